What follows belongs to an exercise in optimizing a design on an open flow for small area, a short achievable clock period and few clock cycles per item; a production flow would make more cautious choices. Where RTL was checked, it was by simulation tests only, not by an equivalence proof against the original. Order is by start time. A run may have started before the one above it ended, and the first run may already hold edits. Not every run is shown, and edits may drop behaviour that the tests do not exercise. No functional check of the RTL was part of runs 2 to 9, 11, 12 and 18.

==> design.v <==
module ssrb_intensity (
    input  wire [31:0] mag,
    output reg  [7:0]  q
);
    localparam [255*31-1:0] THR = {
        31'h457a4924,   
        31'h456f3ca7,   
        31'h4564ad07,   
        31'h455a94c0,   
        31'h4550ee8f,   
        31'h4547b569,   
        31'h453ee47f,   
        31'h45367736,   
        31'h452e6929,   
        31'h4526b623,   
        31'h451f5a1f,   
        31'h45185147,   
        31'h451197ef,   
        31'h450b2a93,   
        31'h450505da,   
        31'h44fe4d1b,   
        31'h44f3133d,   
        31'h44e8583d,   
        31'h44de1680,   
        31'h44d448ad,   
        31'h44cae9a6,   
        31'h44c1f486,   
        31'h44b964a1,   
        31'h44b1357e,   
        31'h44a962d9,   
        31'h44a1e89c,   
        31'h449ac2df,   
        31'h4493ede9,   
        31'h448d6627,   
        31'h44872833,   
        31'h448130c8,   
        31'h4476f997,   
        31'h446c1284,   
        31'h4461a6a7,   
        31'h4457b08f,   
        31'h444e2b0b,   
        31'h44451121,   
        31'h443c5e11,   
        31'h44340d52,   
        31'h442c1a8b,   
        31'h44248198,   
        31'h441d3e80,   
        31'h44164d7b,   
        31'h440faae7,   
        31'h4409534f,   
        31'h44034364,   
        31'h43faeff4,   
        31'h43efdc1a,   
        31'h43e54570,   
        31'h43db266f,   
        31'h43d179cf,   
        31'h43c83a84,   
        31'h43bf63b9,   
        31'h43b6f0d2,   
        31'h43aedd67,   
        31'h43a7253f,   
        31'h439fc454,   
        31'h4398b6cc,   
        31'h4391f8f8,   
        31'h438b8754,   
        31'h43855e82,   
        31'h437ef698,   
        31'h4373b53f,   
        31'h4368f317,   
        31'h435eaa85,   
        31'h4354d629,   
        31'h434b70e3,   
        31'h434275cb,   
        31'h4339e031,   
        31'h4331ab9a,   
        31'h4329d3be,   
        31'h43225485,   
        31'h431b2a05,   
        31'h43145081,   
        31'h430dc465,   
        31'h43078247,   
        31'h430186e3,   
        31'h42f79e32,   
        31'h42ecafda,   
        31'h42e23d0b,   
        31'h42d84051,   
        31'h42ceb473,   
        31'h42c59479,   
        31'h42bcdb9d,   
        31'h42b48552,   
        31'h42ac8d40,   
        31'h42a4ef3c,   
        31'h429da74e,   
        31'h4296b1a7,   
        31'h42900aa8,   
        31'h4289aed6,   
        31'h42839ae0,   
        31'h427b9734,   
        31'h42707bf7,   
        31'h4265de3e,   
        31'h425bb87e,   
        31'h4252056c,   
        31'h4248bff7,   
        31'h423fe348,   
        31'h42376ac0,   
        31'h422f51f2,   
        31'h422794a6,   
        31'h42202ed0,   
        31'h42191c94,   
        31'h42125a42,   
        31'h420be452,   
        31'h4205b766,   
        31'h41ffa086,   
        31'h41f457ac,   
        31'h41e98e59,   
        31'h41df3eec,   
        31'h41d56403,   
        31'h41cbf87a,   
        31'h41c2f765,   
        31'h41ba5c13,   
        31'h41b22204,   
        31'h41aa44ee,   
        31'h41a2c0b5,   
        31'h419b916f,   
        31'h4194b35a,   
        31'h418e22e1,   
        31'h4187dc98,   
        31'h4181dd37,   
        31'h4178433a,   
        31'h416d4d9a,   
        31'h4162d3d4,   
        31'h4158d072,   
        31'h414f3e38,   
        31'h41461828,   
        31'h413d597c,   
        31'h4134fda3,   
        31'h412d0041,   
        31'h41255d29,   
        31'h411e1061,   
        31'h41171617,   
        31'h41106aa8,   
        31'h410a0a99,   
        31'h4103f296,   
        31'h40fc3ee2,   
        31'h40f11c3f,   
        31'h40e67773,   
        31'h40dc4aef,   
        31'h40d29166,   
        31'h40c945c3,   
        31'h40c0632c,   
        31'h40b7e4ff,   
        31'h40afc6cc,   
        31'h40a80456,   
        31'h40a09992,   
        31'h409982a0,   
        31'h4092bbcd,   
        31'h408c418f,   
        31'h40861085,   
        31'h40802573,   
        31'h4074fa86,   
        31'h406a2a03,   
        31'h405fd3b7,   
        31'h4055f23c,   
        31'h404c806c,   
        31'h40437957,   
        31'h403ad848,   
        31'h403298bd,   
        31'h402ab669,   
        31'h40232d2f,   
        31'h401bf91e,   
        31'h40151676,   
        31'h400e819d,   
        31'h40083725,   
        31'h400233c4,   
        31'h3ff8e8b1,   
        31'h3fedebc3,   
        31'h3fe36b02,   
        31'h3fd960f3,   
        31'h3fcfc858,   
        31'h3fc69c2f,   
        31'h3fbdd7af,   
        31'h3fb57644,   
        31'h3fad738e,   
        31'h3fa5cb60,   
        31'h3f9e79ba,   
        31'h3f977ac9,   
        31'h3f90cae9,   
        31'h3f8a669a,   
        31'h3f844a88,   
        31'h3f7ce701,   
        31'h3f71bcf1,   
        31'h3f67110d,   
        31'h3f5cddc2,   
        31'h3f531dbd,   
        31'h3f49cbe8,   
        31'h3f40e366,   
        31'h3f385f8f,   
        31'h3f303bf3,   
        31'h3f287452,   
        31'h3f21049c,   
        31'h3f19e8f0,   
        31'h3f131d99,   
        31'h3f0c9f09,   
        31'h3f0669df,   
        31'h3f007adc,   
        31'h3ef59dcd,   
        31'h3eeac614,   
        31'h3ee068e4,   
        31'h3ed680d4,   
        31'h3ecd08b8,   
        31'h3ec3fb9f,   
        31'h3ebb54cf,   
        31'h3eb30fc5,   
        31'h3eab2830,   
        31'h3ea399f0,   
        31'h3e9c6112,   
        31'h3e9579d3,   
        31'h3e8ee097,   
        31'h3e8891ee,   
        31'h3e828a8c,   
        31'h3e798e96,   
        31'h3e6e8a55,   
        31'h3e640294,   
        31'h3e59f1d4,   
        31'h3e5052d4,   
        31'h3e47208e,   
        31'h3e3e5636,   
        31'h3e35ef35,   
        31'h3e2de729,   
        31'h3e2639e0,   
        31'h3e1ee359,   
        31'h3e17dfbf,   
        31'h3e112b69,   
        31'h3e0ac2d8,   
        31'h3e04a2b3,   
        31'h3dfd8f8f,   
        31'h3df25e0f,   
        31'h3de7ab0e,   
        31'h3ddd70f6,   
        31'h3dd3aa72,   
        31'h3dca5267,   
        31'h3dc163f4,   
        31'h3db8da71,   
        31'h3db0b168,   
        31'h3da8e498,   
        31'h3da16fed,   
        31'h3d9a4f85,   
        31'h3d937fa6,   
        31'h3d8cfcc2,   
        31'h3d86c375,   
        31'h3d80d07d,   
        31'h3d764180,   
        31'h3d6b628e,   
        31'h3d60fe75,   
        31'h3d570fcb,   
        31'h3d4d915f,   
        31'h3d447e3e,   
        31'h3d3bd1aa,   
        31'h3d33871d,   
        31'h3d2b9a43    
    };
    reg [255:0] ge;
    reg [7:0]   sum [0:510];
    integer k;
    always @(*) begin
        for (k = 0; k < 255; k = k + 1)
            ge[k] = (mag[30:0] >= THR[k*31 +: 31]);
        ge[255] = 1'b0;
        for (k = 0; k < 256; k = k + 1)
            sum[255 + k] = {7'd0, ge[k]};
        for (k = 254; k >= 0; k = k - 1)
            sum[k] = sum[2*k + 1] + sum[2*k + 2];
        if (mag[31] || mag[30:0] > 31'h7f800000)
            q = 8'd0;
        else
            q = sum[0];
    end
endmodule
module ssrb_raster (
    input  wire        clk,
    input  wire        rst,         
    input  wire        sp_valid,
    output wire        sp_ready,
    input  wire [31:0] sp_data,
    output reg         done,
    input  wire [3:0]  rd_col,
    input  wire [2:0]  rd_row,
    output reg  [23:0] rd_pix
);
    localparam W   = 16;
    localparam H   = 8;
    localparam NB  = 2049;
    localparam [7:0]  HUE   = 8'h96;
    localparam [23:0] FLOOR = {HUE, 8'hff, 8'h00};
    localparam [H*12-1:0] BIN = {
        12'd696, 12'd495, 12'd364, 12'd265, 12'd183, 12'd114, 12'd53, 12'd0
    };
    reg  [11:0] bin_cnt;            
    reg  [23:0] col   [0:H-1];      
    reg  [23:0] ras   [0:W*H-1];    
    wire        take = sp_valid && sp_ready;
    wire        last = (bin_cnt == NB - 1);
    wire [7:0]  q;
    ssrb_intensity u_int (.mag(sp_data), .q(q));
    wire [23:0] pix = {HUE, 8'hff - q, q};
    assign sp_ready = 1'b1;
    integer i, c;
    always @(posedge clk) begin
        if (rst) begin
            bin_cnt <= 12'd0;
            done    <= 1'b0;
            for (i = 0; i < W*H; i = i + 1)
                ras[i] <= FLOOR;
        end else begin
            done <= 1'b0;
            if (take) begin
                if (last) begin
                    bin_cnt <= 12'd0;
                    for (c = 0; c < W-1; c = c + 1)
                        for (i = 0; i < H; i = i + 1)
                            ras[c*H + i] <= ras[(c+1)*H + i];
                    for (i = 0; i < H; i = i + 1)
                        ras[(W-1)*H + i] <= col[i];
                    done <= 1'b1;
                end else begin
                    bin_cnt <= bin_cnt + 12'd1;
                end
            end
        end
    end
    always @(posedge clk) begin
        if (take)
            for (i = 0; i < H; i = i + 1)
                if (bin_cnt == BIN[i*12 +: 12])
                    col[i] <= pix;
    end
    always @(posedge clk)
        rd_pix <= ras[{rd_col, rd_row}];
endmodule
==> run.sh <==
#!/bin/bash
# synth_recipe.tcl (not shown) runs the flow's synth.tcl, then flattens the netlist and writes it again
# the make line also repeats each setting of config.mk as NAME=value (left out here)
make -C /OpenROAD-flow-scripts/flow DESIGN_CONFIG=/design/flow/config.mk WORK_HOME=/design/flow/orfs CLKGATE_MAP_FILE= SYNTH_SCRIPT=/design/flow/synth_recipe.tcl finish
==> config.mk <==
export PLATFORM = sky130hd
export DESIGN_NAME = ssrb_raster
export DESIGN_NICKNAME = ssrb_raster
export VERILOG_FILES = /design/flow/design.v
export SDC_FILE = /design/flow/constraint.sdc
export NUM_CORES = 8
export LEC_CHECK = 0
export CAP_MARGIN = 20
export CORE_MARGIN = 2
export CORE_UTILIZATION = 25
export SLEW_MARGIN = 20
==> constraint.sdc <==
create_clock -name core_clock -period 15.0 [get_ports {clk}]
set_input_delay 3.0000 -clock core_clock [delete_from_list [all_inputs] [get_ports {clk}]]
set_output_delay 3.0000 -clock core_clock [all_outputs]
set_load 0.01 [all_outputs]
==> results.txt, run 1 <==
* Vias in the first global route at 98400
* Layout area overhead at 26.0%
* Die Height at around 640 um
* Asr flop ratio synth at 0%
* TritonCTS clock tree: done
* Hold Crit Start: col[6][10]$_DFFE_PP_
* Compound-cell area share of the yosys netlist at between 30% and 40%
* Worst skew pair latency at roughly 880 ps
* Register area share after synthesis at 44.5%
* Root buffer cell: clkbuf_16
* Largest net degree at the start of global routing at between 200 and 250
* GPL Wtd Cong at between 1 and 1.5
* CP most frequent cell: fa_1
* Cells after synthesis at between 10000 and 15000
* Critical path type: primary input to flip-flop
* Post_cts resized at 0
* Worst Clk Skew at 42.9 ps
* Total routing usage reported by global routing at 33.9%
* Reg clk slew, reported paths at 70 ps
* Ranking of synthesized cells by area: dfxtp_1, a22o_1, o22a_1, fa_1, a22oi_1
* Post-CTS setup buffer count at 0
* I/O pins at between 60 and 70
* Most common cell in the synthesized netlist: dfxtp_1
* Drt initial violations at 18800
* Global-route wire length before repair at about 950000 um
* Fillers at between 40000 and 50000
* Final Critical Period at about 15000 ps
* Arrival time worst endpoint at 15300 ps
* Yosys top cell by area: dfxtp_1
* Post-Syn Area at 0.102 mm^2
* Netlist cell types at 100
* Core footprint at roughly 0.41 mm^2
* Final worst path period share at approximately 100%
* Grt total ovfl at 0
* Req. time, crit path at roughly 16000 ps
* Worst-path maximum fanout at 16
* Worst Setup SP: sp_data[4]
* Status: timing/DRC/antenna clean
* Max Freq at 68.6 MHz
* Final Max Tran Viols at 0
* R2R Setup Slk at 9370 ps
* Slew HR at between 10% and 20%
* Post-synthesis mux area share at less than 1%
* Adder-Cell Fraction of Synth Area at under 10%
* Die area at between 0.4 and 0.5 mm^2
* Final core utilization at a little under a third
* R2R Path Start: bin_cnt[0]$_SDFFE_PP0P_
* Post-route cell area at around 0.13 mm^2
* Via count at around 110k
* Crit end category: flip-flop
* Worst hold path type: flip-flop to flip-flop
* Drt pass-1 iters at 14
* Width of the die at roughly 640 um
* Multi-input logic area at 0.0520 mm^2
* Max stage delay on crit path at ~670 ps
* Initial Util at 25.1%
* Share of post-route cells with drive strength above 1 at roughly a fifth
* Reg area at ~0.045 mm^2
* Port bufs at between 50 and 60
* Num rows at ~230
* Post-Route WL at 735000 um
* Hold Buf Count CTS at 0
* Drt wl/cell at around 43 um
* Unrepaired setup endpoints after global routing: false
* Syn Area/Cell at roughly 9.9 um^2
* Fin. Hold Viols at 0
* Post-synth top cells: dfxtp_1, a22o_1, o22a_1
* Placed Area at around 0.12 mm^2
* Drt drc at 0
* Final nets at 11900
* Routed Antenna Nets at 0
* Vias/cell at 6.30
* Synthesized flop and latch total at 2205
* Worst slew pin tran at approximately 1300 ps
* XOR/XNOR Fraction of Synth Area at 0.155%
* Number of H-tree levels at 4
* Worst path slowest cell: o21ai_0
* Simple-Gate Fraction of Synth Area at a little under a tenth
* Initial antenna violation count at 111
* Detail Placement HPWL at 539000 um
* Critical Path Source Type: primary input
* Post-synth top area share at 40.7%
* Synth warnings at 5
* Number of flops mapped to enable cells by yosys at roughly 130
* Clock sink count at ~2200
* Ys flop type: dfxtp_1
* Main combinational cell family by area after synthesis: compound AO/OA/AOI/OAI gates
* Worst-case clock buffer depth at 4
* Finish-stage setup viols at 0
* CTS buffer count at ~200
* Max cap viols at 0
worst max-delay path, delay by kind of cell:
| family | cells | cell delay [ps] |
|---|---|---|
| XOR/XNOR | 1 | 230 |
| buffers and inverters | 9 | 1870 |
| adder cells (fa/ha/maj) | 13 | 6230 |
| AND/OR/NAND/NOR | 2 | 940 |
| AO/OA/AOI/OAI | 10 | 2980 |
layout make-up:
| cell class | instances | share of cell area, % |
|---|---|---|
| Sequential cell | 2205 | 35.3 |
| Clock inverter | 70 | 0.580 |
| Inverter | 365 | 1.08 |
| Multi-Input combinational cell | 6732 | 40.4 |
| Antenna cell | 92 | 0.179 |
| Clock buffer | 291 | 4.60 |
| Tap cell | 5428 | 5.28 |
| Timing Repair Buffer | 1945 | 12.5 |
sequential cells by signal (all words and copies together), names as in the netlist:
name,count
ras,2048
col,128
rd_pix,16
bin_cnt,12
done,1
cell usage in the layout, fill, tap and decap left out, types with 59 or more instances in the layout:
cell type     n
a21oi_1     358
a221oi_1     59
a222oi_1     90
a22o_1     1111
a22oi_1     565
a31oi_1     134
a32oi_1      95
buf_12      113
buf_4      1778
clkbuf_16   208
dfxtp_1    2077
diode_2      92
edfxtp_1    128
fa_1        256
ha_1        163
inv_1       362
nand2_1     380
nand2b_1     60
nand3_1     217
nand4_1     155
nor2_1      373
nor3_1      180
nor4_1      129
o211ai_1     88
o21ai_0     377
o22a_1     1030
o22ai_1     110
worst paths after layout:
check,to,depth (start not counted)
hold / removal,ras[126][10]$_SDFFE_PP1P_,1
setup / recovery,col[2][7]$_DFFE_PP_,35
hold reg to reg,ras[126][10]$_SDFFE_PP1P_,1
setup reg to reg,ras[46][15]$_SDFFE_PP1P_,12
stage by stage:
step / setup slack, ps / cells / setup TNS, ps / hold WS, ps
2_1_floorplan: 2480 / 10300 / 0 / 424
3_3_place_gp: -184 / 16700 / -1470 / 430
3_5_place_dp: -54.3 / 16700 / -434 / 437
4_1_cts: 831 / 17000 / 0 / 429
5_1_grt: 391 / 17100 / 0 / 457
6_report: 416 / 17100 / 0 / 425
metal layers:
layer / global-route usage (%) / routed length, um / vias to the layer above
met2: 48.5 / 300000 / 8590
met4: 31.9 / 82200 / 52
met5: 0.116 / 400 / -
li1: - / - / 42600
met3: 10.2 / 80700 / 2711
met1: 40.3 / 272000 / 53900
cells by family (layout without fill, tap and decap cells):
logic type	count (synthesis)	count (layout)
compound gates	4354	4354
xor+xnor	18	18
fa+ha+maj	419	419
buf+inv	1362	2671
flops	2205	2205
mux	19	19
other cells	2	101
simple gates	1913	1913
Testbench counts, summed over its fixed seeds: cycles 524,560, columns 256.
Power of run 1 is not shown: the default activity estimate is doubtful for this run.
==> inputs of run 2 (changes only) <==
==> design.v (replaced) <==
module ssrb_intensity (
    input  wire [7:0]  k,
    output reg  [30:0] thr
);
    always @(*) begin
        case (k)
            8'd1: thr = 31'h3d2b9a43;
            8'd2: thr = 31'h3d33871d;
            8'd3: thr = 31'h3d3bd1aa;
            8'd4: thr = 31'h3d447e3e;
            8'd5: thr = 31'h3d4d915f;
            8'd6: thr = 31'h3d570fcb;
            8'd7: thr = 31'h3d60fe75;
            8'd8: thr = 31'h3d6b628e;
            8'd9: thr = 31'h3d764180;
            8'd10: thr = 31'h3d80d07d;
            8'd11: thr = 31'h3d86c375;
            8'd12: thr = 31'h3d8cfcc2;
            8'd13: thr = 31'h3d937fa6;
            8'd14: thr = 31'h3d9a4f85;
            8'd15: thr = 31'h3da16fed;
            8'd16: thr = 31'h3da8e498;
            8'd17: thr = 31'h3db0b168;
            8'd18: thr = 31'h3db8da71;
            8'd19: thr = 31'h3dc163f4;
            8'd20: thr = 31'h3dca5267;
            8'd21: thr = 31'h3dd3aa72;
            8'd22: thr = 31'h3ddd70f6;
            8'd23: thr = 31'h3de7ab0e;
            8'd24: thr = 31'h3df25e0f;
            8'd25: thr = 31'h3dfd8f8f;
            8'd26: thr = 31'h3e04a2b3;
            8'd27: thr = 31'h3e0ac2d8;
            8'd28: thr = 31'h3e112b69;
            8'd29: thr = 31'h3e17dfbf;
            8'd30: thr = 31'h3e1ee359;
            8'd31: thr = 31'h3e2639e0;
            8'd32: thr = 31'h3e2de729;
            8'd33: thr = 31'h3e35ef35;
            8'd34: thr = 31'h3e3e5636;
            8'd35: thr = 31'h3e47208e;
            8'd36: thr = 31'h3e5052d4;
            8'd37: thr = 31'h3e59f1d4;
            8'd38: thr = 31'h3e640294;
            8'd39: thr = 31'h3e6e8a55;
            8'd40: thr = 31'h3e798e96;
            8'd41: thr = 31'h3e828a8c;
            8'd42: thr = 31'h3e8891ee;
            8'd43: thr = 31'h3e8ee097;
            8'd44: thr = 31'h3e9579d3;
            8'd45: thr = 31'h3e9c6112;
            8'd46: thr = 31'h3ea399f0;
            8'd47: thr = 31'h3eab2830;
            8'd48: thr = 31'h3eb30fc5;
            8'd49: thr = 31'h3ebb54cf;
            8'd50: thr = 31'h3ec3fb9f;
            8'd51: thr = 31'h3ecd08b8;
            8'd52: thr = 31'h3ed680d4;
            8'd53: thr = 31'h3ee068e4;
            8'd54: thr = 31'h3eeac614;
            8'd55: thr = 31'h3ef59dcd;
            8'd56: thr = 31'h3f007adc;
            8'd57: thr = 31'h3f0669df;
            8'd58: thr = 31'h3f0c9f09;
            8'd59: thr = 31'h3f131d99;
            8'd60: thr = 31'h3f19e8f0;
            8'd61: thr = 31'h3f21049c;
            8'd62: thr = 31'h3f287452;
            8'd63: thr = 31'h3f303bf3;
            8'd64: thr = 31'h3f385f8f;
            8'd65: thr = 31'h3f40e366;
            8'd66: thr = 31'h3f49cbe8;
            8'd67: thr = 31'h3f531dbd;
            8'd68: thr = 31'h3f5cddc2;
            8'd69: thr = 31'h3f67110d;
            8'd70: thr = 31'h3f71bcf1;
            8'd71: thr = 31'h3f7ce701;
            8'd72: thr = 31'h3f844a88;
            8'd73: thr = 31'h3f8a669a;
            8'd74: thr = 31'h3f90cae9;
            8'd75: thr = 31'h3f977ac9;
            8'd76: thr = 31'h3f9e79ba;
            8'd77: thr = 31'h3fa5cb60;
            8'd78: thr = 31'h3fad738e;
            8'd79: thr = 31'h3fb57644;
            8'd80: thr = 31'h3fbdd7af;
            8'd81: thr = 31'h3fc69c2f;
            8'd82: thr = 31'h3fcfc858;
            8'd83: thr = 31'h3fd960f3;
            8'd84: thr = 31'h3fe36b02;
            8'd85: thr = 31'h3fedebc3;
            8'd86: thr = 31'h3ff8e8b1;
            8'd87: thr = 31'h400233c4;
            8'd88: thr = 31'h40083725;
            8'd89: thr = 31'h400e819d;
            8'd90: thr = 31'h40151676;
            8'd91: thr = 31'h401bf91e;
            8'd92: thr = 31'h40232d2f;
            8'd93: thr = 31'h402ab669;
            8'd94: thr = 31'h403298bd;
            8'd95: thr = 31'h403ad848;
            8'd96: thr = 31'h40437957;
            8'd97: thr = 31'h404c806c;
            8'd98: thr = 31'h4055f23c;
            8'd99: thr = 31'h405fd3b7;
            8'd100: thr = 31'h406a2a03;
            8'd101: thr = 31'h4074fa86;
            8'd102: thr = 31'h40802573;
            8'd103: thr = 31'h40861085;
            8'd104: thr = 31'h408c418f;
            8'd105: thr = 31'h4092bbcd;
            8'd106: thr = 31'h409982a0;
            8'd107: thr = 31'h40a09992;
            8'd108: thr = 31'h40a80456;
            8'd109: thr = 31'h40afc6cc;
            8'd110: thr = 31'h40b7e4ff;
            8'd111: thr = 31'h40c0632c;
            8'd112: thr = 31'h40c945c3;
            8'd113: thr = 31'h40d29166;
            8'd114: thr = 31'h40dc4aef;
            8'd115: thr = 31'h40e67773;
            8'd116: thr = 31'h40f11c3f;
            8'd117: thr = 31'h40fc3ee2;
            8'd118: thr = 31'h4103f296;
            8'd119: thr = 31'h410a0a99;
            8'd120: thr = 31'h41106aa8;
            8'd121: thr = 31'h41171617;
            8'd122: thr = 31'h411e1061;
            8'd123: thr = 31'h41255d29;
            8'd124: thr = 31'h412d0041;
            8'd125: thr = 31'h4134fda3;
            8'd126: thr = 31'h413d597c;
            8'd127: thr = 31'h41461828;
            8'd128: thr = 31'h414f3e38;
            8'd129: thr = 31'h4158d072;
            8'd130: thr = 31'h4162d3d4;
            8'd131: thr = 31'h416d4d9a;
            8'd132: thr = 31'h4178433a;
            8'd133: thr = 31'h4181dd37;
            8'd134: thr = 31'h4187dc98;
            8'd135: thr = 31'h418e22e1;
            8'd136: thr = 31'h4194b35a;
            8'd137: thr = 31'h419b916f;
            8'd138: thr = 31'h41a2c0b5;
            8'd139: thr = 31'h41aa44ee;
            8'd140: thr = 31'h41b22204;
            8'd141: thr = 31'h41ba5c13;
            8'd142: thr = 31'h41c2f765;
            8'd143: thr = 31'h41cbf87a;
            8'd144: thr = 31'h41d56403;
            8'd145: thr = 31'h41df3eec;
            8'd146: thr = 31'h41e98e59;
            8'd147: thr = 31'h41f457ac;
            8'd148: thr = 31'h41ffa086;
            8'd149: thr = 31'h4205b766;
            8'd150: thr = 31'h420be452;
            8'd151: thr = 31'h42125a42;
            8'd152: thr = 31'h42191c94;
            8'd153: thr = 31'h42202ed0;
            8'd154: thr = 31'h422794a6;
            8'd155: thr = 31'h422f51f2;
            8'd156: thr = 31'h42376ac0;
            8'd157: thr = 31'h423fe348;
            8'd158: thr = 31'h4248bff7;
            8'd159: thr = 31'h4252056c;
            8'd160: thr = 31'h425bb87e;
            8'd161: thr = 31'h4265de3e;
            8'd162: thr = 31'h42707bf7;
            8'd163: thr = 31'h427b9734;
            8'd164: thr = 31'h42839ae0;
            8'd165: thr = 31'h4289aed6;
            8'd166: thr = 31'h42900aa8;
            8'd167: thr = 31'h4296b1a7;
            8'd168: thr = 31'h429da74e;
            8'd169: thr = 31'h42a4ef3c;
            8'd170: thr = 31'h42ac8d40;
            8'd171: thr = 31'h42b48552;
            8'd172: thr = 31'h42bcdb9d;
            8'd173: thr = 31'h42c59479;
            8'd174: thr = 31'h42ceb473;
            8'd175: thr = 31'h42d84051;
            8'd176: thr = 31'h42e23d0b;
            8'd177: thr = 31'h42ecafda;
            8'd178: thr = 31'h42f79e32;
            8'd179: thr = 31'h430186e3;
            8'd180: thr = 31'h43078247;
            8'd181: thr = 31'h430dc465;
            8'd182: thr = 31'h43145081;
            8'd183: thr = 31'h431b2a05;
            8'd184: thr = 31'h43225485;
            8'd185: thr = 31'h4329d3be;
            8'd186: thr = 31'h4331ab9a;
            8'd187: thr = 31'h4339e031;
            8'd188: thr = 31'h434275cb;
            8'd189: thr = 31'h434b70e3;
            8'd190: thr = 31'h4354d629;
            8'd191: thr = 31'h435eaa85;
            8'd192: thr = 31'h4368f317;
            8'd193: thr = 31'h4373b53f;
            8'd194: thr = 31'h437ef698;
            8'd195: thr = 31'h43855e82;
            8'd196: thr = 31'h438b8754;
            8'd197: thr = 31'h4391f8f8;
            8'd198: thr = 31'h4398b6cc;
            8'd199: thr = 31'h439fc454;
            8'd200: thr = 31'h43a7253f;
            8'd201: thr = 31'h43aedd67;
            8'd202: thr = 31'h43b6f0d2;
            8'd203: thr = 31'h43bf63b9;
            8'd204: thr = 31'h43c83a84;
            8'd205: thr = 31'h43d179cf;
            8'd206: thr = 31'h43db266f;
            8'd207: thr = 31'h43e54570;
            8'd208: thr = 31'h43efdc1a;
            8'd209: thr = 31'h43faeff4;
            8'd210: thr = 31'h44034364;
            8'd211: thr = 31'h4409534f;
            8'd212: thr = 31'h440faae7;
            8'd213: thr = 31'h44164d7b;
            8'd214: thr = 31'h441d3e80;
            8'd215: thr = 31'h44248198;
            8'd216: thr = 31'h442c1a8b;
            8'd217: thr = 31'h44340d52;
            8'd218: thr = 31'h443c5e11;
            8'd219: thr = 31'h44451121;
            8'd220: thr = 31'h444e2b0b;
            8'd221: thr = 31'h4457b08f;
            8'd222: thr = 31'h4461a6a7;
            8'd223: thr = 31'h446c1284;
            8'd224: thr = 31'h4476f997;
            8'd225: thr = 31'h448130c8;
            8'd226: thr = 31'h44872833;
            8'd227: thr = 31'h448d6627;
            8'd228: thr = 31'h4493ede9;
            8'd229: thr = 31'h449ac2df;
            8'd230: thr = 31'h44a1e89c;
            8'd231: thr = 31'h44a962d9;
            8'd232: thr = 31'h44b1357e;
            8'd233: thr = 31'h44b964a1;
            8'd234: thr = 31'h44c1f486;
            8'd235: thr = 31'h44cae9a6;
            8'd236: thr = 31'h44d448ad;
            8'd237: thr = 31'h44de1680;
            8'd238: thr = 31'h44e8583d;
            8'd239: thr = 31'h44f3133d;
            8'd240: thr = 31'h44fe4d1b;
            8'd241: thr = 31'h450505da;
            8'd242: thr = 31'h450b2a93;
            8'd243: thr = 31'h451197ef;
            8'd244: thr = 31'h45185147;
            8'd245: thr = 31'h451f5a1f;
            8'd246: thr = 31'h4526b623;
            8'd247: thr = 31'h452e6929;
            8'd248: thr = 31'h45367736;
            8'd249: thr = 31'h453ee47f;
            8'd250: thr = 31'h4547b569;
            8'd251: thr = 31'h4550ee8f;
            8'd252: thr = 31'h455a94c0;
            8'd253: thr = 31'h4564ad07;
            8'd254: thr = 31'h456f3ca7;
            8'd255: thr = 31'h457a4924;
            default: thr = 31'h00000000;
        endcase
    end
endmodule
module ssrb_raster (
    input  wire        clk,
    input  wire        rst,         
    input  wire        sp_valid,
    output wire        sp_ready,
    input  wire [31:0] sp_data,
    output reg         done,
    input  wire [3:0]  rd_col,
    input  wire [2:0]  rd_row,
    output wire [23:0] rd_pix
);
    localparam W   = 16;
    localparam H   = 8;
    localparam NB  = 2049;
    localparam [7:0] HUE = 8'h96;
    assign sp_ready = 1'b1;
    wire take = sp_valid;
    reg  [11:0] bin_cnt;            
    wire        last = (bin_cnt == NB - 1);
    reg         hit;                
    always @(*) begin
        case (bin_cnt)
            12'd0, 12'd53, 12'd114, 12'd183,
            12'd265, 12'd364, 12'd495, 12'd696: hit = 1'b1;
            default: hit = 1'b0;
        endcase
    end
    reg  [31:0] m;                  
    reg  [2:0]  row;                
    reg  [2:0]  nrow;               
    reg         busy;               
    reg         srch;               
    reg  [7:0]  t;                  
    reg  [3:0]  off;                
    reg  [W-1:0] vld;               
    wire [30:0] thr;
    ssrb_intensity u_thr (.k(t), .thr(thr));
    wire        ge  = (m[30:0] >= thr);
    wire [7:0]  low = t & (~t + 8'd1);           
    wire [7:0]  tn  = (ge ? t : (t & ~low)) | (low >> 1);
    wire        bad = m[31] || (m[30:23] == 8'hff && m[22:0] != 23'd0);
    wire [7:0]  qv  = bad ? 8'd0 : t;
    wire        ins = busy && !srch && (off == W - 1);
    always @(posedge clk) begin
        if (rst) begin
            bin_cnt <= 12'd0;
            done    <= 1'b0;
            nrow    <= 3'd0;
            busy    <= 1'b0;
            srch    <= 1'b0;
            off     <= 4'd0;
            vld     <= {W{1'b0}};
        end else begin
            done <= 1'b0;
            off  <= off + 4'd1;
            if (take) begin
                if (last) begin
                    bin_cnt <= 12'd0;
                    off     <= off + 4'd2;
                    vld     <= {1'b1, vld[W-1:1]};
                    done    <= 1'b1;
                end else begin
                    bin_cnt <= bin_cnt + 12'd1;
                end
                if (hit) begin
                    nrow <= nrow + 3'd1;
                    busy <= 1'b1;
                    srch <= 1'b1;
                end
            end
            if (srch && low[0])
                srch <= 1'b0;
            if (ins)
                busy <= 1'b0;
        end
    end
    always @(posedge clk) begin
        if (take && hit) begin
            m   <= sp_data;
            row <= nrow;
            t   <= 8'h80;
        end else if (srch) begin
            t   <= tn;
        end
    end
    reg  [8*W*H-1:0] ring;          
    integer r;
    always @(posedge clk) begin
        for (r = 0; r < H; r = r + 1)
            ring[8*W*r +: 8*W] <= {ring[8*W*r +: 8*(W-1)],
                                   (ins && row == r) ? qv : ring[8*W*r + 8*(W-1) +: 8]};
    end
    wire [3:0]  pos  = rd_col + off;
    wire [8*W-1:0] rsel = ring[8*W*rd_row +: 8*W];
    wire [7:0]  rq = vld[rd_col] ? rsel[8*pos +: 8] : 8'd0;
    reg  [7:0]  rd_q, rd_s;
    always @(posedge clk) begin
        rd_q <= rq;
        rd_s <= ~rq;
    end
    assign rd_pix = {HUE, rd_s, rd_q};
endmodule
--- a/config.mk
+++ b/config.mk
@@ -7,5 +7,6 @@
 export LEC_CHECK = 0
 export CAP_MARGIN = 20
 export CORE_MARGIN = 2
-export CORE_UTILIZATION = 25
+export CORE_UTILIZATION = 45
 export SLEW_MARGIN = 20
+export SYNTH_MEMORY_MAX_BITS = 16384
==> results.txt, run 2 <==
* Worst-case clock buffer depth at 3 (was 4)
* Hold Crit Start: ring[862]$_DFF_P_ (was col[6][10]$_DFFE_PP_)
* Post-synth top cells: dfxtp_1, mux4_2, a21oi_1, nand2_1, nor2_1 (was dfxtp_1, a22o_1, o22a_1)
* Largest net degree at the start of global routing at 112 (was 239)
* Largest register FFs at 1024 (was 2048)
* Setup tns final at 0 ps (unchanged)
* Initial antenna violation count at 17 (was 111)
* Top reg by flops: ring (was ras)
* Post_cts resized at 0 (unchanged)
* Total routing usage reported by global routing at 34.5% (was 33.9%)
* Reg2reg path depth at 17 (was 12)
* Crit end category: flip-flop (unchanged)
* Global-route wire length before repair at 239000 um (was 950000 um)
* Final Max Tran Viols at 0 (unchanged)
* Multi-input logic area at 0.0178 mm^2 (was 0.0520 mm^2)
* Fillers at 7972 (was 42600)
* Hold endpoint: ring[870]$_DFF_P_ (was ras[126][10]$_SDFFE_PP1P_)
* Hold Buf Count CTS at 0 (unchanged)
* Clock sink count at 1150 (was 2205)
* Cells after synthesis at 3337 (was 10300)
* Critical Path Source Type: primary input (unchanged)
* Most frequent cells in the layout: dfxtp_1, mux4_2, nand2_1, a21oi_1, nor2_1 (was dfxtp_1, buf_4, a22o_1, o22a_1, a22oi_1)
* Final worst path period share at 57.1% (was 97.2%)
* Reg-to-reg endpoint: thr[17]$_DFF_P_ (was ras[46][15]$_SDFFE_PP1P_)
* Max cap viols at 0 (unchanged)
* Fin. Hold Viols at 0 (unchanged)
* Initial Util at 45.4% (was 25.1%)
* Root buffer cell: clkbuf_16 (unchanged)
* R2R Setup Slk at 6800 ps (was 9370 ps)
* Worst-path maximum fanout at 16 (unchanged)
* R2R Path Start: thr[10]$_DFF_P_ (was bin_cnt[0]$_SDFFE_PP0P_)
* Synthesized flop and latch total at 1150 (was 2205)
* Worst Clk Skew at 39.2 ps (was 42.9 ps)
* Yosys top cell by area: dfxtp_1 (unchanged)
* Reg area at 0.0234 mm^2 (was 0.0454 mm^2)
* Arrival time worst endpoint at 9120 ps (was 15300 ps)
* Layout area overhead at 13.2% (was 26.0%)
* Via count at 31000 (was 108000)
* Reg clk slew, reported paths at 70 ps (about the same)
* Detail Placement HPWL at 113000 um (was 539000 um)
* Most common cell in the synthesized netlist: dfxtp_1 (unchanged)
* Width of the die at 311 um (was 643 um)
* Vias/cell at 6.59 (was 6.30)
* CTS buffer count at 107 (was 204)
* Drt initial violations at 3905 (was 18800)
* Routed Antenna Nets at 0 (unchanged)
* Worst hold path type: flip-flop to flip-flop (unchanged)
* Die Height at 311 um (was 643 um)
* Port bufs at 58 (unchanged)
* TritonCTS clock tree: done (unchanged)
* Final Critical Period at 8560 ps (was 14580 ps)
* Syn Area/Cell at 12.7 um^2 (was 9.91 um^2)
* Netlist cell types at 117 (was 100)
* Vias in the first global route at 31500 (was 98400)
* Max Freq at 117 MHz (was 68.6 MHz)
* Hold Path Depth at 0 (was 1)
* Ys flop type: dfxtp_1 (unchanged)
* Unrepaired setup endpoints after global routing: false (unchanged)
* Drt pass-1 iters at 8 (was 14)
* Post-synth top area share at 52.6% (was 40.7%)
* Finish-stage setup viols at 0 (unchanged)
* Number of flops mapped to enable cells by yosys at 35 (was 128)
* Commonest non-fill, non-tap cell in the layout: dfxtp_1 (unchanged)
* Drt drc at 0 (unchanged)
* Post-Syn Area at 0.0424 mm^2 (was 0.102 mm^2)
* I/O pins at 68 (unchanged)
* Share of post-route cells with drive strength above 1 at 23.3% (was 20.9%)
* Grt total ovfl at 0 (unchanged)
* Register area share after synthesis at 55.1% (was 44.5%)
* Drt wl/cell at 36.0 um (was 42.9 um)
* Asr flop ratio synth at 0% (unchanged)
* Synth warnings at 2 (was 5)
* Post-CTS setup buffer count at 0 (unchanged)
* Req. time, crit path at 15560 ps (was 15720 ps)
* Worst slew pin tran at 1240 ps (was 1320 ps)
* Num rows at 112 (was 234)
* Slew HR at 16.6% (was 11.7%)
* Critical path type: primary input to flip-flop (unchanged)
* Final nets at 3452 (was 11900)
* Status: timing/DRC/antenna clean (unchanged)
* Number of H-tree levels at 3 (was 4)
* Die area at 0.0968 mm^2 (was 0.413 mm^2)
* Worst skew pair latency at 720 ps (was 880 ps)
* Post-Route WL at 169000 um (was 735000 um)
* Ranking of synthesized cells by area: dfxtp_1, mux4_2, edfxtp_1, a21oi_1, mux2_2 (was dfxtp_1, a22o_1, o22a_1, fa_1, a22oi_1)
* GPL Wtd Cong at 1.09 (was 1.11)
* Core footprint at 0.0935 mm^2 (was 0.406 mm^2)
==> run 2: changes by cell type in the layout (fill, tap and decap cells not counted), sizes merged, moves of 157 or more <==
| cell | before | now |
|---|---|---|
| nand2 | 380 | 204 |
| fa | 256 | 1 |
| o22a | 1030 | 0 |
| mux4 | 0 | 341 |
| a21oi | 360 | 202 |
| dfxtp | 2077 | 1115 |
| nand3 | 218 | 61 |
| o21ai | 388 | 161 |
| buf | 1904 | 113 |
| a22o | 1111 | 4 |
| nor2 | 459 | 154 |
| a22oi | 565 | 21 |
| inv | 369 | 71 |
==> run 2: kinds of logic after synthesis <==
family,count (synthesis),synth area share (%)
muxes,413,20.0
DFF,1150,55.1
xor gates and xnor gates,23,0.519
and+or+nand+nor,601,6.97
AOI/OAI and AO/OA,752,12.1
other,2,0.0177
buffers and inverters,338,3.63
adders and majority gates,58,1.73
==> run 2: metal layers <==
layer | track usage (%) | vias to the layer above | part of all wire, %
li1 | - | 12700 | -
met1 | 45.7 | 15800 | 41
met2 | 50.1 | 1956 | 42
met3 | 11.1 | 607 | 10
met4 | 19.3 | 16 | 6.3
met5 | 0 | - | 0.068
==> run 2: area by class of cell <==
cell class                 count  area share, %
antenna                        9         0.0469
clock buffer                 160           6.45
clock inverter                36          0.987
inverter                      68          0.542
multi-input combinational   1856           37.0
sequential                  1150           48.6
tap                         1254           3.27
timing repair buffer         169           3.07
==> run 2: worst max path at each step <==
stage                  start               to  slack (ps)  depth (start not counted)
floorplan           sp_valid  thr[15]$_DFF_P_        8320                         11
global placement    sp_valid  thr[17]$_DFF_P_        6130                         15
detailed placement  sp_valid  thr[17]$_DFF_P_        6230                         15
CTS                 sp_valid  thr[17]$_DFF_P_        6970                         15
global route        sp_valid  thr[17]$_DFF_P_        6610                         15
finish              sp_valid  thr[17]$_DFF_P_        6440                         15
==> run 2: critical path, cell delays in order <==
cell	delay, ps
clkdlybuf4s50_1	540
nor2b_1	220
nand2b_1	220
nor2_1	120
a21oi_2	280
buf_4	210
nand2_1	450
ha_1	680
inv_1	500
nand2_2	620
nand2_1	790
nor2_1	120
o311a_1	400
a211oi_1	730
o32ai_1	200
==> run 2: metrics by stage <==
stage / setup slack [ps] / instance area, um^2 / cells / hold WS (ps) / utilization [%]
2_1_floorplan: 8320 / 42500 / 3344 / 326 / -
3_3_place_gp: 6130 / 44400 / 4494 / 328 / 47.5
3_5_place_dp: 6230 / 44400 / 4495 / 331 / 47.5
4_1_cts: 6970 / 48000 / 4691 / 318 / 51.3
5_1_grt: 6610 / 48000 / 4693 / 332 / 51.4
6_report: 6440 / 48100 / 4702 / 322 / 51.4
Power of run 2 is not shown: the default activity estimate is doubtful for this run.
==> inputs of run 3 (changes only) <==
==> design.v (replaced) <==
module ssrb_intensity (
    input  wire        clk,
    input  wire        rst,         
    input  wire        ld,          
    input  wire [31:0] din,
    output wire        fin,         
    output wire [7:0]  q
);
    localparam F  = 27;             
    localparam [1:0] S_IDLE = 2'd0, S_DEC = 2'd1, S_SCL = 2'd2, S_SRC = 2'd3;
    localparam [63:0] R0 = 64'h0000008000400000;
    localparam [63:0] R1 = 64'h0000010000200040;
    localparam [63:0] R2 = 64'h00012ddc67a94380;
    localparam [63:0] R3 = 64'h0007d17a9ab4f98f;
    localparam [63:0] R4 = 64'h00111223d42a2848;
    localparam [63:0] R5 = 64'h0017a7d206ff1bdf;
    localparam [63:0] R6 = 64'hffc7b38fd2b609af;
    localparam [63:0] R7 = 64'h0009eabf1f03129f;
    localparam [63:0] R8 = 64'h0039327e1e506a30;
    localparam [63:0] R9 = 64'hff9d7c8fb1c4836c;
    localparam [63:0] R10 = 64'h003061a21b2023ef;
    localparam [63:0] R11 = 64'h006d80e1ef3e1d23;
    localparam [63:0] R12 = 64'hff9259b89111aaeb;
    localparam [63:0] R13 = 64'h006096ca0a8d55e4;
    localparam [63:0] R14 = 64'h0037f4b27184663c;
    localparam [63:0] R15 = 64'hffee8a5585517733;
    localparam [63:0] R16 = 64'h0045578e503ad493;
    localparam [63:0] R17 = 64'h0076fc40fdf70527;
    localparam [63:0] R18 = 64'hff80bb15ef9042fb;
    localparam [63:0] R19 = 64'h0003e480c7160930;
    localparam [63:0] R20 = 64'h000c42e87de685df;
    localparam [63:0] R21 = 64'hff857e5a83530374;
    localparam [63:0] R22 = 64'h000e7e3300dbff18;
    localparam [63:0] R23 = 64'hffcd2b56aa8955b4;
    localparam [63:0] R24 = 64'hff81b39b33126627;
    localparam [63:0] R25 = 64'hffa63c1c3c1c7838;
    localparam [63:0] R26 = 64'hffcfc01fc01f803f;
    localparam [63:0] R27 = 64'hfff7ffe0001fffc0;
    localparam [63:0] R28 = 64'hffffffffffe00000;
    reg  [1:0]   st;
    reg  [7:0]   E;                 
    reg  [F-1:0] P;                 
    reg          bad;               
    reg  [2:0]   d;                 
    reg  [5:0]   t;                 
    wire [5:0]   a = (st == S_DEC) ? (6'd51 + {3'd0, d}) : t;
    reg  [F+1:0] rom;
    always @(*) begin
        rom[0] = R0[a];
        rom[1] = R1[a];
        rom[2] = R2[a];
        rom[3] = R3[a];
        rom[4] = R4[a];
        rom[5] = R5[a];
        rom[6] = R6[a];
        rom[7] = R7[a];
        rom[8] = R8[a];
        rom[9] = R9[a];
        rom[10] = R10[a];
        rom[11] = R11[a];
        rom[12] = R12[a];
        rom[13] = R13[a];
        rom[14] = R14[a];
        rom[15] = R15[a];
        rom[16] = R16[a];
        rom[17] = R17[a];
        rom[18] = R18[a];
        rom[19] = R19[a];
        rom[20] = R20[a];
        rom[21] = R21[a];
        rom[22] = R22[a];
        rom[23] = R23[a];
        rom[24] = R24[a];
        rom[25] = R25[a];
        rom[26] = R26[a];
        rom[27] = R27[a];
        rom[28] = R28[a];
    end
    wire [7:0]   re  = 8'd123 + {6'd0, rom[F+1:F]};
    wire         ge  = ({E, P} >= {re, rom[F-1:0]});
    wire [5:0]   low = t & (~t + 6'd1);
    wire         tk  = ge && (t <= 6'd50);
    wire [5:0]   tn  = (tk ? t : (t & ~low)) | (low >> 1);
    wire [F:0]   X   = {1'b1, P};
    wire [F+1:0] S   = {1'b0, X} + {3'b0, X[F:2]};
    wire         nrm = S[F+1];
    wire [F-1:0] Pn  = nrm ? S[F:1] : S[F-1:0];
    always @(posedge clk) begin
        if (rst)
            st <= S_IDLE;
        else if (ld)
            st <= S_DEC;
        else begin
            case (st)
                S_DEC: begin
                    if (ge) begin
                        if (d == 3'd4) st <= S_IDLE;
                    end else begin
                        st <= (d == 3'd4) ? S_SRC : S_SCL;
                    end
                end
                S_SCL: if (t == 6'd3) st <= S_SRC;
                S_SRC: if (low[0]) st <= S_IDLE;
                default: ;
            endcase
        end
    end
    always @(posedge clk) begin
        if (ld) begin
            E   <= din[30:23];
            P   <= {din[22:0], {(F-23){1'b0}}};
            bad <= din[31] || (din[30:23] == 8'hff && din[22:0] != 23'd0);
            d   <= 3'd0;
        end else begin
            case (st)
                S_DEC: begin
                    if (ge) begin
                        d <= d + 3'd1;
                        E <= E - 8'd3;
                    end else begin
                        t <= (d == 3'd4) ? 6'd32 : {3'd0, d};
                    end
                end
                S_SCL: begin
                    P <= Pn;
                    E <= E + {7'd0, nrm};
                    t <= (t == 6'd3) ? 6'd32 : t + 6'd1;
                end
                S_SRC: t <= tn;
                default: ;
            endcase
        end
    end
    reg  [7:0] base;
    always @(*) begin
        case (d)
            3'd0:    base = 8'd0;
            3'd1:    base = 8'd51;
            3'd2:    base = 8'd102;
            3'd3:    base = 8'd153;
            default: base = 8'd204;
        endcase
    end
    assign fin = (st == S_IDLE);
    assign q   = bad ? 8'd0 : (d == 3'd5) ? 8'd255 : base + {2'd0, t};
endmodule
module ssrb_raster (
    input  wire        clk,
    input  wire        rst,         
    input  wire        sp_valid,
    output wire        sp_ready,
    input  wire [31:0] sp_data,
    output reg         done,
    input  wire [3:0]  rd_col,
    input  wire [2:0]  rd_row,
    output wire [23:0] rd_pix
);
    localparam W   = 16;
    localparam H   = 8;
    localparam NB  = 2049;
    localparam [7:0] HUE = 8'h96;
    assign sp_ready = 1'b1;
    wire take = sp_valid;
    reg  [11:0] bin_cnt;            
    wire        last = (bin_cnt == NB - 1);
    reg         hit;                
    always @(*) begin
        case (bin_cnt)
            12'd0, 12'd53, 12'd114, 12'd183,
            12'd265, 12'd364, 12'd495, 12'd696: hit = 1'b1;
            default: hit = 1'b0;
        endcase
    end
    reg  [2:0]  row;                
    reg  [2:0]  nrow;               
    reg         pend;               
    reg  [3:0]  off;                
    reg  [W-1:0] vld;               
    wire        ld = take && hit;
    wire        fin;
    wire [7:0]  qv;
    ssrb_intensity u_int (.clk(clk), .rst(rst), .ld(ld), .din(sp_data), .fin(fin), .q(qv));
    wire        ins = pend && fin && (off == W - 1);
    always @(posedge clk) begin
        if (rst) begin
            bin_cnt <= 12'd0;
            done    <= 1'b0;
            nrow    <= 3'd0;
            pend    <= 1'b0;
            off     <= 4'd0;
            vld     <= {W{1'b0}};
        end else begin
            done <= 1'b0;
            off  <= off + 4'd1;
            if (take) begin
                if (last) begin
                    bin_cnt <= 12'd0;
                    off     <= off + 4'd2;
                    vld     <= {1'b1, vld[W-1:1]};
                    done    <= 1'b1;
                end else begin
                    bin_cnt <= bin_cnt + 12'd1;
                end
            end
            if (ld) begin
                nrow <= nrow + 3'd1;
                pend <= 1'b1;
            end else if (ins) begin
                pend <= 1'b0;
            end
        end
    end
    always @(posedge clk)
        if (ld)
            row <= nrow;
    reg  [8*W*H-1:0] ring;          
    integer r;
    always @(posedge clk) begin
        for (r = 0; r < H; r = r + 1)
            ring[8*W*r +: 8*W] <= {ring[8*W*r +: 8*(W-1)],
                                   (ins && row == r) ? qv : ring[8*W*r + 8*(W-1) +: 8]};
    end
    wire [3:0]  pos  = rd_col + off;
    wire [8*W-1:0] rsel = ring[8*W*rd_row +: 8*W];
    wire [7:0]  rq = vld[rd_col] ? rsel[8*pos +: 8] : 8'd0;
    reg  [7:0]  rd_q, rd_s;
    always @(posedge clk) begin
        rd_q <= rq;
        rd_s <= ~rq;
    end
    assign rd_pix = {HUE, rd_s, rd_q};
endmodule
==> results.txt, run 3 <==
* Status: timing/DRC/antenna clean (unchanged)
* Reg area at 0.0230 mm^2 (was 0.0234 mm^2)
* Max cap viols at 0 (unchanged)
* Worst skew pair latency at 700 ps (was 720 ps)
* Post-synth top cells: dfxtp_1, mux4_2, nand2_1 (was dfxtp_1, mux4_2, a21oi_1, nand2_1, nor2_1)
* Post-Route WL at 86200 um (was 169000 um)
* Ys flop type: dfxtp_1 (unchanged)
* Max Freq at 140 MHz (was 117 MHz)
* Largest net degree at the start of global routing at 152 (was 112)
* Num rows at 108 (was 112)
* Reg2reg path depth at 17 (unchanged)
* TritonCTS clock tree: done (unchanged)
* Drt initial violations at 1464 (was 3905)
* Synth warnings at 2 (unchanged)
* CTS buffer count at 108 (was 107)
* Worst hold path type: flip-flop to flip-flop (unchanged)
* Worst-path maximum fanout at 54 (was 16)
* Routed Antenna Nets at 0 (unchanged)
* Global-route wire length before repair at 137000 um (was 239000 um)
* Commonest non-fill, non-tap cell in the layout: dfxtp_1 (unchanged)
* Reg-to-reg endpoint: u_int.t[1]$_DFFE_PP_ (was thr[17]$_DFF_P_)
* Asr flop ratio synth at 0% (unchanged)
* Finish-stage setup viols at 0 (unchanged)
* Most common cell in the synthesized netlist: dfxtp_1 (unchanged)
* Arrival time worst endpoint at 7570 ps (was 9120 ps)
* Layout area overhead at 13.8% (was 13.2%)
* Drt wl/cell at 20.7 um (was 36.0 um)
* Vias in the first global route at 24000 (was 31500)
* Yosys top cell by area: dfxtp_1 (unchanged)
* Reg clk slew, reported paths at 60 ps (was 70 ps)
* Detail Placement HPWL at 55900 um (was 113000 um)
* Metal3 WL at 3740 um (was 17600 um)
* Top layer reached by signal wires: met4 (was met5)
* Critical Path Source Type: flip-flop (was primary input)
* Req. time, crit path at 15410 ps (was 15560 ps)
* Final nets at 3074 (was 3452)
* Worst slew pin tran at 1100 ps (was 1240 ps)
* R2R Path Start: u_int.st[0]$_SDFFE_PP0P_ (was thr[10]$_DFF_P_)
* Crit path capture: u_int.t[1]$_DFFE_PP_ (was thr[17]$_DFF_P_)
* DP Worst Slack at 7810 ps (was 6230 ps)
* Netlist cell types at 74 (was 117)
* GPL Wtd Cong at 0.900 (was 1.09)
* Number of H-tree levels at 3 (unchanged)
* Fin. Hold Viols at 0 (unchanged)
* Hold Buf Count CTS at 0 (unchanged)
* Vias/cell at 5.48 (was 6.59)
* Syn Area/Cell at 13.6 um^2 (was 12.7 um^2)
* Width of the die at 300 um (was 311 um)
* Critical-path cell list: nor2b_1 > mux2_2 > buf_4 > clkinv_1 > buf_4 > ha_1 > o311ai_0 > o21ai_0 > ha_1 > nand2_1 > nor4_1 > o221ai_1 > nand4_1 > a21oi_1 > nor3_1 > o2111ai_1 > a22o_1 (was clkdlybuf4s50_1 > nor2b_1 > nand2b_1 > nor2_1 > a21oi_2 > buf_4 > nand2_1 > ha_1 > inv_1 > nand2_2 > nand2_1 > nor2_1 > o311a_1 > a211oi_1 > o32ai_1)
* Post-synth top area share at 55.2% (was 52.6%)
* Core footprint at 0.0868 mm^2 (was 0.0935 mm^2)
* Ranking of synthesized cells by area: dfxtp_1, mux4_2, ha_1, edfxtp_1, mux2_2 (was dfxtp_1, mux4_2, edfxtp_1, a21oi_1, mux2_2)
* Max stage delay on crit path at 770 ps (was 790 ps)
* Initial antenna violation count at 1 (was 17)
* Critical path type: flip-flop to flip-flop (was primary input to flip-flop)
* Drt drc at 0 (unchanged)
* Via count at 22800 (was 31000)
* Final worst path period share at 47.7% (was 57.1%)
* Die area at 0.0900 mm^2 (was 0.0968 mm^2)
* Post_cts resized at 0 (unchanged)
* Cells after synthesis at 2897 (was 3337)
* Wire length on met2 at 41500 um (was 71700 um)
* Register area share after synthesis at 58.3% (was 55.1%)
* Final Max Tran Viols at 0 (unchanged)
* Crit end category: flip-flop (unchanged)
* Synthesized flop and latch total at 1127 (was 1150)
* Number of flops mapped to enable cells by yosys at 41 (was 35)
* Clock sink count at 1127 (was 1150)
* Unrepaired setup endpoints after global routing: false (unchanged)
* Metal1 wirelength at 38700 um (was 69200 um)
* Die Height at 300 um (was 311 um)
* Multi-input logic area at 0.0156 mm^2 (was 0.0178 mm^2)
* Final WS setup at 7840 ps (was 6440 ps)
* Post-Syn Area at 0.0394 mm^2 (was 0.0424 mm^2)
* Initial Util at 45.4% (about the same)
* Fillers at 7249 (was 7972)
* Share of post-route cells with drive strength above 1 at 21.6% (was 23.3%)
* Top reg by flops: ring (unchanged)
* R2R Setup Slk at 7840 ps (was 6800 ps)
* Largest register FFs at 1024 (unchanged)
* Post-CTS setup buffer count at 0 (unchanged)
* Port bufs at 58 (unchanged)
* Grt total ovfl at 0 (unchanged)
* Setup tns final at 0 ps (unchanged)
* Worst-case clock buffer depth at 3 (unchanged)
* Worst path slowest cell: nor3_1 (was nand2_1)
* Slew HR at 26.4% (was 16.6%)
* Drt pass-1 iters at 6 (was 8)
* Final Critical Period at 7160 ps (was 8560 ps)
* I/O pins at 68 (unchanged)
* Worst Clk Skew at 46.5 ps (was 39.2 ps)
* Total routing usage reported by global routing at 19.3% (was 34.5%)
* Worst Setup SP: u_int.st[0]$_SDFFE_PP0P_ (was sp_valid)
* Root buffer cell: clkbuf_16 (unchanged)
* Most frequent cells in the layout: dfxtp_1, mux4_2, nand2_1, a21oi_1, nor2_1 (unchanged)
## run 3: changes by cell type after synthesis, sizes merged, moves of 22 or more
| cell | change |
|---|---|
| buf | -76 |
| o21ai | -58 |
| ha | +55 |
| a21oi | -50 |
| mux2i | +44 |
| nand3 | -34 |
| dfxtp | -29 |
| o22ai | -26 |
| nor3 | -24 |
| o211ai | -22 |
## run 3: kinds of logic (layout without fill, tap and decap cells)
| kind of cell | count (synthesis) | count (layout) | synth area share, % |
|---|---|---|---|
| other | 2 | 10 | 0.0191 |
| DFF | 1127 | 1127 | 58.3 |
| AOI/OAI and AO/OA | 446 | 446 | 7.06 |
| adders and majority gates | 115 | 115 | 3.71 |
| muxes | 447 | 447 | 21.9 |
| buffers and inverters | 227 | 331 | 2.42 |
| and+or+nand+nor | 483 | 483 | 5.47 |
| xor gates and xnor gates | 50 | 50 | 1.11 |
## run 3: area by class of cell
class	count	share of cell area, %
antenna	1	0.00558
clock buffer	146	6.90
clock inverter	55	1.66
inverter	48	0.402
multi-input combinational	1550	34.8
sequential	1127	51.2
tap	1155	3.22
timing repair buffer	82	1.77
## run 3: metrics by stage
stage	utilization (%)	hold slack [ps]	cells	instance area, um^2
global route	51.7	301	4163	44800
floorplan	-	326	2904	39400
global placement	47.3	329	3962	41000
finish	51.7	311	4164	44900
detailed placement	47.3	331	3962	41000
CTS	51.7	295	4163	44800
## run 3: worst max-delay path: cells and delay by family (launching register included)
| kind | cells | cell delay (ps) |
|---|---|---|
| AOI/OAI and AO/OA | 6 | 1340 |
| adders and majority gates | 2 | 670 |
| buffers and inverters | 3 | 1690 |
| DFF | 1 | 680 |
| muxes | 1 | 290 |
| and+or+nand+nor | 5 | 2180 |
## run 3: worst min path at each step
stage	start	end	slack (ps)	depth (start not counted)
3_3_place_gp	ring[994]$_DFF_P_	ring[1002]$_DFF_P_	330	0
4_1_cts	ring[285]$_DFF_P_	ring[293]$_DFF_P_	290	0
2_1_floorplan	ring[256]$_DFF_P_	ring[264]$_DFF_P_	330	0
3_5_place_dp	ring[866]$_DFF_P_	ring[874]$_DFF_P_	330	0
5_1_grt	ring[285]$_DFF_P_	ring[293]$_DFF_P_	300	0
6_report	ring[420]$_DFF_P_	ring[428]$_DFF_P_	310	0
## run 3: metal layers
layer  vias to the layer above  GRT usage (%)
met2                       559           31.9
met5                         -              0
li1                      10700              -
met4                         0           5.79
met1                     11400           26.1
met3                       154           3.10
Power of run 3 is not shown: the default activity estimate is doubtful for this run.
==> inputs of run 4 (changes only) <==
--- a/design.v
+++ b/design.v
@@ -1,13 +1,10 @@
 module ssrb_intensity (
-    input  wire        clk,
-    input  wire        rst,         
-    input  wire        ld,          
-    input  wire [31:0] din,
-    output wire        fin,         
-    output wire [7:0]  q
+    input  wire [5:0]  a,
+    input  wire [7:0]  E,
+    input  wire [26:0] P,
+    output wire        ge
 );
-    localparam F  = 27;             
-    localparam [1:0] S_IDLE = 2'd0, S_DEC = 2'd1, S_SCL = 2'd2, S_SRC = 2'd3;
+    localparam F = 27;
     localparam [63:0] R0 = 64'h0000008000400000;
     localparam [63:0] R1 = 64'h0000010000200040;
     localparam [63:0] R2 = 64'h00012ddc67a94380;
@@ -37,13 +34,6 @@
     localparam [63:0] R26 = 64'hffcfc01fc01f803f;
     localparam [63:0] R27 = 64'hfff7ffe0001fffc0;
     localparam [63:0] R28 = 64'hffffffffffe00000;
-    reg  [1:0]   st;
-    reg  [7:0]   E;                 
-    reg  [F-1:0] P;                 
-    reg          bad;               
-    reg  [2:0]   d;                 
-    reg  [5:0]   t;                 
-    wire [5:0]   a = (st == S_DEC) ? (6'd51 + {3'd0, d}) : t;
     reg  [F+1:0] rom;
     always @(*) begin
         rom[0] = R0[a];
@@ -76,73 +66,7 @@
         rom[27] = R27[a];
         rom[28] = R28[a];
     end
-    wire [7:0]   re  = 8'd123 + {6'd0, rom[F+1:F]};
-    wire         ge  = ({E, P} >= {re, rom[F-1:0]});
-    wire [5:0]   low = t & (~t + 6'd1);
-    wire         tk  = ge && (t <= 6'd50);
-    wire [5:0]   tn  = (tk ? t : (t & ~low)) | (low >> 1);
-    wire [F:0]   X   = {1'b1, P};
-    wire [F+1:0] S   = {1'b0, X} + {3'b0, X[F:2]};
-    wire         nrm = S[F+1];
-    wire [F-1:0] Pn  = nrm ? S[F:1] : S[F-1:0];
-    always @(posedge clk) begin
-        if (rst)
-            st <= S_IDLE;
-        else if (ld)
-            st <= S_DEC;
-        else begin
-            case (st)
-                S_DEC: begin
-                    if (ge) begin
-                        if (d == 3'd4) st <= S_IDLE;
-                    end else begin
-                        st <= (d == 3'd4) ? S_SRC : S_SCL;
-                    end
-                end
-                S_SCL: if (t == 6'd3) st <= S_SRC;
-                S_SRC: if (low[0]) st <= S_IDLE;
-                default: ;
-            endcase
-        end
-    end
-    always @(posedge clk) begin
-        if (ld) begin
-            E   <= din[30:23];
-            P   <= {din[22:0], {(F-23){1'b0}}};
-            bad <= din[31] || (din[30:23] == 8'hff && din[22:0] != 23'd0);
-            d   <= 3'd0;
-        end else begin
-            case (st)
-                S_DEC: begin
-                    if (ge) begin
-                        d <= d + 3'd1;
-                        E <= E - 8'd3;
-                    end else begin
-                        t <= (d == 3'd4) ? 6'd32 : {3'd0, d};
-                    end
-                end
-                S_SCL: begin
-                    P <= Pn;
-                    E <= E + {7'd0, nrm};
-                    t <= (t == 6'd3) ? 6'd32 : t + 6'd1;
-                end
-                S_SRC: t <= tn;
-                default: ;
-            endcase
-        end
-    end
-    reg  [7:0] base;
-    always @(*) begin
-        case (d)
-            3'd0:    base = 8'd0;
-            3'd1:    base = 8'd51;
-            3'd2:    base = 8'd102;
-            3'd3:    base = 8'd153;
-            default: base = 8'd204;
-        endcase
-    end
-    assign fin = (st == S_IDLE);
-    assign q   = bad ? 8'd0 : (d == 3'd5) ? 8'd255 : base + {2'd0, t};
+    assign ge = ({E, P} >= {8'd123 + {6'd0, rom[F+1:F]}, rom[F-1:0]});
 endmodule
 module ssrb_raster (
     input  wire        clk,
@@ -177,10 +101,82 @@
     reg  [3:0]  off;                
     reg  [W-1:0] vld;               
     wire        ld = take && hit;
-    wire        fin;
-    wire [7:0]  qv;
-    ssrb_intensity u_int (.clk(clk), .rst(rst), .ld(ld), .din(sp_data), .fin(fin), .q(qv));
-    wire        ins = pend && fin && (off == W - 1);
+    localparam [1:0] S_IDLE = 2'd0, S_DEC = 2'd1, S_SCL = 2'd2, S_SRC = 2'd3;
+    reg  [1:0]  st;
+    reg  [7:0]  E;                  
+    reg  [26:0] P;                  
+    reg         bad;                
+    reg  [2:0]  d;                  
+    reg  [5:0]  t;                  
+    wire        ge;
+    ssrb_intensity u_thr (.a(t), .E(E), .P(P), .ge(ge));
+    wire [5:0]  low = t & (~t + 6'd1);
+    wire        tk  = ge && (t <= 6'd50);
+    wire [5:0]  tn  = (tk ? t : (t & ~low)) | (low >> 1);
+    wire [27:0] X   = {1'b1, P};
+    wire [28:0] S   = {1'b0, X} + {3'b0, X[27:2]};
+    wire        nrm = S[28];
+    wire [26:0] Pn  = nrm ? S[27:1] : S[26:0];
+    always @(posedge clk) begin
+        if (rst)
+            st <= S_IDLE;
+        else if (ld)
+            st <= S_DEC;
+        else begin
+            case (st)
+                S_DEC: begin
+                    if (ge) begin
+                        if (d == 3'd4) st <= S_IDLE;
+                    end else begin
+                        st <= (d == 3'd4) ? S_SRC : S_SCL;
+                    end
+                end
+                S_SCL: if (t == 6'd3) st <= S_SRC;
+                S_SRC: if (low[0]) st <= S_IDLE;
+                default: ;
+            endcase
+        end
+    end
+    always @(posedge clk) begin
+        if (ld) begin
+            E   <= sp_data[30:23];
+            P   <= {sp_data[22:0], 4'd0};
+            bad <= sp_data[31] || (sp_data[30:23] == 8'hff && sp_data[22:0] != 23'd0);
+            d   <= 3'd0;
+            t   <= 6'd51;
+        end else begin
+            case (st)
+                S_DEC: begin
+                    if (ge) begin
+                        d <= d + 3'd1;
+                        t <= t + 6'd1;
+                        E <= E - 8'd3;
+                    end else begin
+                        t <= (d == 3'd4) ? 6'd32 : {3'd0, d};
+                    end
+                end
+                S_SCL: begin
+                    P <= Pn;
+                    E <= E + {7'd0, nrm};
+                    t <= (t == 6'd3) ? 6'd32 : t + 6'd1;
+                end
+                S_SRC: t <= tn;
+                default: ;
+            endcase
+        end
+    end
+    reg  [7:0]  base;
+    always @(*) begin
+        case (d)
+            3'd0:    base = 8'd0;
+            3'd1:    base = 8'd51;
+            3'd2:    base = 8'd102;
+            3'd3:    base = 8'd153;
+            default: base = 8'd204;
+        endcase
+    end
+    wire [7:0]  qv  = bad ? 8'd0 : (d == 3'd5) ? 8'd255 : base + {2'd0, t};
+    wire        ins = pend && (st == S_IDLE) && (off == W - 1);
     always @(posedge clk) begin
         if (rst) begin
             bin_cnt <= 12'd0;
@@ -220,9 +216,47 @@
             ring[8*W*r +: 8*W] <= {ring[8*W*r +: 8*(W-1)],
                                    (ins && row == r) ? qv : ring[8*W*r + 8*(W-1) +: 8]};
     end
-    wire [3:0]  pos  = rd_col + off;
-    wire [8*W-1:0] rsel = ring[8*W*rd_row +: 8*W];
-    wire [7:0]  rq = vld[rd_col] ? rsel[8*pos +: 8] : 8'd0;
+    localparam NS = W * H;          
+    localparam NG = (NS + 2) / 3;   
+    wire [3:0]  pos = rd_col + off;
+    wire [H-1:0] rh = {{(H-1){1'b0}}, 1'b1} << rd_row;
+    wire [W-1:0] ph = {{(W-1){1'b0}}, 1'b1} << pos;
+    wire [3*NG-1:0] sel;
+    genvar gr, gp, gb, gg;
+    generate
+        for (gr = 0; gr < H; gr = gr + 1) begin : g_sr
+            for (gp = 0; gp < W; gp = gp + 1) begin : g_sp
+                assign sel[W*gr + gp] = rh[gr] & ph[gp];
+            end
+        end
+        if (3*NG > NS) begin : g_spad
+            assign sel[3*NG-1:NS] = {(3*NG-NS){1'b0}};
+        end
+    endgenerate
+    wire [7:0]  rsel;
+    generate
+        for (gb = 0; gb < 8; gb = gb + 1) begin : g_bit
+            wire [3*NG-1:0] dv;
+            wire [NG-1:0]   y;
+            for (gr = 0; gr < H; gr = gr + 1) begin : g_dr
+                for (gp = 0; gp < W; gp = gp + 1) begin : g_dp
+                    assign dv[W*gr + gp] = ring[8*W*gr + 8*gp + gb];
+                end
+            end
+            if (3*NG > NS) begin : g_dpad
+                assign dv[3*NG-1:NS] = {(3*NG-NS){1'b0}};
+            end
+            for (gg = 0; gg < NG; gg = gg + 1) begin : g_grp
+                ssrb_aoi222 u_aoi (
+                    .a1(sel[3*gg]),   .b1(dv[3*gg]),
+                    .a2(sel[3*gg+1]), .b2(dv[3*gg+1]),
+                    .a3(sel[3*gg+2]), .b3(dv[3*gg+2]),
+                    .y(y[gg]));
+            end
+            assign rsel[gb] = ~&y;
+        end
+    endgenerate
+    wire [7:0]  rq = vld[rd_col] ? rsel : 8'd0;
     reg  [7:0]  rd_q, rd_s;
     always @(posedge clk) begin
         rd_q <= rq;
@@ -230,3 +264,9 @@
     end
     assign rd_pix = {HUE, rd_s, rd_q};
 endmodule
+module ssrb_aoi222 (
+    input  wire a1, b1, a2, b2, a3, b3,
+    output wire y
+);
+    assign y = ~((a1 & b1) | (a2 & b2) | (a3 & b3));
+endmodule
--- a/config.mk
+++ b/config.mk
@@ -9,4 +9,6 @@
 export CORE_MARGIN = 2
 export CORE_UTILIZATION = 45
 export SLEW_MARGIN = 20
+export SYNTH_HIERARCHICAL = 1
 export SYNTH_MEMORY_MAX_BITS = 16384
+export SYNTH_MINIMUM_KEEP_SIZE = 0
==> results.txt, run 4 <==
* Status: timing/DRC/antenna clean (unchanged)
* Post_cts resized at 0 (unchanged)
* Die Height at 288 um (was 300 um)
* Drt wl/cell at 25.0 um (was 20.7 um)
* TritonCTS clock tree: done (unchanged)
* Global-route wire length before repair at 161000 um (was 137000 um)
* Cells after synthesis at 3051 (was 2897)
* Width of the die at 288 um (was 300 um)
* Adder-Cell Fraction of Synth Area at 3.82% (was 3.71%)
* Reg2reg path depth at 20 (was 17)
* Vias/cell at 6.19 (was 5.48)
* Req. time, crit path at 15560 ps (was 15410 ps)
* Synthesized flop and latch total at 1127 (unchanged)
* Worst hold path type: flip-flop to flip-flop (unchanged)
* Initial Util at 45.2% (was 45.4%)
* Critical path's top delay family: simple AND/OR/NAND/NOR gates (unchanged)
* Grt total ovfl at 0 (unchanged)
* Post-synth top cells: dfxtp_1, a222oi_1, nor2_1 (was dfxtp_1, mux4_2, nand2_1)
* Reg clk slew, reported paths at 60 ps (about the same)
* DP Cell Count at 4095 (was 3962)
* Worst-path maximum fanout at 8 (was 54)
* Post-synthesis mux area share at 3.12% (was 21.9%)
* Compound-cell area share of the yosys netlist at 17.0% (was 7.06%)
* Setup tns final at 0 ps (unchanged)
* CTS buffer count at 104 (was 108)
* Main combinational cell family by area after synthesis: compound AO/OA/AOI/OAI gates (was multiplexers)
* Hold Path Depth at 0 (unchanged)
* Root buffer cell: clkbuf_16 (unchanged)
* Detail Placement HPWL at 77700 um (was 55900 um)
* Register area share after synthesis at 63.2% (was 58.3%)
* Slew HR at 13.1% (was 26.4%)
* Post-Route WL at 107000 um (was 86200 um)
* Final worst path period share at 50.9% (was 47.7%)
* Finish-stage setup viols at 0 (unchanged)
* R2R Path Start: t[1]$_SDFFE_PP1P_ (was u_int.st[0]$_SDFFE_PP0P_)
* Hold endpoint: ring[10]$_DFF_P_ (was ring[428]$_DFF_P_)
* Top reg by flops: ring (unchanged)
* Simple-Gate Fraction of Synth Area at 9.60% (was 5.47%)
* Most common cell in the synthesized netlist: dfxtp_1 (unchanged)
* Worst Clk Skew at 62.1 ps (was 46.5 ps)
* Drt pass-1 iters at 10 (was 6)
* Arrival time worst endpoint at 8200 ps (was 7570 ps)
* XOR/XNOR Fraction of Synth Area at 1.33% (was 1.11%)
* Drt drc at 0 (unchanged)
* Vias in the first global route at 25500 (was 24000)
* Ys flop type: dfxtp_1 (unchanged)
* Worst path slowest cell: o41ai_1 (was nor3_1)
* Final nets at 3292 (was 3074)
* Max cap viols at 0 (unchanged)
* Netlist cell types at 77 (was 74)
* Worst-case clock buffer depth at 3 (unchanged)
* Post-synth top area share at 60.3% (was 55.2%)
* Via count at 26600 (was 22800)
* Core footprint at 0.0802 mm^2 (was 0.0868 mm^2)
* Final Critical Period at 7640 ps (was 7160 ps)
* Layout area overhead at 15.0% (was 13.8%)
* Routed Antenna Nets at 0 (unchanged)
* Initial antenna violation count at 1 (unchanged)
* Unrepaired setup endpoints after global routing: false (unchanged)
* Number of flops mapped to enable cells by yosys at 35 (was 41)
* Largest register FFs at 1024 (unchanged)
* Clock sink count at 1127 (unchanged)
* Hold Crit Start: ring[2]$_DFF_P_ (was ring[420]$_DFF_P_)
* Ranking of synthesized cells by area: dfxtp_1, a222oi_1, ha_1, edfxtp_1, nor2_1 (was dfxtp_1, mux4_2, ha_1, edfxtp_1, mux2_2)
* Num rows at 104 (was 108)
* Critical Path Source Type: primary input (was flip-flop)
* Drt initial violations at 4271 (was 1464)
* Max Freq at 131 MHz (was 140 MHz)
* Crit end category: flip-flop (unchanged)
* R2R Setup Slk at 8580 ps (was 7840 ps)
* Reg-to-reg endpoint: t[1]$_SDFFE_PP1P_ (was u_int.t[1]$_DFFE_PP_)
* I/O pins at 68 (unchanged)
* Fin. Hold Viols at 0 (unchanged)
* Commonest non-fill, non-tap cell in the layout: dfxtp_1 (unchanged)
* Worst slew pin tran at 1300 ps (was 1100 ps)
* Most frequent cells in the layout: dfxtp_1, a222oi_1, nor2_1, nand2_1, a21oi_1 (was dfxtp_1, mux4_2, nand2_1, a21oi_1, nor2_1)
* Post-Syn Area at 0.0363 mm^2 (was 0.0394 mm^2)
* Number of H-tree levels at 3 (unchanged)
* Syn Area/Cell at 11.9 um^2 (was 13.6 um^2)
* Post-CTS setup buffer count at 0 (unchanged)
* Die area at 0.0828 mm^2 (was 0.0900 mm^2)
* Asr flop ratio synth at 0% (unchanged)
* Total routing usage reported by global routing at 25.3% (was 19.3%)
* Post-Layout Cell Count at 4289 (was 4164)
* Hold Buf Count CTS at 0 (unchanged)
* Synth warnings at 8 (was 2)
* Yosys top cell by area: dfxtp_1 (unchanged)
* Largest net degree at the start of global routing at 88 (was 152)
* Worst skew pair latency at 700 ps (about the same)
* Bufs and invs on worst path at 3 (unchanged)
* Share of post-route cells with drive strength above 1 at 9.08% (was 21.6%)
* Port bufs at 58 (unchanged)
* Critical-path cell list: clkdlybuf4s50_1 > ha_1 > inv_1 > fa_1 > nor2_1 > nand2_1 > nor2_1 > a222oi_1 > nand4_1 > nor4_1 > nand2_1 > o41ai_1 > inv_1 (was nor2b_1 > mux2_2 > buf_4 > clkinv_1 > buf_4 > ha_1 > o311ai_0 > o21ai_0 > ha_1 > nand2_1 > nor4_1 > o221ai_1 > nand4_1 > a21oi_1 > nor3_1 > o2111ai_1 > a22o_1)
* Final Max Tran Viols at 0 (unchanged)
* GPL Wtd Cong at 0.948 (was 0.900)
* Critical path type: primary input to flip-flop (was flip-flop to flip-flop)
* Max stage delay on crit path at 940 ps (was 770 ps)
[run 4: changes by cell type in the layout (fill, tap and decap cells not counted), sizes merged, moves of 21 or more]
| cell | previous run | this run |
|---|---|---|
| a21oi | 152 | 131 |
| a222oi | 2 | 344 |
| mux4 | 326 | 9 |
| nand4 | 21 | 94 |
| nor2 | 142 | 241 |
| nor2b | 9 | 32 |
[run 4: final cells by class]
cell class,instances,area (um^2)
Multi-Input combinational cell,1788,12800
Tap cell,1060,1330
Clock buffer,138,2960
Timing Repair Buffer,73,693
Sequential cell,1127,22900
Fill cell,6953,38500
Antenna cell,1,2.50
Clock inverter,55,827
Inverter,47,176
[run 4: how the worst max path moves through the flow]
| stage | startpoint | cells past startpoint | to | slack [ps] |
|---|---|---|---|---|
| floorplan | rd_col[1] | 13 | rd_q[0]$_DFF_P_ | 9370 |
| global placement | rd_col[0] | 14 | rd_q[3]$_DFF_P_ | 6610 |
| detailed placement | rd_col[0] | 14 | rd_q[3]$_DFF_P_ | 6590 |
| CTS | rd_col[0] | 13 | rd_q[3]$_DFF_P_ | 7290 |
| global route | rd_col[0] | 13 | rd_q[3]$_DFF_P_ | 7010 |
| finish | rd_col[0] | 13 | rd_q[3]$_DFF_P_ | 7360 |
[run 4: metal layers]
metal / wire length (um) / vias to the layer above / track usage [%]
li1: - / 12000 / -
met3: 8450 / 216 / 4.11
met1: 46600 / 13000 / 35.5
met4: 3990 / 0 / 8.85
met5: 0 / - / 0
met2: 48400 / 1317 / 39.7
[run 4: cells by family after synthesis]
kind of cell,after synthesis
other,2
multiplexers,95
adder cells (fa/ha/maj),109
XOR/XNOR,55
buffers and inverters,159
AND/OR/NAND/NOR,729
flip-flops,1127
AO/OA/AOI/OAI,775
[run 4: modules after synthesis, one instance, submodules excluded]
| module | cell area, um^2 | copies in the design |
|---|---|---|
| ssrb_aoi222 | 10.0 | 344 |
| ssrb_intensity | 3050 | 1 |
| ssrb_raster | 29800 | 1 |
[run 4: metrics by stage]
| step | util (%) | hold WS [ps] | worst slack, ps | area [um^2] |
|---|---|---|---|---|
| floorplan | - | 330 | 9370 | 36300 |
| global placement | 47.3 | 332 | 6610 | 37900 |
| detailed placement | 47.3 | 335 | 6590 | 37900 |
| CTS | 52.0 | 326 | 7290 | 41700 |
| global route | 52.0 | 325 | 7010 | 41700 |
| finish | 52.0 | 332 | 7360 | 41700 |
Power of run 4 is not shown: the default activity estimate is doubtful for this run.
==> inputs of run 5 (changes only) <==
--- a/design.v
+++ b/design.v
@@ -2,7 +2,8 @@
     input  wire [5:0]  a,
     input  wire [7:0]  E,
     input  wire [26:0] P,
-    output wire        ge
+    output wire [6:0]  cg,          
+    output wire [6:0]  ce           
 );
     localparam F = 27;
     localparam [63:0] R0 = 64'h0000008000400000;
@@ -32,9 +33,15 @@
     localparam [63:0] R24 = 64'hff81b39b33126627;
     localparam [63:0] R25 = 64'hffa63c1c3c1c7838;
     localparam [63:0] R26 = 64'hffcfc01fc01f803f;
-    localparam [63:0] R27 = 64'hfff7ffe0001fffc0;
-    localparam [63:0] R28 = 64'hffffffffffe00000;
-    reg  [F+1:0] rom;
+    localparam [63:0] R27 = 64'h0008001fffe0003f;
+    localparam [63:0] R28 = 64'hfff7ffe00000003f;
+    localparam [63:0] R29 = 64'hffffffffffffffc0;
+    localparam [63:0] R30 = 64'hffffffffffffffff;
+    localparam [63:0] R31 = 64'hffffffffffffffff;
+    localparam [63:0] R32 = 64'hffffffffffffffff;
+    localparam [63:0] R33 = 64'hffffffffffffffff;
+    localparam [63:0] R34 = 64'h0000000000000000;
+    reg  [F+7:0] rom;
     always @(*) begin
         rom[0] = R0[a];
         rom[1] = R1[a];
@@ -65,8 +72,21 @@
         rom[26] = R26[a];
         rom[27] = R27[a];
         rom[28] = R28[a];
-    end
-    assign ge = ({E, P} >= {8'd123 + {6'd0, rom[F+1:F]}, rom[F-1:0]});
+        rom[29] = R29[a];
+        rom[30] = R30[a];
+        rom[31] = R31[a];
+        rom[32] = R32[a];
+        rom[33] = R33[a];
+        rom[34] = R34[a];
+    end
+    wire [F+7:0] x = {E, P};
+    genvar i;
+    generate
+        for (i = 0; i < 7; i = i + 1) begin : chunk
+            assign cg[i] = (x[5*i +: 5] > rom[5*i +: 5]);
+            assign ce[i] = (x[5*i +: 5] == rom[5*i +: 5]);
+        end
+    endgenerate
 endmodule
 module ssrb_raster (
     input  wire        clk,
@@ -99,17 +119,29 @@
     reg  [2:0]  nrow;               
     reg         pend;               
     reg  [3:0]  off;                
-    reg  [W-1:0] vld;               
     wire        ld = take && hit;
     localparam [1:0] S_IDLE = 2'd0, S_DEC = 2'd1, S_SCL = 2'd2, S_SRC = 2'd3;
     reg  [1:0]  st;
+    reg         f;                  
     reg  [7:0]  E;                  
     reg  [26:0] P;                  
-    reg         bad;                
+    reg         sgn;                
     reg  [2:0]  d;                  
     reg  [5:0]  t;                  
-    wire        ge;
-    ssrb_intensity u_thr (.a(t), .E(E), .P(P), .ge(ge));
+    reg  [6:0]  cg, ce;             
+    wire [6:0]  cg_n, ce_n;
+    ssrb_intensity u_thr (.a(t), .E(E), .P(P), .cg(cg_n), .ce(ce_n));
+    always @(posedge clk) begin
+        cg <= cg_n;
+        ce <= ce_n;
+    end
+    reg         ge;
+    integer c;
+    always @(*) begin
+        ge = 1'b1;
+        for (c = 0; c < 7; c = c + 1)
+            ge = cg[c] | (ce[c] & ge);
+    end
     wire [5:0]  low = t & (~t + 6'd1);
     wire        tk  = ge && (t <= 6'd50);
     wire [5:0]  tn  = (tk ? t : (t & ~low)) | (low >> 1);
@@ -118,21 +150,29 @@
     wire        nrm = S[28];
     wire [26:0] Pn  = nrm ? S[27:1] : S[26:0];
     always @(posedge clk) begin
-        if (rst)
+        if (rst) begin
             st <= S_IDLE;
-        else if (ld)
+            f  <= 1'b0;
+        end else if (ld) begin
             st <= S_DEC;
-        else begin
+            f  <= 1'b0;
+        end else begin
             case (st)
                 S_DEC: begin
-                    if (ge) begin
-                        if (d == 3'd4) st <= S_IDLE;
-                    end else begin
-                        st <= (d == 3'd4) ? S_SRC : S_SCL;
+                    f <= !f;
+                    if (f) begin
+                        if (ge) begin
+                            if (d == 3'd4) st <= S_IDLE;
+                        end else begin
+                            st <= (d == 3'd4) ? S_SRC : S_SCL;
+                        end
                     end
                 end
                 S_SCL: if (t == 6'd3) st <= S_SRC;
-                S_SRC: if (low[0]) st <= S_IDLE;
+                S_SRC: begin
+                    f <= !f;
+                    if (f && low[0]) st <= S_IDLE;
+                end
                 default: ;
             endcase
         end
@@ -141,18 +181,20 @@
         if (ld) begin
             E   <= sp_data[30:23];
             P   <= {sp_data[22:0], 4'd0};
-            bad <= sp_data[31] || (sp_data[30:23] == 8'hff && sp_data[22:0] != 23'd0);
+            sgn <= sp_data[31];
             d   <= 3'd0;
             t   <= 6'd51;
         end else begin
             case (st)
                 S_DEC: begin
-                    if (ge) begin
-                        d <= d + 3'd1;
-                        t <= t + 6'd1;
-                        E <= E - 8'd3;
-                    end else begin
-                        t <= (d == 3'd4) ? 6'd32 : {3'd0, d};
+                    if (f) begin
+                        if (ge) begin
+                            d <= d + 3'd1;
+                            t <= t + 6'd1;
+                            E <= E - 8'd3;
+                        end else begin
+                            t <= (d == 3'd4) ? 6'd32 : {3'd0, d};
+                        end
                     end
                 end
                 S_SCL: begin
@@ -160,7 +202,7 @@
                     E <= E + {7'd0, nrm};
                     t <= (t == 6'd3) ? 6'd32 : t + 6'd1;
                 end
-                S_SRC: t <= tn;
+                S_SRC: if (f) t <= tn;
                 default: ;
             endcase
         end
@@ -175,6 +217,7 @@
             default: base = 8'd204;
         endcase
     end
+    wire        bad = sgn || (d == 3'd5 && E == 8'd240 && P != 27'd0);
     wire [7:0]  qv  = bad ? 8'd0 : (d == 3'd5) ? 8'd255 : base + {2'd0, t};
     wire        ins = pend && (st == S_IDLE) && (off == W - 1);
     always @(posedge clk) begin
@@ -184,7 +227,6 @@
             nrow    <= 3'd0;
             pend    <= 1'b0;
             off     <= 4'd0;
-            vld     <= {W{1'b0}};
         end else begin
             done <= 1'b0;
             off  <= off + 4'd1;
@@ -192,7 +234,6 @@
                 if (last) begin
                     bin_cnt <= 12'd0;
                     off     <= off + 4'd2;
-                    vld     <= {1'b1, vld[W-1:1]};
                     done    <= 1'b1;
                 end else begin
                     bin_cnt <= bin_cnt + 12'd1;
@@ -210,53 +251,54 @@
         if (ld)
             row <= nrow;
     reg  [8*W*H-1:0] ring;          
+    reg  [W-1:0]     vp;            
     integer r;
     always @(posedge clk) begin
         for (r = 0; r < H; r = r + 1)
             ring[8*W*r +: 8*W] <= {ring[8*W*r +: 8*(W-1)],
                                    (ins && row == r) ? qv : ring[8*W*r + 8*(W-1) +: 8]};
-    end
-    localparam NS = W * H;          
-    localparam NG = (NS + 2) / 3;   
-    wire [3:0]  pos = rd_col + off;
+        if (rst)
+            vp <= {W{1'b0}};
+        else
+            vp <= {vp[W-2:0], ins | vp[W-1]};
+    end
     wire [H-1:0] rh = {{(H-1){1'b0}}, 1'b1} << rd_row;
-    wire [W-1:0] ph = {{(W-1){1'b0}}, 1'b1} << pos;
-    wire [3*NG-1:0] sel;
-    genvar gr, gp, gb, gg;
+    wire [W-1:0] ph;
+    wire [8*W-1:0] yp;              
+    genvar gp, gb, gr;
     generate
-        for (gr = 0; gr < H; gr = gr + 1) begin : g_sr
-            for (gp = 0; gp < W; gp = gp + 1) begin : g_sp
-                assign sel[W*gr + gp] = rh[gr] & ph[gp];
+        for (gp = 0; gp < W; gp = gp + 1) begin : g_place
+            wire [3:0] k = gp - off;
+            assign ph[gp] = (rd_col == k) && vp[gp];
+            for (gb = 0; gb < 8; gb = gb + 1) begin : g_bit
+                wire [H-1:0] dv;
+                wire [2:0]   y;
+                for (gr = 0; gr < H; gr = gr + 1) begin : g_row
+                    assign dv[gr] = ring[8*W*gr + 8*gp + gb];
+                end
+                ssrb_aoi222 u_a0 (.a1(rh[0]), .b1(dv[0]), .a2(rh[1]), .b2(dv[1]),
+                                  .a3(rh[2]), .b3(dv[2]), .y(y[0]));
+                ssrb_aoi222 u_a1 (.a1(rh[3]), .b1(dv[3]), .a2(rh[4]), .b2(dv[4]),
+                                  .a3(rh[5]), .b3(dv[5]), .y(y[1]));
+                ssrb_aoi22  u_a2 (.a1(rh[6]), .b1(dv[6]), .a2(rh[7]), .b2(dv[7]),
+                                  .y(y[2]));
+                assign yp[8*gp + gb] = ~&y;
             end
         end
-        if (3*NG > NS) begin : g_spad
-            assign sel[3*NG-1:NS] = {(3*NG-NS){1'b0}};
-        end
     endgenerate
-    wire [7:0]  rsel;
+    wire [7:0]  rq;
     generate
-        for (gb = 0; gb < 8; gb = gb + 1) begin : g_bit
-            wire [3*NG-1:0] dv;
-            wire [NG-1:0]   y;
-            for (gr = 0; gr < H; gr = gr + 1) begin : g_dr
-                for (gp = 0; gp < W; gp = gp + 1) begin : g_dp
-                    assign dv[W*gr + gp] = ring[8*W*gr + 8*gp + gb];
-                end
+        for (gb = 0; gb < 8; gb = gb + 1) begin : g_out
+            wire [5:0] z;
+            for (gp = 0; gp < 5; gp = gp + 1) begin : g_grp
+                ssrb_aoi222 u_b (.a1(ph[3*gp]),   .b1(yp[8*(3*gp) + gb]),
+                                 .a2(ph[3*gp+1]), .b2(yp[8*(3*gp+1) + gb]),
+                                 .a3(ph[3*gp+2]), .b3(yp[8*(3*gp+2) + gb]), .y(z[gp]));
             end
-            if (3*NG > NS) begin : g_dpad
-                assign dv[3*NG-1:NS] = {(3*NG-NS){1'b0}};
-            end
-            for (gg = 0; gg < NG; gg = gg + 1) begin : g_grp
-                ssrb_aoi222 u_aoi (
-                    .a1(sel[3*gg]),   .b1(dv[3*gg]),
-                    .a2(sel[3*gg+1]), .b2(dv[3*gg+1]),
-                    .a3(sel[3*gg+2]), .b3(dv[3*gg+2]),
-                    .y(y[gg]));
-            end
-            assign rsel[gb] = ~&y;
+            assign z[5] = ~(ph[15] & yp[8*15 + gb]);
+            assign rq[gb] = ~&z;
         end
     endgenerate
-    wire [7:0]  rq = vld[rd_col] ? rsel : 8'd0;
     reg  [7:0]  rd_q, rd_s;
     always @(posedge clk) begin
         rd_q <= rq;
@@ -270,3 +312,9 @@
 );
     assign y = ~((a1 & b1) | (a2 & b2) | (a3 & b3));
 endmodule
+module ssrb_aoi22 (
+    input  wire a1, b1, a2, b2,
+    output wire y
+);
+    assign y = ~((a1 & b1) | (a2 & b2));
+endmodule
--- a/config.mk
+++ b/config.mk
@@ -7,7 +7,10 @@
 export LEC_CHECK = 0
 export CAP_MARGIN = 20
 export CORE_MARGIN = 2
-export CORE_UTILIZATION = 45
+export CORE_UTILIZATION = 70
+export CTS_CLUSTER_DIAMETER = 50
+export CTS_CLUSTER_SIZE = 30
+export PLACE_DENSITY = 0.85
 export SLEW_MARGIN = 20
 export SYNTH_HIERARCHICAL = 1
 export SYNTH_MEMORY_MAX_BITS = 16384
==> results.txt, run 5 <==
* Status: timing/DRC/antenna clean (unchanged)
* Netlist cell types at 101 (was 77)
* Final nets at 3289 (was 3292)
* Hold Buf Count CTS at 0 (unchanged)
* Fin. Hold Viols at 0 (unchanged)
* CTS buffer count at 68 (was 104)
* Setup tns final at 0 ps (unchanged)
* Critical path type: primary input to flip-flop (unchanged)
* GPL Wtd Cong at 0.968 (was 0.948)
* Most common cell in the synthesized netlist: dfxtp_1 (unchanged)
* Bufs and invs on worst path at 3 (unchanged)
* Drt drc at 0 (unchanged)
* Die Height at 236 um (was 288 um)
* Synthesized flop and latch total at 1142 (was 1127)
* I/O pins at 68 (unchanged)
* Worst skew pair latency at 650 ps (was 700 ps)
* Initial antenna violation count at 1 (unchanged)
* Detail Placement HPWL at 63100 um (was 77700 um)
* Cells after synthesis at 3055 (was 3051)
* Critical Path Source Type: primary input (unchanged)
* Worst path slowest cell: clkdlybuf4s50_1 (was o41ai_1)
* Core footprint at 0.0529 mm^2 (was 0.0802 mm^2)
* Clock sink count at 1142 (was 1127)
* Routed Antenna Nets at 0 (unchanged)
* Commonest non-fill, non-tap cell in the layout: dfxtp_1 (unchanged)
* Post-synth top cells: dfxtp_1, a222oi_1, nand3_1 (was dfxtp_1, a222oi_1, nor2_1)
* Number of flops mapped to enable cells by yosys at 35 (unchanged)
* Worst Clk Skew at 56.3 ps (was 62.1 ps)
* Worst hold path type: flip-flop to flip-flop (unchanged)
* Vias/cell at 6.93 (was 6.19)
* Via count at 26800 (was 26600)
* Arrival time worst endpoint at 6490 ps (was 8200 ps)
* Final worst path period share at 39.9% (was 50.9%)
* Synth warnings at 8 (unchanged)
* Unrepaired setup endpoints after global routing: false (unchanged)
* Vias in the first global route at 27100 (was 25500)
* Post-Route WL at 100000 um (was 107000 um)
* Ranking of synthesized cells by area: dfxtp_1, a222oi_1, a22oi_2, ha_1, edfxtp_1 (was dfxtp_1, a222oi_1, ha_1, edfxtp_1, nor2_1)
* Max Freq at 167 MHz (was 131 MHz)
* Ys flop type: dfxtp_1 (unchanged)
* Hold endpoint: ring[584]$_DFF_P_ (was ring[10]$_DFF_P_)
* Num rows at 84 (was 104)
* Register area share after synthesis at 61.7% (was 63.2%)
* Top reg by flops: ring (unchanged)
* R2R Setup Slk at 10420 ps (was 8580 ps)
* Width of the die at 236 um (was 288 um)
* TritonCTS clock tree: done (unchanged)
* Syn Area/Cell at 12.3 um^2 (was 11.9 um^2)
* Post-Syn Area at 0.0376 mm^2 (was 0.0363 mm^2)
* Post_cts resized at 0 (unchanged)
* Hold Crit Start: ring[576]$_DFF_P_ (was ring[2]$_DFF_P_)
* Final Max Tran Viols at 0 (unchanged)
* Critical path's top delay family: buffers and inverters (was simple AND/OR/NAND/NOR gates)
* Reg clk slew, reported paths at 100 ps (was 60 ps)
* Largest register FFs at 1024 (unchanged)
* N_diodes at 0 (was 1)
* Global-route wire length before repair at 155000 um (was 161000 um)
* Grt total ovfl at 0 (unchanged)
* Post-CTS setup buffer count at 0 (unchanged)
* Number of H-tree levels at 3 (unchanged)
* Most frequent cells in the layout: dfxtp_1, a222oi_1, nand3_1, nand2_1, a22oi_2 (was dfxtp_1, a222oi_1, nor2_1, nand2_1, a21oi_1)
* Max cap viols at 0 (unchanged)
* Finish-stage setup viols at 0 (unchanged)
* Asr flop ratio synth at 0% (unchanged)
* Hold Path Depth at 0 (unchanged)
* Yosys top cell by area: dfxtp_1 (unchanged)
* Crit end category: flip-flop (unchanged)
* R2R Path Start: P[2]$_SDFFE_PP0P_ (was t[1]$_SDFFE_PP1P_)
* Worst-path maximum fanout at 73 (was 8)
* Critical-path cell list: clkdlybuf4s50_1 > nor3b_2 > buf_4 > buf_4 > a222oi_1 > nand3_1 > a222oi_1 > nand2_1 > or3_1 (was clkdlybuf4s50_1 > ha_1 > inv_1 > fa_1 > nor2_1 > nand2_1 > nor2_1 > a222oi_1 > nand4_1 > nor4_1 > nand2_1 > o41ai_1 > inv_1)
* Drt wl/cell at 25.9 um (was 25.0 um)
* Drt pass-1 iters at 12 (was 10)
* Largest net degree at the start of global routing at 86 (was 88)
* Share of post-route cells with drive strength above 1 at 12.9% (was 9.08%)
* Req. time, crit path at 15510 ps (was 15560 ps)
* Reg-to-reg endpoint: E[7]$_DFFE_PP_ (was t[1]$_SDFFE_PP1P_)
* Slew HR at 19.7% (was 13.1%)
* Drt initial violations at 3982 (was 4271)
* Max stage delay on crit path at 600 ps (was 940 ps)
* Worst Setup SP: rd_row[1] (was rd_col[0])
* Die area at 0.0556 mm^2 (was 0.0828 mm^2)
* Worst slew pin tran at 1200 ps (was 1300 ps)
* Post-synth top area share at 58.9% (was 60.3%)
* Initial Util at 71.1% (was 45.2%)
* Port bufs at 58 (unchanged)
* Total routing usage reported by global routing at 35.4% (was 25.3%)
* Reg2reg path depth at 18 (was 20)
* Worst-case clock buffer depth at 3 (unchanged)
* Root buffer cell: clkbuf_16 (unchanged)
* Final Critical Period at 5980 ps (was 7640 ps)
* Layout area overhead at 10.4% (was 15.0%)
## run 5: area by class of cell
cell class	instances	area, um^2
clock buffer	78	1860
clock inverter	44	636
fill	3111	11400
inverter	68	255
multi-input combinational	1762	13900
sequential	1142	23200
tap	688	861
timing repair buffer	89	813
## run 5: how the worst max path moves through the flow
stage	end	slack, ps	cells after the start
floorplan	rd_s[0]$_DFF_P_	3810	7
global placement	rd_s[4]$_DFF_P_	8680	10
detailed placement	rd_q[1]$_DFF_P_	8570	9
CTS	rd_q[2]$_DFF_P_	9160	9
global route	rd_s[6]$_DFF_P_	8920	10
finish	rd_q[2]$_DFF_P_	9020	9
## run 5: layer usage
metal / routed length, um / global-route usage [%] / vias up
met1: 38700 / 44.7 / 13100
met5: 18 / 0 / -
met2: 48300 / 59.6 / 1438
met4: 4450 / 15.6 / 2
li1: - / - / 12000
met3: 8890 / 6.66 / 302
## run 5: cell families (layout without fill, tap and decap cells)
| kind of cell | after synthesis | in the layout | share of synthesized area (%) |
|---|---|---|---|
| AOI/OAI and AO/OA | 824 | 824 | 19.3 |
| xor gates and xnor gates | 65 | 65 | 1.51 |
| adders and majority gates | 116 | 116 | 3.90 |
| buffers and inverters | 158 | 279 | 1.96 |
| and+or+nand+nor | 654 | 654 | 8.86 |
| DFF | 1142 | 1142 | 61.7 |
| other | 2 | 9 | 0.0200 |
| muxes | 94 | 94 | 2.76 |
## run 5: metrics by stage
step / worst slack, ps / hold WS [ps] / cell area [um^2] / utilization [%] / cells
after detailed placement: 8570 / 335 / 39000 / 73.8 / 3749
after CTS: 9160 / 314 / 41500 / 78.5 / 3871
after global placement: 8680 / 332 / 39000 / 73.8 / 3749
after global routing: 8920 / 316 / 41500 / 78.5 / 3871
after floorplan: 3810 / 330 / 37600 / - / 3062
final: 9020 / 309 / 41500 / 78.5 / 3871
## run 5: Yosys stat by module, one instance, submodules excluded
module	cells	area (um^2)
ssrb_aoi22	1	12.5
ssrb_intensity	480	3180
ssrb_aoi222	1	10.0
ssrb_raster	2151	29900
Power of run 5 is not shown: the default activity estimate is doubtful for this run.
==> inputs of run 6 (changes only) <==
--- a/design.v
+++ b/design.v
@@ -286,24 +286,30 @@
             end
         end
     endgenerate
-    wire [7:0]  rq;
+    reg  [7:0]  rd_lo, rd_hi;
     generate
         for (gb = 0; gb < 8; gb = gb + 1) begin : g_out
-            wire [5:0] z;
-            for (gp = 0; gp < 5; gp = gp + 1) begin : g_grp
-                ssrb_aoi222 u_b (.a1(ph[3*gp]),   .b1(yp[8*(3*gp) + gb]),
-                                 .a2(ph[3*gp+1]), .b2(yp[8*(3*gp+1) + gb]),
-                                 .a3(ph[3*gp+2]), .b3(yp[8*(3*gp+2) + gb]), .y(z[gp]));
+            wire [2:0] zl, zh;
+            ssrb_aoi222 u_l0 (.a1(ph[0]),  .b1(yp[8*0 + gb]),  .a2(ph[1]),  .b2(yp[8*1 + gb]),
+                              .a3(ph[2]),  .b3(yp[8*2 + gb]),  .y(zl[0]));
+            ssrb_aoi222 u_l1 (.a1(ph[3]),  .b1(yp[8*3 + gb]),  .a2(ph[4]),  .b2(yp[8*4 + gb]),
+                              .a3(ph[5]),  .b3(yp[8*5 + gb]),  .y(zl[1]));
+            ssrb_aoi22  u_l2 (.a1(ph[6]),  .b1(yp[8*6 + gb]),  .a2(ph[7]),  .b2(yp[8*7 + gb]),
+                              .y(zl[2]));
+            ssrb_aoi222 u_h0 (.a1(ph[8]),  .b1(yp[8*8 + gb]),  .a2(ph[9]),  .b2(yp[8*9 + gb]),
+                              .a3(ph[10]), .b3(yp[8*10 + gb]), .y(zh[0]));
+            ssrb_aoi222 u_h1 (.a1(ph[11]), .b1(yp[8*11 + gb]), .a2(ph[12]), .b2(yp[8*12 + gb]),
+                              .a3(ph[13]), .b3(yp[8*13 + gb]), .y(zh[1]));
+            ssrb_aoi22  u_h2 (.a1(ph[14]), .b1(yp[8*14 + gb]), .a2(ph[15]), .b2(yp[8*15 + gb]),
+                              .y(zh[2]));
+            always @(posedge clk) begin
+                rd_lo[gb] <= ~&zl;
+                rd_hi[gb] <= ~&zh;
             end
-            assign z[5] = ~(ph[15] & yp[8*15 + gb]);
-            assign rq[gb] = ~&z;
         end
     endgenerate
-    reg  [7:0]  rd_q, rd_s;
-    always @(posedge clk) begin
-        rd_q <= rq;
-        rd_s <= ~rq;
-    end
+    wire [7:0]  rd_q = rd_lo | rd_hi;
+    wire [7:0]  rd_s = ~(rd_lo | rd_hi);
     assign rd_pix = {HUE, rd_s, rd_q};
 endmodule
 module ssrb_aoi222 (
==> flow/run.sh (new file) <==
#!/bin/bash
# Layout flow: the standard flow's own layout (standard.sh, all ORFS steps from the
# standard synthesis to finish) with one change: the buffers that
# buffer_ports puts on every input and output port are buf_4 cells, not the
# cell it picks by default. make's full output goes to standard.log here.
set -euo pipefail
bash standard.sh "BUFFER_PORTS_ARGS=-buffer_cell sky130_fd_sc_hd__buf_4" finish > standard.log 2>&1
==> standard.sh (new file) <==
#!/bin/bash
# synth_recipe.tcl (not shown) runs the flow's synth.tcl, then flattens the netlist and writes it again
# the make line also repeats each setting of config.mk as NAME=value (left out here)
make -C /OpenROAD-flow-scripts/flow DESIGN_CONFIG=/design/flow/config.mk WORK_HOME=/design/flow/orfs CLKGATE_MAP_FILE= SYNTH_SCRIPT=/design/flow/synth_recipe.tcl "${@:-finish}"
removed: run.sh
==> results.txt, run 6 <==
* Core footprint at 0.0535 mm^2 (was 0.0529 mm^2)
* Post-Syn Area at 0.0377 mm^2 (was 0.0376 mm^2)
* Worst-case clock buffer depth at 3 (unchanged)
* Drt initial violations at 4488 (was 3982)
* CP most frequent cell: buf_4
* Largest net degree at the start of global routing at 129 (was 86)
* Max cap viols at 0 (unchanged)
* Crit end category: flip-flop (unchanged)
* Fin. Hold Viols at 0 (unchanged)
* Drt wl/cell at 26.6 um (was 25.9 um)
* Arrival time worst endpoint at 6020 ps (was 6490 ps)
* DP Cell Count at 3751 (was 3749)
* Bufs and invs on worst path at 3 (unchanged)
* Synthesized flop and latch total at 1142 (unchanged)
* Cells after synthesis at 3038 (was 3055)
* Vias in the first global route at 26800 (was 27100)
* Synth warnings at 8 (unchanged)
* Netlist cell types at 105 (was 101)
* Reg clk slew, reported paths at 100 ps (about the same)
* Max stage delay on crit path at 790 ps (was 600 ps)
* Layout area overhead at 10.5% (was 10.4%)
* Yosys top cell by area: dfxtp_1 (unchanged)
* Worst slew pin tran at 1140 ps (was 1200 ps)
* Commonest non-fill, non-tap cell in the layout: dfxtp_1 (unchanged)
* Final nets at 3284 (was 3289)
* Routed Antenna Nets at 0 (unchanged)
* Setup tns final at 0 ps (unchanged)
* Top reg by flops: ring (unchanged)
* Initial Util at 70.4% (was 71.1%)
* Syn Area/Cell at 12.4 um^2 (was 12.3 um^2)
* Final Critical Period at 5450 ps (was 5980 ps)
* Critical path type: primary input to flip-flop (unchanged)
* Critical Path Source Type: primary input (unchanged)
* Post-synth top cells: dfxtp_1, a222oi_1, nand3_1 (unchanged)
* Final worst path period share at 36.3% (was 39.9%)
* Asr flop ratio synth at 0% (unchanged)
* Number of flops mapped to enable cells by yosys at 35 (unchanged)
* Worst path slowest cell: buf_4 (was clkdlybuf4s50_1)
* Global-route wire length before repair at 157000 um (was 155000 um)
* Slew HR at 24.0% (was 19.7%)
* Die Height at 236 um (about the same)
* Total routing usage reported by global routing at 36.3% (was 35.4%)
* Clock sink count at 1142 (unchanged)
* Worst Clk Skew at 39.7 ps (was 56.3 ps)
* Via count at 27100 (was 26800)
* Critical path's top delay family: buffers and inverters (unchanged)
* Most frequent cells in the layout: dfxtp_1, a222oi_1, nand3_1, a22oi_2, nand2_1 (was dfxtp_1, a222oi_1, nand3_1, nand2_1, a22oi_2)
* Hold Buf Count CTS at 0 (unchanged)
* Register area share after synthesis at 61.6% (was 61.7%)
* Ranking of synthesized cells by area: dfxtp_1, a222oi_1, a22oi_2, ha_1, edfxtp_1 (unchanged)
* Post-synth top area share at 58.8% (was 58.9%)
* Drt drc at 0 (unchanged)
* Grt total ovfl at 0 (unchanged)
* Worst hold path type: flip-flop to flip-flop (unchanged)
* Num rows at 85 (was 84)
* Drt pass-1 iters at 10 (was 12)
* Post-Layout Cell Count at 3878 (was 3871)
* CTS buffer count at 69 (was 68)
* Initial antenna violation count at 2 (was 1)
* Critical-path cell list: buf_4 > and3_4 > buf_4 > buf_4 > a22oi_2 > nand3_1 > a222oi_1 > nand3_1 (was clkdlybuf4s50_1 > nor3b_2 > buf_4 > buf_4 > a222oi_1 > nand3_1 > a222oi_1 > nand2_1 > or3_1)
* Most common cell in the synthesized netlist: dfxtp_1 (unchanged)
* Width of the die at 236 um (about the same)
* Largest register FFs at 1024 (unchanged)
* Worst-path maximum fanout at 45 (was 73)
* Post-CTS setup buffer count at 0 (unchanged)
* Die area at 0.0557 mm^2 (was 0.0556 mm^2)
* Vias/cell at 7.00 (was 6.93)
* Ys flop type: dfxtp_1 (unchanged)
* Share of post-route cells with drive strength above 1 at 15.8% (was 12.9%)
* Detail Placement HPWL at 62300 um (was 63100 um)
* Number of H-tree levels at 3 (unchanged)
* I/O pins at 68 (unchanged)
* GPL Wtd Cong at 0.939 (was 0.968)
* Req. time, crit path at 15570 ps (was 15510 ps)
* Post_cts resized at 0 (unchanged)
* Root buffer cell: clkbuf_16 (unchanged)
* Port bufs at 58 (unchanged)
* Finish-stage setup viols at 0 (unchanged)
* Status: timing/DRC/antenna clean (unchanged)
* Final Max Tran Viols at 0 (unchanged)
* TritonCTS clock tree: done (unchanged)
* Max Freq at 184 MHz (was 167 MHz)
* Worst skew pair latency at 650 ps (about the same)
* Unrepaired setup endpoints after global routing: false (unchanged)
* Post-Route WL at 103000 um (was 100000 um)
run 6: cell count changes in the layout (fill, tap and decap cells not counted), moves of 12 or more:
cell / change
a22oi_2: +16
buf_4: +64
clkdlybuf4s50_1: -58
o21ai_0: -12
or3_1: -15
run 6: metal layers:
metal / vias to the layer above / part of all wire (%) / track usage [%]
li1: 11900 / - / -
met1: 13200 / 39 / 47.6
met4: 0 / 4.2 / 15.2
met3: 294 / 10 / 8.20
met2: 1687 / 47 / 58.1
met5: - / 0 / 0
run 6: cell families (layout without fill, tap and decap cells):
| family | count (synthesis) | in the layout | share of synthesized area, % |
|---|---|---|---|
| DFF | 1142 | 1142 | 61.6 |
| AOI/OAI and AO/OA | 818 | 818 | 19.4 |
| and+or+nand+nor | 649 | 649 | 8.76 |
| buffers and inverters | 144 | 278 | 1.88 |
| adders and majority gates | 116 | 116 | 3.89 |
| muxes | 97 | 97 | 2.83 |
| xor gates and xnor gates | 70 | 70 | 1.63 |
| other | 2 | 12 | 0.0199 |
run 6: worst register-to-register path, stage by stage (launching register included):
cell and delay, ps:
dfxtp_1 370, ha_1 230, fa_1 440, a211oi_2 260
o211ai_2 170, a2111oi_4 550, or4b_4 260, a31o_1 160
buf_4 360, nand2_1 120, ha_1 240, a31oi_1 290
nor2b_1 80, o21ai_0 140, nand2_1 110, a21oi_1 180
o21bai_1 100, xnor2_1 190, o21ai_0 100
run 6: final cells by class:
| type | instances | area, um^2 |
|---|---|---|
| Clock inverter | 48 | 842 |
| Inverter | 58 | 218 |
| Multi-Input combinational cell | 1759 | 13900 |
| Sequential cell | 1142 | 23200 |
| Antenna cell | 3 | 7.51 |
| Tap cell | 696 | 871 |
| Clock buffer | 76 | 1840 |
| Fill cell | 3127 | 11800 |
| Timing Repair Buffer | 96 | 733 |
run 6: final timing paths:
kind	cells past startpoint	endpoint	slack [ps]	start
worst max-delay path	8	rd_lo[5]$_DFF_P_	9550	rd_row[0]
worst min-delay path	0	ring[446]$_DFF_P_	320	ring[438]$_DFF_P_
worst max register to register	18	E[7]$_DFFE_PP_	10370	P[2]$_SDFFE_PP0P_
worst min register to register	0	ring[446]$_DFF_P_	320	ring[438]$_DFF_P_
run 6: stage by stage:
stage	cell area [um^2]	util [%]	worst slack [ps]	hold WS (ps)
floorplan	37700	-	3660	330
global placement	39000	72.8	9090	331
detailed placement	39000	72.8	9010	335
CTS	41600	77.9	9580	322
global route	41600	77.9	9460	324
finish	41700	77.9	9550	325
run 6: Yosys stat by module (local to each module, per instance):
module          area, um^2  copies in the design
ssrb_raster          29800                     1
ssrb_aoi22            12.5                   144
ssrb_intensity        3180                     1
ssrb_aoi222           10.0                   288
Power of run 6 is not shown: the default activity estimate is doubtful for this run.
==> inputs of run 7 (changes only) <==
==> run.sh (new file) <==
#!/bin/bash
# synth_recipe.tcl (not shown) runs the flow's synth.tcl, then flattens the netlist and writes it again
# the make line also repeats each setting of config.mk as NAME=value (left out here)
make -C /OpenROAD-flow-scripts/flow DESIGN_CONFIG=/design/flow/config.mk WORK_HOME=/design/flow/orfs CLKGATE_MAP_FILE= SYNTH_SCRIPT=/design/flow/synth_recipe.tcl finish
removed: flow/run.sh
removed: standard.sh
==> results.txt, run 7 <==
* Via count at 27200 (was 27100)
* Final Critical Period at 5530 ps (was 5450 ps)
* Finish-stage setup viols at 0 (unchanged)
* Grt total ovfl at 0 (unchanged)
* CTS buffer count at 69 (unchanged)
* Post-synth top area share at 58.8% (unchanged)
* Critical Path Source Type: primary input (unchanged)
* Vias/cell at 7.02 (was 7.00)
* Slew HR at 22.1% (was 24.0%)
* Crit end category: flip-flop (unchanged)
* Die area at 0.0557 mm^2 (unchanged)
* Post_cts resized at 0 (unchanged)
* Width of the die at 236 um (unchanged)
* Die Height at 236 um (unchanged)
* Share of post-route cells with drive strength above 1 at 14.0% (was 15.8%)
* Worst Clk Skew at 48.8 ps (was 39.7 ps)
* Max Freq at 181 MHz (was 184 MHz)
* Post-Layout Cell Count at 3877 (was 3878)
* Arrival time worst endpoint at 6050 ps (was 6020 ps)
* Synth warnings at 8 (unchanged)
* Post-synth top cells: dfxtp_1, a222oi_1, nand3_1 (unchanged)
* Final Max Tran Viols at 0 (unchanged)
* Clock sink count at 1142 (unchanged)
* Post-Syn Area at 0.0377 mm^2 (unchanged)
* Fillers at 3175 (was 3127)
* Netlist cell types at 105 (unchanged)
* Initial antenna violation count at 5 (was 2)
* Drt pass-1 iters at 11 (was 10)
* Setup tns final at 0 ps (unchanged)
* Max cap viols at 0 (unchanged)
* Critical path type: primary input to flip-flop (unchanged)
* Initial Util at 70.4% (unchanged)
* Post-CTS setup buffer count at 0 (unchanged)
* Cells after synthesis at 3038 (unchanged)
* Root buffer cell: clkbuf_16 (unchanged)
* Commonest non-fill, non-tap cell in the layout: dfxtp_1 (unchanged)
* Detail Placement HPWL at 61600 um (was 62300 um)
* Ranking of synthesized cells by area: dfxtp_1, a222oi_1, a22oi_2, ha_1, edfxtp_1 (unchanged)
* DP Cell Count at 3750 (was 3751)
* Layout area overhead at 10.6% (was 10.5%)
* Status: timing/DRC/antenna clean (unchanged)
* Yosys top cell by area: dfxtp_1 (unchanged)
* Final nets at 3283 (was 3284)
* Worst skew pair latency at 660 ps (was 650 ps)
* Number of flops mapped to enable cells by yosys at 35 (unchanged)
* Worst slew pin tran at 1160 ps (was 1140 ps)
* Num rows at 85 (unchanged)
* Total routing usage reported by global routing at 35.9% (was 36.3%)
* Most common cell in the synthesized netlist: dfxtp_1 (unchanged)
* Drt initial violations at 4594 (was 4488)
* Final worst path period share at 36.9% (was 36.3%)
* Ys flop type: dfxtp_1 (unchanged)
* Unrepaired setup endpoints after global routing: false (unchanged)
* Worst-path maximum fanout at 85 (was 45)
* Largest register FFs at 1024 (unchanged)
* Most frequent cells in the layout: dfxtp_1, a222oi_1, nand3_1, a22oi_2, nand2_1 (unchanged)
* Drt wl/cell at 26.4 um (was 26.6 um)
* I/O pins at 68 (unchanged)
* Vias in the first global route at 26900 (was 26800)
* Routed Antenna Nets at 0 (unchanged)
* Reg clk slew, reported paths at 100 ps (about the same)
* Req. time, crit path at 15520 ps (was 15570 ps)
* Register area share after synthesis at 61.6% (unchanged)
* Asr flop ratio synth at 0% (unchanged)
* Largest net degree at the start of global routing at 129 (unchanged)
* Hold Buf Count CTS at 0 (unchanged)
* Top reg by flops: ring (unchanged)
* Worst-case clock buffer depth at 3 (unchanged)
* Post-Route WL at 102000 um (was 103000 um)
* TritonCTS clock tree: done (unchanged)
* GPL Wtd Cong at 0.909 (was 0.939)
* Core footprint at 0.0535 mm^2 (unchanged)
* Worst hold path type: flip-flop to flip-flop (unchanged)
* Syn Area/Cell at 12.4 um^2 (unchanged)
* Fin. Hold Viols at 0 (unchanged)
* Global-route wire length before repair at 156000 um (was 157000 um)
* Synthesized flop and latch total at 1142 (unchanged)
* Number of H-tree levels at 3 (unchanged)
* Port bufs at 58 (unchanged)
* Drt drc at 0 (unchanged)
run 7: routing by layer:
layer	wire length, um	global-route usage [%]
met5	30	0
met4	4250	16.1
met1	40300	48.0
met3	10600	6.87
met2	47100	57.0
run 7: area by class of cell:
cell class,instances,area (um^2),area share (%)
clock buffers,75,1800,4.32
well taps,696,871,2.09
flip-flops and latches,1142,23200,55.7
diodes,2,5.00,0.0120
repair buffers,95,903,2.17
inverters,58,218,0.522
multi-input cells,1759,13900,33.4
clock inverters,50,748,1.79
run 7: cell families after synthesis:
family                     synth area share, %
DFF                                       61.6
buffers and inverters                     1.88
other                                   0.0199
AOI/OAI and AO/OA                         19.4
and+or+nand+nor                           8.76
adders and majority gates                 3.89
muxes                                     2.83
xor gates and xnor gates                  1.63
run 7: modules after synthesis (local to each module, per instance):
module / cell area (um^2) / cells inside
ssrb_raster: 29800 / 2126
ssrb_aoi222: 10.0 / 1
ssrb_intensity: 3180 / 480
ssrb_aoi22: 12.5 / 1
run 7: final timing paths:
path              slack [ps]         startpoint               end  cells past startpoint
setup / recovery        9470          rd_row[2]  rd_hi[0]$_DFF_P_                      8
hold / removal           310   ring[58]$_DFF_P_  ring[66]$_DFF_P_                      0
setup reg to reg       10300  P[2]$_SDFFE_PP0P_    E[6]$_DFFE_PP_                     17
hold reg to reg          310   ring[58]$_DFF_P_  ring[66]$_DFF_P_                      0
run 7: critical path, cell delays in order:
cell and delay (ps):
clkdlybuf4s50_1 670, and3b_4 250, buf_4 420, buf_4 480
a222oi_1 480, nand3_1 150, a222oi_1 380, nand3_1 120
run 7: stage by stage:
step | worst slack [ps] | area (um^2) | hold slack (ps) | utilization, %
3_3_place_gp | 9090 | 39100 | 332 | 73.2
3_5_place_dp | 8970 | 39100 | 335 | 73.2
5_1_grt | 9400 | 41700 | 318 | 77.9
6_report | 9470 | 41700 | 315 | 77.9
4_1_cts | 9590 | 41700 | 318 | 77.9
2_1_floorplan | 3660 | 37700 | 330 | -
Power of run 7 is not shown: the default activity estimate is doubtful for this run.
==> inputs of run 8 (changes only) <==
--- a/design.v
+++ b/design.v
@@ -147,7 +147,7 @@
     wire [5:0]  tn  = (tk ? t : (t & ~low)) | (low >> 1);
     wire [27:0] X   = {1'b1, P};
     wire [28:0] S   = {1'b0, X} + {3'b0, X[27:2]};
-    wire        nrm = S[28];
+    wire        nrm = (P >= 27'h4cccccd);    
     wire [26:0] Pn  = nrm ? S[27:1] : S[26:0];
     always @(posedge clk) begin
         if (rst) begin
@@ -262,16 +262,22 @@
         else
             vp <= {vp[W-2:0], ins | vp[W-1]};
     end
-    wire [H-1:0] rh = {{(H-1){1'b0}}, 1'b1} << rd_row;
     wire [W-1:0] ph;
     wire [8*W-1:0] yp;              
     genvar gp, gb, gr;
+    wire [8*H-1:0] rhb;
+    generate
+        for (gb = 0; gb < 8; gb = gb + 1) begin : g_dec
+            ssrb_dec3 u_dec (.a(rd_row), .y(rhb[H*gb +: H]));
+        end
+    endgenerate
     generate
         for (gp = 0; gp < W; gp = gp + 1) begin : g_place
             wire [3:0] k = gp - off;
             assign ph[gp] = (rd_col == k) && vp[gp];
             for (gb = 0; gb < 8; gb = gb + 1) begin : g_bit
                 wire [H-1:0] dv;
+                wire [H-1:0] rh = rhb[H*gb +: H];
                 wire [2:0]   y;
                 for (gr = 0; gr < H; gr = gr + 1) begin : g_row
                     assign dv[gr] = ring[8*W*gr + 8*gp + gb];
@@ -312,6 +318,12 @@
     wire [7:0]  rd_s = ~(rd_lo | rd_hi);
     assign rd_pix = {HUE, rd_s, rd_q};
 endmodule
+module ssrb_dec3 (
+    input  wire [2:0] a,
+    output wire [7:0] y
+);
+    assign y = 8'd1 << a;
+endmodule
 module ssrb_aoi222 (
     input  wire a1, b1, a2, b2, a3, b3,
     output wire y
==> flow/run.sh (new file) <==
#!/bin/bash
# Layout flow: the standard flow's own layout (standard.sh, all ORFS steps from the
# standard synthesis to finish) with one change: the buffers that
# buffer_ports puts on every input and output port are buf_4 cells, not the
# cell it picks by default. make's full output goes to standard.log here.
set -euo pipefail
bash standard.sh "BUFFER_PORTS_ARGS=-buffer_cell sky130_fd_sc_hd__buf_4" finish > standard.log 2>&1
==> standard.sh (new file) <==
#!/bin/bash
# synth_recipe.tcl (not shown) runs the flow's synth.tcl, then flattens the netlist and writes it again
# the make line also repeats each setting of config.mk as NAME=value (left out here)
make -C /OpenROAD-flow-scripts/flow DESIGN_CONFIG=/design/flow/config.mk WORK_HOME=/design/flow/orfs CLKGATE_MAP_FILE= SYNTH_SCRIPT=/design/flow/synth_recipe.tcl "${@:-finish}"
removed: run.sh
==> results.txt, run 8 <==
* I/O pins at 68 (unchanged)
* Reg-to-reg endpoint: cg[4]$_DFF_P_ (was E[6]$_DFFE_PP_)
* Initial antenna violation count at 0 (was 5)
* Width of the die at 237 um (was 236 um)
* Slew HR at 18.0% (was 22.1%)
* Final worst path period share at 34.2% (was 36.9%)
* Share of post-route cells with drive strength above 1 at 16.7% (was 14.0%)
* Worst Setup SP: rd_row[0] (was rd_row[2])
* Drt drc at 0 (unchanged)
* Final Max Tran Viols at 0 (unchanged)
* Most common cell in the synthesized netlist: dfxtp_1 (unchanged)
* Final Critical Period at 5130 ps (was 5530 ps)
* Die area at 0.0564 mm^2 (was 0.0557 mm^2)
* Fin. Hold Viols at 0 (unchanged)
* Vias/cell at 6.98 (was 7.02)
* Reg clk slew, reported paths at 100 ps (about the same)
* Layout area overhead at 10.3% (was 10.6%)
* Post-CTS setup buffer count at 0 (unchanged)
* Critical-path cell list: buf_4 > nor3_1 > buf_4 > a222oi_1 > nand3_1 > a222oi_1 > nand3_1 (was clkdlybuf4s50_1 > and3b_4 > buf_4 > buf_4 > a222oi_1 > nand3_1 > a222oi_1 > nand3_1)
* Yosys top cell by area: dfxtp_1 (unchanged)
* Synth warnings at 8 (unchanged)
* Worst-case clock buffer depth at 3 (unchanged)
* Num rows at 85 (unchanged)
* Critical path type: primary input to flip-flop (unchanged)
* Req. time, crit path at 15520 ps (about the same)
* GPL Wtd Cong at 0.965 (was 0.909)
* Worst slew pin tran at 1230 ps (was 1160 ps)
* Critical path's top delay family: compound AO/OA/AOI/OAI gates (was buffers and inverters)
* R2R Setup Slk at 10960 ps (was 10300 ps)
* Worst Clk Skew at 73.4 ps (was 48.8 ps)
* Critical Path Source Type: primary input (unchanged)
* Ys flop type: dfxtp_1 (unchanged)
* Unrepaired setup endpoints after global routing: false (unchanged)
* Ranking of synthesized cells by area: dfxtp_1, a222oi_1, a22oi_2, ha_1, edfxtp_1 (unchanged)
* Core footprint at 0.0538 mm^2 (was 0.0535 mm^2)
* Max cap viols at 0 (unchanged)
* Netlist cell types at 104 (was 105)
* Die Height at 237 um (was 236 um)
* Post-synth top cells: dfxtp_1, a222oi_1, nand3_1 (unchanged)
* Post_cts resized at 0 (unchanged)
* Cell count along the critical path at 7 (was 8)
* Clock sink count at 1142 (unchanged)
* CTS buffer count at 67 (was 69)
* Crit end category: flip-flop (unchanged)
* Vias in the first global route at 27400 (was 26900)
* Bufs and invs on worst path at 2 (was 3)
* Via count at 27500 (was 27200)
* Drt pass-1 iters at 10 (was 11)
* Final nets at 3351 (was 3283)
* Detail Placement HPWL at 65100 um (was 61600 um)
* Synthesized flop and latch total at 1142 (unchanged)
* Largest register FFs at 1024 (unchanged)
* Routed Antenna Nets at 0 (unchanged)
* Total routing usage reported by global routing at 35.6% (was 35.9%)
* Max stage delay on crit path at 660 ps (was 670 ps)
* Grt total ovfl at 0 (unchanged)
* Setup tns final at 0 ps (unchanged)
* Post-Route WL at 102000 um (about the same)
* TritonCTS clock tree: done (unchanged)
* Post-synth top area share at 58.1% (was 58.8%)
* Port bufs at 58 (unchanged)
* Max Freq at 195 MHz (was 181 MHz)
* Hold Buf Count CTS at 0 (unchanged)
* Root buffer cell: clkbuf_16 (unchanged)
* Worst path slowest cell: buf_4 (was clkdlybuf4s50_1)
* Post-Syn Area at 0.0381 mm^2 (was 0.0377 mm^2)
* Arrival time worst endpoint at 5640 ps (was 6050 ps)
* Initial Util at 70.9% (was 70.4%)
* Number of H-tree levels at 3 (unchanged)
* Finish-stage setup viols at 0 (unchanged)
* Largest net degree at the start of global routing at 81 (was 129)
* Cells after synthesis at 3108 (was 3038)
* Worst skew pair latency at 670 ps (was 660 ps)
* Worst hold path type: flip-flop to flip-flop (unchanged)
* Commonest non-fill, non-tap cell in the layout: dfxtp_1 (unchanged)
* Global-route wire length before repair at 157000 um (was 156000 um)
* Top reg by flops: ring (unchanged)
* Most frequent cells in the layout: dfxtp_1, a222oi_1, nand3_1, a22oi_2, nand2_1 (unchanged)
* Register area share after synthesis at 60.9% (was 61.6%)
* Drt wl/cell at 26.0 um (was 26.4 um)
* Crit path capture: rd_hi[4]$_DFF_P_ (was rd_hi[0]$_DFF_P_)
* R2R Path Start: t[1]$_SDFFE_PP1P_ (was P[2]$_SDFFE_PP0P_)
* Worst-path maximum fanout at 64 (was 85)
* Asr flop ratio synth at 0% (unchanged)
* Drt initial violations at 4227 (was 4594)
* Status: timing/DRC/antenna clean (unchanged)
* Syn Area/Cell at 12.3 um^2 (was 12.4 um^2)
* N_diodes at 0 (was 2)
* Reg2reg path depth at 12 (was 17)
* Number of flops mapped to enable cells by yosys at 35 (unchanged)
## run 8: cell count changes after synthesis, sizes merged, moves of 11 or more
cell | before | now
inv | 57 | 69
mux2i | 29 | 18
and3b | 2 | 24
nor3b | 6 | 28
## run 8: cell type report
| type | instances | area (um^2) |
|---|---|---|
| inverters | 70 | 263 |
| fillers | 3176 | 11800 |
| clock buffers | 71 | 1730 |
| flip-flops and latches | 1142 | 23200 |
| clock inverters | 50 | 681 |
| repair buffers | 94 | 709 |
| multi-input cells | 1817 | 14600 |
| well taps | 696 | 871 |
## run 8: worst reg2reg max path: cells and delay by family (launching register included)
kind / cells / cell delay (ps)
adder cells (fa/ha/maj): 3 / 1300
AND/OR/NAND/NOR: 3 / 620
buffers and inverters: 2 / 770
AO/OA/AOI/OAI: 4 / 830
flip-flops: 1 / 340
## run 8: per-stage QoR
stage	setup WS [ps]	area, um^2	util [%]	hold slack [ps]	instances
floorplan	10000	38200	-	330	3115
global placement	9520	39500	73.4	331	3818
CTS	10150	42000	78.0	334	3940
global route	9740	42000	78.1	332	3940
detailed placement	9440	39500	73.5	335	3819
finish	9870	42000	78.1	336	3940
## run 8: per-module statistics from Yosys, one instance, submodules excluded
module	area (um^2)	flip-flops and latches	cells
ssrb_raster	29700	1142	2132
ssrb_aoi222	10.0	0	1
ssrb_aoi22	12.5	0	1
ssrb_intensity	3180	0	480
ssrb_dec3	65.1	0	8
## run 8: kinds of logic (layout without fill, tap and decap cells)
logic type	after synthesis	count (layout)	synth area share, %
flops	1142	1142	60.9
compound gates	836	836	19.6
simple gates	703	703	9.73
buf+inv	156	285	1.93
fa+ha+maj	117	117	3.88
mux	82	82	2.40
xor+xnor	70	70	1.61
other cells	2	9	0.0197
## run 8: per-layer routing
layer,GRT usage [%],share of wire (%),up-vias
li1,-,-,12200
met1,45.3,38,13400
met2,58.5,48,1533
met3,6.09,8.8,324
met4,18.3,5.2,0
met5,0,0,-
## run 8: how the worst min path moves through the flow
stage                            startpoint           endpoint  slack [ps]  cells after the start
final                     ring[680]$_DFF_P_  ring[688]$_DFF_P_         340                      0
after global routing      ring[557]$_DFF_P_  ring[565]$_DFF_P_         330                      0
after CTS                 ring[557]$_DFF_P_  ring[565]$_DFF_P_         330                      0
after detailed placement  ring[184]$_DFF_P_  ring[192]$_DFF_P_         340                      0
after global placement     ring[74]$_DFF_P_   ring[82]$_DFF_P_         330                      0
after floorplan            ring[92]$_DFF_P_  ring[100]$_DFF_P_         330                      0
Power of run 8 is not shown: the default activity estimate is doubtful for this run.
==> inputs of run 9 (changes only) <==
--- a/design.v
+++ b/design.v
@@ -178,10 +178,21 @@
         end
     end
     always @(posedge clk) begin
-        if (ld) begin
+        if (hit) begin
             E   <= sp_data[30:23];
-            P   <= {sp_data[22:0], 4'd0};
             sgn <= sp_data[31];
+        end else if (st == S_SCL) begin
+            E   <= E + {7'd0, nrm};
+        end else if (st == S_DEC && f && ge) begin
+            E   <= E - 8'd3;
+        end
+        if (hit)
+            P   <= {sp_data[22:0], 4'd0};
+        else if (st == S_SCL)
+            P   <= Pn;
+    end
+    always @(posedge clk) begin
+        if (ld) begin
             d   <= 3'd0;
             t   <= 6'd51;
         end else begin
@@ -191,17 +202,12 @@
                         if (ge) begin
                             d <= d + 3'd1;
                             t <= t + 6'd1;
-                            E <= E - 8'd3;
                         end else begin
                             t <= (d == 3'd4) ? 6'd32 : {3'd0, d};
                         end
                     end
                 end
-                S_SCL: begin
-                    P <= Pn;
-                    E <= E + {7'd0, nrm};
-                    t <= (t == 6'd3) ? 6'd32 : t + 6'd1;
-                end
+                S_SCL: t <= (t == 6'd3) ? 6'd32 : t + 6'd1;
                 S_SRC: if (f) t <= tn;
                 default: ;
             endcase
@@ -248,15 +254,26 @@
         end
     end
     always @(posedge clk)
-        if (ld)
+        if (hit)
             row <= nrow;
     reg  [8*W*H-1:0] ring;          
     reg  [W-1:0]     vp;            
     integer r;
+    genvar gi, gj;
+    wire [8*H-1:0] rin;             
+    generate
+        for (gi = 0; gi < H; gi = gi + 1) begin : g_ins
+            wire wr  = ins && (row == gi);
+            wire wrn = !wr;
+            for (gj = 0; gj < 8; gj = gj + 1) begin : g_ib
+                ssrb_ao22 u_m (.a1(wr), .b1(qv[gj]), .a2(wrn), .b2(ring[8*W*gi + 8*(W-1) + gj]),
+                               .y(rin[8*gi + gj]));
+            end
+        end
+    endgenerate
     always @(posedge clk) begin
         for (r = 0; r < H; r = r + 1)
-            ring[8*W*r +: 8*W] <= {ring[8*W*r +: 8*(W-1)],
-                                   (ins && row == r) ? qv : ring[8*W*r + 8*(W-1) +: 8]};
+            ring[8*W*r +: 8*W] <= {ring[8*W*r +: 8*(W-1)], rin[8*r +: 8]};
         if (rst)
             vp <= {W{1'b0}};
         else
@@ -278,7 +295,7 @@
             for (gb = 0; gb < 8; gb = gb + 1) begin : g_bit
                 wire [H-1:0] dv;
                 wire [H-1:0] rh = rhb[H*gb +: H];
-                wire [2:0]   y;
+                wire [3:0]   y;
                 for (gr = 0; gr < H; gr = gr + 1) begin : g_row
                     assign dv[gr] = ring[8*W*gr + 8*gp + gb];
                 end
@@ -286,8 +303,8 @@
                                   .a3(rh[2]), .b3(dv[2]), .y(y[0]));
                 ssrb_aoi222 u_a1 (.a1(rh[3]), .b1(dv[3]), .a2(rh[4]), .b2(dv[4]),
                                   .a3(rh[5]), .b3(dv[5]), .y(y[1]));
-                ssrb_aoi22  u_a2 (.a1(rh[6]), .b1(dv[6]), .a2(rh[7]), .b2(dv[7]),
-                                  .y(y[2]));
+                ssrb_nand2  u_a2 (.a(rh[6]), .b(dv[6]), .y(y[2]));
+                ssrb_nand2  u_a3 (.a(rh[7]), .b(dv[7]), .y(y[3]));
                 assign yp[8*gp + gb] = ~&y;
             end
         end
@@ -295,19 +312,19 @@
     reg  [7:0]  rd_lo, rd_hi;
     generate
         for (gb = 0; gb < 8; gb = gb + 1) begin : g_out
-            wire [2:0] zl, zh;
+            wire [3:0] zl, zh;
             ssrb_aoi222 u_l0 (.a1(ph[0]),  .b1(yp[8*0 + gb]),  .a2(ph[1]),  .b2(yp[8*1 + gb]),
                               .a3(ph[2]),  .b3(yp[8*2 + gb]),  .y(zl[0]));
             ssrb_aoi222 u_l1 (.a1(ph[3]),  .b1(yp[8*3 + gb]),  .a2(ph[4]),  .b2(yp[8*4 + gb]),
                               .a3(ph[5]),  .b3(yp[8*5 + gb]),  .y(zl[1]));
-            ssrb_aoi22  u_l2 (.a1(ph[6]),  .b1(yp[8*6 + gb]),  .a2(ph[7]),  .b2(yp[8*7 + gb]),
-                              .y(zl[2]));
+            ssrb_nand2  u_l2 (.a(ph[6]), .b(yp[8*6 + gb]), .y(zl[2]));
+            ssrb_nand2  u_l3 (.a(ph[7]), .b(yp[8*7 + gb]), .y(zl[3]));
             ssrb_aoi222 u_h0 (.a1(ph[8]),  .b1(yp[8*8 + gb]),  .a2(ph[9]),  .b2(yp[8*9 + gb]),
                               .a3(ph[10]), .b3(yp[8*10 + gb]), .y(zh[0]));
             ssrb_aoi222 u_h1 (.a1(ph[11]), .b1(yp[8*11 + gb]), .a2(ph[12]), .b2(yp[8*12 + gb]),
                               .a3(ph[13]), .b3(yp[8*13 + gb]), .y(zh[1]));
-            ssrb_aoi22  u_h2 (.a1(ph[14]), .b1(yp[8*14 + gb]), .a2(ph[15]), .b2(yp[8*15 + gb]),
-                              .y(zh[2]));
+            ssrb_nand2  u_h2 (.a(ph[14]), .b(yp[8*14 + gb]), .y(zh[2]));
+            ssrb_nand2  u_h3 (.a(ph[15]), .b(yp[8*15 + gb]), .y(zh[3]));
             always @(posedge clk) begin
                 rd_lo[gb] <= ~&zl;
                 rd_hi[gb] <= ~&zh;
@@ -330,9 +347,15 @@
 );
     assign y = ~((a1 & b1) | (a2 & b2) | (a3 & b3));
 endmodule
-module ssrb_aoi22 (
+module ssrb_nand2 (
+    input  wire a, b,
+    output wire y
+);
+    assign y = ~(a & b);
+endmodule
+module ssrb_ao22 (
     input  wire a1, b1, a2, b2,
     output wire y
 );
-    assign y = ~((a1 & b1) | (a2 & b2));
+    assign y = (a1 & b1) | (a2 & b2);
 endmodule
==> results.txt, run 9 <==
* Status: timing/DRC/antenna clean (unchanged)
* Post-route cell area at 0.0414 mm^2 (was 0.0420 mm^2)
* Worst Clk Skew at 51.8 ps (was 73.4 ps)
* Final worst path period share at 32.3% (was 34.2%)
* Critical path's top delay family: compound AO/OA/AOI/OAI gates (unchanged)
* Worst path slowest cell: buf_4 (unchanged)
* Post-CTS setup buffer count at 0 (unchanged)
* Initial Util at 71.0% (was 70.9%)
* Final Max Tran Viols at 0 (unchanged)
* Commonest non-fill, non-tap cell in the layout: dfxtp_1 (unchanged)
* Arrival time worst endpoint at 5340 ps (was 5640 ps)
* Worst hold path type: flip-flop to flip-flop (unchanged)
* Number of flops mapped to enable cells by yosys at 35 (unchanged)
* Hold Buf Count CTS at 0 (unchanged)
* Met1 Usage GRT at 47.1% (was 45.3%)
* Max stage delay on crit path at 560 ps (was 660 ps)
* Post-synth top area share at 59.3% (was 58.1%)
* Ys flop type: dfxtp_1 (unchanged)
* Routed Antenna Nets at 0 (unchanged)
* Crit end category: flip-flop (unchanged)
* Netlist cell types at 96 (was 104)
* Multi-input logic area at 0.0137 mm^2 (was 0.0146 mm^2)
* Top Usage Layer GRT: met2 (unchanged)
* Drt pass-1 iters at 13 (was 10)
* Post-Route WL at 103000 um (was 102000 um)
* Post_cts resized at 0 (unchanged)
* Req. time, crit path at 15490 ps (was 15520 ps)
* Worst slew pin tran at 1070 ps (was 1230 ps)
* I/O pins at 68 (unchanged)
* Die area at 0.0553 mm^2 (was 0.0564 mm^2)
* Unrepaired setup endpoints after global routing: false (unchanged)
* Final nets at 3509 (was 3351)
* Setup tns final at 0 ps (unchanged)
* Worst-path maximum fanout at 64 (unchanged)
* Drt wl/cell at 25.1 um (was 26.0 um)
* Post-Syn Area at 0.0374 mm^2 (was 0.0381 mm^2)
* Worst-case clock buffer depth at 3 (unchanged)
* Bufs and invs on worst path at 2 (unchanged)
* Ranking of synthesized cells by area: dfxtp_1, a222oi_1, nand2_1, ha_1, edfxtp_1 (was dfxtp_1, a222oi_1, a22oi_2, ha_1, edfxtp_1)
* Fillers at 3079 (was 3176)
* Largest net degree at the start of global routing at 92 (was 81)
* GR Util met3 at 7.81% (was 6.09%)
* GPL Wtd Cong at 0.972 (was 0.965)
* Fin. Hold Viols at 0 (unchanged)
* Layout area overhead at 10.6% (was 10.3%)
* Yosys top cell by area: dfxtp_1 (unchanged)
* Final Critical Period at 4850 ps (was 5130 ps)
* Syn Area/Cell at 11.5 um^2 (was 12.3 um^2)
* Cells after synthesis at 3248 (was 3108)
* Width of the die at 235 um (was 237 um)
* Drt initial violations at 4770 (was 4227)
* Register area share after synthesis at 62.1% (was 60.9%)
* Top reg by flops: ring (unchanged)
* Largest register FFs at 1024 (unchanged)
* Slew HR at 28.5% (was 18.0%)
* Post-synth top cells: dfxtp_1, nand2_1, a222oi_1 (was dfxtp_1, a222oi_1, nand3_1)
* Final WS setup at 10150 ps (was 9870 ps)
* Clock sink count at 1142 (unchanged)
* Drt drc at 0 (unchanged)
* Most common cell in the synthesized netlist: dfxtp_1 (unchanged)
* Detail Placement HPWL at 65300 um (was 65100 um)
* Vias/cell at 6.95 (was 6.98)
* Worst skew pair latency at 650 ps (was 670 ps)
* Max cap viols at 0 (unchanged)
* Vias in the first global route at 27600 (was 27400)
* Global-route wire length before repair at 157000 um (about the same)
* Port bufs at 58 (unchanged)
* Synthesized flop and latch total at 1142 (unchanged)
* Asr flop ratio synth at 0% (unchanged)
* Most frequent cells in the layout: dfxtp_1, nand2_1, a222oi_1, nand4_1, nor2_1 (was dfxtp_1, a222oi_1, nand3_1, a22oi_2, nand2_1)
* Root buffer cell: clkbuf_16 (unchanged)
* Reg area at 0.0232 mm^2 (unchanged)
* Core footprint at 0.0527 mm^2 (was 0.0538 mm^2)
* Max Freq at 206 MHz (was 195 MHz)
* Finish-stage setup viols at 0 (unchanged)
* TritonCTS clock tree: done (unchanged)
* Grt total ovfl at 0 (unchanged)
* Num rows at 84 (was 85)
* Placed Area at 0.0388 mm^2 (was 0.0395 mm^2)
* Reg clk slew, reported paths at 100 ps (about the same)
* Share of post-route cells with drive strength above 1 at 9.89% (was 16.7%)
* CTS buffer count at 70 (was 67)
* Via count at 28500 (was 27500)
* GR Util met2 at 56.7% (was 58.5%)
* Critical Path Source Type: primary input (unchanged)
* DP Worst Slack at 9600 ps (was 9440 ps)
* Total routing usage reported by global routing at 35.8% (was 35.6%)
* Synth warnings at 8 (unchanged)
* Initial antenna violation count at 1 (was 0)
* Die Height at 235 um (was 237 um)
* Critical path type: primary input to flip-flop (unchanged)
* Number of H-tree levels at 3 (unchanged)
* Critical-path cell list: buf_4 > nor3b_1 > buf_4 > a222oi_1 > nand4_1 > a222oi_1 > nand4_1 (was buf_4 > nor3_1 > buf_4 > a222oi_1 > nand3_1 > a222oi_1 > nand3_1)
-- run 9: routing by layer --
metal | part of all wire (%) | vias up
li1 | - | 12600
met5 | 0.020 | -
met1 | 39 | 13700
met3 | 10 | 373
met4 | 5.0 | 2
met2 | 46 | 1833
-- run 9: area by class of cell --
type / instances / share of cell area [%]
Tap cell: 688 / 2.08
Timing Repair Buffer: 107 / 1.94
Sequential cell: 1142 / 56.1
Antenna cell: 2 / 0.0121
Clock buffer: 85 / 4.69
Clock inverter: 43 / 1.46
Multi-Input combinational cell: 1957 / 33.0
Inverter: 72 / 0.653
-- run 9: path summary, 6_finish.rpt --
kind                                   startpoint                end  slack [ps]  cells past startpoint
worst max-delay path                    rd_row[0]   rd_lo[3]$_DFF_P_       10150                      7
worst min-delay path            ring[937]$_DFF_P_  ring[945]$_DFF_P_         320                      0
worst min register to register  ring[937]$_DFF_P_  ring[945]$_DFF_P_         320                      0
worst max register to register  t[0]$_SDFFE_PP1P_      cg[4]$_DFF_P_       11020                     13
-- run 9: worst reg2reg max path, stage by stage (launching register included) --
cell and delay [ps]:
dfxtp_1 310, buf_4 350, inv_1 290, ha_1 710
inv_1 170, ha_1 300, nor2_1 110, a22oi_1 80
o221ai_1 350, o32a_1 300, ha_1 280, and3_1 200
a221oi_1 310, nor2_1 80
-- run 9: kinds of logic (layout without fill, tap and decap cells) --
family | after synthesis | after routing | synth area share, %
flip-flops | 1142 | 1142 | 62.1
other | 2 | 11 | 0.0201
AO/OA/AOI/OAI | 727 | 727 | 15.9
multiplexers | 40 | 40 | 1.13
buffers and inverters | 156 | 307 | 1.96
adder cells (fa/ha/maj) | 117 | 117 | 3.95
AND/OR/NAND/NOR | 990 | 990 | 13.3
XOR/XNOR | 74 | 74 | 1.73
-- run 9: stage by stage --
stage / hold slack (ps) / std cells / utilization (%)
6_report: 324 / 4096 / 78.6
4_1_cts: 313 / 4094 / 78.5
3_5_place_dp: 334 / 3966 / 73.7
2_1_floorplan: 330 / 3255 / -
5_1_grt: 323 / 4094 / 78.6
3_3_place_gp: 331 / 3966 / 73.6
-- run 9: modules after synthesis, one instance, submodules excluded --
module	flip-flops and latches	cells	copies in the design
ssrb_dec3	0	8	8
ssrb_intensity	0	480	1
ssrb_raster	1142	2064	1
ssrb_ao22	0	1	64
ssrb_nand2	0	1	288
ssrb_aoi222	0	1	288
Power of run 9 is not shown: the default activity estimate is doubtful for this run.
==> inputs of run 10 (changes only) <==
--- a/design.v
+++ b/design.v
@@ -259,21 +259,10 @@
     reg  [8*W*H-1:0] ring;          
     reg  [W-1:0]     vp;            
     integer r;
-    genvar gi, gj;
-    wire [8*H-1:0] rin;             
-    generate
-        for (gi = 0; gi < H; gi = gi + 1) begin : g_ins
-            wire wr  = ins && (row == gi);
-            wire wrn = !wr;
-            for (gj = 0; gj < 8; gj = gj + 1) begin : g_ib
-                ssrb_ao22 u_m (.a1(wr), .b1(qv[gj]), .a2(wrn), .b2(ring[8*W*gi + 8*(W-1) + gj]),
-                               .y(rin[8*gi + gj]));
-            end
-        end
-    endgenerate
     always @(posedge clk) begin
         for (r = 0; r < H; r = r + 1)
-            ring[8*W*r +: 8*W] <= {ring[8*W*r +: 8*(W-1)], rin[8*r +: 8]};
+            ring[8*W*r +: 8*W] <= {ring[8*W*r +: 8*(W-1)],
+                                   (ins && row == r) ? qv : ring[8*W*r + 8*(W-1) +: 8]};
         if (rst)
             vp <= {W{1'b0}};
         else
@@ -295,7 +284,7 @@
             for (gb = 0; gb < 8; gb = gb + 1) begin : g_bit
                 wire [H-1:0] dv;
                 wire [H-1:0] rh = rhb[H*gb +: H];
-                wire [3:0]   y;
+                wire [2:0]   y;
                 for (gr = 0; gr < H; gr = gr + 1) begin : g_row
                     assign dv[gr] = ring[8*W*gr + 8*gp + gb];
                 end
@@ -303,8 +292,8 @@
                                   .a3(rh[2]), .b3(dv[2]), .y(y[0]));
                 ssrb_aoi222 u_a1 (.a1(rh[3]), .b1(dv[3]), .a2(rh[4]), .b2(dv[4]),
                                   .a3(rh[5]), .b3(dv[5]), .y(y[1]));
-                ssrb_nand2  u_a2 (.a(rh[6]), .b(dv[6]), .y(y[2]));
-                ssrb_nand2  u_a3 (.a(rh[7]), .b(dv[7]), .y(y[3]));
+                ssrb_aoi22  u_a2 (.a1(rh[6]), .b1(dv[6]), .a2(rh[7]), .b2(dv[7]),
+                                  .y(y[2]));
                 assign yp[8*gp + gb] = ~&y;
             end
         end
@@ -312,19 +301,19 @@
     reg  [7:0]  rd_lo, rd_hi;
     generate
         for (gb = 0; gb < 8; gb = gb + 1) begin : g_out
-            wire [3:0] zl, zh;
+            wire [2:0] zl, zh;
             ssrb_aoi222 u_l0 (.a1(ph[0]),  .b1(yp[8*0 + gb]),  .a2(ph[1]),  .b2(yp[8*1 + gb]),
                               .a3(ph[2]),  .b3(yp[8*2 + gb]),  .y(zl[0]));
             ssrb_aoi222 u_l1 (.a1(ph[3]),  .b1(yp[8*3 + gb]),  .a2(ph[4]),  .b2(yp[8*4 + gb]),
                               .a3(ph[5]),  .b3(yp[8*5 + gb]),  .y(zl[1]));
-            ssrb_nand2  u_l2 (.a(ph[6]), .b(yp[8*6 + gb]), .y(zl[2]));
-            ssrb_nand2  u_l3 (.a(ph[7]), .b(yp[8*7 + gb]), .y(zl[3]));
+            ssrb_aoi22  u_l2 (.a1(ph[6]),  .b1(yp[8*6 + gb]),  .a2(ph[7]),  .b2(yp[8*7 + gb]),
+                              .y(zl[2]));
             ssrb_aoi222 u_h0 (.a1(ph[8]),  .b1(yp[8*8 + gb]),  .a2(ph[9]),  .b2(yp[8*9 + gb]),
                               .a3(ph[10]), .b3(yp[8*10 + gb]), .y(zh[0]));
             ssrb_aoi222 u_h1 (.a1(ph[11]), .b1(yp[8*11 + gb]), .a2(ph[12]), .b2(yp[8*12 + gb]),
                               .a3(ph[13]), .b3(yp[8*13 + gb]), .y(zh[1]));
-            ssrb_nand2  u_h2 (.a(ph[14]), .b(yp[8*14 + gb]), .y(zh[2]));
-            ssrb_nand2  u_h3 (.a(ph[15]), .b(yp[8*15 + gb]), .y(zh[3]));
+            ssrb_aoi22  u_h2 (.a1(ph[14]), .b1(yp[8*14 + gb]), .a2(ph[15]), .b2(yp[8*15 + gb]),
+                              .y(zh[2]));
             always @(posedge clk) begin
                 rd_lo[gb] <= ~&zl;
                 rd_hi[gb] <= ~&zh;
@@ -347,15 +336,9 @@
 );
     assign y = ~((a1 & b1) | (a2 & b2) | (a3 & b3));
 endmodule
-module ssrb_nand2 (
-    input  wire a, b,
-    output wire y
-);
-    assign y = ~(a & b);
-endmodule
-module ssrb_ao22 (
+module ssrb_aoi22 (
     input  wire a1, b1, a2, b2,
     output wire y
 );
-    assign y = (a1 & b1) | (a2 & b2);
+    assign y = ~((a1 & b1) | (a2 & b2));
 endmodule
==> results.txt, run 10 <==
* Most common cell in the synthesized netlist: dfxtp_1 (unchanged)
* Final Max Tran Viols at 0 (unchanged)
* Met1 Usage GRT at 46.6% (was 47.1%)
* Worst Clk Skew at 46.7 ps (was 51.8 ps)
* Cells after synthesis at 3103 (was 3248)
* Slew HR at 19.7% (was 28.5%)
* Initial Util at 70.7% (was 71.0%)
* Width of the die at 237 um (was 235 um)
* GPL Wtd Cong at 0.919 (was 0.972)
* Worst-path maximum fanout at 64 (unchanged)
* Die area at 0.0563 mm^2 (was 0.0553 mm^2)
* Vias/cell at 7.01 (was 6.95)
* Setup tns final at 0 ps (unchanged)
* Status: timing/DRC/antenna clean (unchanged)
* Routed Antenna Nets at 0 (unchanged)
* Critical Path Source Type: primary input (unchanged)
* Grt total ovfl at 0 (unchanged)
* Post_cts resized at 0 (unchanged)
* Max Freq at 202 MHz (was 206 MHz)
* Fin. Hold Viols at 0 (unchanged)
* Register area share after synthesis at 61.0% (was 62.1%)
* Initial antenna violation count at 1 (unchanged)
* Yosys top cell by area: dfxtp_1 (unchanged)
* GR Util met2 at 56.0% (was 56.7%)
* Hold Buf Count CTS at 0 (unchanged)
* Worst-case clock buffer depth at 3 (unchanged)
* Ranking of synthesized cells by area: dfxtp_1, a222oi_1, a22oi_2, ha_1, edfxtp_1 (was dfxtp_1, a222oi_1, nand2_1, ha_1, edfxtp_1)
* Die Height at 237 um (was 235 um)
* Netlist cell types at 97 (was 96)
* Syn Area/Cell at 12.3 um^2 (was 11.5 um^2)
* Top Usage Layer GRT: met2 (unchanged)
* Post-synth top area share at 58.2% (was 59.3%)
* Max stage delay on crit path at 640 ps (was 560 ps)
* CTS buffer count at 69 (was 70)
* Crit end category: flip-flop (unchanged)
* Number of H-tree levels at 3 (unchanged)
* Share of post-route cells with drive strength above 1 at 16.6% (was 9.89%)
* Asr flop ratio synth at 0% (unchanged)
* Max cap viols at 0 (unchanged)
* Synthesized flop and latch total at 1142 (unchanged)
* Most frequent cells in the layout: dfxtp_1, a222oi_1, nand3_1, a22oi_2, nand2_1 (was dfxtp_1, nand2_1, a222oi_1, nand4_1, nor2_1)
* Ys flop type: dfxtp_1 (unchanged)
* Via count at 27600 (was 28500)
* Post-CTS setup buffer count at 0 (unchanged)
* I/O pins at 68 (unchanged)
* Core footprint at 0.0538 mm^2 (was 0.0527 mm^2)
* Final nets at 3338 (was 3509)
* TritonCTS clock tree: done (unchanged)
* Worst path slowest cell: buf_4 (unchanged)
* Critical-path cell list: buf_4 > nor3_1 > buf_4 > a222oi_1 > nand3_1 > a222oi_1 > nand3_1 (was buf_4 > nor3b_1 > buf_4 > a222oi_1 > nand4_1 > a222oi_1 > nand4_1)
* Total routing usage reported by global routing at 35.3% (was 35.8%)
* Drt pass-1 iters at 13 (unchanged)
* Critical path type: primary input to flip-flop (unchanged)
* Largest net degree at the start of global routing at 68 (was 92)
* Port bufs at 58 (unchanged)
* Top reg by flops: ring (unchanged)
* Commonest non-fill, non-tap cell in the layout: dfxtp_1 (unchanged)
* Largest register FFs at 1024 (unchanged)
* Layout area overhead at 10.3% (was 10.6%)
* Number of flops mapped to enable cells by yosys at 35 (unchanged)
* Post-Route WL at 102000 um (was 103000 um)
* Unrepaired setup endpoints after global routing: false (unchanged)
* Final worst path period share at 33.0% (was 32.3%)
* Req. time, crit path at 15510 ps (was 15490 ps)
* Drt wl/cell at 25.9 um (was 25.1 um)
* Worst hold path type: flip-flop to flip-flop (unchanged)
* Final Critical Period at 4940 ps (was 4850 ps)
* Arrival time worst endpoint at 5460 ps (was 5340 ps)
* Root buffer cell: clkbuf_16 (unchanged)
* Reg clk slew, reported paths at 100 ps (about the same)
* Post-synth top cells: dfxtp_1, a222oi_1, nand3_1 (was dfxtp_1, nand2_1, a222oi_1)
* GR Util met3 at 9.09% (was 7.81%)
* Drt initial violations at 4394 (was 4770)
* Worst slew pin tran at 1200 ps (was 1070 ps)
* Detail Placement HPWL at 64600 um (was 65300 um)
* Vias in the first global route at 27300 (was 27600)
* Post-Syn Area at 0.0381 mm^2 (was 0.0374 mm^2)
* Synth warnings at 8 (unchanged)
* Num rows at 85 (was 84)
* Finish-stage setup viols at 0 (unchanged)
* Global-route wire length before repair at 156000 um (was 157000 um)
* Drt drc at 0 (unchanged)
* Clock sink count at 1142 (unchanged)
* Worst skew pair latency at 660 ps (was 650 ps)
run 10: cell count changes in the layout (fill, tap and decap cells not counted), moves of 15 or more:
| cell | previous run | this run |
|---|---|---|
| nand3_1 | 26 | 173 |
| nand2_1 | 418 | 126 |
| mux2_2 | 8 | 62 |
| a22oi_2 | 0 | 144 |
| buf_4 | 107 | 91 |
| nor3b_2 | 2 | 17 |
| nand4_1 | 162 | 16 |
| nor3b_1 | 22 | 4 |
| a22o_1 | 69 | 4 |
run 10: cells by family (layout without fill, tap and decap cells):
group,count (synthesis),after routing,synth area share (%)
DFF,1142,1142,61.0
AOI/OAI and AO/OA,811,811,19.0
and+or+nand+nor,708,708,9.92
buffers and inverters,160,283,1.94
adders and majority gates,116,116,3.85
muxes,92,92,2.66
xor gates and xnor gates,72,72,1.66
other,2,12,0.0197
run 10: path summary, 6_finish.rpt:
path	from	to	slack [ps]	cells after the start
hold reg to reg	ring[202]$_DFF_P_	ring[210]$_DFF_P_	320	0
hold / removal	ring[202]$_DFF_P_	ring[210]$_DFF_P_	320	0
setup / recovery	rd_row[2]	rd_lo[6]$_DFF_P_	10060	7
setup reg to reg	t[0]$_SDFFE_PP1P_	cg[1]$_DFF_P_	10950	11
run 10: layout make-up:
type,instances,area [um^2]
clock buffers,76,1810
diodes,3,7.51
clock inverters,48,723
multi-input cells,1808,14400
fillers,3217,11800
well taps,696,871
flip-flops and latches,1142,23200
inverters,67,251
repair buffers,92,688
run 10: per-module statistics from Yosys (local to each module, per instance):
module | cell area [um^2] | flops+latches
ssrb_aoi22 | 12.5 | 0
ssrb_intensity | 3180 | 0
ssrb_aoi222 | 10.0 | 0
ssrb_dec3 | 65.1 | 0
ssrb_raster | 29700 | 1142
run 10: stage by stage:
| step | instance area [um^2] | worst slack (ps) | hold slack [ps] | utilization (%) | std cells |
|---|---|---|---|---|---|
| after floorplan | 38100 | 10000 | 330 | - | 3110 |
| after global placement | 39400 | 9400 | 331 | 73.2 | 3804 |
| after detailed placement | 39400 | 9530 | 335 | 73.2 | 3805 |
| after CTS | 41900 | 10180 | 328 | 77.9 | 3929 |
| after global routing | 42000 | 9870 | 327 | 78.0 | 3929 |
| final | 42000 | 10060 | 323 | 78.0 | 3932 |
run 10: per-layer routing:
layer	routed length (um)	part of all wire, %
met5	59	0.058
met3	11100	11
met1	40100	39
met2	46900	46
met4	3780	3.7
run 10: critical path, delay by kind of cell:
family,cells,cell delay (ps)
compound gates,2,780
buf+inv,2,910
simple gates,3,650
Testbench counts for the RTL of run 10, summed over its fixed seeds: cycles 524,560, columns 256.
Power of run 10 is not shown: the default activity estimate is doubtful for this run.
==> inputs of run 11 (changes only) <==
--- a/design.v
+++ b/design.v
@@ -259,10 +259,21 @@
     reg  [8*W*H-1:0] ring;          
     reg  [W-1:0]     vp;            
     integer r;
+    genvar gi, gj;
+    wire [8*H-1:0] rin;             
+    generate
+        for (gi = 0; gi < H; gi = gi + 1) begin : g_ins
+            wire wr  = ins && (row == gi);
+            wire wrn = !wr;
+            for (gj = 0; gj < 8; gj = gj + 1) begin : g_ib
+                ssrb_ao22 u_m (.a1(wr), .b1(qv[gj]), .a2(wrn), .b2(ring[8*W*gi + 8*(W-1) + gj]),
+                               .y(rin[8*gi + gj]));
+            end
+        end
+    endgenerate
     always @(posedge clk) begin
         for (r = 0; r < H; r = r + 1)
-            ring[8*W*r +: 8*W] <= {ring[8*W*r +: 8*(W-1)],
-                                   (ins && row == r) ? qv : ring[8*W*r + 8*(W-1) +: 8]};
+            ring[8*W*r +: 8*W] <= {ring[8*W*r +: 8*(W-1)], rin[8*r +: 8]};
         if (rst)
             vp <= {W{1'b0}};
         else
@@ -284,7 +295,7 @@
             for (gb = 0; gb < 8; gb = gb + 1) begin : g_bit
                 wire [H-1:0] dv;
                 wire [H-1:0] rh = rhb[H*gb +: H];
-                wire [2:0]   y;
+                wire [3:0]   y;
                 for (gr = 0; gr < H; gr = gr + 1) begin : g_row
                     assign dv[gr] = ring[8*W*gr + 8*gp + gb];
                 end
@@ -292,36 +303,48 @@
                                   .a3(rh[2]), .b3(dv[2]), .y(y[0]));
                 ssrb_aoi222 u_a1 (.a1(rh[3]), .b1(dv[3]), .a2(rh[4]), .b2(dv[4]),
                                   .a3(rh[5]), .b3(dv[5]), .y(y[1]));
-                ssrb_aoi22  u_a2 (.a1(rh[6]), .b1(dv[6]), .a2(rh[7]), .b2(dv[7]),
-                                  .y(y[2]));
+                ssrb_nand2  u_a2 (.a(rh[6]), .b(dv[6]), .y(y[2]));
+                ssrb_nand2  u_a3 (.a(rh[7]), .b(dv[7]), .y(y[3]));
                 assign yp[8*gp + gb] = ~&y;
             end
         end
     endgenerate
-    reg  [7:0]  rd_lo, rd_hi;
+    reg  [7:0]  rd_lo, rd_hi, rd_lon, rd_hin;
+    wire [7:0]  lo, hi, lon, hin;
     generate
         for (gb = 0; gb < 8; gb = gb + 1) begin : g_out
-            wire [2:0] zl, zh;
+            wire [3:0] zl, zh;
             ssrb_aoi222 u_l0 (.a1(ph[0]),  .b1(yp[8*0 + gb]),  .a2(ph[1]),  .b2(yp[8*1 + gb]),
                               .a3(ph[2]),  .b3(yp[8*2 + gb]),  .y(zl[0]));
             ssrb_aoi222 u_l1 (.a1(ph[3]),  .b1(yp[8*3 + gb]),  .a2(ph[4]),  .b2(yp[8*4 + gb]),
                               .a3(ph[5]),  .b3(yp[8*5 + gb]),  .y(zl[1]));
-            ssrb_aoi22  u_l2 (.a1(ph[6]),  .b1(yp[8*6 + gb]),  .a2(ph[7]),  .b2(yp[8*7 + gb]),
-                              .y(zl[2]));
+            ssrb_nand2  u_l2 (.a(ph[6]), .b(yp[8*6 + gb]), .y(zl[2]));
+            ssrb_nand2  u_l3 (.a(ph[7]), .b(yp[8*7 + gb]), .y(zl[3]));
             ssrb_aoi222 u_h0 (.a1(ph[8]),  .b1(yp[8*8 + gb]),  .a2(ph[9]),  .b2(yp[8*9 + gb]),
                               .a3(ph[10]), .b3(yp[8*10 + gb]), .y(zh[0]));
             ssrb_aoi222 u_h1 (.a1(ph[11]), .b1(yp[8*11 + gb]), .a2(ph[12]), .b2(yp[8*12 + gb]),
                               .a3(ph[13]), .b3(yp[8*13 + gb]), .y(zh[1]));
-            ssrb_aoi22  u_h2 (.a1(ph[14]), .b1(yp[8*14 + gb]), .a2(ph[15]), .b2(yp[8*15 + gb]),
-                              .y(zh[2]));
-            always @(posedge clk) begin
-                rd_lo[gb] <= ~&zl;
-                rd_hi[gb] <= ~&zh;
-            end
+            ssrb_nand2  u_h2 (.a(ph[14]), .b(yp[8*14 + gb]), .y(zh[2]));
+            ssrb_nand2  u_h3 (.a(ph[15]), .b(yp[8*15 + gb]), .y(zh[3]));
+            ssrb_nand4  u_lo  (.a(zl[0]), .b(zl[1]), .c(zl[2]), .d(zl[3]), .y(lo[gb]));
+            ssrb_and4   u_lon (.a(zl[0]), .b(zl[1]), .c(zl[2]), .d(zl[3]), .y(lon[gb]));
+            ssrb_nand4  u_hi  (.a(zh[0]), .b(zh[1]), .c(zh[2]), .d(zh[3]), .y(hi[gb]));
+            ssrb_and4   u_hin (.a(zh[0]), .b(zh[1]), .c(zh[2]), .d(zh[3]), .y(hin[gb]));
+        end
+    endgenerate
+    always @(posedge clk) begin
+        rd_lo  <= lo;
+        rd_hi  <= hi;
+        rd_lon <= lon;
+        rd_hin <= hin;
+    end
+    wire [7:0]  rd_q, rd_s;
+    generate
+        for (gb = 0; gb < 8; gb = gb + 1) begin : g_pix
+            ssrb_nand2 u_q (.a(rd_lon[gb]), .b(rd_hin[gb]), .y(rd_q[gb]));
+            ssrb_nor2  u_s (.a(rd_lo[gb]),  .b(rd_hi[gb]),  .y(rd_s[gb]));
         end
     endgenerate
-    wire [7:0]  rd_q = rd_lo | rd_hi;
-    wire [7:0]  rd_s = ~(rd_lo | rd_hi);
     assign rd_pix = {HUE, rd_s, rd_q};
 endmodule
 module ssrb_dec3 (
@@ -336,9 +359,33 @@
 );
     assign y = ~((a1 & b1) | (a2 & b2) | (a3 & b3));
 endmodule
-module ssrb_aoi22 (
+module ssrb_nand2 (
+    input  wire a, b,
+    output wire y
+);
+    assign y = ~(a & b);
+endmodule
+module ssrb_nor2 (
+    input  wire a, b,
+    output wire y
+);
+    assign y = ~(a | b);
+endmodule
+module ssrb_nand4 (
+    input  wire a, b, c, d,
+    output wire y
+);
+    assign y = ~(a & b & c & d);
+endmodule
+module ssrb_and4 (
+    input  wire a, b, c, d,
+    output wire y
+);
+    assign y = a & b & c & d;
+endmodule
+module ssrb_ao22 (
     input  wire a1, b1, a2, b2,
     output wire y
 );
-    assign y = ~((a1 & b1) | (a2 & b2));
+    assign y = (a1 & b1) | (a2 & b2);
 endmodule
==> flow/run.sh (replaced) <==
#!/bin/bash
# Layout flow: the standard flow's own layout (standard.sh, all ORFS steps from the
# standard synthesis to finish) with one change: the buffers that
# buffer_ports puts on every input and output port are buf_8 cells, not the
# cell it picks by default. make's full output goes to standard.log here.
set -euo pipefail
bash standard.sh "BUFFER_PORTS_ARGS=-buffer_cell sky130_fd_sc_hd__buf_8" finish > standard.log 2>&1
==> results.txt, run 11 <==
* Grt total ovfl at 0 (unchanged)
* Finish-stage setup viols at 0 (unchanged)
* Synth warnings at 8 (unchanged)
* Routed Antenna Nets at 0 (unchanged)
* Max cap viols at 0 (unchanged)
* Core footprint at 0.0537 mm^2 (was 0.0538 mm^2)
* Slew HR at 27.3% (was 19.7%)
* Commonest non-fill, non-tap cell in the layout: dfxtp_1 (unchanged)
* Root buffer cell: clkbuf_16 (unchanged)
* Syn Area/Cell at 11.5 um^2 (was 12.3 um^2)
* Global-route wire length before repair at 163000 um (was 156000 um)
* Port bufs at 58 (unchanged)
* Post-CTS setup buffer count at 0 (unchanged)
* Via count at 28900 (was 27600)
* Detail Placement HPWL at 68000 um (was 64600 um)
* TritonCTS clock tree: done (unchanged)
* Reg clk slew, reported paths at 110 ps (was 100 ps)
* Multi-input logic area at 0.0139 mm^2 (was 0.0144 mm^2)
* Number of H-tree levels at 3 (unchanged)
* Asr flop ratio synth at 0% (unchanged)
* Share of post-route cells with drive strength above 1 at 9.37% (was 16.6%)
* GPL Wtd Cong at 0.953 (was 0.919)
* Fillers at 3239 (was 3217)
* Die Height at 237 um (about the same)
* Req. time, crit path at 15600 ps (was 15510 ps)
* Num rows at 85 (unchanged)
* Post-synth top cells: dfxtp_1, nand2_1, a222oi_1 (was dfxtp_1, a222oi_1, nand3_1)
* Largest register FFs at 1024 (unchanged)
* Total routing usage reported by global routing at 37.2% (was 35.3%)
* Post-synth top area share at 59.3% (was 58.2%)
* Critical Path Source Type: primary input (unchanged)
* Final nets at 3566 (was 3338)
* Drt wl/cell at 25.7 um (was 25.9 um)
* Drt initial violations at 4585 (was 4394)
* Post-Syn Area at 0.0379 mm^2 (was 0.0381 mm^2)
* Unrepaired setup endpoints after global routing: false (unchanged)
* Synthesized flop and latch total at 1158 (was 1142)
* Most frequent cells in the layout: dfxtp_1, nand2_1, a222oi_1, nand4_1, nor2_1 (was dfxtp_1, a222oi_1, nand3_1, a22oi_2, nand2_1)
* Initial Util at 70.6% (was 70.7%)
* Critical path type: primary input to flip-flop (unchanged)
* Max Freq at 209 MHz (was 202 MHz)
* Setup tns final at 0 ps (unchanged)
* Arrival time worst endpoint at 5380 ps (was 5460 ps)
* Crit end category: flip-flop (unchanged)
* Fin Hold WS at 318 ps (was 323 ps)
* R2R Path Start: t[2]$_SDFFE_PP0P_ (was t[0]$_SDFFE_PP1P_)
* Most common cell in the synthesized netlist: dfxtp_1 (unchanged)
* Fin. Hold Viols at 0 (unchanged)
* I/O pins at 68 (unchanged)
* Worst hold path type: flip-flop to flip-flop (unchanged)
* Post_cts resized at 0 (unchanged)
* Ranking of synthesized cells by area: dfxtp_1, a222oi_1, nand2_1, ha_1, edfxtp_1 (was dfxtp_1, a222oi_1, a22oi_2, ha_1, edfxtp_1)
* Status: timing/DRC/antenna clean (unchanged)
* Hold Path Depth at 0 (unchanged)
* Final worst path period share at 31.9% (was 33.0%)
* Drt drc at 0 (unchanged)
* Worst skew pair latency at 650 ps (was 660 ps)
* Largest net degree at the start of global routing at 77 (was 68)
* Register area share after synthesis at 62.1% (was 61.0%)
* Hold Buf Count CTS at 0 (unchanged)
* CTS buffer count at 69 (unchanged)
* Reg-to-reg endpoint: cg[4]$_DFF_P_ (was cg[1]$_DFF_P_)
* Top reg by flops: ring (unchanged)
* Final Max Tran Viols at 0 (unchanged)
* Drt pass-1 iters at 10 (was 13)
* Worst slew pin tran at 1090 ps (was 1200 ps)
* R2R Setup Slk at 11130 ps (was 10950 ps)
* Vias in the first global route at 28400 (was 27300)
* Worst-case clock buffer depth at 3 (unchanged)
* Ys flop type: dfxtp_1 (unchanged)
* Yosys top cell by area: dfxtp_1 (unchanged)
* Vias/cell at 6.94 (was 7.01)
* Worst-path maximum fanout at 64 (unchanged)
* Width of the die at 237 um (about the same)
* Post-Route WL at 107000 um (was 102000 um)
* Number of flops mapped to enable cells by yosys at 35 (unchanged)
* Clock sink count at 1158 (was 1142)
* Reg2reg path depth at 9 (was 11)
* Reg area at 0.0235 mm^2 (was 0.0232 mm^2)
* Hold endpoint: ring[88]$_DFF_P_ (was ring[210]$_DFF_P_)
* Layout area overhead at 11.6% (was 10.3%)
* Die area at 0.0560 mm^2 (was 0.0563 mm^2)
* Cells after synthesis at 3301 (was 3103)
* Hold Crit Start: ring[80]$_DFF_P_ (was ring[202]$_DFF_P_)
* Worst Clk Skew at 46.3 ps (was 46.7 ps)
* Final Critical Period at 4780 ps (was 4940 ps)
* Initial antenna violation count at 1 (unchanged)
* Netlist cell types at 93 (was 97)
==> run 11: changes by cell type in the layout (fill, tap and decap cells not counted), sizes merged, moves of 15 or more <==
cell   delta
a22o     +61
a22oi   -143
and4     +15
buf      +19
dfxtp    +16
mux2     -53
nand2   +302
nand3   -138
nand4   +143
nor2     +18
==> run 11: metal layers <==
layer / global-route usage [%] / vias up / share of wire, %
met4: 17.1 / 0 / 4.6
met5: 0 / - / 0
met1: 48.6 / 13800 / 39
met3: 8.56 / 369 / 11
met2: 59.2 / 1849 / 46
li1: - / 12800 / -
==> run 11: cells by family (layout without fill, tap and decap cells) <==
logic type,Yosys count,in the layout,synth area share [%]
and+or+nand+nor,1038,1038,13.8
buffers and inverters,148,298,1.86
adders and majority gates,117,117,3.90
other,2,10,0.0198
xor gates and xnor gates,63,63,1.46
DFF,1158,1158,62.1
muxes,30,30,0.855
AOI/OAI and AO/OA,745,745,16.0
==> run 11: layout make-up <==
class / instances / share of cell area (%)
repair buffers: 111 / 3.00
clock buffers: 75 / 4.33
well taps: 696 / 2.06
multi-input cells: 2002 / 32.8
flip-flops and latches: 1158 / 55.6
clock inverters: 47 / 1.63
inverters: 65 / 0.577
diodes: 1 / 0.00592
==> run 11: critical path, cell delays in order <==
cell,delay [ps]
buf_8,360
and3b_2,410
a222oi_1,510
nand4_1,140
a222oi_1,640
and4_1,290
==> run 11: worst max path at each step <==
stage / start / end / slack, ps / depth (start not counted)
finish: rd_row[2] / rd_hin[0]$_DFF_P_ / 10220 / 6
global route: rd_row[2] / rd_hin[0]$_DFF_P_ / 10180 / 6
CTS: rd_col[2] / rd_hin[0]$_DFF_P_ / 9950 / 7
detailed placement: rd_col[2] / rd_hin[3]$_DFF_P_ / 9420 / 7
global placement: rd_col[3] / rd_hin[4]$_DFF_P_ / 9530 / 7
floorplan: rd_col[3] / rd_hin[0]$_DFF_P_ / 10120 / 5
==> run 11: stage by stage <==
step / util, % / std cells / setup WS [ps] / cell area (um^2)
2_1_floorplan: - / 3308 / 10120 / 37900
3_3_place_gp: 73.9 / 4030 / 9530 / 39700
3_5_place_dp: 74.0 / 4032 / 9420 / 39700
4_1_cts: 78.7 / 4154 / 9950 / 42300
5_1_grt: 78.8 / 4154 / 10180 / 42300
6_report: 78.8 / 4155 / 10220 / 42300
==> run 11: Yosys stat by module (local to each module, per instance) <==
module | flip-flops and latches | cell area (um^2)
ssrb_raster | 1158 | 29400
ssrb_nand2 | 0 | 3.75
ssrb_aoi222 | 0 | 10.0
ssrb_nand4 | 0 | 6.26
ssrb_intensity | 0 | 3180
ssrb_dec3 | 0 | 65.1
ssrb_and4 | 0 | 8.76
ssrb_nor2 | 0 | 3.75
ssrb_ao22 | 0 | 8.76
Power of run 11 is not shown: the default activity estimate is doubtful for this run.
==> inputs of run 12 (changes only) <==
--- a/design.v
+++ b/design.v
@@ -105,13 +105,14 @@
     localparam [7:0] HUE = 8'h96;
     assign sp_ready = 1'b1;
     wire take = sp_valid;
-    reg  [11:0] bin_cnt;            
-    wire        last = (bin_cnt == NB - 1);
+    reg  [11:0] bin_cnt;
+    wire [11:0] bin_nxt = {bin_cnt[10:0], bin_cnt[11] ^ bin_cnt[10] ^ bin_cnt[9] ^ bin_cnt[3]};
+    wire        last = (bin_cnt == 12'h056);
     reg         hit;                
     always @(*) begin
         case (bin_cnt)
-            12'd0, 12'd53, 12'd114, 12'd183,
-            12'd265, 12'd364, 12'd495, 12'd696: hit = 1'b1;
+            12'h001, 12'h6d4, 12'ha66, 12'h228,
+            12'ha82, 12'h171, 12'h539, 12'hd3e: hit = 1'b1;
             default: hit = 1'b0;
         endcase
     end
@@ -119,6 +120,7 @@
     reg  [2:0]  nrow;               
     reg         pend;               
     reg  [3:0]  off;                
+    reg  [4:0]  nv;                 
     wire        ld = take && hit;
     localparam [1:0] S_IDLE = 2'd0, S_DEC = 2'd1, S_SCL = 2'd2, S_SRC = 2'd3;
     reg  [1:0]  st;
@@ -228,21 +230,24 @@
     wire        ins = pend && (st == S_IDLE) && (off == W - 1);
     always @(posedge clk) begin
         if (rst) begin
-            bin_cnt <= 12'd0;
+            bin_cnt <= 12'h001;
             done    <= 1'b0;
             nrow    <= 3'd0;
             pend    <= 1'b0;
             off     <= 4'd0;
+            nv      <= W;
         end else begin
             done <= 1'b0;
             off  <= off + 4'd1;
             if (take) begin
                 if (last) begin
-                    bin_cnt <= 12'd0;
+                    bin_cnt <= 12'h001;
                     off     <= off + 4'd2;
                     done    <= 1'b1;
+                    if (nv != 5'd0)
+                        nv  <= nv - 5'd1;
                 end else begin
-                    bin_cnt <= bin_cnt + 12'd1;
+                    bin_cnt <= bin_nxt;
                 end
             end
             if (ld) begin
@@ -257,7 +262,6 @@
         if (hit)
             row <= nrow;
     reg  [8*W*H-1:0] ring;          
-    reg  [W-1:0]     vp;            
     integer r;
     genvar gi, gj;
     wire [8*H-1:0] rin;             
@@ -274,12 +278,9 @@
     always @(posedge clk) begin
         for (r = 0; r < H; r = r + 1)
             ring[8*W*r +: 8*W] <= {ring[8*W*r +: 8*(W-1)], rin[8*r +: 8]};
-        if (rst)
-            vp <= {W{1'b0}};
-        else
-            vp <= {vp[W-2:0], ins | vp[W-1]};
     end
     wire [W-1:0] ph;
+    wire         vc = ({1'b0, rd_col} >= nv);      
     wire [8*W-1:0] yp;              
     genvar gp, gb, gr;
     wire [8*H-1:0] rhb;
@@ -291,7 +292,7 @@
     generate
         for (gp = 0; gp < W; gp = gp + 1) begin : g_place
             wire [3:0] k = gp - off;
-            assign ph[gp] = (rd_col == k) && vp[gp];
+            assign ph[gp] = (rd_col == k) && vc;
             for (gb = 0; gb < 8; gb = gb + 1) begin : g_bit
                 wire [H-1:0] dv;
                 wire [H-1:0] rh = rhb[H*gb +: H];
==> flow/run.sh (replaced) <==
#!/bin/bash
# Layout flow: the standard flow's own layout (standard.sh, all ORFS steps from the
# standard synthesis to finish) with one change to the port buffers.
# buffer_ports still gives every input and output port a buffer, a buf_2
# here; then, after global placement, flow/ports.tcl makes the buffers of
# the read address inputs rd_row and rd_col, which fan out across the read
# port, buf_8 cells. make's full output goes to standard.log here.
set -euo pipefail
bash standard.sh "BUFFER_PORTS_ARGS=-buffer_cell sky130_fd_sc_hd__buf_2" \
    "POST_GLOBAL_PLACE_TCL=$PWD/flow/ports.tcl" finish > standard.log 2>&1
==> flow/ports.tcl (new file) <==
# Port buffers: buffer_ports gave every port a small buffer; the address
# inputs, which fan out across the read port, get a strong one.
set block [ord::get_db_block]
foreach bterm [$block getBTerms] {
  set name [$bterm getName]
  if {![string match "rd_row*" $name] && ![string match "rd_col*" $name]} { continue }
  set net [$bterm getNet]
  foreach iterm [$net getITerms] {
    set inst [$iterm getInst]
    set master [[$inst getMaster] getName]
    if {[string match "sky130_fd_sc_hd__buf_*" $master]} {
      puts "port $name: [$inst getName] $master -> sky130_fd_sc_hd__buf_8"
      replace_cell [get_cells [$inst getName]] sky130_fd_sc_hd__buf_8
    }
  }
}
==> results.txt, run 12 <==
* Netlist cell types at 100 (was 93)
* Yosys top cell by area: dfxtp_1 (unchanged)
* Largest net degree at the start of global routing at 90 (was 77)
* Clock sink count at 1147 (was 1158)
* TritonCTS clock tree: done (unchanged)
* CP most frequent cell: a21o_1 (was a222oi_1)
* Max cap viols at 0 (unchanged)
* Post-Route WL at 105000 um (was 107000 um)
* Max stage delay on crit path at 770 ps (was 640 ps)
* Number of H-tree levels at 3 (unchanged)
* Cells after synthesis at 3260 (was 3301)
* Final nets at 3518 (was 3566)
* Port bufs at 58 (unchanged)
* Post-route cell area at 0.0416 mm^2 (was 0.0423 mm^2)
* Fin. Hold Viols at 0 (unchanged)
* Worst skew pair latency at 650 ps (about the same)
* Post_cts resized at 0 (unchanged)
* Synthesized flop and latch total at 1147 (was 1158)
* Placed Area at 0.0388 mm^2 (was 0.0397 mm^2)
* Worst hold path type: flip-flop to flip-flop (unchanged)
* Initial antenna violation count at 2 (was 1)
* Total routing usage reported by global routing at 36.8% (was 37.2%)
* Critical-path cell list: buf_8 > inv_1 > ha_1 > nand2b_1 > a21o_1 > a21o_1 > a21oi_1 > nor4b_1 > nand2_1 > nor2_2 > a222oi_1 > and4_1 (was buf_8 > and3b_2 > a222oi_1 > nand4_1 > a222oi_1 > and4_1)
* Root buffer cell: clkbuf_16 (unchanged)
* Final core utilization at 77.7% (was 78.8%)
* Final Critical Period at 5430 ps (was 4780 ps)
* I/O pins at 68 (unchanged)
* Via count at 28800 (was 28900)
* Global-route wire length before repair at 161000 um (was 163000 um)
* Die area at 0.0557 mm^2 (was 0.0560 mm^2)
* Most common cell in the synthesized netlist: dfxtp_1 (unchanged)
* Worst path slowest cell: nor2_2 (was a222oi_1)
* Share of post-route cells with drive strength above 1 at 9.41% (was 9.37%)
* Ranking of synthesized cells by area: dfxtp_1, a222oi_1, nand2_1, ha_1, edfxtp_1 (unchanged)
* Worst Clk Skew at 44.3 ps (was 46.3 ps)
* Drt initial violations at 5047 (was 4585)
* Worst-case clock buffer depth at 3 (unchanged)
* Syn Area/Cell at 11.6 um^2 (was 11.5 um^2)
* Number of flops mapped to enable cells by yosys at 35 (unchanged)
* Vias in the first global route at 28000 (was 28400)
* Largest register FFs at 1024 (unchanged)
* Final worst path period share at 36.2% (was 31.9%)
* Layout area overhead at 10.4% (was 11.6%)
* Most frequent cells in the layout: dfxtp_1, nand2_1, a222oi_1, nand4_1, nor2_1 (unchanged)
* Worst-path maximum fanout at 8 (was 64)
* Asr flop ratio synth at 0% (unchanged)
* Commonest non-fill, non-tap cell in the layout: dfxtp_1 (unchanged)
* Num rows at 85 (unchanged)
* Status: timing/DRC/antenna clean (unchanged)
* Post-synth top cells: dfxtp_1, nand2_1, a222oi_1 (unchanged)
* Unrepaired setup endpoints after global routing: false (unchanged)
* Synth warnings at 8 (unchanged)
* Reg clk slew, reported paths at 110 ps (about the same)
* Ys flop type: dfxtp_1 (unchanged)
* Detail Placement HPWL at 67900 um (was 68000 um)
* Bufs and invs on worst path at 2 (was 1)
* Hold Buf Count CTS at 0 (unchanged)
* Top reg by flops: ring (unchanged)
* Arrival time worst endpoint at 5970 ps (was 5380 ps)
* Initial Util at 70.4% (was 70.6%)
* Final WS setup at 9570 ps (was 10220 ps)
* Core footprint at 0.0535 mm^2 (was 0.0537 mm^2)
* Finish-stage setup viols at 0 (unchanged)
* Drt wl/cell at 25.6 um (was 25.7 um)
* Req. time, crit path at 15540 ps (was 15600 ps)
* Width of the die at 236 um (was 237 um)
* Critical Path Source Type: primary input (unchanged)
* Grt total ovfl at 0 (unchanged)
* Routed Antenna Nets at 0 (unchanged)
* Drt drc at 0 (unchanged)
* DP Worst Slack at 9170 ps (was 9420 ps)
* Register area share after synthesis at 61.9% (was 62.1%)
* Post-CTS setup buffer count at 0 (unchanged)
* Final Max Tran Viols at 0 (unchanged)
* CTS buffer count at 74 (was 69)
* Max Freq at 184 MHz (was 209 MHz)
* Fillers at 3171 (was 3239)
* Slew HR at 22.6% (was 27.3%)
* Post-Syn Area at 0.0377 mm^2 (was 0.0379 mm^2)
* Critical path's top delay family: simple AND/OR/NAND/NOR gates (was compound AO/OA/AOI/OAI gates)
* Vias/cell at 7.01 (was 6.94)
* Critical path type: primary input to flip-flop (unchanged)
* Crit end category: flip-flop (unchanged)
* Die Height at 236 um (was 237 um)
* Post-synth top area share at 59.1% (was 59.3%)
* Setup tns final at 0 ps (unchanged)
* Worst slew pin tran at 1160 ps (was 1090 ps)
* Drt pass-1 iters at 10 (unchanged)
## run 12: changes by cell type after synthesis, moves of 5 or more
cell,before,now
nor2b_1,41,31
a21oi_1,101,86
mux2i_1,20,30
nor2_1,132,140
o221ai_1,11,16
nand3_1,35,28
nand2_1,428,419
a21o_1,28,34
o21ai_0,79,71
nor3_1,42,31
dfxtp_1,1123,1112
## run 12: cell type report
class                   instances  area [um^2]  area share, %
clock buffers                  80         1950           4.68
multi-input cells            1972        13800           33.1
clock inverters                54          796           1.91
diodes                          1         2.50        0.00602
flip-flops and latches       1147        23300           56.1
inverters                      62          233          0.560
well taps                     696          871           2.09
repair buffers                 98          661           1.59
## run 12: modules after synthesis (local to each module, per instance)
| module | flops+latches | cells inside | area [um^2] | copies in the design |
|---|---|---|---|---|
| ssrb_aoi222 | 0 | 1 | 10.0 | 288 |
| ssrb_nand2 | 0 | 1 | 3.75 | 296 |
| ssrb_and4 | 0 | 1 | 8.76 | 16 |
| ssrb_ao22 | 0 | 1 | 8.76 | 64 |
| ssrb_intensity | 0 | 480 | 3180 | 1 |
| ssrb_raster | 1147 | 2028 | 29100 | 1 |
| ssrb_nand4 | 0 | 1 | 6.26 | 16 |
| ssrb_dec3 | 0 | 8 | 65.1 | 8 |
| ssrb_nor2 | 0 | 1 | 3.75 | 8 |
## run 12: final timing paths
path / startpoint / cells after the start / to / slack, ps
setup / recovery: rd_col[0] / 12 / rd_lon[5]$_DFF_P_ / 9570
hold / removal: ring[129]$_DFF_P_ / 0 / ring[137]$_DFF_P_ / 330
setup reg to reg: t[1]$_SDFFE_PP1P_ / 13 / cg[4]$_DFF_P_ / 10870
hold reg to reg: ring[129]$_DFF_P_ / 0 / ring[137]$_DFF_P_ / 330
## run 12: worst reg2reg max path, delay by kind of cell, from the launching register on
| kind | cells | cell delay, ps |
|---|---|---|
| buf+inv | 3 | 880 |
| compound gates | 4 | 1050 |
| fa+ha+maj | 3 | 1360 |
| simple gates | 3 | 410 |
| flops | 1 | 310 |
## run 12: metrics by stage
| stage | hold WS (ps) | std cells |
|---|---|---|
| 6_report | 328 | 4110 |
| 5_1_grt | 336 | 4109 |
| 3_5_place_dp | 335 | 3975 |
| 4_1_cts | 338 | 4109 |
| 3_3_place_gp | 331 | 3975 |
| 2_1_floorplan | 330 | 3267 |
## run 12: cells by family after synthesis
| family | Yosys count | synth area share (%) |
|---|---|---|
| muxes | 39 | 1.10 |
| DFF | 1147 | 61.9 |
| and+or+nand+nor | 1004 | 13.4 |
| adders and majority gates | 121 | 4.06 |
| buffers and inverters | 148 | 1.88 |
| xor gates and xnor gates | 66 | 1.53 |
| AOI/OAI and AO/OA | 733 | 16.1 |
| other | 2 | 0.0199 |
## run 12: layer usage
metal  track usage, %  vias to the layer above  wire (um)
li1                 -                    12600          -
met1             49.2                    13900      41000
met2             58.2                     1928      47400
met3             7.61                      390      11500
met4             16.2                        0       5170
met5                0                        -          0
Power of run 12 is not shown: the default activity estimate is doubtful for this run.
==> inputs of run 13 (changes only) <==
--- a/design.v
+++ b/design.v
@@ -2,45 +2,45 @@
     input  wire [5:0]  a,
     input  wire [7:0]  E,
     input  wire [26:0] P,
-    output wire [6:0]  cg,          
-    output wire [6:0]  ce           
+    output wire [2:0]  cg,          
+    output wire [2:0]  ce           
 );
     localparam F = 27;
     localparam [63:0] R0 = 64'h0000008000400000;
     localparam [63:0] R1 = 64'h0000010000200040;
     localparam [63:0] R2 = 64'h00012ddc67a94380;
     localparam [63:0] R3 = 64'h0007d17a9ab4f98f;
-    localparam [63:0] R4 = 64'h00111223d42a2848;
-    localparam [63:0] R5 = 64'h0017a7d206ff1bdf;
-    localparam [63:0] R6 = 64'hffc7b38fd2b609af;
-    localparam [63:0] R7 = 64'h0009eabf1f03129f;
-    localparam [63:0] R8 = 64'h0039327e1e506a30;
-    localparam [63:0] R9 = 64'hff9d7c8fb1c4836c;
-    localparam [63:0] R10 = 64'h003061a21b2023ef;
-    localparam [63:0] R11 = 64'h006d80e1ef3e1d23;
-    localparam [63:0] R12 = 64'hff9259b89111aaeb;
-    localparam [63:0] R13 = 64'h006096ca0a8d55e4;
-    localparam [63:0] R14 = 64'h0037f4b27184663c;
-    localparam [63:0] R15 = 64'hffee8a5585517733;
-    localparam [63:0] R16 = 64'h0045578e503ad493;
-    localparam [63:0] R17 = 64'h0076fc40fdf70527;
-    localparam [63:0] R18 = 64'hff80bb15ef9042fb;
+    localparam [63:0] R4 = 64'h00011223d42a2849;
+    localparam [63:0] R5 = 64'h0007a7d206ff1bdf;
+    localparam [63:0] R6 = 64'hffffb38fd2b609ae;
+    localparam [63:0] R7 = 64'h0001eabf1f03129e;
+    localparam [63:0] R8 = 64'h0001327e1e506a30;
+    localparam [63:0] R9 = 64'hfffd7c8fb1c4836c;
+    localparam [63:0] R10 = 64'h000061a21b2023ee;
+    localparam [63:0] R11 = 64'h000580e1ef3e1d23;
+    localparam [63:0] R12 = 64'hfffa59b89111aaea;
+    localparam [63:0] R13 = 64'h000096ca0a8d55e5;
+    localparam [63:0] R14 = 64'h0007f4b27184663c;
+    localparam [63:0] R15 = 64'hfffe8a5585517733;
+    localparam [63:0] R16 = 64'h0005578e503ad493;
+    localparam [63:0] R17 = 64'h0006fc40fdf70527;
+    localparam [63:0] R18 = 64'hfff8bb15ef9042fa;
     localparam [63:0] R19 = 64'h0003e480c7160930;
-    localparam [63:0] R20 = 64'h000c42e87de685df;
-    localparam [63:0] R21 = 64'hff857e5a83530374;
-    localparam [63:0] R22 = 64'h000e7e3300dbff18;
-    localparam [63:0] R23 = 64'hffcd2b56aa8955b4;
-    localparam [63:0] R24 = 64'hff81b39b33126627;
-    localparam [63:0] R25 = 64'hffa63c1c3c1c7838;
-    localparam [63:0] R26 = 64'hffcfc01fc01f803f;
-    localparam [63:0] R27 = 64'h0008001fffe0003f;
-    localparam [63:0] R28 = 64'hfff7ffe00000003f;
-    localparam [63:0] R29 = 64'hffffffffffffffc0;
-    localparam [63:0] R30 = 64'hffffffffffffffff;
-    localparam [63:0] R31 = 64'hffffffffffffffff;
-    localparam [63:0] R32 = 64'hffffffffffffffff;
-    localparam [63:0] R33 = 64'hffffffffffffffff;
-    localparam [63:0] R34 = 64'h0000000000000000;
+    localparam [63:0] R20 = 64'h000442e87de685de;
+    localparam [63:0] R21 = 64'hfffd7e5a83530374;
+    localparam [63:0] R22 = 64'h00067e3300dbff18;
+    localparam [63:0] R23 = 64'hfffd2b56aa8955b5;
+    localparam [63:0] R24 = 64'hfff9b39b33126626;
+    localparam [63:0] R25 = 64'hfffe3c1c3c1c7838;
+    localparam [63:0] R26 = 64'hffffc01fc01f803f;
+    localparam [63:0] R27 = 64'h0000001fffe0003f;
+    localparam [63:0] R28 = 64'hffffffe00000003f;
+    localparam [63:0] R29 = 64'h000000000000003f;
+    localparam [63:0] R30 = 64'hffffffffffffffc0;
+    localparam [63:0] R31 = 64'h0000000000000000;
+    localparam [63:0] R32 = 64'h0000000000000000;
+    localparam [63:0] R33 = 64'h0000000000000000;
+    localparam [63:0] R34 = 64'hffffffffffffffff;
     reg  [F+7:0] rom;
     always @(*) begin
         rom[0] = R0[a];
@@ -80,13 +80,25 @@
         rom[34] = R34[a];
     end
     wire [F+7:0] x = {E, P};
-    genvar i;
-    generate
-        for (i = 0; i < 7; i = i + 1) begin : chunk
-            assign cg[i] = (x[5*i +: 5] > rom[5*i +: 5]);
-            assign ce[i] = (x[5*i +: 5] == rom[5*i +: 5]);
+    wire [F+7:0] gb = x & ~rom;      
+    wire [F+7:0] eb = ~(x ^ rom);    
+    function automatic [1:0] cmp (input [11:0] g, input [11:0] e, input integer n);
+        integer k;
+        reg gt, eq;
+        begin
+            gt = 1'b0;
+            eq = 1'b1;
+            for (k = 11; k >= 0; k = k - 1)
+                if (k < n) begin
+                    gt = gt | (eq & g[k]);
+                    eq = eq & e[k];
+                end
+            cmp = {gt, eq};
         end
-    endgenerate
+    endfunction
+    assign {cg[0], ce[0]} = cmp(gb[11:0],  eb[11:0],  12);
+    assign {cg[1], ce[1]} = cmp(gb[23:12], eb[23:12], 12);
+    assign {cg[2], ce[2]} = cmp({1'b0, gb[34:24]}, {1'b1, eb[34:24]}, 11);
 endmodule
 module ssrb_raster (
     input  wire        clk,
@@ -120,9 +132,8 @@
     reg  [2:0]  nrow;               
     reg         pend;               
     reg  [3:0]  off;                
-    reg  [4:0]  nv;                 
     wire        ld = take && hit;
-    localparam [1:0] S_IDLE = 2'd0, S_DEC = 2'd1, S_SCL = 2'd2, S_SRC = 2'd3;
+    localparam [1:0] S_IDLE = 2'd0, S_TST = 2'd1, S_SCL = 2'd2, S_SRC = 2'd3;
     reg  [1:0]  st;
     reg         f;                  
     reg  [7:0]  E;                  
@@ -130,20 +141,14 @@
     reg         sgn;                
     reg  [2:0]  d;                  
     reg  [5:0]  t;                  
-    reg  [6:0]  cg, ce;             
-    wire [6:0]  cg_n, ce_n;
+    reg  [2:0]  cg, ce;             
+    wire [2:0]  cg_n, ce_n;
     ssrb_intensity u_thr (.a(t), .E(E), .P(P), .cg(cg_n), .ce(ce_n));
     always @(posedge clk) begin
         cg <= cg_n;
         ce <= ce_n;
     end
-    reg         ge;
-    integer c;
-    always @(*) begin
-        ge = 1'b1;
-        for (c = 0; c < 7; c = c + 1)
-            ge = cg[c] | (ce[c] & ge);
-    end
+    wire        ge  = cg[2] | (ce[2] & (cg[1] | (ce[1] & (cg[0] | ce[0]))));
     wire [5:0]  low = t & (~t + 6'd1);
     wire        tk  = ge && (t <= 6'd50);
     wire [5:0]  tn  = (tk ? t : (t & ~low)) | (low >> 1);
@@ -156,21 +161,20 @@
             st <= S_IDLE;
             f  <= 1'b0;
         end else if (ld) begin
-            st <= S_DEC;
+            st <= S_TST;
             f  <= 1'b0;
         end else begin
             case (st)
-                S_DEC: begin
+                S_TST: begin
                     f <= !f;
                     if (f) begin
-                        if (ge) begin
-                            if (d == 3'd4) st <= S_IDLE;
-                        end else begin
-                            st <= (d == 3'd4) ? S_SRC : S_SCL;
-                        end
+                        if (ge)
+                            st <= t[5] ? S_IDLE : S_SRC;
+                        else if (!t[5])
+                            st <= S_SCL;
                     end
                 end
-                S_SCL: if (t == 6'd3) st <= S_SRC;
+                S_SCL: st <= (d == 3'd1) ? S_SRC : S_TST;
                 S_SRC: begin
                     f <= !f;
                     if (f && low[0]) st <= S_IDLE;
@@ -184,9 +188,7 @@
             E   <= sp_data[30:23];
             sgn <= sp_data[31];
         end else if (st == S_SCL) begin
-            E   <= E + {7'd0, nrm};
-        end else if (st == S_DEC && f && ge) begin
-            E   <= E - 8'd3;
+            E   <= E + {6'd0, nrm, !nrm} + 8'd2;
         end
         if (hit)
             P   <= {sp_data[22:0], 4'd0};
@@ -195,21 +197,24 @@
     end
     always @(posedge clk) begin
         if (ld) begin
-            d   <= 3'd0;
+            d   <= 3'd4;
             t   <= 6'd51;
         end else begin
             case (st)
-                S_DEC: begin
+                S_TST: begin
                     if (f) begin
                         if (ge) begin
-                            d <= d + 3'd1;
-                            t <= t + 6'd1;
-                        end else begin
-                            t <= (d == 3'd4) ? 6'd32 : {3'd0, d};
+                            if (t[5]) d <= 3'd5;
+                            else      t <= 6'd32;
+                        end else if (t[5]) begin
+                            t <= 6'd0;
                         end
                     end
                 end
-                S_SCL: t <= (t == 6'd3) ? 6'd32 : t + 6'd1;
+                S_SCL: begin
+                    d <= d - 3'd1;
+                    if (d == 3'd1) t <= 6'd32;
+                end
                 S_SRC: if (f) t <= tn;
                 default: ;
             endcase
@@ -225,7 +230,7 @@
             default: base = 8'd204;
         endcase
     end
-    wire        bad = sgn || (d == 3'd5 && E == 8'd240 && P != 27'd0);
+    wire        bad = sgn || (d == 3'd5 && E == 8'd255 && P != 27'd0);
     wire [7:0]  qv  = bad ? 8'd0 : (d == 3'd5) ? 8'd255 : base + {2'd0, t};
     wire        ins = pend && (st == S_IDLE) && (off == W - 1);
     always @(posedge clk) begin
@@ -235,7 +240,6 @@
             nrow    <= 3'd0;
             pend    <= 1'b0;
             off     <= 4'd0;
-            nv      <= W;
         end else begin
             done <= 1'b0;
             off  <= off + 4'd1;
@@ -244,8 +248,6 @@
                     bin_cnt <= 12'h001;
                     off     <= off + 4'd2;
                     done    <= 1'b1;
-                    if (nv != 5'd0)
-                        nv  <= nv - 5'd1;
                 end else begin
                     bin_cnt <= bin_nxt;
                 end
@@ -262,6 +264,7 @@
         if (hit)
             row <= nrow;
     reg  [8*W*H-1:0] ring;          
+    reg  [W-1:0]     vp;            
     integer r;
     genvar gi, gj;
     wire [8*H-1:0] rin;             
@@ -278,9 +281,12 @@
     always @(posedge clk) begin
         for (r = 0; r < H; r = r + 1)
             ring[8*W*r +: 8*W] <= {ring[8*W*r +: 8*(W-1)], rin[8*r +: 8]};
+        if (rst)
+            vp <= {W{1'b0}};
+        else
+            vp <= {vp[W-2:0], ins | vp[W-1]};
     end
     wire [W-1:0] ph;
-    wire         vc = ({1'b0, rd_col} >= nv);      
     wire [8*W-1:0] yp;              
     genvar gp, gb, gr;
     wire [8*H-1:0] rhb;
@@ -292,7 +298,7 @@
     generate
         for (gp = 0; gp < W; gp = gp + 1) begin : g_place
             wire [3:0] k = gp - off;
-            assign ph[gp] = (rd_col == k) && vc;
+            assign ph[gp] = (rd_col == k) && vp[gp];
             for (gb = 0; gb < 8; gb = gb + 1) begin : g_bit
                 wire [H-1:0] dv;
                 wire [H-1:0] rh = rhb[H*gb +: H];
@@ -310,8 +316,8 @@
             end
         end
     endgenerate
-    reg  [7:0]  rd_lo, rd_hi, rd_lon, rd_hin;
-    wire [7:0]  lo, hi, lon, hin;
+    reg  [7:0]  rd_lo, rd_hi;
+    wire [7:0]  lo, hi;
     generate
         for (gb = 0; gb < 8; gb = gb + 1) begin : g_out
             wire [3:0] zl, zh;
@@ -327,25 +333,16 @@
                               .a3(ph[13]), .b3(yp[8*13 + gb]), .y(zh[1]));
             ssrb_nand2  u_h2 (.a(ph[14]), .b(yp[8*14 + gb]), .y(zh[2]));
             ssrb_nand2  u_h3 (.a(ph[15]), .b(yp[8*15 + gb]), .y(zh[3]));
-            ssrb_nand4  u_lo  (.a(zl[0]), .b(zl[1]), .c(zl[2]), .d(zl[3]), .y(lo[gb]));
-            ssrb_and4   u_lon (.a(zl[0]), .b(zl[1]), .c(zl[2]), .d(zl[3]), .y(lon[gb]));
-            ssrb_nand4  u_hi  (.a(zh[0]), .b(zh[1]), .c(zh[2]), .d(zh[3]), .y(hi[gb]));
-            ssrb_and4   u_hin (.a(zh[0]), .b(zh[1]), .c(zh[2]), .d(zh[3]), .y(hin[gb]));
+            assign lo[gb] = ~&zl;
+            assign hi[gb] = ~&zh;
         end
     endgenerate
     always @(posedge clk) begin
-        rd_lo  <= lo;
-        rd_hi  <= hi;
-        rd_lon <= lon;
-        rd_hin <= hin;
+        rd_lo <= lo;
+        rd_hi <= hi;
     end
-    wire [7:0]  rd_q, rd_s;
-    generate
-        for (gb = 0; gb < 8; gb = gb + 1) begin : g_pix
-            ssrb_nand2 u_q (.a(rd_lon[gb]), .b(rd_hin[gb]), .y(rd_q[gb]));
-            ssrb_nor2  u_s (.a(rd_lo[gb]),  .b(rd_hi[gb]),  .y(rd_s[gb]));
-        end
-    endgenerate
+    wire [7:0]  rd_q = rd_lo | rd_hi;
+    wire [7:0]  rd_s = ~(rd_lo | rd_hi);
     assign rd_pix = {HUE, rd_s, rd_q};
 endmodule
 module ssrb_dec3 (
@@ -366,24 +363,6 @@
 );
     assign y = ~(a & b);
 endmodule
-module ssrb_nor2 (
-    input  wire a, b,
-    output wire y
-);
-    assign y = ~(a | b);
-endmodule
-module ssrb_nand4 (
-    input  wire a, b, c, d,
-    output wire y
-);
-    assign y = ~(a & b & c & d);
-endmodule
-module ssrb_and4 (
-    input  wire a, b, c, d,
-    output wire y
-);
-    assign y = a & b & c & d;
-endmodule
 module ssrb_ao22 (
     input  wire a1, b1, a2, b2,
     output wire y
==> results.txt, run 13 <==
* Drt initial violations at 4892 (was 5047)
* Number of H-tree levels at 3 (unchanged)
* Layout area overhead at 10.0% (was 10.4%)
* Drt drc at 0 (unchanged)
* Crit end category: flip-flop (unchanged)
* Worst Clk Skew at 57.3 ps (was 44.3 ps)
* DP Cell Count at 3839 (was 3975)
* Final Critical Period at 4950 ps (was 5430 ps)
* Syn Area/Cell at 11.7 um^2 (was 11.6 um^2)
* Drt pass-1 iters at 8 (was 10)
* Max stage delay on crit path at 580 ps (was 770 ps)
* I/O pins at 68 (unchanged)
* Req. time, crit path at 15500 ps (was 15540 ps)
* Worst hold path type: flip-flop to flip-flop (unchanged)
* Worst slew pin tran at 1220 ps (was 1160 ps)
* Post-Layout Cell Count at 3958 (was 4110)
* Critical path's top delay family: buffers and inverters (was simple AND/OR/NAND/NOR gates)
* Max cap viols at 0 (unchanged)
* Hold Buf Count CTS at 0 (unchanged)
* Vias in the first global route at 26700 (was 28000)
* Post-Syn Area at 0.0367 mm^2 (was 0.0377 mm^2)
* Reg clk slew, reported paths at 100 ps (was 110 ps)
* Finish-stage setup viols at 0 (unchanged)
* Post-synth top cells: dfxtp_1, nand2_1, a222oi_1 (unchanged)
* Worst-path maximum fanout at 64 (was 8)
* Critical Path Source Type: primary input (unchanged)
* Post-synth top area share at 59.9% (was 59.1%)
* Via count at 27600 (was 28800)
* Port bufs at 58 (unchanged)
* Final Max Tran Viols at 0 (unchanged)
* Reg2reg path depth at 14 (was 13)
* Max Freq at 202 MHz (was 184 MHz)
* Post_cts resized at 0 (unchanged)
* Unrepaired setup endpoints after global routing: false (unchanged)
* Root buffer cell: clkbuf_16 (unchanged)
* Drt wl/cell at 25.0 um (was 25.6 um)
* Commonest non-fill, non-tap cell in the layout: dfxtp_1 (unchanged)
* Largest register FFs at 1024 (unchanged)
* Post-Route WL at 98900 um (was 105000 um)
* Critical-path cell list: buf_8 > buf_4 > nor3b_1 > buf_4 > a222oi_1 > nand4_1 > a222oi_1 > nand4_1 (was buf_8 > inv_1 > ha_1 > nand2b_1 > a21o_1 > a21o_1 > a21oi_1 > nor4b_1 > nand2_1 > nor2_2 > a222oi_1 > and4_1)
* Asr flop ratio synth at 0% (unchanged)
* Grt total ovfl at 0 (unchanged)
* Num rows at 83 (was 85)
* Final nets at 3365 (was 3518)
* Ranking of synthesized cells by area: dfxtp_1, a222oi_1, nand2_1, ha_1, edfxtp_1 (unchanged)
* Most frequent cells in the layout: dfxtp_1, nand2_1, a222oi_1, nand4_1, a21oi_1 (was dfxtp_1, nand2_1, a222oi_1, nand4_1, nor2_1)
* Width of the die at 233 um (was 236 um)
* Synthesized flop and latch total at 1134 (was 1147)
* Final worst path period share at 33.0% (was 36.2%)
* Status: timing/DRC/antenna clean (unchanged)
* R2R Path Start: P[3]$_SDFFE_PP0P_ (was t[1]$_SDFFE_PP1P_)
* Total routing usage reported by global routing at 35.8% (was 36.8%)
* Slew HR at 18.6% (was 22.6%)
* Cells after synthesis at 3135 (was 3260)
* Post-CTS setup buffer count at 0 (unchanged)
* Initial Util at 71.2% (was 70.4%)
* Register area share after synthesis at 62.8% (was 61.9%)
* Number of flops mapped to enable cells by yosys at 35 (unchanged)
* Fin. Hold Viols at 0 (unchanged)
* Cell count along the critical path at 8 (was 12)
* Top reg by flops: ring (unchanged)
* Worst path slowest cell: buf_4 (was nor2_2)
* Initial antenna violation count at 2 (unchanged)
* Largest net degree at the start of global routing at 88 (was 90)
* Worst skew pair latency at 650 ps (about the same)
* Bufs and invs on worst path at 3 (was 2)
* Worst-case clock buffer depth at 3 (unchanged)
* Core footprint at 0.0516 mm^2 (was 0.0535 mm^2)
* Crit path capture: rd_hi[6]$_DFF_P_ (was rd_lon[5]$_DFF_P_)
* Netlist cell types at 100 (unchanged)
* Setup tns final at 0 ps (unchanged)
* Most common cell in the synthesized netlist: dfxtp_1 (unchanged)
* Die area at 0.0543 mm^2 (was 0.0557 mm^2)
* Critical path type: primary input to flip-flop (unchanged)
* Share of post-route cells with drive strength above 1 at 9.95% (was 9.41%)
* Arrival time worst endpoint at 5450 ps (was 5970 ps)
* TritonCTS clock tree: done (unchanged)
* Yosys top cell by area: dfxtp_1 (unchanged)
* Routed Antenna Nets at 0 (unchanged)
* Global-route wire length before repair at 151000 um (was 161000 um)
* Synth warnings at 8 (unchanged)
* R2R Setup Slk at 11050 ps (was 10870 ps)
* Clock sink count at 1134 (was 1147)
* Worst Setup SP: rd_row[2] (was rd_col[0])
* Detail Placement HPWL at 61700 um (was 67900 um)
* Die Height at 233 um (was 236 um)
* Vias/cell at 6.97 (was 7.01)
* CTS buffer count at 66 (was 74)
* Reg-to-reg endpoint: E[5]$_DFFE_PP_ (was cg[4]$_DFF_P_)
* Ys flop type: dfxtp_1 (unchanged)
## run 13: changes by cell type after synthesis, moves of 6 or more
cell / change
a21oi_1: +8
a221oi_1: -6
o31ai_1: -10
mux2_2: -6
and3_1: -11
o211ai_1: +6
and4_1: -16
inv_1: -7
nor2_1: -53
ha_1: -26
o221ai_1: -8
dfxtp_1: -13
o21a_1: -6
## run 13: cell families after synthesis
group           after synthesis  share of synthesized area [%]
xor+xnor                     67                           1.60
buf+inv                     141                           1.98
flops                      1134                           62.8
fa+ha+maj                    96                           3.33
other cells                   2                         0.0204
mux                          36                           1.03
simple gates                941                           13.0
compound gates              718                           16.3
## run 13: how the worst min path moves through the flow
stage	startpoint	endpoint	depth (start not counted)
2_1_floorplan	ring[92]$_DFF_P_	ring[100]$_DFF_P_	0
3_3_place_gp	ring[393]$_DFF_P_	ring[401]$_DFF_P_	0
3_5_place_dp	ring[800]$_DFF_P_	ring[808]$_DFF_P_	0
4_1_cts	ring[228]$_DFF_P_	ring[236]$_DFF_P_	0
5_1_grt	ring[228]$_DFF_P_	ring[236]$_DFF_P_	0
6_report	ring[228]$_DFF_P_	ring[236]$_DFF_P_	0
## run 13: through the flow
stage / hold WS [ps] / utilization [%] / area [um^2] / setup WS [ps]
final: 331 / 78.3 / 40400 / 10050
after global routing: 337 / 78.3 / 40400 / 9940
after CTS: 336 / 78.3 / 40400 / 10150
after detailed placement: 335 / 73.5 / 38000 / 9540
after global placement: 331 / 73.4 / 37900 / 9760
after floorplan: 330 / - / 36800 / 10350
## run 13: metal layers
metal	vias to the layer above	share of wire (%)	global-route usage, %
li1	12200	-	-
met1	13400	39	47.4
met2	1720	45	57.1
met3	311	11	7.36
met4	2	4.6	16.0
met5	-	0.012	0
## run 13: layout make-up
type / count / area (um^2)
flip-flops and latches: 1134 / 23100
multi-input cells: 1867 / 13200
fillers: 2999 / 11200
inverters: 54 / 203
diodes: 1 / 2.50
well taps: 680 / 851
repair buffers: 104 / 706
clock buffers: 73 / 1740
clock inverters: 45 / 696
## run 13: per-module statistics from Yosys (local to each module, per instance)
module | flops+latches | cells inside
ssrb_ao22 | 0 | 1
ssrb_aoi222 | 0 | 1
ssrb_dec3 | 0 | 8
ssrb_intensity | 0 | 455
ssrb_nand2 | 0 | 1
ssrb_raster | 1134 | 1976
## run 13: worst reg2reg max path, cell delays in order, from the launching register on
cell and delay (ps):
dfxtp_1 500, o211ai_1 140, nand2_1 90, a311o_1 180, a31oi_1 130, o41ai_4 720
inv_2 430, ha_1 390, inv_1 60, ha_1 160, inv_1 60, fa_1 430
nor2_1 160, xnor2_1 140, o21ai_0 90
Testbench counts for the RTL of run 13, summed over its fixed seeds: cycles 524,560, columns 256.
Power of run 13 is not shown: the default activity estimate is doubtful for this run.
==> inputs of run 14 (changes only) <==
==> flow/run.sh (replaced) <==
#!/bin/bash
# Layout flow: the standard flow's own layout (standard.sh, all ORFS steps from the
# standard synthesis to finish) with one change to the port buffers.
# buffer_ports still gives every input and output port a buffer, a buf_8
# here; then, after global placement, flow/ports.tcl makes all of them but
# those of the read address inputs rd_row and rd_col, which fan out across
# the read port, buf_2 cells. make's full output goes to standard.log here.
set -euo pipefail
bash standard.sh "BUFFER_PORTS_ARGS=-buffer_cell sky130_fd_sc_hd__buf_8" \
    "POST_GLOBAL_PLACE_TCL=$PWD/flow/ports.tcl" finish > standard.log 2>&1
==> flow/ports.tcl (replaced) <==
# Port buffers. buffer_ports gave every input and output port a buf_8; after
# global placement, the buffers of all ports but the read address inputs
# rd_row and rd_col (which fan out across the read port) become buf_2.
set block [ord::get_db_block]
foreach bterm [$block getBTerms] {
  set name [$bterm getName]
  if {[string match "rd_row*" $name] || [string match "rd_col*" $name]} { continue }
  set net [$bterm getNet]
  if {$net == "NULL"} { continue }
  foreach iterm [$net getITerms] {
    set inst [$iterm getInst]
    set master [[$inst getMaster] getName]
    if {$master == "sky130_fd_sc_hd__buf_8"} {
      puts "port $name: [$inst getName] $master -> sky130_fd_sc_hd__buf_2"
      replace_cell [get_cells [$inst getName]] sky130_fd_sc_hd__buf_2
    }
  }
}
==> results.txt, run 14 <==
* Critical path's top delay family: simple AND/OR/NAND/NOR gates (was buffers and inverters)
* Largest net degree at the start of global routing at 89 (was 88)
* Number of flops mapped to enable cells by yosys at 35 (unchanged)
* Routed Antenna Nets at 0 (unchanged)
* DP Worst Slack at 9760 ps (was 9540 ps)
* Hold endpoint: ring[876]$_DFF_P_ (was ring[236]$_DFF_P_)
* Cells after synthesis at 3135 (unchanged)
* Yosys top cell by area: dfxtp_1 (unchanged)
* Slew HR at 14.0% (was 18.6%)
* Post-synth top area share at 59.9% (unchanged)
* Netlist cell types at 100 (unchanged)
* Worst skew pair latency at 650 ps (about the same)
* Worst Clk Skew at 45.0 ps (was 57.3 ps)
* Asr flop ratio synth at 0% (unchanged)
* I/O pins at 68 (unchanged)
* Core footprint at 0.0516 mm^2 (unchanged)
* Die area at 0.0543 mm^2 (unchanged)
* Final worst path period share at 31.7% (was 33.0%)
* Status: timing/DRC/antenna clean (unchanged)
* Final Critical Period at 4750 ps (was 4950 ps)
* Reg-to-reg endpoint: cg[1]$_DFF_P_ (was E[5]$_DFFE_PP_)
* Via count at 27300 (was 27600)
* Post_cts resized at 0 (unchanged)
* Post-Route WL at 98600 um (was 98900 um)
* Hold Buf Count CTS at 0 (unchanged)
* Clock sink count at 1134 (unchanged)
* Fin. Hold Viols at 0 (unchanged)
* Width of the die at 233 um (unchanged)
* Post-CTS setup buffer count at 0 (unchanged)
* Critical Path Source Type: primary input (unchanged)
* Final WS setup at 10250 ps (was 10050 ps)
* Worst hold path type: flip-flop to flip-flop (unchanged)
* Initial antenna violation count at 3 (was 2)
* Syn Area/Cell at 11.7 um^2 (unchanged)
* Req. time, crit path at 15560 ps (was 15500 ps)
* Drt initial violations at 4441 (was 4892)
* Bufs and invs on worst path at 2 (was 3)
* Setup tns final at 0 ps (unchanged)
* Critical path type: primary input to flip-flop (unchanged)
* R2R Setup Slk at 10920 ps (was 11050 ps)
* CTS buffer count at 69 (was 66)
* R2R Path Start: t[2]$_SDFFE_PP0P_ (was P[3]$_SDFFE_PP0P_)
* Reg2reg path depth at 12 (was 14)
* Number of H-tree levels at 3 (unchanged)
* Ys flop type: dfxtp_1 (unchanged)
* Share of post-route cells with drive strength above 1 at 10.2% (was 9.95%)
* Most frequent cells in the layout: dfxtp_1, nand2_1, a222oi_1, nand4_1, a21oi_1 (unchanged)
* Hold Path Depth at 0 (unchanged)
* Final Max Tran Viols at 0 (unchanged)
* Unrepaired setup endpoints after global routing: false (unchanged)
* Vias in the first global route at 26500 (was 26700)
* Register area share after synthesis at 62.8% (unchanged)
* Port bufs at 58 (unchanged)
* Fillers at 3078 (was 2999)
* Crit end category: flip-flop (unchanged)
* Total routing usage reported by global routing at 35.9% (was 35.8%)
* Post-Syn Area at 0.0367 mm^2 (unchanged)
* Multi-input logic area at 0.0131 mm^2 (was 0.0132 mm^2)
* Reg clk slew, reported paths at 100 ps (about the same)
* Most common cell in the synthesized netlist: dfxtp_1 (unchanged)
* Num rows at 83 (unchanged)
* Reg area at 0.0231 mm^2 (unchanged)
* Final nets at 3372 (was 3365)
* Largest register FFs at 1024 (unchanged)
* Max stage delay on crit path at 1050 ps (was 580 ps)
* TritonCTS clock tree: done (unchanged)
* Drt pass-1 iters at 11 (was 8)
* Post-synth top cells: dfxtp_1, nand2_1, a222oi_1 (unchanged)
* Commonest non-fill, non-tap cell in the layout: dfxtp_1 (unchanged)
* Critical-path cell list: buf_8 > xnor2_1 > or2_2 > nor4b_2 > buf_4 > a222oi_1 > nand4_1 (was buf_8 > buf_4 > nor3b_1 > buf_4 > a222oi_1 > nand4_1 > a222oi_1 > nand4_1)
* Synth warnings at 8 (unchanged)
* Worst slew pin tran at 1290 ps (was 1220 ps)
* Vias/cell at 6.88 (was 6.97)
* Max cap viols at 0 (unchanged)
* Top reg by flops: ring (unchanged)
* Drt drc at 0 (unchanged)
* Detail Placement HPWL at 64000 um (was 61700 um)
* Initial Util at 71.2% (unchanged)
* Worst path slowest cell: nor4b_2 (was buf_4)
* Global-route wire length before repair at 152000 um (was 151000 um)
* Drt wl/cell at 24.8 um (was 25.0 um)
* Finish-stage setup viols at 0 (unchanged)
* Fin Hold WS at 314 ps (was 331 ps)
* Worst-case clock buffer depth at 3 (unchanged)
* Ranking of synthesized cells by area: dfxtp_1, a222oi_1, nand2_1, ha_1, edfxtp_1 (unchanged)
* Worst-path maximum fanout at 5 (was 64)
* Grt total ovfl at 0 (unchanged)
* Max Freq at 210 MHz (was 202 MHz)
* Arrival time worst endpoint at 5320 ps (was 5450 ps)
* Root buffer cell: clkbuf_16 (unchanged)
* Hold Crit Start: ring[868]$_DFF_P_ (was ring[228]$_DFF_P_)
* Die Height at 233 um (unchanged)
* Layout area overhead at 10.5% (was 10.0%)
* Synthesized flop and latch total at 1134 (unchanged)
-- run 14: kinds of logic (layout without fill, tap and decap cells) --
kind of cell / after synthesis / after routing / synth area share, %
AOI/OAI and AO/OA: 718 / 718 / 16.3
other: 2 / 10 / 0.0204
and+or+nand+nor: 941 / 941 / 13.0
muxes: 36 / 36 / 1.03
adders and majority gates: 96 / 96 / 3.33
xor gates and xnor gates: 67 / 67 / 1.60
buffers and inverters: 141 / 289 / 1.98
DFF: 1134 / 1134 / 62.8
-- run 14: layout make-up --
type | instances | area share, %
Antenna cell | 1 | 0.00617
Clock buffer | 73 | 4.39
Clock inverter | 54 | 1.86
Inverter | 54 | 0.500
Multi-Input combinational cell | 1867 | 32.4
Sequential cell | 1134 | 56.8
Tap cell | 680 | 2.10
Timing Repair Buffer | 108 | 1.93
-- run 14: per-module statistics from Yosys, one instance, submodules excluded --
module,copies in the design,flip-flops and latches,cells
ssrb_nand2,288,0,1
ssrb_dec3,8,0,8
ssrb_raster,1,1134,1976
ssrb_aoi222,288,0,1
ssrb_ao22,64,0,1
ssrb_intensity,1,0,455
-- run 14: layer usage --
metal	GRT usage [%]	up-vias	part of all wire (%)
met3	8.42	233	11
li1	-	12200	-
met1	49.3	13200	41
met2	55.5	1714	45
met5	0	-	0
met4	13.1	0	3.2
-- run 14: worst max path at each step --
stage / cells past startpoint / to / startpoint / slack [ps]
after detailed placement: 7 / rd_hi[6]$_DFF_P_ / rd_col[0] / 9760
after global routing: 6 / rd_hi[7]$_DFF_P_ / rd_row[2] / 10320
after CTS: 7 / rd_hi[7]$_DFF_P_ / rd_col[0] / 10420
final: 7 / rd_hi[7]$_DFF_P_ / rd_col[0] / 10250
after floorplan: 5 / rd_hi[0]$_DFF_P_ / rd_col[3] / 10350
after global placement: 7 / rd_lo[3]$_DFF_P_ / rd_col[3] / 9450
-- run 14: worst reg2reg max path: stages (launching register included) --
cell	delay, ps
dfxtp_2	720
buf_4	650
inv_2	420
ha_1	410
nor2_1	250
a211oi_1	130
a311oi_1	280
a31o_1	250
ha_1	280
nand3_1	130
a21oi_1	80
o21ai_0	190
o211ai_1	160
-- run 14: stage by stage --
stage | util [%] | area (um^2) | cells
4_1_cts | 78.6 | 40500 | 3970
3_3_place_gp | 74.4 | 38400 | 3838
3_5_place_dp | 73.6 | 38000 | 3843
5_1_grt | 78.6 | 40600 | 3970
6_report | 78.6 | 40600 | 3971
2_1_floorplan | - | 36800 | 3142
Power of run 14 is not shown: the default activity estimate is doubtful for this run.
==> inputs of run 15 (changes only) <==
--- a/config.mk
+++ b/config.mk
@@ -8,8 +8,8 @@
 export CAP_MARGIN = 20
 export CORE_MARGIN = 2
 export CORE_UTILIZATION = 70
-export CTS_CLUSTER_DIAMETER = 50
-export CTS_CLUSTER_SIZE = 30
+export CTS_CLUSTER_DIAMETER = 80
+export CTS_CLUSTER_SIZE = 28
 export PLACE_DENSITY = 0.85
 export SLEW_MARGIN = 20
 export SYNTH_HIERARCHICAL = 1
==> results.txt, run 15 <==
* Status: timing/DRC/antenna clean (unchanged)
* Final Max Tran Viols at 0 (unchanged)
* Reg2reg path depth at 12 (unchanged)
* Metal3 WL at 10200 um (was 10800 um)
* Crit end category: flip-flop (unchanged)
* Vias in the first global route at 25900 (was 26500)
* Req. time, crit path at 15500 ps (was 15560 ps)
* Synth warnings at 8 (unchanged)
* Crit path capture: rd_hi[0]$_DFF_P_ (was rd_hi[7]$_DFF_P_)
* Slew HR at 25.1% (was 14.0%)
* Unrepaired setup endpoints after global routing: false (unchanged)
* Clock sink count at 1134 (unchanged)
* Max stage delay on crit path at 540 ps (was 1050 ps)
* Width of the die at 233 um (unchanged)
* Worst-case clock buffer depth at 3 (unchanged)
* Drt pass-1 iters at 10 (was 11)
* Number of flops mapped to enable cells by yosys at 35 (unchanged)
* Reg clk slew, reported paths at 100 ps (about the same)
* Worst Setup SP: rd_row[2] (was rd_col[0])
* Post-route cell area at 0.0394 mm^2 (was 0.0406 mm^2)
* Fin. Hold Viols at 0 (unchanged)
* Final nets at 3351 (was 3372)
* Core footprint at 0.0516 mm^2 (unchanged)
* Top layer reached by signal wires: met5 (was met4)
* Hold Buf Count CTS at 0 (unchanged)
* Yosys top cell by area: dfxtp_1 (unchanged)
* Worst slew pin tran at 1120 ps (was 1290 ps)
* Worst-path maximum fanout at 64 (was 5)
* Largest net degree at the start of global routing at 89 (unchanged)
* Die area at 0.0543 mm^2 (unchanged)
* Hold Crit Start: ring[92]$_DFF_P_ (was ring[868]$_DFF_P_)
* Critical-path cell list: buf_8 > and3b_2 > a222oi_1 > nand4_1 > a222oi_1 > nand4_1 (was buf_8 > xnor2_1 > or2_2 > nor4b_2 > buf_4 > a222oi_1 > nand4_1)
* Share of post-route cells with drive strength above 1 at 8.29% (was 10.2%)
* Vias/cell at 6.89 (was 6.88)
* Ranking of synthesized cells by area: dfxtp_1, a222oi_1, nand2_1, ha_1, edfxtp_1 (unchanged)
* Die Height at 233 um (unchanged)
* Largest register FFs at 1024 (unchanged)
* Final Critical Period at 4570 ps (was 4750 ps)
* Worst hold path type: flip-flop to flip-flop (unchanged)
* Wire length on met2 at 43400 um (was 44500 um)
* Drt wl/cell at 24.7 um (was 24.8 um)
* Post-synth top area share at 59.9% (unchanged)
* Finish-stage setup viols at 0 (unchanged)
* Placed Area at 0.0380 mm^2 (unchanged)
* Metal1 wirelength at 39500 um (was 40100 um)
* Post-Syn Area at 0.0367 mm^2 (unchanged)
* Total routing usage reported by global routing at 35.1% (was 35.9%)
* Netlist cell types at 100 (unchanged)
* Max cap viols at 0 (unchanged)
* Reg-to-reg endpoint: cg[1]$_DFF_P_ (unchanged)
* Via count at 26900 (was 27300)
* TritonCTS clock tree: done (unchanged)
* Number of H-tree levels at 2 (was 3)
* Commonest non-fill, non-tap cell in the layout: dfxtp_1 (unchanged)
* Post-synth top cells: dfxtp_1, nand2_1, a222oi_1 (unchanged)
* Post-Route WL at 96500 um (was 98600 um)
* Arrival time worst endpoint at 5080 ps (was 5320 ps)
* Syn Area/Cell at 11.7 um^2 (unchanged)
* CTS buffer count at 48 (was 69)
* Critical path's top delay family: compound AO/OA/AOI/OAI gates (was simple AND/OR/NAND/NOR gates)
* Ys flop type: dfxtp_1 (unchanged)
* Initial Util at 71.2% (unchanged)
* Initial antenna violation count at 1 (was 3)
* Top reg by flops: ring (unchanged)
* Most frequent cells in the layout: dfxtp_1, nand2_1, a222oi_1, nand4_1, a21oi_1 (unchanged)
* Critical Path Source Type: primary input (unchanged)
* I/O pins at 68 (unchanged)
* Asr flop ratio synth at 0% (unchanged)
* Post-CTS setup buffer count at 0 (unchanged)
* Most common cell in the synthesized netlist: dfxtp_1 (unchanged)
* Final worst path period share at 30.5% (was 31.7%)
* Grt total ovfl at 0 (unchanged)
* DP Worst Slack at 9760 ps (unchanged)
* Root buffer cell: clkbuf_16 (unchanged)
* Register area share after synthesis at 62.8% (unchanged)
* Setup tns final at 0 ps (unchanged)
* Post_cts resized at 0 (unchanged)
* Worst skew pair latency at 630 ps (was 650 ps)
* Detail Placement HPWL at 64000 um (unchanged)
* R2R Setup Slk at 10890 ps (was 10920 ps)
* R2R Path Start: t[2]$_SDFFE_PP0P_ (unchanged)
* Max Freq at 219 MHz (was 210 MHz)
* Critical path type: primary input to flip-flop (unchanged)
* Num rows at 83 (unchanged)
* Global-route wire length before repair at 149000 um (was 152000 um)
* Port bufs at 58 (unchanged)
* Synthesized flop and latch total at 1134 (unchanged)
* Fillers at 3289 (was 3078)
* Worst Clk Skew at 22.2 ps (was 45.0 ps)
* Layout area overhead at 7.20% (was 10.5%)
* N_diodes at 0 (was 1)
* Drt initial violations at 4294 (was 4441)
* Routed Antenna Nets at 0 (unchanged)
* Final WS setup at 10430 ps (was 10250 ps)
* Cell count along the critical path at 6 (was 7)
* Bufs and invs on worst path at 1 (was 2)
* Cells after synthesis at 3135 (unchanged)
* Drt drc at 0 (unchanged)
* Worst path slowest cell: a222oi_1 (was nor4b_2)
-- run 15: cell count changes in the layout (fill, tap and decap cells not counted), sizes merged --
cell,change
clkinvlp,-6
clkbuf,-24
diode,-1
clkinv,-17
bufinv,-2
inv,-22
-- run 15: Yosys stat by module (local to each module, per instance) --
module          flops+latches  cells inside  times used  cell area, um^2
ssrb_nand2                  0             1         288             3.75
ssrb_raster              1134          1976           1            28600
ssrb_ao22                   0             1          64             8.76
ssrb_intensity              0           455           1             3120
ssrb_dec3                   0             8           8             65.1
ssrb_aoi222                 0             1         288             10.0
-- run 15: cells by family (layout without fill, tap and decap cells) --
kind of cell,Yosys count,count (layout),synth area share (%)
other,2,9,0.0204
AO/OA/AOI/OAI,718,718,16.3
flip-flops,1134,1134,62.8
AND/OR/NAND/NOR,941,941,13.0
XOR/XNOR,67,67,1.60
multiplexers,36,36,1.03
buffers and inverters,141,218,1.98
adder cells (fa/ha/maj),96,96,3.33
-- run 15: worst min-delay path by stage --
stage | end | slack, ps | cells past startpoint
finish | ring[100]$_DFF_P_ | 340 | 0
global placement | ring[460]$_DFF_P_ | 330 | 0
CTS | ring[100]$_DFF_P_ | 340 | 0
floorplan | ring[100]$_DFF_P_ | 330 | 0
detailed placement | ring[196]$_DFF_P_ | 330 | 0
global route | ring[827]$_DFF_P_ | 340 | 0
-- run 15: worst reg2reg max path, stage by stage (launching register included) --
cell	delay [ps]
dfxtp_2	720
buf_4	640
inv_2	420
ha_1	420
nor2_1	260
a211oi_1	140
a311oi_1	280
a31o_1	260
ha_1	290
nand3_1	130
a21oi_1	80
o21ai_0	180
o211ai_1	150
-- run 15: area by class of cell --
| type | count | area [um^2] | share of cell area [%] |
|---|---|---|---|
| clock buffers | 49 | 1230 | 3.11 |
| clock inverters | 7 | 103 | 0.261 |
| inverters | 54 | 203 | 0.515 |
| multi-input cells | 1867 | 13200 | 33.4 |
| flip-flops and latches | 1134 | 23100 | 58.6 |
| well taps | 680 | 851 | 2.16 |
| repair buffers | 108 | 782 | 1.99 |
-- run 15: metal layers --
metal / vias to the layer above / track usage [%]
li1: 12100 / -
met1: 13000 / 49.2
met2: 1559 / 54.2
met3: 235 / 6.91
met4: 2 / 12.8
met5: - / 0
-- run 15: through the flow --
step / cells / hold slack [ps] / utilization [%]
floorplan: 3142 / 330 / -
global placement: 3838 / 331 / 74.4
detailed placement: 3843 / 335 / 73.6
CTS: 3899 / 342 / 76.2
global route: 3899 / 341 / 76.3
finish: 3899 / 338 / 76.3
Power of run 15 is not shown: the default activity estimate is doubtful for this run.
==> inputs of run 16 (changes only) <==
--- a/design.v
+++ b/design.v
@@ -6,35 +6,35 @@
     output wire [2:0]  ce           
 );
     localparam F = 27;
-    localparam [63:0] R0 = 64'h0000008000400000;
-    localparam [63:0] R1 = 64'h0000010000200040;
-    localparam [63:0] R2 = 64'h00012ddc67a94380;
-    localparam [63:0] R3 = 64'h0007d17a9ab4f98f;
-    localparam [63:0] R4 = 64'h00011223d42a2849;
-    localparam [63:0] R5 = 64'h0007a7d206ff1bdf;
-    localparam [63:0] R6 = 64'hffffb38fd2b609ae;
-    localparam [63:0] R7 = 64'h0001eabf1f03129e;
-    localparam [63:0] R8 = 64'h0001327e1e506a30;
-    localparam [63:0] R9 = 64'hfffd7c8fb1c4836c;
-    localparam [63:0] R10 = 64'h000061a21b2023ee;
-    localparam [63:0] R11 = 64'h000580e1ef3e1d23;
-    localparam [63:0] R12 = 64'hfffa59b89111aaea;
-    localparam [63:0] R13 = 64'h000096ca0a8d55e5;
-    localparam [63:0] R14 = 64'h0007f4b27184663c;
-    localparam [63:0] R15 = 64'hfffe8a5585517733;
-    localparam [63:0] R16 = 64'h0005578e503ad493;
-    localparam [63:0] R17 = 64'h0006fc40fdf70527;
-    localparam [63:0] R18 = 64'hfff8bb15ef9042fa;
-    localparam [63:0] R19 = 64'h0003e480c7160930;
-    localparam [63:0] R20 = 64'h000442e87de685de;
-    localparam [63:0] R21 = 64'hfffd7e5a83530374;
-    localparam [63:0] R22 = 64'h00067e3300dbff18;
-    localparam [63:0] R23 = 64'hfffd2b56aa8955b5;
-    localparam [63:0] R24 = 64'hfff9b39b33126626;
-    localparam [63:0] R25 = 64'hfffe3c1c3c1c7838;
-    localparam [63:0] R26 = 64'hffffc01fc01f803f;
-    localparam [63:0] R27 = 64'h0000001fffe0003f;
-    localparam [63:0] R28 = 64'hffffffe00000003f;
+    localparam [63:0] R0 = 64'h0080008000400000;
+    localparam [63:0] R1 = 64'h0100010000200040;
+    localparam [63:0] R2 = 64'h2dd12ddc67a94380;
+    localparam [63:0] R3 = 64'hd177d17a9ab4f98f;
+    localparam [63:0] R4 = 64'h12211223d42a2849;
+    localparam [63:0] R5 = 64'ha7d7a7d206ff1bdf;
+    localparam [63:0] R6 = 64'hb38fb38fd2b609ae;
+    localparam [63:0] R7 = 64'heab1eabf1f03129e;
+    localparam [63:0] R8 = 64'h3271327e1e506a30;
+    localparam [63:0] R9 = 64'h7c8d7c8fb1c4836c;
+    localparam [63:0] R10 = 64'h61a061a21b2023ee;
+    localparam [63:0] R11 = 64'h80e580e1ef3e1d23;
+    localparam [63:0] R12 = 64'h59ba59b89111aaea;
+    localparam [63:0] R13 = 64'h96c096ca0a8d55e5;
+    localparam [63:0] R14 = 64'hf4b7f4b27184663c;
+    localparam [63:0] R15 = 64'h8a5e8a5585517733;
+    localparam [63:0] R16 = 64'h5785578e503ad493;
+    localparam [63:0] R17 = 64'hfc46fc40fdf70527;
+    localparam [63:0] R18 = 64'hbb18bb15ef9042fa;
+    localparam [63:0] R19 = 64'he483e480c7160930;
+    localparam [63:0] R20 = 64'h42e442e87de685de;
+    localparam [63:0] R21 = 64'h7e5d7e5a83530374;
+    localparam [63:0] R22 = 64'h7e367e3300dbff18;
+    localparam [63:0] R23 = 64'h2b5d2b56aa8955b5;
+    localparam [63:0] R24 = 64'hb399b39b33126626;
+    localparam [63:0] R25 = 64'h3c1e3c1c3c1c7838;
+    localparam [63:0] R26 = 64'hc01fc01fc01f803f;
+    localparam [63:0] R27 = 64'h0010001fffe0003f;
+    localparam [63:0] R28 = 64'hffefffe00000003f;
     localparam [63:0] R29 = 64'h000000000000003f;
     localparam [63:0] R30 = 64'hffffffffffffffc0;
     localparam [63:0] R31 = 64'h0000000000000000;
--- a/config.mk
+++ b/config.mk
@@ -7,10 +7,10 @@
 export LEC_CHECK = 0
 export CAP_MARGIN = 20
 export CORE_MARGIN = 2
-export CORE_UTILIZATION = 70
+export CORE_UTILIZATION = 75
 export CTS_CLUSTER_DIAMETER = 80
 export CTS_CLUSTER_SIZE = 28
-export PLACE_DENSITY = 0.85
+export PLACE_DENSITY = 0.9
 export SLEW_MARGIN = 20
 export SYNTH_HIERARCHICAL = 1
 export SYNTH_MEMORY_MAX_BITS = 16384
==> results.txt, run 16 <==
* Status: timing/DRC/antenna clean (unchanged)
* Root buffer cell: clkbuf_16 (unchanged)
* Worst-path maximum fanout at 64 (unchanged)
* Max Freq at 213 MHz (was 219 MHz)
* Ranking of synthesized cells by area: dfxtp_1, a222oi_1, nand2_1, ha_1, edfxtp_1 (unchanged)
* Met1 Usage GRT at 50.5% (was 49.2%)
* Vias/cell at 7.18 (was 6.89)
* DP Worst Slack at 9940 ps (was 9760 ps)
* Drt drc at 0 (unchanged)
* Worst path slowest cell: a222oi_1 (unchanged)
* Grt total ovfl at 0 (unchanged)
* Final Max Tran Viols at 0 (unchanged)
* Netlist cell types at 93 (was 100)
* Most frequent cells in the layout: dfxtp_1, nand2_1, a222oi_1, nand4_1, a21oi_1 (unchanged)
* Fillers at 2624 (was 3289)
* Drt wl/cell at 26.2 um (was 24.7 um)
* Post-CTS setup buffer count at 0 (unchanged)
* Register area share after synthesis at 63.2% (was 62.8%)
* Reg clk slew, reported paths at 100 ps (about the same)
* Finish-stage setup viols at 0 (unchanged)
* CTS buffer count at 48 (unchanged)
* Final Critical Period at 4690 ps (was 4570 ps)
* Yosys top cell by area: dfxtp_1 (unchanged)
* Width of the die at 224 um (was 233 um)
* Number of H-tree levels at 2 (unchanged)
* Detail Placement HPWL at 64100 um (was 64000 um)
* Worst-case clock buffer depth at 3 (unchanged)
* Largest net degree at the start of global routing at 85 (was 89)
* Port bufs at 58 (unchanged)
* Syn Area/Cell at 11.7 um^2 (about the same)
* Worst hold path type: flip-flop to flip-flop (unchanged)
* Commonest non-fill, non-tap cell in the layout: dfxtp_1 (unchanged)
* Vias in the first global route at 26700 (was 25900)
* Top Usage Layer GRT: met2 (unchanged)
* Critical Path Source Type: primary input (unchanged)
* GR Util met2 at 61.7% (was 54.2%)
* Hold Buf Count CTS at 0 (unchanged)
* Post-Route WL at 99900 um (was 96500 um)
* Clock sink count at 1134 (unchanged)
* Top reg by flops: ring (unchanged)
* GR Util met3 at 8.52% (was 6.91%)
* Post-synth top area share at 60.4% (was 59.9%)
* Crit end category: flip-flop (unchanged)
* Initial Util at 76.2% (was 71.2%)
* Die Height at 224 um (was 233 um)
* Setup tns final at 0 ps (unchanged)
* Max cap viols at 0 (unchanged)
* Slew HR at 19.6% (was 25.1%)
* Drt pass-1 iters at 9 (was 10)
* I/O pins at 68 (unchanged)
* Drt initial violations at 5042 (was 4294)
* Final nets at 3327 (was 3351)
* Worst skew pair latency at 650 ps (was 630 ps)
* Req. time, crit path at 15510 ps (was 15500 ps)
* Asr flop ratio synth at 0% (unchanged)
* Post-Syn Area at 0.0364 mm^2 (was 0.0367 mm^2)
* Cells after synthesis at 3111 (was 3135)
* Total routing usage reported by global routing at 38.7% (was 35.1%)
* Ys flop type: dfxtp_1 (unchanged)
* Initial antenna violation count at 1 (unchanged)
* Synth warnings at 8 (unchanged)
* Num rows at 80 (was 83)
* Worst slew pin tran at 1200 ps (was 1120 ps)
* Die area at 0.0504 mm^2 (was 0.0543 mm^2)
* Fin. Hold Viols at 0 (unchanged)
* Critical-path cell list: buf_8 > and3b_2 > a222oi_1 > nand4_1 > a222oi_1 > nand4_1 (unchanged)
* Post-synth top cells: dfxtp_1, nand2_1, a222oi_1 (unchanged)
* Final worst path period share at 31.3% (was 30.5%)
* TritonCTS clock tree: done (unchanged)
* Worst Clk Skew at 23.8 ps (was 22.2 ps)
* Final WS setup at 10310 ps (was 10430 ps)
* Most common cell in the synthesized netlist: dfxtp_1 (unchanged)
* Layout area overhead at 7.10% (was 7.20%)
* Via count at 27400 (was 26900)
* Arrival time worst endpoint at 5200 ps (was 5080 ps)
* Share of post-route cells with drive strength above 1 at 7.98% (was 8.29%)
* Routed Antenna Nets at 0 (unchanged)
* Unrepaired setup endpoints after global routing: false (unchanged)
* Largest register FFs at 1024 (unchanged)
* Global-route wire length before repair at 152000 um (was 149000 um)
* Max stage delay on crit path at 640 ps (was 540 ps)
* Core footprint at 0.0478 mm^2 (was 0.0516 mm^2)
* Critical path type: primary input to flip-flop (unchanged)
* Synthesized flop and latch total at 1134 (unchanged)
* Post_cts resized at 0 (unchanged)
* Number of flops mapped to enable cells by yosys at 35 (unchanged)
-- run 16: cell types whose count changed in the layout (fill, tap and decap cells not counted), moves of 4 or more --
| cell | before | now |
|---|---|---|
| a21oi_1 | 94 | 100 |
| nand2_1 | 415 | 404 |
| nand3_1 | 30 | 25 |
| nand4_1 | 162 | 158 |
| nor3_1 | 28 | 22 |
| nor3b_1 | 24 | 28 |
| o21ai_0 | 74 | 86 |
| o21ai_1 | 6 | 2 |
| o221ai_1 | 8 | 1 |
| o22ai_1 | 5 | 9 |
-- run 16: path summary, 6_finish.rpt --
kind                startpoint           endpoint  slack, ps  depth (start not counted)
min reg2reg  ring[828]$_DFF_P_  ring[836]$_DFF_P_        350                          0
min          ring[828]$_DFF_P_  ring[836]$_DFF_P_        350                          0
max reg2reg    P[21]$_DFFE_PP_     E[7]$_DFFE_PP_      11000                         12
max                  rd_row[2]   rd_hi[1]$_DFF_P_      10310                          6
-- run 16: cell type report --
type                            count  area [um^2]  share of cell area, %
Sequential cell                  1134        23100                   59.1
Inverter                           55          206                  0.529
Tap cell                          615          769                   1.97
Timing Repair Buffer              105          713                   1.83
Clock buffer                       52         1250                   3.20
Multi-Input combinational cell   1845        12900                   33.1
Antenna cell                        3         7.51                 0.0192
Clock inverter                      5         96.3                  0.247
-- run 16: kinds of logic after synthesis --
group                    after synthesis  share of synthesized area [%]
multiplexers                          37                           1.09
AO/OA/AOI/OAI                        724                           16.2
other                                  2                         0.0206
AND/OR/NAND/NOR                      913                           12.7
flip-flops                          1134                           63.2
buffers and inverters                139                           1.74
adder cells (fa/ha/maj)               96                           3.36
XOR/XNOR                              66                           1.59
-- run 16: routing by layer --
layer	vias to the layer above	part of all wire (%)
met5	-	0
met4	0	5.0
met3	352	11
met2	1869	46
met1	13200	38
li1	12000	-
-- run 16: through the flow --
step	hold WS, ps	util (%)	std cells	cell area (um^2)
after global routing	356	81.6	3811	39000
after CTS	344	81.6	3811	39000
final	346	81.6	3814	39000
after detailed placement	334	78.7	3754	37700
after floorplan	330	-	3118	36500
after global placement	331	79.7	3754	38100
-- run 16: critical path, delay by kind of cell --
| family | cells | cell delay, ps |
|---|---|---|
| AND/OR/NAND/NOR | 3 | 790 |
| buffers and inverters | 1 | 330 |
| AO/OA/AOI/OAI | 2 | 1030 |
-- run 16: Yosys stat by module (local to each module, per instance) --
module | flip-flops and latches | cells | times used | cell area, um^2
ssrb_intensity | 0 | 431 | 1 | 2840
ssrb_nand2 | 0 | 1 | 288 | 3.75
ssrb_aoi222 | 0 | 1 | 288 | 10.0
ssrb_dec3 | 0 | 8 | 8 | 65.1
ssrb_ao22 | 0 | 1 | 64 | 8.76
ssrb_raster | 1134 | 1976 | 1 | 28600
Testbench counts for the RTL of run 16, summed over its fixed seeds: cycles 524,560, columns 256.
Power of run 16 is not shown: the default activity estimate is doubtful for this run.
==> inputs of run 17 (changes only) <==
--- a/config.mk
+++ b/config.mk
@@ -7,10 +7,10 @@
 export LEC_CHECK = 0
 export CAP_MARGIN = 20
 export CORE_MARGIN = 2
-export CORE_UTILIZATION = 75
+export CORE_UTILIZATION = 70
 export CTS_CLUSTER_DIAMETER = 80
 export CTS_CLUSTER_SIZE = 28
-export PLACE_DENSITY = 0.9
+export PLACE_DENSITY = 0.85
 export SLEW_MARGIN = 20
 export SYNTH_HIERARCHICAL = 1
 export SYNTH_MEMORY_MAX_BITS = 16384
==> results.txt, run 17 <==
* Hold endpoint: ring[194]$_DFF_P_ (was ring[836]$_DFF_P_)
* Root buffer cell: clkbuf_16 (unchanged)
* CTS buffer count at 49 (was 48)
* R2R Path Start: P[3]$_SDFFE_PP0P_ (was P[21]$_DFFE_PP_)
* Critical path type: flip-flop to primary output (was primary input to flip-flop)
* Reg2reg path depth at 14 (was 12)
* R2R Setup Slk at 10980 ps (was 11000 ps)
* Initial Util at 70.9% (was 76.2%)
* Post_cts resized at 0 (unchanged)
* Final Critical Period at 4530 ps (was 4690 ps)
* Layout area overhead at 7.57% (was 7.10%)
* Post-Syn Area at 0.0364 mm^2 (unchanged)
* Register area share after synthesis at 63.2% (unchanged)
* DP Cell Count at 3820 (was 3754)
* Drt wl/cell at 24.6 um (was 26.2 um)
* Post-Route WL at 95300 um (was 99900 um)
* Grt total ovfl at 0 (unchanged)
* Final nets at 3329 (was 3327)
* Max cap viols at 0 (unchanged)
* Core footprint at 0.0514 mm^2 (was 0.0478 mm^2)
* Synthesized flop and latch total at 1134 (unchanged)
* Worst Clk Skew at 32.3 ps (was 23.8 ps)
* Fin. Hold Viols at 0 (unchanged)
* Number of flops mapped to enable cells by yosys at 35 (unchanged)
* Fillers at 3245 (was 2624)
* Unrepaired setup endpoints after global routing: false (unchanged)
* Arrival time worst endpoint at 1530 ps (was 5200 ps)
* DP Worst Slack at 9930 ps (was 9940 ps)
* Clock sink count at 1134 (unchanged)
* Yosys top cell by area: dfxtp_1 (unchanged)
* Max Freq at 221 MHz (was 213 MHz)
* I/O pins at 68 (unchanged)
* Drt drc at 0 (unchanged)
* N_diodes at 0 (was 3)
* Total routing usage reported by global routing at 34.9% (was 38.7%)
* Vias in the first global route at 26100 (was 26700)
* Width of the die at 232 um (was 224 um)
* Asr flop ratio synth at 0% (unchanged)
* Ranking of synthesized cells by area: dfxtp_1, a222oi_1, nand2_1, ha_1, edfxtp_1 (unchanged)
* Setup tns final at 0 ps (unchanged)
* Cells after synthesis at 3111 (unchanged)
* Num rows at 83 (was 80)
* Status: timing/DRC/antenna clean (unchanged)
* Worst slew pin tran at 1200 ps (about the same)
* Largest register FFs at 1024 (unchanged)
* Syn Area/Cell at 11.7 um^2 (unchanged)
* Drt initial violations at 3942 (was 5042)
* Placed Area at 0.0378 mm^2 (was 0.0377 mm^2)
* Crit end category: primary output (was flip-flop)
* Req. time, crit path at 12000 ps (was 15510 ps)
* Detail Placement HPWL at 62800 um (was 64100 um)
* Post-Layout Cell Count at 3880 (was 3814)
* Die area at 0.0539 mm^2 (was 0.0504 mm^2)
* Via count at 26800 (was 27400)
* Routed Antenna Nets at 0 (unchanged)
* Reg clk slew, reported paths at 100 ps (about the same)
* Number of H-tree levels at 2 (unchanged)
* Hold Crit Start: ring[186]$_DFF_P_ (was ring[828]$_DFF_P_)
* TritonCTS clock tree: done (unchanged)
* Synth warnings at 8 (unchanged)
* Vias/cell at 6.91 (was 7.18)
* Global-route wire length before repair at 147000 um (was 152000 um)
* Most frequent cells in the layout: dfxtp_1, nand2_1, a222oi_1, nand4_1, a21oi_1 (unchanged)
* Final Max Tran Viols at 0 (unchanged)
* Final WS setup at 10470 ps (was 10310 ps)
* Commonest non-fill, non-tap cell in the layout: dfxtp_1 (unchanged)
* Hold Buf Count CTS at 0 (unchanged)
* Share of post-route cells with drive strength above 1 at 8.19% (was 7.98%)
* Reg-to-reg endpoint: E[7]$_DFFE_PP_ (unchanged)
* Post-CTS setup buffer count at 0 (unchanged)
* Final worst path period share at 30.2% (was 31.3%)
* Post-route cell area at 0.0392 mm^2 (was 0.0390 mm^2)
* Netlist cell types at 93 (unchanged)
* Die Height at 232 um (was 224 um)
* Drt pass-1 iters at 10 (was 9)
* Initial antenna violation count at 0 (was 1)
* Port bufs at 58 (unchanged)
* Finish-stage setup viols at 0 (unchanged)
* Worst-path maximum fanout at 2 (was 64)
* Worst hold path type: flip-flop to flip-flop (unchanged)
* Largest net degree at the start of global routing at 86 (was 85)
* Most common cell in the synthesized netlist: dfxtp_1 (unchanged)
* Slew HR at 19.8% (was 19.6%)
* Worst skew pair latency at 650 ps (about the same)
* Ys flop type: dfxtp_1 (unchanged)
* Post-synth top cells: dfxtp_1, nand2_1, a222oi_1 (unchanged)
* Worst-case clock buffer depth at 3 (unchanged)
* Hold Path Depth at 0 (unchanged)
* Top reg by flops: ring (unchanged)
* Post-synth top area share at 60.4% (unchanged)
* Critical Path Source Type: flip-flop (was primary input)
run 17: cell counts after synthesis:
Identical to the previous run, type by type.
run 17: per-stage QoR:
step	hold slack (ps)	utilization, %
4_1_cts	341	76.3
3_3_place_gp	330	74.4
5_1_grt	343	76.3
2_1_floorplan	330	-
6_report	337	76.3
3_5_place_dp	335	73.5
run 17: cell families (layout without fill, tap and decap cells):
kind of cell / count (synthesis) / in the layout / synth area share [%]
XOR/XNOR: 66 / 66 / 1.59
other: 2 / 9 / 0.0206
buffers and inverters: 139 / 221 / 1.74
adder cells (fa/ha/maj): 96 / 96 / 3.36
AO/OA/AOI/OAI: 724 / 724 / 16.2
AND/OR/NAND/NOR: 913 / 913 / 12.7
multiplexers: 37 / 37 / 1.09
flip-flops: 1134 / 1134 / 63.2
run 17: worst max-delay path by stage:
stage	start	end	slack [ps]	cells past startpoint
after detailed placement	rd_row[2]	rd_hi[3]$_DFF_P_	9930	6
after global placement	rd_col[2]	rd_lo[2]$_DFF_P_	9650	6
after CTS	rd_hi[0]$_DFF_P_	rd_pix[8]	10450	3
after floorplan	rd_col[3]	rd_hi[0]$_DFF_P_	10350	5
after global routing	rd_hi[0]$_DFF_P_	rd_pix[8]	10410	3
final	rd_lo[0]$_DFF_P_	rd_pix[8]	10470	3
run 17: cell type report:
type                    count  area [um^2]  share of cell area, %
clock buffers              52         1260                   3.21
clock inverters             8          151                  0.386
inverters                  55          206                  0.527
multi-input cells        1845        13000                   33.0
flip-flops and latches   1134        23100                   58.8
well taps                 680          851                   2.17
repair buffers            106          728                   1.86
run 17: worst max-delay path: stages, from the launching register on:
cell     delay [ps]
dfxtp_1         320
or2_2           370
inv_1            70
buf_2           120
run 17: layer usage:
metal	wire, um	up-vias	GRT usage [%]
li1	-	12000	-
met1	37200	12900	45.5
met5	0	-	0
met2	43900	1577	56.2
met4	5020	0	16.6
met3	9230	316	6.47
run 17: per-module statistics from Yosys, one instance, submodules excluded:
| module | cells inside | area, um^2 | times used |
|---|---|---|---|
| ssrb_ao22 | 1 | 8.76 | 64 |
| ssrb_intensity | 431 | 2840 | 1 |
| ssrb_dec3 | 8 | 65.1 | 8 |
| ssrb_raster | 1976 | 28600 | 1 |
| ssrb_nand2 | 1 | 3.75 | 288 |
| ssrb_aoi222 | 1 | 10.0 | 288 |
Power of run 17 is not shown: the default activity estimate is doubtful for this run.
==> inputs of run 18 (changes only) <==
--- a/design.v
+++ b/design.v
@@ -128,7 +128,6 @@
             default: hit = 1'b0;
         endcase
     end
-    reg  [2:0]  row;                
     reg  [2:0]  nrow;               
     reg         pend;               
     reg  [3:0]  off;                
@@ -138,7 +137,7 @@
     reg         f;                  
     reg  [7:0]  E;                  
     reg  [26:0] P;                  
-    reg         sgn;                
+    reg         bad;                
     reg  [2:0]  d;                  
     reg  [5:0]  t;                  
     reg  [2:0]  cg, ce;             
@@ -186,7 +185,7 @@
     always @(posedge clk) begin
         if (hit) begin
             E   <= sp_data[30:23];
-            sgn <= sp_data[31];
+            bad <= sp_data[31] || (sp_data[30:23] == 8'hff && sp_data[22:0] != 23'd0);
         end else if (st == S_SCL) begin
             E   <= E + {6'd0, nrm, !nrm} + 8'd2;
         end
@@ -230,7 +229,6 @@
             default: base = 8'd204;
         endcase
     end
-    wire        bad = sgn || (d == 3'd5 && E == 8'd255 && P != 27'd0);
     wire [7:0]  qv  = bad ? 8'd0 : (d == 3'd5) ? 8'd255 : base + {2'd0, t};
     wire        ins = pend && (st == S_IDLE) && (off == W - 1);
     always @(posedge clk) begin
@@ -260,9 +258,6 @@
             end
         end
     end
-    always @(posedge clk)
-        if (hit)
-            row <= nrow;
     reg  [8*W*H-1:0] ring;          
     reg  [W-1:0]     vp;            
     integer r;
@@ -270,7 +265,7 @@
     wire [8*H-1:0] rin;             
     generate
         for (gi = 0; gi < H; gi = gi + 1) begin : g_ins
-            wire wr  = ins && (row == gi);
+            wire wr  = ins && (nrow == ((gi + 1) & 7));
             wire wrn = !wr;
             for (gj = 0; gj < 8; gj = gj + 1) begin : g_ib
                 ssrb_ao22 u_m (.a1(wr), .b1(qv[gj]), .a2(wrn), .b2(ring[8*W*gi + 8*(W-1) + gj]),
==> results.txt, run 18 <==
* Status: timing/DRC/antenna clean (unchanged)
* Finish-stage setup viols at 0 (unchanged)
* Final nets at 3339 (was 3329)
* TritonCTS clock tree: done (unchanged)
* Number of H-tree levels at 2 (unchanged)
* Post_cts resized at 0 (unchanged)
* Max Freq at 209 MHz (was 221 MHz)
* DP Worst Slack at 9720 ps (was 9930 ps)
* Bufs and invs on worst path at 2 (unchanged)
* Vias in the first global route at 26500 (was 26100)
* Die Height at 232 um (about the same)
* Metal3 WL at 10200 um (was 9230 um)
* Most frequent cells in the layout: dfxtp_1, nand2_1, a222oi_1, nand4_1, ha_1 (was dfxtp_1, nand2_1, a222oi_1, nand4_1, a21oi_1)
* Metal1 wirelength at 39300 um (was 37200 um)
* Cell count along the critical path at 7 (was 3)
* Total routing usage reported by global routing at 35.9% (was 34.9%)
* Drt initial violations at 4355 (was 3942)
* Final worst path period share at 31.9% (was 30.2%)
* Synth warnings at 8 (unchanged)
* Req. time, crit path at 15600 ps (was 12000 ps)
* Core footprint at 0.0514 mm^2 (unchanged)
* Wire length on met2 at 45600 um (was 43900 um)
* Asr flop ratio synth at 0% (unchanged)
* Unrepaired setup endpoints after global routing: false (unchanged)
* Detail Placement HPWL at 65900 um (was 62800 um)
* Critical path type: primary input to flip-flop (was flip-flop to primary output)
* Post-synth top cells: dfxtp_1, nand2_1, a222oi_1 (unchanged)
* Worst-path maximum fanout at 5 (was 2)
* Final WS setup at 10220 ps (was 10470 ps)
* Post-Layout Cell Count at 3888 (was 3880)
* Fin. Hold Viols at 0 (unchanged)
* Critical-path cell list: buf_8 > xor2_1 > xnor2_1 > nor4b_2 > buf_4 > a222oi_1 > nand4_1 (was or2_2 > inv_1 > buf_2)
* Critical Path Source Type: primary input (was flip-flop)
* Setup tns final at 0 ps (unchanged)
* Hold Path Depth at 0 (unchanged)
* Cells after synthesis at 3113 (was 3111)
* Clock sink count at 1131 (was 1134)
* Fillers at 3276 (was 3245)
* Drt pass-1 iters at 14 (was 10)
* Initial Util at 70.9% (about the same)
* DP Cell Count at 3825 (was 3820)
* CTS buffer count at 49 (unchanged)
* Root buffer cell: clkbuf_16 (unchanged)
* Worst hold path type: flip-flop to flip-flop (unchanged)
* Worst Clk Skew at 39.7 ps (was 32.3 ps)
* Number of flops mapped to enable cells by yosys at 32 (was 35)
* Reg2reg path depth at 14 (unchanged)
* Most common cell in the synthesized netlist: dfxtp_1 (unchanged)
* Final Critical Period at 4780 ps (was 4530 ps)
* Worst-case clock buffer depth at 3 (unchanged)
* Largest register FFs at 1024 (unchanged)
* Post-Route WL at 99300 um (was 95300 um)
* Worst slew pin tran at 1180 ps (was 1200 ps)
* Width of the die at 232 um (about the same)
* Netlist cell types at 92 (was 93)
* Max stage delay on crit path at 1000 ps (was 370 ps)
* Arrival time worst endpoint at 5370 ps (was 1530 ps)
* Worst path slowest cell: nor4b_2 (was or2_2)
* Slew HR at 20.9% (was 19.8%)
* Post-Syn Area at 0.0365 mm^2 (was 0.0364 mm^2)
* Commonest non-fill, non-tap cell in the layout: dfxtp_1 (unchanged)
* Via count at 27200 (was 26800)
* Initial antenna violation count at 2 (was 0)
* Share of post-route cells with drive strength above 1 at 8.17% (was 8.19%)
* Top reg by flops: ring (unchanged)
* Drt wl/cell at 25.5 um (was 24.6 um)
* Ys flop type: dfxtp_1 (unchanged)
* Ranking of synthesized cells by area: dfxtp_1, a222oi_1, nand2_1, ha_1, nand4_1 (was dfxtp_1, a222oi_1, nand2_1, ha_1, edfxtp_1)
* Yosys top cell by area: dfxtp_1 (unchanged)
* Hold Buf Count CTS at 0 (unchanged)
* Max cap viols at 0 (unchanged)
* Top layer reached by signal wires: met5 (was met4)
* Worst skew pair latency at 660 ps (was 650 ps)
* Global-route wire length before repair at 151000 um (was 147000 um)
* Largest net degree at the start of global routing at 65 (was 86)
* Drt drc at 0 (unchanged)
* Layout area overhead at 7.74% (was 7.57%)
* Post-synth top area share at 60.3% (was 60.4%)
* Grt total ovfl at 0 (unchanged)
* Routed Antenna Nets at 0 (unchanged)
* Final Max Tran Viols at 0 (unchanged)
* Vias/cell at 6.99 (was 6.91)
* Register area share after synthesis at 63.0% (was 63.2%)
* Critical path's top delay family: simple AND/OR/NAND/NOR gates (unchanged)
* Syn Area/Cell at 11.7 um^2 (about the same)
* Post-CTS setup buffer count at 0 (unchanged)
* Port bufs at 58 (unchanged)
* Die area at 0.0539 mm^2 (about the same)
* I/O pins at 68 (unchanged)
* Reg clk slew, reported paths at 100 ps (about the same)
* Num rows at 83 (unchanged)
* Crit end category: flip-flop (was primary output)
* Synthesized flop and latch total at 1131 (was 1134)
[run 18: per-module statistics from Yosys, one instance, submodules excluded]
module	cell area (um^2)	times used	flip-flops and latches	cells inside
ssrb_dec3	65.1	8	0	8
ssrb_raster	28500	1	1131	1981
ssrb_ao22	8.76	64	0	1
ssrb_intensity	2880	1	0	428
ssrb_nand2	3.75	288	0	1
ssrb_aoi222	10.0	288	0	1
[run 18: logic make-up (layout without fill, tap and decap cells)]
group | Yosys count | after routing | share of synthesized area [%]
other | 2 | 12 | 0.0206
DFF | 1131 | 1131 | 63.0
adders and majority gates | 101 | 101 | 3.53
xor gates and xnor gates | 64 | 64 | 1.54
and+or+nand+nor | 922 | 922 | 12.8
muxes | 43 | 43 | 1.26
AOI/OAI and AO/OA | 713 | 713 | 16.1
buffers and inverters | 137 | 222 | 1.76
[run 18: per-stage QoR]
step | utilization (%) | hold WS (ps) | instance area [um^2]
floorplan | - | 330 | 36500
global placement | 74.4 | 331 | 38200
detailed placement | 73.6 | 335 | 37800
CTS | 76.4 | 341 | 39300
global route | 76.4 | 345 | 39300
finish | 76.4 | 331 | 39300
[run 18: layout make-up]
type                    instances  area [um^2]  area share (%)
clock buffers                  51         1260            3.22
clock inverters                 9          161           0.411
well taps                     680          851            2.17
flip-flops and latches       1131        23000            58.4
inverters                      56          210           0.535
repair buffers                106          751            1.91
multi-input cells            1852        13100            33.3
diodes                          3         7.51          0.0191
[run 18: final timing paths]
check	start	slack [ps]	to
max reg2reg	P[13]$_DFFE_PP_	10860	E[7]$_DFFE_PP_
max	rd_col[2]	10220	rd_hi[7]$_DFF_P_
min	ring[984]$_DFF_P_	330	ring[992]$_DFF_P_
min reg2reg	ring[984]$_DFF_P_	330	ring[992]$_DFF_P_
[run 18: metal layers]
layer | vias to the layer above | GRT usage (%)
met5 | - | 0.460
met4 | 2 | 15.0
met3 | 311 | 7.65
met2 | 1655 | 57.3
met1 | 13200 | 47.5
li1 | 12000 | -
Power of run 18 is not shown: the default activity estimate is doubtful for this run.
==> inputs of run 19 (changes only) <==
--- a/design.v
+++ b/design.v
@@ -128,6 +128,7 @@
             default: hit = 1'b0;
         endcase
     end
+    reg  [2:0]  row;                
     reg  [2:0]  nrow;               
     reg         pend;               
     reg  [3:0]  off;                
@@ -137,7 +138,7 @@
     reg         f;                  
     reg  [7:0]  E;                  
     reg  [26:0] P;                  
-    reg         bad;                
+    reg         sgn;                
     reg  [2:0]  d;                  
     reg  [5:0]  t;                  
     reg  [2:0]  cg, ce;             
@@ -185,7 +186,7 @@
     always @(posedge clk) begin
         if (hit) begin
             E   <= sp_data[30:23];
-            bad <= sp_data[31] || (sp_data[30:23] == 8'hff && sp_data[22:0] != 23'd0);
+            sgn <= sp_data[31];
         end else if (st == S_SCL) begin
             E   <= E + {6'd0, nrm, !nrm} + 8'd2;
         end
@@ -229,6 +230,7 @@
             default: base = 8'd204;
         endcase
     end
+    wire        bad = sgn || (d == 3'd5 && E == 8'd255 && P != 27'd0);
     wire [7:0]  qv  = bad ? 8'd0 : (d == 3'd5) ? 8'd255 : base + {2'd0, t};
     wire        ins = pend && (st == S_IDLE) && (off == W - 1);
     always @(posedge clk) begin
@@ -258,6 +260,9 @@
             end
         end
     end
+    always @(posedge clk)
+        if (hit)
+            row <= nrow;
     reg  [8*W*H-1:0] ring;          
     reg  [W-1:0]     vp;            
     integer r;
@@ -265,7 +270,7 @@
     wire [8*H-1:0] rin;             
     generate
         for (gi = 0; gi < H; gi = gi + 1) begin : g_ins
-            wire wr  = ins && (nrow == ((gi + 1) & 7));
+            wire wr  = ins && (row == gi);
             wire wrn = !wr;
             for (gj = 0; gj < 8; gj = gj + 1) begin : g_ib
                 ssrb_ao22 u_m (.a1(wr), .b1(qv[gj]), .a2(wrn), .b2(ring[8*W*gi + 8*(W-1) + gj]),
--- a/config.mk
+++ b/config.mk
@@ -7,10 +7,10 @@
 export LEC_CHECK = 0
 export CAP_MARGIN = 20
 export CORE_MARGIN = 2
-export CORE_UTILIZATION = 70
+export CORE_UTILIZATION = 65
 export CTS_CLUSTER_DIAMETER = 80
 export CTS_CLUSTER_SIZE = 28
-export PLACE_DENSITY = 0.85
+export PLACE_DENSITY = 0.8
 export SLEW_MARGIN = 20
 export SYNTH_HIERARCHICAL = 1
 export SYNTH_MEMORY_MAX_BITS = 16384
==> results.txt, run 19 <==
* Fin. Hold Viols at 0 (unchanged)
* Clock sink count at 1134 (was 1131)
* TritonCTS clock tree: done (unchanged)
* Critical-path cell list: buf_8 > xor2_1 > xnor2_1 > nor4_2 > buf_4 > nand2_1 > nand4_1 (was buf_8 > xor2_1 > xnor2_1 > nor4b_2 > buf_4 > a222oi_1 > nand4_1)
* CTS buffer count at 48 (was 49)
* Largest register FFs at 1024 (unchanged)
* Hold Buf Count CTS at 0 (unchanged)
* Yosys top cell by area: dfxtp_1 (unchanged)
* Die area at 0.0580 mm^2 (was 0.0539 mm^2)
* Total routing usage reported by global routing at 32.2% (was 35.9%)
* Syn Area/Cell at 11.7 um^2 (about the same)
* Share of post-route cells with drive strength above 1 at 8.37% (was 8.17%)
* Width of the die at 241 um (was 232 um)
* Post-synth top cells: dfxtp_1, nand2_1, a222oi_1 (unchanged)
* Most common cell in the synthesized netlist: dfxtp_1 (unchanged)
* Drt drc at 0 (unchanged)
* I/O pins at 68 (unchanged)
* Final Critical Period at 4720 ps (was 4780 ps)
* Hold Crit Start: ring[464]$_DFF_P_ (was ring[984]$_DFF_P_)
* Drt wl/cell at 24.1 um (was 25.5 um)
* Reg2reg path depth at 14 (unchanged)
* Unrepaired setup endpoints after global routing: false (unchanged)
* Largest net degree at the start of global routing at 85 (was 65)
* Port bufs at 58 (unchanged)
* Fillers at 3897 (was 3276)
* Drt pass-1 iters at 9 (was 14)
* Reg clk slew, reported paths at 100 ps (about the same)
* Cells after synthesis at 3111 (was 3113)
* Initial Util at 65.9% (was 70.9%)
* Max stage delay on crit path at 1020 ps (was 1000 ps)
* Slew HR at 16.3% (was 20.9%)
* Core footprint at 0.0553 mm^2 (was 0.0514 mm^2)
* R2R Setup Slk at 10980 ps (was 10860 ps)
* Number of flops mapped to enable cells by yosys at 35 (was 32)
* Synthesized flop and latch total at 1134 (was 1131)
* Num rows at 86 (was 83)
* Synth warnings at 8 (unchanged)
* Max cap viols at 0 (unchanged)
* Via count at 26600 (was 27200)
* Most frequent cells in the layout: dfxtp_1, nand2_1, a222oi_1, nand4_1, a21oi_1 (was dfxtp_1, nand2_1, a222oi_1, nand4_1, ha_1)
* Asr flop ratio synth at 0% (unchanged)
* N_diodes at 0 (was 3)
* Worst-case clock buffer depth at 3 (unchanged)
* Hold endpoint: ring[472]$_DFF_P_ (was ring[992]$_DFF_P_)
* Critical path type: primary input to flip-flop (unchanged)
* Finish-stage setup viols at 0 (unchanged)
* Register area share after synthesis at 63.2% (was 63.0%)
* Worst hold path type: flip-flop to flip-flop (unchanged)
* Crit end category: flip-flop (unchanged)
* Req. time, crit path at 15570 ps (was 15600 ps)
* Initial antenna violation count at 1 (was 2)
* Routed Antenna Nets at 0 (unchanged)
* Final Max Tran Viols at 0 (unchanged)
* Netlist cell types at 93 (was 92)
* Die Height at 241 um (was 232 um)
* Layout area overhead at 7.90% (was 7.74%)
* Worst-path maximum fanout at 5 (unchanged)
* Critical Path Source Type: primary input (unchanged)
* Root buffer cell: clkbuf_16 (unchanged)
* Max Freq at 212 MHz (was 209 MHz)
* Ranking of synthesized cells by area: dfxtp_1, a222oi_1, nand2_1, ha_1, edfxtp_1 (was dfxtp_1, a222oi_1, nand2_1, ha_1, nand4_1)
* Arrival time worst endpoint at 5290 ps (was 5370 ps)
* Detail Placement HPWL at 64400 um (was 65900 um)
* Worst skew pair latency at 640 ps (was 660 ps)
* Post-CTS setup buffer count at 0 (unchanged)
* Post-Syn Area at 0.0364 mm^2 (was 0.0365 mm^2)
* Grt total ovfl at 0 (unchanged)
* R2R Path Start: P[3]$_SDFFE_PP0P_ (was P[13]$_DFFE_PP_)
* Reg-to-reg endpoint: E[5]$_DFFE_PP_ (was E[7]$_DFFE_PP_)
* Vias/cell at 6.74 (was 6.99)
* Worst Clk Skew at 31.2 ps (was 39.7 ps)
* Post-synth top area share at 60.4% (was 60.3%)
* Drt initial violations at 3662 (was 4355)
* Setup tns final at 0 ps (unchanged)
* Status: timing/DRC/antenna clean (unchanged)
* Number of H-tree levels at 2 (unchanged)
* Post_cts resized at 0 (unchanged)
* Worst path slowest cell: nor4_2 (was nor4b_2)
* Final worst path period share at 31.4% (was 31.9%)
* Ys flop type: dfxtp_1 (unchanged)
* Commonest non-fill, non-tap cell in the layout: dfxtp_1 (unchanged)
* Hold Path Depth at 0 (unchanged)
* Top reg by flops: ring (unchanged)
* Global-route wire length before repair at 146000 um (was 151000 um)
* Vias in the first global route at 25600 (was 26500)
* Worst slew pin tran at 1250 ps (was 1180 ps)
* Post-Route WL at 95000 um (was 99300 um)
* Final nets at 3333 (was 3339)
-- run 19: kinds of logic after synthesis --
group	share of synthesized area [%]
mux	1.09
compound gates	16.2
buf+inv	1.74
fa+ha+maj	3.36
flops	63.2
other cells	0.0206
xor+xnor	1.59
simple gates	12.7
-- run 19: area by class of cell --
type	instances	area, um^2	area share (%)
Tap cell	748	936	2.38
Inverter	55	206	0.525
Clock buffer	50	1240	3.15
Multi-Input combinational cell	1845	13000	33.0
Clock inverter	7	97.6	0.248
Sequential cell	1134	23100	58.6
Timing Repair Buffer	111	811	2.06
-- run 19: critical path, delay by kind of cell --
family | cells | cell delay (ps)
buf+inv | 2 | 420
simple gates | 3 | 1190
xor+xnor | 2 | 690
-- run 19: per-module statistics from Yosys, one instance, submodules excluded --
module | flops+latches | cells inside | times used
ssrb_intensity | 0 | 431 | 1
ssrb_raster | 1134 | 1976 | 1
ssrb_aoi222 | 0 | 1 | 288
ssrb_ao22 | 0 | 1 | 64
ssrb_dec3 | 0 | 8 | 8
ssrb_nand2 | 0 | 1 | 288
-- run 19: stage by stage --
| step | util (%) | hold WS [ps] | std cells | worst slack [ps] | cell area (um^2) |
|---|---|---|---|---|---|
| 4_1_cts | 71.1 | 344 | 3950 | 10310 | 39300 |
| 6_report | 71.1 | 343 | 3950 | 10280 | 39300 |
| 3_5_place_dp | 68.6 | 335 | 3893 | 9640 | 38000 |
| 5_1_grt | 71.1 | 346 | 3950 | 10260 | 39300 |
| 2_1_floorplan | - | 330 | 3118 | 10350 | 36500 |
| 3_3_place_gp | 69.3 | 331 | 3886 | 9400 | 38300 |
-- run 19: worst max-delay path by stage --
stage / depth (start not counted) / start / slack [ps] / end
global placement: 6 / rd_col[0] / 9400 / rd_lo[4]$_DFF_P_
CTS: 6 / rd_row[2] / 10310 / rd_hi[7]$_DFF_P_
floorplan: 5 / rd_col[3] / 10350 / rd_hi[0]$_DFF_P_
detailed placement: 6 / rd_row[2] / 9640 / rd_hi[7]$_DFF_P_
finish: 7 / rd_col[2] / 10280 / rd_hi[3]$_DFF_P_
global route: 6 / rd_row[2] / 10260 / rd_hi[7]$_DFF_P_
-- run 19: per-layer routing --
layer  wire [um]  vias up  global-route usage (%)  part of all wire (%)
met3        9710      232                    6.74                    10
met5          13        -                       0                 0.014
met2       42400     1405                    50.5                    45
met1       39700    13000                    44.6                    42
met4        3220        2                    10.9                   3.4
li1            -    12000                       -                     -
Testbench counts for the RTL of run 19, summed over its fixed seeds: cycles 524,560, columns 256.
Power of run 19 is not shown: the default activity estimate is doubtful for this run.
==> inputs of run 20 (changes only) <==
--- a/config.mk
+++ b/config.mk
@@ -7,10 +7,11 @@
 export LEC_CHECK = 0
 export CAP_MARGIN = 20
 export CORE_MARGIN = 2
-export CORE_UTILIZATION = 65
+export CORE_UTILIZATION = 70
 export CTS_CLUSTER_DIAMETER = 80
 export CTS_CLUSTER_SIZE = 28
-export PLACE_DENSITY = 0.8
+export GPL_ROUTABILITY_DRIVEN = 0
+export PLACE_DENSITY = 0.85
 export SLEW_MARGIN = 20
 export SYNTH_HIERARCHICAL = 1
 export SYNTH_MEMORY_MAX_BITS = 16384
==> results.txt, run 20 <==
* R2R Setup Slk at 11010 ps (was 10980 ps)
* Post-synth top area share at 60.4% (unchanged)
* Req. time, crit path at 15510 ps (was 15570 ps)
* Post-Route WL at 93400 um (was 95000 um)
* Crit end category: flip-flop (unchanged)
* Synth warnings at 8 (unchanged)
* CTS buffer count at 48 (unchanged)
* Drt pass-1 iters at 12 (was 9)
* Clock sink count at 1134 (unchanged)
* Post-Syn Area at 0.0364 mm^2 (unchanged)
* Drt drc at 0 (unchanged)
* Fillers at 3273 (was 3897)
* Asr flop ratio synth at 0% (unchanged)
* Max stage delay on crit path at 580 ps (was 1020 ps)
* Hold Path Depth at 0 (unchanged)
* Top reg by flops: ring (unchanged)
* R2R Path Start: P[3]$_SDFFE_PP0P_ (unchanged)
* Cells after synthesis at 3111 (unchanged)
* Worst-path maximum fanout at 64 (was 5)
* Worst path slowest cell: a222oi_1 (was nor4_2)
* Layout area overhead at 7.21% (was 7.90%)
* Vias in the first global route at 26000 (was 25600)
* Grt total ovfl at 0 (unchanged)
* Worst hold path type: flip-flop to flip-flop (unchanged)
* Max cap viols at 0 (unchanged)
* Port bufs at 58 (unchanged)
* Final worst path period share at 32.0% (was 31.4%)
* Initial Util at 70.9% (was 65.9%)
* Largest net degree at the start of global routing at 86 (was 85)
* Commonest non-fill, non-tap cell in the layout: dfxtp_1 (unchanged)
* Post-CTS setup buffer count at 0 (unchanged)
* Detail Placement HPWL at 62000 um (was 64400 um)
* Arrival time worst endpoint at 5320 ps (was 5290 ps)
* Ys flop type: dfxtp_1 (unchanged)
* I/O pins at 68 (unchanged)
* Finish-stage setup viols at 0 (unchanged)
* Final Max Tran Viols at 0 (unchanged)
* Setup tns final at 0 ps (unchanged)
* Post-route cell area at 0.0391 mm^2 (was 0.0393 mm^2)
* Number of flops mapped to enable cells by yosys at 35 (unchanged)
* Ranking of synthesized cells by area: dfxtp_1, a222oi_1, nand2_1, ha_1, edfxtp_1 (unchanged)
* Status: timing/DRC/antenna clean (unchanged)
* Critical Path Source Type: primary input (unchanged)
* Worst-case clock buffer depth at 3 (unchanged)
* Initial antenna violation count at 0 (was 1)
* Worst skew pair latency at 660 ps (was 640 ps)
* Drt initial violations at 4452 (was 3662)
* Yosys top cell by area: dfxtp_1 (unchanged)
* Placed Area at 0.0377 mm^2 (was 0.0380 mm^2)
* Reg-to-reg endpoint: E[5]$_DFFE_PP_ (unchanged)
* Final core utilization at 76.0% (was 71.1%)
* Post-synth top cells: dfxtp_1, nand2_1, a222oi_1 (unchanged)
* Via count at 26700 (was 26600)
* Worst slew pin tran at 1130 ps (was 1250 ps)
* Post_cts resized at 0 (unchanged)
* Root buffer cell: clkbuf_16 (unchanged)
* Crit path capture: rd_hi[4]$_DFF_P_ (was rd_hi[3]$_DFF_P_)
* Worst Setup SP: rd_row[2] (was rd_col[2])
* Worst Clk Skew at 47.0 ps (was 31.2 ps)
* Width of the die at 232 um (was 241 um)
* Vias/cell at 6.89 (was 6.74)
* Global-route wire length before repair at 144000 um (was 146000 um)
* Register area share after synthesis at 63.2% (unchanged)
* Final nets at 3319 (was 3333)
* Slew HR at 24.1% (was 16.3%)
* Unrepaired setup endpoints after global routing: false (unchanged)
* Netlist cell types at 93 (unchanged)
* Core footprint at 0.0514 mm^2 (was 0.0553 mm^2)
* Hold Buf Count CTS at 0 (unchanged)
* Synthesized flop and latch total at 1134 (unchanged)
* TritonCTS clock tree: done (unchanged)
* Share of post-route cells with drive strength above 1 at 7.93% (was 8.37%)
* Most frequent cells in the layout: dfxtp_1, nand2_1, a222oi_1, nand4_1, a21oi_1 (unchanged)
* Max Freq at 208 MHz (was 212 MHz)
* Total routing usage reported by global routing at 34.0% (was 32.2%)
* Num rows at 83 (was 86)
* Number of H-tree levels at 2 (unchanged)
* Largest register FFs at 1024 (unchanged)
* Die Height at 232 um (was 241 um)
* Drt wl/cell at 24.1 um (about the same)
* Fin. Hold Viols at 0 (unchanged)
* Reg clk slew, reported paths at 100 ps (about the same)
* N_diodes at 0 (unchanged)
* Critical path type: primary input to flip-flop (unchanged)
* Reg2reg path depth at 14 (unchanged)
* Critical-path cell list: buf_8 > and3b_2 > a222oi_1 > nand4_1 > a222oi_1 > nand4_1 (was buf_8 > xor2_1 > xnor2_1 > nor4_2 > buf_4 > nand2_1 > nand4_1)
* Syn Area/Cell at 11.7 um^2 (unchanged)
* Die area at 0.0539 mm^2 (was 0.0580 mm^2)
* Final Critical Period at 4810 ps (was 4720 ps)
* Routed Antenna Nets at 0 (unchanged)
* Most common cell in the synthesized netlist: dfxtp_1 (unchanged)
## run 20: cell types whose count changed in the layout (fill, tap and decap cells not counted), sizes merged
cell,before,now
buf,111,97
clkinv,2,4
## run 20: critical path, delay by kind of cell
kind / cells / cell delay, ps
simple gates: 3 / 850
compound gates: 2 / 1070
buf+inv: 1 / 330
## run 20: cell type report
type	instances	area, um^2	area share, %
Sequential cell	1134	23100	59.0
Multi-Input combinational cell	1845	13000	33.1
Clock buffer	50	1230	3.15
Tap cell	680	851	2.18
Timing Repair Buffer	97	653	1.67
Inverter	55	206	0.528
Clock inverter	9	126	0.323
## run 20: metrics by stage
stage / std cells / hold slack [ps] / setup slack, ps
6_report: 3870 / 334 / 10190
5_1_grt: 3870 / 337 / 10160
4_1_cts: 3870 / 329 / 10310
3_5_place_dp: 3811 / 334 / 9650
3_3_place_gp: 3811 / 330 / 9610
2_1_floorplan: 3118 / 330 / 10350
## run 20: cell families (layout without fill, tap and decap cells)
| logic type | after synthesis | in the layout | share of synthesized area (%) |
|---|---|---|---|
| flops | 1134 | 1134 | 63.2 |
| simple gates | 913 | 913 | 12.7 |
| compound gates | 724 | 724 | 16.2 |
| buf+inv | 139 | 211 | 1.74 |
| fa+ha+maj | 96 | 96 | 3.36 |
| xor+xnor | 66 | 66 | 1.59 |
| mux | 37 | 37 | 1.09 |
| other cells | 2 | 9 | 0.0206 |
## run 20: routing by layer
layer / global-route usage (%) / part of all wire [%] / vias to the layer above
met5: 0 / 0 / -
met4: 16.6 / 5.1 / 0
met3: 5.73 / 9.4 / 323
met2: 55.5 / 46 / 1504
met1: 43.8 / 39 / 12900
li1: - / - / 12000
## run 20: modules after synthesis, one instance, submodules excluded
module / area (um^2) / cells / flip-flops and latches / copies in the design
ssrb_ao22: 8.76 / 1 / 0 / 64
ssrb_aoi222: 10.0 / 1 / 0 / 288
ssrb_dec3: 65.1 / 8 / 0 / 8
ssrb_intensity: 2840 / 431 / 0 / 1
ssrb_nand2: 3.75 / 1 / 0 / 288
ssrb_raster: 28600 / 1976 / 1134 / 1
## run 20: worst min-delay path by stage
stage / startpoint / endpoint / slack, ps
final: ring[96]$_DFF_P_ / ring[104]$_DFF_P_ / 330
after global routing: ring[96]$_DFF_P_ / ring[104]$_DFF_P_ / 340
after CTS: ring[96]$_DFF_P_ / ring[104]$_DFF_P_ / 330
after detailed placement: ring[840]$_DFF_P_ / ring[848]$_DFF_P_ / 330
after global placement: ring[285]$_DFF_P_ / ring[293]$_DFF_P_ / 330
after floorplan: ring[92]$_DFF_P_ / ring[100]$_DFF_P_ / 330
Power of run 20 is not shown: the default activity estimate is doubtful for this run.

==> port drivers added, routing unchanged <==
Ports are ideal in the flow. The routed layouts listed here were re-timed in OpenROAD. Step 1 assumes that a clkbuf_16 drives the clock port and a buf_2 every other input. Step 2 times the ports against the registers' clock, not the clock port: input delays grow and output delays shrink by t, the midpoint of the rising clock arrivals with the driver on. a / b / c = ideal ports / drivers / drivers and shift; a / b = the first two.
run | t (ns) | slack for setup (ns) | slew at the worst register clock pin (ns) | cell pins on the clock port's net
run 1 | 0.935 | 0.416 / 0.481 / -0.454 | 0.07 / 0.07 | 1
run 2 | 0.765 | 6.441 / 6.481 / 5.716 | 0.07 / 0.07 | 1
run 3 | 0.745 | 7.839 / 7.839 / 7.839 | 0.07 / 0.07 | 1
run 4 | 0.734 | 7.363 / 7.398 / 6.664 | 0.07 / 0.07 | 1
run 5 | 0.677 | 9.017 / 9.055 / 8.378 | 0.11 / 0.11 | 1
run 6 | 0.697 | 9.551 / 9.548 / 8.852 | 0.11 / 0.11 | 1
run 7 | 0.694 | 9.469 / 9.477 / 8.783 | 0.11 / 0.11 | 1
run 8 | 0.696 | 9.872 / 9.910 / 9.215 | 0.11 / 0.11 | 1
run 9 | 0.682 | 10.151 / 10.181 / 9.498 | 0.11 / 0.11 | 1
run 10 | 0.707 | 10.055 / 10.089 / 9.382 | 0.11 / 0.11 | 1
run 11 | 0.694 | 10.222 / 10.230 / 9.536 | 0.11 / 0.11 | 1
run 12 | 0.690 | 9.572 / 9.581 / 8.892 | 0.11 / 0.11 | 1
run 13 | 0.688 | 10.046 / 10.053 / 9.365 | 0.11 / 0.11 | 1
run 14 | 0.691 | 10.245 / 10.270 / 9.580 | 0.11 / 0.11 | 1
run 15 | 0.683 | 10.428 / 10.435 / 9.755 | 0.10 / 0.10 | 1
run 16 | 0.694 | 10.309 / 10.311 / 9.617 | 0.11 / 0.11 | 1
run 17 | 0.689 | 10.474 / 10.414 / 9.794 | 0.11 / 0.11 | 1
run 18 | 0.694 | 10.221 / 10.215 / 9.521 | 0.11 / 0.11 | 1
run 19 | 0.690 | 10.283 / 10.276 / 9.586 | 0.11 / 0.11 | 1
run 20 | 0.693 | 10.193 / 10.197 / 9.504 | 0.10 / 0.10 | 1
With both steps, setup timing fails in run 1, where it was met with ideal ports. For run 1, which loses most, drivers alone change the setup slack by +0.065 ns; drivers and shift together by -0.870 ns.
